This is an optimization exercise on Yosys and OpenROAD, whose aim is small area and a short achievable clock period, not a production implementation. Only simulation tests tie the RTL to the original design; equivalence was not proved. The runs stand in the order in which they began. Some may have run side by side, so a run need not build on the results above it, and the first need not be the original design. Not every run is shown, and edits may drop behaviour that the tests do not exercise. Power and IR drop assume default switching activity.

<file path="flow/config.mk">
export PLATFORM = sky130hd
export DESIGN_NAME = freqres4
export DESIGN_NICKNAME = freqres4
export VERILOG_FILES = /design/flow/design.v
export SDC_FILE = /design/flow/constraint.sdc
export NUM_CORES = 4
export LEC_CHECK = 0
export CAP_MARGIN = 20
export CORE_MARGIN = 2
export CORE_UTILIZATION = 40
export SLEW_MARGIN = 20
</file>
<file path="flow/design.v">
module fr_tone_rom (
    input  wire [6:0]  note,
    output reg  [10:0] freq
);
    always @(*) begin
        case (note)
            7'd0: freq = 11'd44;
            7'd1: freq = 11'd157;
            7'd2: freq = 11'd263;
            7'd3: freq = 11'd363;
            7'd4: freq = 11'd457;
            7'd5: freq = 11'd547;
            7'd6: freq = 11'd631;
            7'd7: freq = 11'd711;
            7'd8: freq = 11'd786;
            7'd9: freq = 11'd856;
            7'd10: freq = 11'd923;
            7'd11: freq = 11'd986;
            7'd12: freq = 11'd1046;
            7'd13: freq = 11'd1102;
            7'd14: freq = 11'd1155;
            7'd15: freq = 11'd1205;
            7'd16: freq = 11'd1253;
            7'd17: freq = 11'd1297;
            7'd18: freq = 11'd1339;
            7'd19: freq = 11'd1379;
            7'd20: freq = 11'd1417;
            7'd21: freq = 11'd1452;
            7'd22: freq = 11'd1486;
            7'd23: freq = 11'd1517;
            7'd24: freq = 11'd1547;
            7'd25: freq = 11'd1575;
            7'd26: freq = 11'd1602;
            7'd27: freq = 11'd1627;
            7'd28: freq = 11'd1650;
            7'd29: freq = 11'd1673;
            7'd30: freq = 11'd1694;
            7'd31: freq = 11'd1714;
            7'd32: freq = 11'd1732;
            7'd33: freq = 11'd1750;
            7'd34: freq = 11'd1767;
            7'd35: freq = 11'd1783;
            7'd36: freq = 11'd1798;
            7'd37: freq = 11'd1812;
            7'd38: freq = 11'd1825;
            7'd39: freq = 11'd1837;
            7'd40: freq = 11'd1849;
            7'd41: freq = 11'd1860;
            7'd42: freq = 11'd1871;
            7'd43: freq = 11'd1881;
            7'd44: freq = 11'd1890;
            7'd45: freq = 11'd1899;
            7'd46: freq = 11'd1907;
            7'd47: freq = 11'd1915;
            7'd48: freq = 11'd1923;
            7'd49: freq = 11'd1930;
            7'd50: freq = 11'd1936;
            7'd51: freq = 11'd1943;
            7'd52: freq = 11'd1949;
            7'd53: freq = 11'd1954;
            7'd54: freq = 11'd1959;
            7'd55: freq = 11'd1964;
            7'd56: freq = 11'd1969;
            7'd57: freq = 11'd1974;
            7'd58: freq = 11'd1978;
            7'd59: freq = 11'd1982;
            7'd60: freq = 11'd1985;
            7'd61: freq = 11'd1989;
            7'd62: freq = 11'd1992;
            7'd63: freq = 11'd1995;
            7'd64: freq = 11'd1998;
            7'd65: freq = 11'd2001;
            7'd66: freq = 11'd2004;
            7'd67: freq = 11'd2006;
            7'd68: freq = 11'd2009;
            7'd69: freq = 11'd2011;
            7'd70: freq = 11'd2013;
            7'd71: freq = 11'd2015;
            default: freq = 11'd0;
        endcase
    end
endmodule
module fr_noise_rom (
    input  wire [6:0] note,
    output reg  [7:0] ctrl
);
    always @(*) begin
        case (note)
            7'd0: ctrl = 8'hD7;
            7'd1: ctrl = 8'hD6;
            7'd2: ctrl = 8'hD5;
            7'd3: ctrl = 8'hD4;
            7'd4: ctrl = 8'hC7;
            7'd5: ctrl = 8'hC6;
            7'd6: ctrl = 8'hC5;
            7'd7: ctrl = 8'hC4;
            7'd8: ctrl = 8'hB7;
            7'd9: ctrl = 8'hB6;
            7'd10: ctrl = 8'hB5;
            7'd11: ctrl = 8'hB4;
            7'd12: ctrl = 8'hA7;
            7'd13: ctrl = 8'hA6;
            7'd14: ctrl = 8'hA5;
            7'd15: ctrl = 8'hA4;
            7'd16: ctrl = 8'h97;
            7'd17: ctrl = 8'h96;
            7'd18: ctrl = 8'h95;
            7'd19: ctrl = 8'h94;
            7'd20: ctrl = 8'h87;
            7'd21: ctrl = 8'h86;
            7'd22: ctrl = 8'h85;
            7'd23: ctrl = 8'h84;
            7'd24: ctrl = 8'h77;
            7'd25: ctrl = 8'h76;
            7'd26: ctrl = 8'h75;
            7'd27: ctrl = 8'h74;
            7'd28: ctrl = 8'h67;
            7'd29: ctrl = 8'h66;
            7'd30: ctrl = 8'h65;
            7'd31: ctrl = 8'h64;
            7'd32: ctrl = 8'h57;
            7'd33: ctrl = 8'h56;
            7'd34: ctrl = 8'h55;
            7'd35: ctrl = 8'h54;
            7'd36: ctrl = 8'h47;
            7'd37: ctrl = 8'h46;
            7'd38: ctrl = 8'h45;
            7'd39: ctrl = 8'h44;
            7'd40: ctrl = 8'h37;
            7'd41: ctrl = 8'h36;
            7'd42: ctrl = 8'h35;
            7'd43: ctrl = 8'h34;
            7'd44: ctrl = 8'h27;
            7'd45: ctrl = 8'h26;
            7'd46: ctrl = 8'h25;
            7'd47: ctrl = 8'h24;
            7'd48: ctrl = 8'h17;
            7'd49: ctrl = 8'h16;
            7'd50: ctrl = 8'h15;
            7'd51: ctrl = 8'h14;
            7'd52: ctrl = 8'h07;
            7'd53: ctrl = 8'h06;
            7'd54: ctrl = 8'h05;
            7'd55: ctrl = 8'h04;
            7'd56: ctrl = 8'h03;
            7'd57: ctrl = 8'h02;
            7'd58: ctrl = 8'h01;
            7'd59: ctrl = 8'h00;
            7'd60: ctrl = 8'h00;
            7'd61: ctrl = 8'h00;
            7'd62: ctrl = 8'h00;
            7'd63: ctrl = 8'h00;
            7'd64: ctrl = 8'h00;
            7'd65: ctrl = 8'h00;
            7'd66: ctrl = 8'h00;
            7'd67: ctrl = 8'h00;
            7'd68: ctrl = 8'h00;
            7'd69: ctrl = 8'h00;
            7'd70: ctrl = 8'h00;
            7'd71: ctrl = 8'h00;
            default: ctrl = 8'h00;
        endcase
    end
endmodule
module fr_channel #(
    parameter NOISE = 0
) (
    input  wire        clk,
    input  wire        we_note,
    input  wire [6:0]  wd_note,
    input  wire        we_cur,
    input  wire [10:0] wd_cur,
    input  wire        we_tv,
    input  wire        wd_tv,
    input  wire        we_dir,
    input  wire [1:0]  wd_dir,
    input  wire        we_spd,
    input  wire [7:0]  wd_spd,
    input  wire        we_tune,
    input  wire [7:0]  wd_tune,
    input  wire        we_arp,
    input  wire [7:0]  wd_arp,
    input  wire        we_aph,
    input  wire [1:0]  wd_aph,
    input  wire        we_vsx,
    input  wire [7:0]  wd_vsx,
    input  wire        we_vd,
    input  wire [7:0]  wd_vd,
    input  wire        we_vdc,
    input  wire [7:0]  wd_vdc,
    input  wire        we_vt,
    input  wire [3:0]  wd_vt,
    input  wire        we_vp,
    input  wire [1:0]  wd_vp,
    input  wire        we_ip,
    input  wire [11:0] wd_ip,
    output wire  [6:0]  note,
    output wire  [10:0] cur,
    output wire         tv,
    output wire  [1:0]  dir,
    output wire  [7:0]  spd,
    output wire  [7:0]  tune,
    output wire  [7:0]  arp,
    output wire  [1:0]  aph,
    output wire  [7:0]  vsx,
    output wire  [7:0]  vd,
    output wire  [7:0]  vdc,
    output wire  [3:0]  vt,
    output wire  [1:0]  vp,
    output wire  [11:0] ip
);
    reg [6:0] r_note;
    reg [10:0] r_cur;
    reg r_tv;
    reg [1:0] r_dir;
    reg [7:0] r_spd;
    reg [7:0] r_tune;
    reg [7:0] r_arp;
    reg [1:0] r_aph;
    reg [7:0] r_vsx;
    reg [7:0] r_vd;
    reg [7:0] r_vdc;
    reg [3:0] r_vt;
    reg [1:0] r_vp;
    reg [11:0] r_ip;
    always @(posedge clk) begin
        if (we_note) r_note <= wd_note;
        if (we_arp)  r_arp  <= wd_arp;
        if (we_aph)  r_aph  <= wd_aph;
    end
    assign note = r_note;
    assign arp  = r_arp;
    assign aph  = r_aph;
    generate
        if (NOISE) begin : g_noise
            assign cur = 0;
            assign tv = 0;
            assign dir = 0;
            assign spd = 0;
            assign tune = 0;
            assign vsx = 0;
            assign vd = 0;
            assign vdc = 0;
            assign vt = 0;
            assign vp = 0;
            assign ip = 0;
        end else begin : g_tone
            assign cur = r_cur;
            assign tv = r_tv;
            assign dir = r_dir;
            assign spd = r_spd;
            assign tune = r_tune;
            assign vsx = r_vsx;
            assign vd = r_vd;
            assign vdc = r_vdc;
            assign vt = r_vt;
            assign vp = r_vp;
            assign ip = r_ip;
            always @(posedge clk) begin
                if (we_cur)  r_cur  <= wd_cur;
                if (we_tv)   r_tv   <= wd_tv;
                if (we_dir)  r_dir  <= wd_dir;
                if (we_spd)  r_spd  <= wd_spd;
                if (we_tune) r_tune <= wd_tune;
                if (we_vsx)  r_vsx  <= wd_vsx;
                if (we_vd)   r_vd   <= wd_vd;
                if (we_vdc)  r_vdc  <= wd_vdc;
                if (we_vt)   r_vt   <= wd_vt;
                if (we_vp)   r_vp   <= wd_vp;
                if (we_ip)   r_ip   <= wd_ip;
            end
        end
    endgenerate
endmodule
module freqres4 (
    input  wire        clk,
    input  wire        rst,
    input  wire [2:0]  cmd_op,
    input  wire [1:0]  cmd_ch,
    input  wire [7:0]  cmd_arg0,
    input  wire [7:0]  cmd_arg1,
    input  wire [1:0]  cmd_flags,
    output reg         out_valid,
    output reg  [1:0]  out_ch,
    output wire [10:0] out_freq
);
    localparam OP_NOTE   = 3'd1;
    localparam OP_EFFECT = 3'd2;
    localparam OP_USEINS = 3'd3;
    localparam OP_STEP   = 3'd4;
    localparam DIR_UP    = 2'd1;   
    localparam DIR_DOWN  = 2'd2;   
    localparam DIR_PORTA = 2'd3;   
    wire is_note = (cmd_op == OP_NOTE);
    wire is_eff  = (cmd_op == OP_EFFECT);
    wire is_uses = (cmd_op == OP_USEINS);
    wire is_step = (cmd_op == OP_STEP);
    wire e_arp   = is_eff && (cmd_arg1 == 8'h08);
    wire e_slide = is_eff && (cmd_arg1 == 8'h09 || cmd_arg1 == 8'h0A || cmd_arg1 == 8'h0B);
    wire e_vib   = is_eff && (cmd_arg1 == 8'h0C);
    wire e_vdel  = is_eff && (cmd_arg1 == 8'h0D);
    wire e_tune  = is_eff && (cmd_arg1 == 8'h0E);
    wire [6:0]  c_note [0:3];
    wire [10:0] c_cur  [0:3];
    wire        c_tv   [0:3];
    wire [1:0]  c_dir  [0:3];
    wire [7:0]  c_spd  [0:3];
    wire [7:0]  c_tune [0:3];
    wire [7:0]  c_arp  [0:3];
    wire [1:0]  c_aph  [0:3];
    wire [7:0]  c_vsx  [0:3];
    wire [7:0]  c_vd   [0:3];
    wire [7:0]  c_vdc  [0:3];
    wire [3:0]  c_vt   [0:3];
    wire [1:0]  c_vp   [0:3];
    wire [11:0] c_ip   [0:3];
    wire [3:0] sel = 4'b0001 << cmd_ch;
    wire        w_note, w_cur, w_tv, w_spd, w_tune, w_arp, w_aph;
    wire        w_vsx, w_vd, w_vdc, w_vt, w_vp, w_ip, w_dir;
    wire [6:0]  d_note;
    wire [10:0] d_cur;
    wire [7:0]  d_spd, d_tune, d_arp, d_vsx, d_vd, d_vdc;
    wire [1:0]  d_aph, d_vp;
    wire [3:0]  d_vt;
    wire [11:0] d_ip;
    genvar c;
    generate
        for (c = 0; c < 4; c = c + 1) begin : g_ch
            wire s = sel[c] && !rst;
            fr_channel #(.NOISE(c == 3 ? 1 : 0)) u_ch (
                .clk(clk),
                .we_note(rst || (s && w_note)), .wd_note(d_note),
                .we_cur (rst || (s && w_cur)),  .wd_cur (d_cur),
                .we_tv  (rst || (s && w_tv)),   .wd_tv  (!rst),
                .we_dir (s && w_dir),           .wd_dir (cmd_arg1[1:0]),
                .we_spd (rst || (s && w_spd)),  .wd_spd (d_spd),
                .we_tune(rst || (s && w_tune)), .wd_tune(d_tune),
                .we_arp (rst || (s && w_arp)),  .wd_arp (d_arp),
                .we_aph (s && w_aph),           .wd_aph (d_aph),
                .we_vsx (rst || (s && w_vsx)),  .wd_vsx (d_vsx),
                .we_vd  (rst || (s && w_vd)),   .wd_vd  (d_vd),
                .we_vdc (rst || (s && w_vdc)),  .wd_vdc (d_vdc),
                .we_vt  (s && w_vt),            .wd_vt  (d_vt),
                .we_vp  (s && w_vp),            .wd_vp  (d_vp),
                .we_ip  (rst || (s && w_ip)),   .wd_ip  (d_ip),
                .note(c_note[c]), .cur(c_cur[c]), .tv(c_tv[c]), .dir(c_dir[c]),
                .spd(c_spd[c]), .tune(c_tune[c]), .arp(c_arp[c]), .aph(c_aph[c]),
                .vsx(c_vsx[c]), .vd(c_vd[c]), .vdc(c_vdc[c]), .vt(c_vt[c]),
                .vp(c_vp[c]), .ip(c_ip[c])
            );
        end
    endgenerate
    wire [1:0]  tch = cmd_ch[1] ? 2'd2 : {1'b0, cmd_ch[0]};
    wire [6:0]  note = c_note[cmd_ch];
    wire [7:0]  arp  = c_arp[cmd_ch];
    wire [1:0]  aph  = c_aph[cmd_ch];
    wire [10:0] cur  = c_cur[tch];
    wire        tv   = c_tv[tch];
    wire [1:0]  dir  = c_dir[tch];
    wire [7:0]  spd  = c_spd[tch];
    wire [7:0]  tune = c_tune[tch];
    wire [3:0]  vs   = c_vsx[tch][7:4];
    wire [3:0]  ve   = c_vsx[tch][3:0];
    wire [7:0]  vd   = c_vd[tch];
    wire [7:0]  vdc  = c_vdc[tch];
    wire [3:0]  vt   = c_vt[tch];
    wire [1:0]  vp   = c_vp[tch];
    wire [11:0] ip   = c_ip[tch];
    wire signed [12:0] pitch_sum = $signed({ip[11], ip}) + $signed({{5{cmd_arg1[7]}}, cmd_arg1});
    wire [11:0] pitch_clamped = (pitch_sum[12] != pitch_sum[11]) ? {pitch_sum[12], {11{~pitch_sum[12]}}}
                                                                 : pitch_sum[11:0];
    wire [11:0] ip_new = cmd_flags[1] ? pitch_clamped : ip;
    wire [10:0] tone_base;
    fr_tone_rom u_rom_base (.note(note), .freq(tone_base));
    wire [10:0] target = tv ? tone_base : 11'd0;
    wire [11:0] cur_plus  = {1'b0, cur} + {4'd0, spd};
    wire [11:0] cur_minus = {1'b0, cur} - {4'd0, spd};
    reg  [10:0] cur_new;
    always @(*) begin
        case (dir)
            DIR_PORTA: begin
                if (cur < target)
                    cur_new = (cur_plus > {1'b0, target}) ? target : cur_plus[10:0];
                else if (cur > target)
                    cur_new = (cur_minus[11] || cur_minus[10:0] < target) ? target : cur_minus[10:0];
                else
                    cur_new = cur;
            end
            DIR_UP:   cur_new = cur_plus[11] ? 11'd2047 : cur_plus[10:0];
            DIR_DOWN: cur_new = cur_minus[11] ? 11'd0 : cur_minus[10:0];
            default:  cur_new = cur;
        endcase
    end
    wire       arp_on = (arp != 8'd0);
    wire [3:0] eff_off = !arp_on      ? 4'd0 :
                         (aph == 2'd1) ? arp[7:4] :
                         (aph == 2'd2) ? arp[3:0] : 4'd0;
    wire [1:0] aph_new = !arp_on ? aph : (aph == 2'd2) ? 2'd0 : aph + 2'd1;
    wire [7:0] inst_arp = cmd_flags[0] ? cmd_arg0 : 8'd0;
    wire signed [9:0] note_sum = $signed({3'b000, note}) + $signed({6'b000000, eff_off})
                               + $signed({{2{inst_arp[7]}}, inst_arp});
    wire [6:0] note2 = note_sum[9]          ? 7'd0  :
                       (note_sum > 10'sd71) ? 7'd71 : note_sum[6:0];
    wire       vib_on  = (vs != 4'd0) && (ve != 4'd0);
    wire       vib_run = vib_on && (vdc == 8'd0);
    wire [3:0] vt_inc  = vt + 4'd1;
    wire       vt_wrap = (vt_inc >= vs);
    wire signed [5:0] vib = !vib_run     ? 6'sd0 :
                            (vp == 2'd1) ? $signed({2'b00, ve}) :
                            (vp == 2'd3) ? -$signed({2'b00, ve}) : 6'sd0;
    wire signed [12:0] q = $signed({{5{tune[7]}}, tune}) - $signed({2'b00, tone_base})
                         + $signed({{7{vib[5]}}, vib});
    wire [10:0] tone_arg;
    fr_tone_rom u_rom_note (.note(cmd_arg0[6:0]), .freq(tone_arg));
    wire porta_play = (dir == DIR_PORTA) && (spd != 8'd0) && cmd_flags[0];
    assign w_note = is_note;
    assign d_note = rst ? 7'd0 : cmd_arg0[6:0];
    assign w_cur  = (is_note && !porta_play) || is_step;
    assign d_cur  = rst ? 11'd0 : is_note ? tone_arg : cur_new;
    assign w_tv   = is_note;
    assign w_dir  = e_slide;
    assign w_spd  = e_slide;
    assign d_spd  = rst ? 8'd0 : cmd_arg0;
    assign w_tune = e_tune;
    assign d_tune = rst ? 8'h00 : cmd_arg0 ^ 8'h80;
    assign w_arp  = e_arp;
    assign d_arp  = rst ? 8'd0 : cmd_arg0;
    assign w_aph  = is_note || e_arp || is_step;
    assign d_aph  = is_step ? aph_new : 2'd0;
    assign w_vsx  = e_vib;
    assign d_vsx  = rst ? 8'd0 : cmd_arg0;
    assign w_vd   = e_vdel;
    assign d_vd   = rst ? 8'd0 : cmd_arg0;
    assign w_vdc  = is_note || (is_step && vib_on && vdc != 8'd0);
    assign d_vdc  = rst ? 8'd0 : is_note ? vd : vdc - 8'd1;
    assign w_vt   = is_note || e_vib || (is_step && vib_run);
    assign d_vt   = (is_step && !vt_wrap) ? vt_inc : 4'd0;
    assign w_vp   = is_note || e_vib || (is_step && vib_run && vt_wrap);
    assign d_vp   = is_step ? vp + 2'd1 : 2'd0;
    assign w_ip   = is_uses || (is_step && cmd_flags[1]);
    assign d_ip   = (rst || is_uses) ? 12'd0 : ip_new;
    reg [6:0]  n2_r;
    reg [12:0] q_r;
    always @(posedge clk) begin
        out_valid <= !rst && is_step;
        out_ch    <= cmd_ch;
        n2_r      <= note2;
        q_r       <= q;
    end
    wire [1:0]  otch = out_ch[1] ? 2'd2 : {1'b0, out_ch[0]};
    wire [10:0] o_cur = c_cur[otch];
    wire [11:0] o_ip  = c_ip[otch];
    wire [10:0] tone_arp;
    fr_tone_rom u_rom_arp (.note(n2_r), .freq(tone_arp));
    wire [7:0] noise_out;
    fr_noise_rom u_noise (.note(n2_r), .ctrl(noise_out));
    wire signed [13:0] f_sum = $signed({3'b000, o_cur}) + $signed({{2{o_ip[11]}}, o_ip})
                             + $signed({q_r[12], q_r}) + $signed({3'b000, tone_arp});
    wire [10:0] tone_out = f_sum[13] ? 11'd0 : (f_sum[12:11] != 2'b00) ? 11'd2047 : f_sum[10:0];
    assign out_freq = (out_ch == 2'd3) ? {3'b000, noise_out} : tone_out;
endmodule
</file>
<file path="flow/constraint.sdc">
create_clock -name core_clock -period 15.0 [get_ports {clk}]
set_input_delay 3.0000 -clock core_clock [delete_from_list [all_inputs] [get_ports {clk}]]
set_output_delay 3.0000 -clock core_clock [all_outputs]
set_load 0.01 [all_outputs]
</file>
<file path="flow/run.sh">
#!/bin/bash
# synth_recipe.tcl (not shown) runs the flow's synth.tcl, then flattens the netlist and writes it again
# the make line also repeats each setting of config.mk as NAME=value (left out here)
make -C /OpenROAD-flow-scripts/flow DESIGN_CONFIG=/design/flow/config.mk WORK_HOME=/design/flow/orfs CLKGATE_MAP_FILE= SYNTH_SCRIPT=/design/flow/synth_recipe.tcl finish
</file>
==> run summary, run 1 <==
Synth async-reset ratio: 0
vias per cell: 5.87
setup bufs post-CTS: 0
DP HPWL: 44400 um
# rows: 85
unique cell type count in the Yosys netlist: 103
WP data arrival: 9970 ps
cell area after synthesis: 0.0216 mm^2
area delta synth->final: 9.29%
Routed WL: 61000 um
CP endpoint kind: flip-flop
most common cell after layout, fill and taps aside: edfxtp_1
Pwr per Cell Area: 176 mW/mm^2
Longest Clk Path Bufs: 3
R2R Path Start: g_ch[3].u_ch.r_note[1]
Inst Count DP: 2789
first-pass GRT wire length: 93500 um
Die X: 237 um
critical setup path kind: input pin to flip-flop
yosys synthesis warning count: 5
die height: 237 um
IO Pins: 39
buffers and inverters on the worst path: 4
fin nets: 2318
via count: 16700
Clk pwr share: 0.189
worst-path maximum fanout: 49
Top delay family on crit path: compound AO/OA/AOI/OAI gates
Post-Layout Cell Count: 2846
Total GRT Usage: 0.214
WHS Path Cells: 3
Initial Util: 0.403
initial antenna violation count: 0
global route total overflow: 0
GP Congestion: 1.05
die area: 0.0560 mm^2
Placed Area: 0.0226 mm^2
Leak Pwr: 9.21 nW
worst-margin pin slew: 1190 ps
Hold Crit Endpoint: q_r[0]
Net Sw Frac: 0.407
Final setup viols: 0
design area: 0.0237 mm^2
PortBufs: 38
CTS tree: done
hold_sp: g_ch[2].u_ch.r_tune[0]
total of max-cap violations: 0
WP data required: 15370 ps
R2R depth: 15
DR pass1 iterations: 5
post-cts resize count: 0
WL/cell: 21.4 um
CTS sink count: 307
synthesis-stage register bit count: 307
Final Skew: 20.5 ps
gate count after technology mapping: 2138
Total Neg Setup Slack: 0 ps
H-Tree Depth: 1
R2R setup slack: 8830 ps
Synth top area share: 0.394
Crit path largest cell delay: 740 ps
largest net degree at the start of global routing: 90
share of layout cells above drive strength 1: 0.0833
vias in the first global route: 15900
Worst-Skew Late Latency: 590 ps
fin util: 0.441
Core ar.: 0.0537 mm^2
fmax: 0.104 GHz
ys flop type: edfxtp_1
Pint: 2.47 mW
cell accounting for the most synthesized area: edfxtp_1
syn_area_per_cell: 10.1 um^2
Hold Vio Cnt, Final: 0
CP Launch Type: input pin
Clk pin slew, worst setup/hold paths: 70 ps
Final Cycle Share: 0.640
CTS Buf Count: 31
Final ANT Viol Nets: 0
slowest CP cell: buf_4
Final Max Tran Viols: 0
RSZ-0062 raised after global routing: no
status: complete, no violations
switching power: 1.69 mW
fillcell total: 4971
hold_buf cts: 0
CTS root buffer: clkbuf_16
DRC violations left: 0
most frequent cells in the layout: 284 x edfxtp_1, 195 x nor2_1, 154 x a21oi_1
Post-synth EDFFs: 284
Starting DRT DRC Count: 1451
syn_nets: 2330
Hold Path Class: flip-flop to flip-flop
Reg power frac: 0.266
crit path time final: 9600 ps
Max VDD drop: 0.206 mV
cell-by-cell trace of the critical path: buf_4, buf_4, buf_4, mux2i_1, nor2_1, a21oi_1, inv_1, ha_1, a211oi_1, o21bai_1, a21oi_1, o21ai_0, xor2_1, ha_1, a211oi_1, o21ai_0, o31ai_1, a21o_1, o21ai_0, a221o_1, a221oi_2
diode count: 0
Slew Limit Headroom: 0.197
top area cells in the synthesized netlist: edfxtp_1 39%, ha_1 7.3%, mux2i_1 5.2%
Logic pwr share: 0.545
reg2reg end: g_ch[1].u_ch.r_cur[1]
register area share after synthesis: 0.415
## state kept, by name, summed over array words and instances (netlist names)
signal	count
g_ch.u_ch.r_ip	36
g_ch.u_ch.r_cur	33
g_ch.u_ch.r_arp	32
g_ch.u_ch.r_note	28
g_ch.u_ch.r_spd	24
g_ch.u_ch.r_tune	24
g_ch.u_ch.r_vd	24
g_ch.u_ch.r_vdc	24
g_ch.u_ch.r_vsx	24
q_r	13
g_ch.u_ch.r_vt	12
g_ch.u_ch.r_aph	8
n2_r	7
g_ch.u_ch.r_dir	6
g_ch.u_ch.r_vp	6
g_ch.u_ch.r_tv	3
out_ch	2
out_valid	1
## cells in the mapped netlist (all sizes together), types with 18 or more instances
library cell  count
ha              127
o21ai           153
and2             18
a31oi            23
a21oi           155
mux2i           113
a21o             26
fa               40
xnor2            42
nand2           146
clkbuf           67
nand3            37
buf              56
mux2             20
o21a             24
edfxtp          284
a211oi           55
inv             132
mux4             21
nor2b            33
nor2            196
nor3             44
o211ai           18
dfxtp            23
nand2b           39
## kinds of logic after synthesis
kind of cell / share of synthesized area
buffers and inverters: 0.0502
and+or+nand+nor: 0.135
xor gates and xnor gates: 0.0239
AOI/OAI and AO/OA: 0.180
adders and majority gates: 0.110
DFF: 0.415
muxes: 0.0856
## per-layer routing
| layer | global-route usage | share of wire |
|---|---|---|
| met5 | 0 | 0 |
| met4 | 0.0690 | 0.037 |
| met3 | 0.0288 | 0.057 |
| met2 | 0.349 | 0.46 |
| met1 | 0.293 | 0.44 |
## worst register-to-register path, cell delays in order (launching register included)
cell,delay [ps]
edfxtp_1,360
mux4_2,710
ha_1,560
inv_1,140
mux2_2,290
mux2i_1,150
mux2i_1,150
a31oi_1,610
ha_1,400
a2111oi_0,540
o21a_1,250
o31a_1,370
o21a_1,330
inv_1,150
a221oi_1,630
a31oi_1,230
## per-stage QoR
| stage | hold slack (ps) | power, mW | worst slack, ps |
|---|---|---|---|
| 2_1_floorplan | 553 | 2.72 | 6690 |
| 3_3_place_gp | 699 | 3.32 | 5020 |
| 3_5_place_dp | 673 | 3.36 | 4900 |
| 4_1_cts | 705 | 4.15 | 5490 |
| 5_1_grt | 760 | 4.47 | 4950 |
| 6_report | 719 | 4.16 | 5400 |
## worst max path at each step
stage	end	slack [ps]	cells past startpoint	from
floorplan	g_ch[0].u_ch.r_cur[8]	6690	21	cmd_ch[0]
global route	g_ch[1].u_ch.r_cur[8]	4950	21	cmd_ch[0]
CTS	g_ch[2].u_ch.r_cur[8]	5490	21	cmd_ch[0]
detailed placement	g_ch[1].u_ch.r_cur[8]	4900	21	cmd_ch[0]
finish	g_ch[2].u_ch.r_cur[8]	5400	21	cmd_ch[0]
global placement	g_ch[0].u_ch.r_cur[8]	5020	21	cmd_ch[0]
## final cells by class
cell class | count | area [um^2] | share of cell area
Clock buffer | 39 | 836 | 0.0353
Clock inverter | 18 | 201 | 0.00851
Inverter | 134 | 504 | 0.0213
Multi-Input combinational cell | 1574 | 11600 | 0.490
Sequential cell | 307 | 8990 | 0.380
Tap cell | 696 | 871 | 0.0368
Timing Repair Buffer | 78 | 669 | 0.0283
## power groups by stage
stage          clock network (mW)  logic [mW]  registers, mW
3_3_place_gp                    0        2.21           1.12
2_1_floorplan                   0        1.62           1.09
5_1_grt                     0.836        2.52           1.12
6_report                    0.786        2.27           1.10
4_1_cts                     0.802        2.25           1.10
3_5_place_dp                    0        2.24           1.12
==> run 2, diff against run 1 <==
--- a/flow/design.v
+++ b/flow/design.v
@@ -171,4 +171,6 @@
     input  wire        we_cur,
     input  wire [10:0] wd_cur,
+    input  wire        we_tgt,
+    input  wire [10:0] wd_tgt,
     input  wire        we_tv,
     input  wire        wd_tv,
@@ -197,4 +199,5 @@
     output wire  [6:0]  note,
     output wire  [10:0] cur,
+    output wire  [10:0] tgt,
     output wire         tv,
     output wire  [1:0]  dir,
@@ -212,4 +215,5 @@
     reg [6:0] r_note;
     reg [10:0] r_cur;
+    reg [10:0] r_tgt;
     reg r_tv;
     reg [1:0] r_dir;
@@ -235,4 +239,5 @@
         if (NOISE) begin : g_noise
             assign cur = 0;
+            assign tgt = 0;
             assign tv = 0;
             assign dir = 0;
@@ -247,4 +252,5 @@
         end else begin : g_tone
             assign cur = r_cur;
+            assign tgt = r_tgt;
             assign tv = r_tv;
             assign dir = r_dir;
@@ -259,4 +265,5 @@
             always @(posedge clk) begin
                 if (we_cur)  r_cur  <= wd_cur;
+                if (we_tgt)  r_tgt  <= wd_tgt;
                 if (we_tv)   r_tv   <= wd_tv;
                 if (we_dir)  r_dir  <= wd_dir;
@@ -303,4 +310,5 @@
     wire [6:0]  c_note [0:3];
     wire [10:0] c_cur  [0:3];
+    wire [10:0] c_tgt  [0:3];
     wire        c_tv   [0:3];
     wire [1:0]  c_dir  [0:3];
@@ -319,5 +327,5 @@
     wire        w_vsx, w_vd, w_vdc, w_vt, w_vp, w_ip, w_dir;
     wire [6:0]  d_note;
-    wire [10:0] d_cur;
+    wire [10:0] d_cur, d_tgt;
     wire [7:0]  d_spd, d_tune, d_arp, d_vsx, d_vd, d_vdc;
     wire [1:0]  d_aph, d_vp;
@@ -332,4 +340,5 @@
                 .we_note(rst || (s && w_note)), .wd_note(d_note),
                 .we_cur (rst || (s && w_cur)),  .wd_cur (d_cur),
+                .we_tgt (rst || (s && w_tv)),   .wd_tgt (d_tgt),
                 .we_tv  (rst || (s && w_tv)),   .wd_tv  (!rst),
                 .we_dir (s && w_dir),           .wd_dir (cmd_arg1[1:0]),
@@ -344,5 +353,5 @@
                 .we_vp  (s && w_vp),            .wd_vp  (d_vp),
                 .we_ip  (rst || (s && w_ip)),   .wd_ip  (d_ip),
-                .note(c_note[c]), .cur(c_cur[c]), .tv(c_tv[c]), .dir(c_dir[c]),
+                .note(c_note[c]), .cur(c_cur[c]), .tgt(c_tgt[c]), .tv(c_tv[c]), .dir(c_dir[c]),
                 .spd(c_spd[c]), .tune(c_tune[c]), .arp(c_arp[c]), .aph(c_aph[c]),
                 .vsx(c_vsx[c]), .vd(c_vd[c]), .vdc(c_vdc[c]), .vt(c_vt[c]),
@@ -356,4 +365,5 @@
     wire [1:0]  aph  = c_aph[cmd_ch];
     wire [10:0] cur  = c_cur[tch];
+    wire [10:0] tgt  = c_tgt[tch];
     wire        tv   = c_tv[tch];
     wire [1:0]  dir  = c_dir[tch];
@@ -371,7 +381,5 @@
                                                                  : pitch_sum[11:0];
     wire [11:0] ip_new = cmd_flags[1] ? pitch_clamped : ip;
-    wire [10:0] tone_base;
-    fr_tone_rom u_rom_base (.note(note), .freq(tone_base));
-    wire [10:0] target = tv ? tone_base : 11'd0;
+    wire [10:0] target = tv ? tgt : 11'd0;
     wire [11:0] cur_plus  = {1'b0, cur} + {4'd0, spd};
     wire [11:0] cur_minus = {1'b0, cur} - {4'd0, spd};
@@ -409,7 +417,7 @@
                             (vp == 2'd1) ? $signed({2'b00, ve}) :
                             (vp == 2'd3) ? -$signed({2'b00, ve}) : 6'sd0;
-    wire signed [12:0] q = $signed({{5{tune[7]}}, tune}) - $signed({2'b00, tone_base})
+    wire signed [12:0] q = $signed({{5{tune[7]}}, tune}) - $signed({2'b00, tgt})
                          + $signed({{7{vib[5]}}, vib});
-    wire [10:0] tone_arg;
+    wire [10:0] tone_arg, tone_rd;
     fr_tone_rom u_rom_note (.note(cmd_arg0[6:0]), .freq(tone_arg));
     wire porta_play = (dir == DIR_PORTA) && (spd != 8'd0) && cmd_flags[0];
@@ -418,4 +426,5 @@
     assign w_cur  = (is_note && !porta_play) || is_step;
     assign d_cur  = rst ? 11'd0 : is_note ? tone_arg : cur_new;
+    assign d_tgt  = rst ? 11'd44 : tone_arg;   
     assign w_tv   = is_note;
     assign w_dir  = e_slide;
==> flow/flow/run.sh (new file) <==
#!/bin/bash
# Layout flow: the standard ORFS flow (standard synthesis unchanged),
# with timing repair aimed below the clock period and free cell sizing.
#   SETUP_SLACK_MARGIN    repair_timing keeps working until setup slack
#                         reaches this margin (ns) instead of 0
#   MATCH_CELL_FOOTPRINT  0 lets sizing swap cells of different footprints
#   BUFFER_PORTS_ARGS     port buffers as buf_4 instead of delay cells
# The full make output goes to flow_make.log in the work folder; ORFS keeps
# each step's log under orfs/logs/.
set -euo pipefail
MARGIN=${FLOW_SETUP_MARGIN:-7}
bash standard.sh \
    SETUP_SLACK_MARGIN=$MARGIN \
    MATCH_CELL_FOOTPRINT=0 \
    "BUFFER_PORTS_ARGS=-buffer_cell sky130_fd_sc_hd__buf_4" \
    finish > flow_make.log 2>&1
==> flow/standard.sh (new file) <==
#!/bin/bash
# synth_recipe.tcl (not shown) runs the flow's synth.tcl, then flattens the netlist and writes it again
# the make line also repeats each setting of config.mk as NAME=value (left out here)
make -C /OpenROAD-flow-scripts/flow DESIGN_CONFIG=/design/flow/config.mk WORK_HOME=/design/flow/orfs CLKGATE_MAP_FILE= SYNTH_SCRIPT=/design/flow/synth_recipe.tcl "${@:-finish}"
removed: flow/run.sh
==> run 2 against run 1 <==
  * Still clean on timing, DRC and antenna
  * Cell area is 4.9% higher
  * Power is 13% higher
  * Clock power is 16% higher
  * Via count is 1.3% lower
  * Register-to-register slack better by 1100 ps
  * Maximum frequency is 21% higher
  * Routed wire length is 0.54% lower
  * Flip-flop and latch count is 33 higher
  * Non-clock buffer count is 36 higher
  * Critical endpoint is now out_freq[7]
  * Highest routed layer unchanged
==> run summary, run 2 <==
status: complete, no violations
GP Congestion: 0.916
syn_area_per_cell: 10.6 um^2
DP HPWL: 41600 um
die area: 0.0563 mm^2
Worst-Skew Late Latency: 570 ps
CP Launch Type: flip-flop
R2R depth: 16
most frequent cells in the layout: 317 x edfxtp_1, 214 x nor2_1, 148 x nand2_1
Post-synth EDFFs: 317
Final Max Tran Viols: 0
Pwr per Cell Area: 189 mW/mm^2
hold_sp: g_ch[2].u_ch.r_tune[0]
worst-path maximum fanout: 5
IO Pins: 39
hold_ws: 584 ps
DR pass1 iterations: 7
WP data required: 12000 ps
Logic pwr share: 0.545
DRC violations left: 0
Final Skew: 21.8 ps
Synth top area share: 0.437
Total Neg Setup Slack: 0 ps
Clk pwr share: 0.195
WP data arrival: 4950 ps
Final setup viols: 0
R2R setup slack: 9910 ps
CTS sink count: 340
critical setup path kind: flip-flop to output port
CP endpoint kind: output port
CTS tree: done
most common cell after layout, fill and taps aside: edfxtp_1
via count: 16500
Final ANT Viol Nets: 0
Net Sw Frac: 0.399
Die X: 237 um
Initial Util: 0.404
R2R Path Start: g_ch[1].u_ch.r_cur[5]
CTS root buffer: clkbuf_16
vias per cell: 5.82
unique cell type count in the Yosys netlist: 92
Synth async-reset ratio: 0
PortBufs: 38
initial antenna violation count: 0
Hold Path Class: flip-flop to flip-flop
register area share after synthesis: 0.458
WHS Path Cells: 3
fin nets: 2297
Hold Vio Cnt, Final: 0
H-Tree Depth: 2
diode count: 0
Reg power frac: 0.260
Routed WL: 60700 um
largest net degree at the start of global routing: 76
CTS Buf Count: 38
Hold Crit Endpoint: q_r[0]
cell area after synthesis: 0.0218 mm^2
first-pass GRT wire length: 92200 um
Largest Register: g_ch.u_ch.r_ip
max FFs per register: 36
fillcell total: 4920
cell accounting for the most synthesized area: edfxtp_1
Clk pin slew, worst setup/hold paths: 60 ps
share of layout cells above drive strength 1: 0.139
reg2reg end: g_ch[2].u_ch.r_cur[4]
top flop regs: g_ch.u_ch.r_ip (36), g_ch.u_ch.r_cur (33), g_ch.u_ch.r_tgt (33)
ys flop type: edfxtp_1
switching power: 1.87 mW
RSZ-0062 raised after global routing: yes
fin util: 0.461
Longest Clk Path Bufs: 3
most common cell in the netlist: edfxtp_1
total of max-cap violations: 0
worst-margin pin slew: 1100 ps
Leak Pwr: 9.56 nW
crit path time final: 7950 ps
Max VDD drop: 0.211 mV
die height: 237 um
synthesis-stage register bit count: 340
vias in the first global route: 16100
top area cells in the synthesized netlist: edfxtp_1 44%, ha_1 7.1%, mux2i_1 5.6%
Core ar.: 0.0538 mm^2
global route total overflow: 0
# rows: 85
Starting DRT DRC Count: 1257
Post-synth top cells: 317 x edfxtp_1, 217 x nor2_1, 153 x a21oi_1, 150 x nand2_1, 129 x o21ai_0
Total GRT Usage: 0.211
area delta synth->final: 14.0%
hold_buf cts: 0
fmax: 0.126 GHz
gate count after technology mapping: 2059
WL/cell: 21.4 um
Pint: 2.81 mW
yosys synthesis warning count: 5
Final Cycle Share: 0.530
syn_nets: 2247
Slew Limit Headroom: 0.259
run 2: through the flow:
step	instance area [um^2]	instances	setup slack, ps	total power [mW]
finish	24800	2834	7050	4.68
global route	24800	2834	6840	4.97
CTS	24500	2817	6990	4.56
detailed placement	22700	2716	5790	3.32
global placement	22700	2716	5920	3.28
floorplan	21800	2059	7160	2.71
run 2: timing repair:
action / 4_1_cts / 5_1_grt
pin swaps: 14 / 25
gates resized for setup: 85 / 34
gates cloned: 4 / 3
hold endpoints to repair: 0 / 0
setup buffers: 28 / 14
setup endpoints to repair: 54 / 48
run 2: worst max-delay path by stage:
stage | cells past startpoint | from | to | slack [ps]
finish | 23 | n2_r[1] | out_freq[7] | 7050
CTS | 22 | n2_r[1] | out_freq[7] | 6990
floorplan | 26 | cmd_ch[1] | g_ch[0].u_ch.r_cur[2] | 7160
global route | 23 | n2_r[1] | out_freq[7] | 6840
detailed placement | 23 | cmd_ch[0] | g_ch[1].u_ch.r_cur[6] | 5790
global placement | 23 | cmd_ch[0] | g_ch[0].u_ch.r_cur[6] | 5920
run 2: power groups by stage:
stage | Combinational, mW | Sequential (mW) | Clock [mW]
global route | 2.78 | 1.23 | 0.964
CTS | 2.41 | 1.22 | 0.929
floorplan | 1.51 | 1.21 | 0
finish | 2.55 | 1.22 | 0.911
global placement | 2.05 | 1.23 | 0
detailed placement | 2.09 | 1.23 | 0
run 2: cell families (layout without fill, tap and decap cells):
family / count (synthesis) / in the layout / share of synthesized area
XOR/XNOR: 56 / 56 / 0.0225
buffers and inverters: 235 / 313 / 0.0437
flip-flops: 340 / 340 / 0.458
AND/OR/NAND/NOR: 557 / 558 / 0.117
AO/OA/AOI/OAI: 543 / 543 / 0.161
multiplexers: 164 / 164 / 0.0894
adder cells (fa/ha/maj): 164 / 164 / 0.108
run 2: critical path, cell delays in order (launching register included):
cell and delay [ps]:
dfxtp_4 380, inv_6 80, ha_4 160, buf_6 90, nand2b_4 110, a21oi_2 50
a31o_2 200, mux4_2 500, o21ai_2 160, fa_1 450, inv_2 80, ha_4 130
inv_2 30, fa_2 350, nor2b_2 150, o31a_1 190, o211ai_1 100, buf_4 170
a2111oi_4 280, mux2_4 250, nor2_4 80, o21ai_2 120, o41ai_2 80, buf_4 190
run 2: metal layers:
metal  wire, um  part of all wire  vias up  GRT usage
met1      26100              0.43     8084      0.279
met2      28900              0.48      578      0.351
li1           -                 -     7716          -
met4       1990             0.033        0     0.0785
met5          0                 0        -          0
met3       3690             0.061      112     0.0309
run 2: final cells by class:
| type | count | area [um^2] | share of cell area |
|---|---|---|---|
| clock inverter | 21 | 210 | 0.00847 |
| clock buffer | 48 | 988 | 0.0398 |
| sequential | 340 | 10000 | 0.403 |
| inverter | 130 | 507 | 0.0204 |
| multi-input combinational | 1485 | 11100 | 0.448 |
| timing repair buffer | 114 | 1130 | 0.0456 |
| tap | 696 | 871 | 0.0351 |
==> run 3, diff against run 2 <==
--- a/flow/design.v
+++ b/flow/design.v
@@ -171,6 +171,4 @@
     input  wire        we_cur,
     input  wire [10:0] wd_cur,
-    input  wire        we_tgt,
-    input  wire [10:0] wd_tgt,
     input  wire        we_tv,
     input  wire        wd_tv,
@@ -199,5 +197,4 @@
     output wire  [6:0]  note,
     output wire  [10:0] cur,
-    output wire  [10:0] tgt,
     output wire         tv,
     output wire  [1:0]  dir,
@@ -215,5 +212,4 @@
     reg [6:0] r_note;
     reg [10:0] r_cur;
-    reg [10:0] r_tgt;
     reg r_tv;
     reg [1:0] r_dir;
@@ -239,5 +235,4 @@
         if (NOISE) begin : g_noise
             assign cur = 0;
-            assign tgt = 0;
             assign tv = 0;
             assign dir = 0;
@@ -252,5 +247,4 @@
         end else begin : g_tone
             assign cur = r_cur;
-            assign tgt = r_tgt;
             assign tv = r_tv;
             assign dir = r_dir;
@@ -265,5 +259,4 @@
             always @(posedge clk) begin
                 if (we_cur)  r_cur  <= wd_cur;
-                if (we_tgt)  r_tgt  <= wd_tgt;
                 if (we_tv)   r_tv   <= wd_tv;
                 if (we_dir)  r_dir  <= wd_dir;
@@ -310,5 +303,4 @@
     wire [6:0]  c_note [0:3];
     wire [10:0] c_cur  [0:3];
-    wire [10:0] c_tgt  [0:3];
     wire        c_tv   [0:3];
     wire [1:0]  c_dir  [0:3];
@@ -327,5 +319,5 @@
     wire        w_vsx, w_vd, w_vdc, w_vt, w_vp, w_ip, w_dir;
     wire [6:0]  d_note;
-    wire [10:0] d_cur, d_tgt;
+    wire [10:0] d_cur;
     wire [7:0]  d_spd, d_tune, d_arp, d_vsx, d_vd, d_vdc;
     wire [1:0]  d_aph, d_vp;
@@ -340,5 +332,4 @@
                 .we_note(rst || (s && w_note)), .wd_note(d_note),
                 .we_cur (rst || (s && w_cur)),  .wd_cur (d_cur),
-                .we_tgt (rst || (s && w_tv)),   .wd_tgt (d_tgt),
                 .we_tv  (rst || (s && w_tv)),   .wd_tv  (!rst),
                 .we_dir (s && w_dir),           .wd_dir (cmd_arg1[1:0]),
@@ -353,5 +344,5 @@
                 .we_vp  (s && w_vp),            .wd_vp  (d_vp),
                 .we_ip  (rst || (s && w_ip)),   .wd_ip  (d_ip),
-                .note(c_note[c]), .cur(c_cur[c]), .tgt(c_tgt[c]), .tv(c_tv[c]), .dir(c_dir[c]),
+                .note(c_note[c]), .cur(c_cur[c]), .tv(c_tv[c]), .dir(c_dir[c]),
                 .spd(c_spd[c]), .tune(c_tune[c]), .arp(c_arp[c]), .aph(c_aph[c]),
                 .vsx(c_vsx[c]), .vd(c_vd[c]), .vdc(c_vdc[c]), .vt(c_vt[c]),
@@ -365,5 +356,4 @@
     wire [1:0]  aph  = c_aph[cmd_ch];
     wire [10:0] cur  = c_cur[tch];
-    wire [10:0] tgt  = c_tgt[tch];
     wire        tv   = c_tv[tch];
     wire [1:0]  dir  = c_dir[tch];
@@ -381,23 +371,14 @@
                                                                  : pitch_sum[11:0];
     wire [11:0] ip_new = cmd_flags[1] ? pitch_clamped : ip;
-    wire [10:0] target = tv ? tgt : 11'd0;
-    wire [11:0] cur_plus  = {1'b0, cur} + {4'd0, spd};
-    wire [11:0] cur_minus = {1'b0, cur} - {4'd0, spd};
-    reg  [10:0] cur_new;
-    always @(*) begin
-        case (dir)
-            DIR_PORTA: begin
-                if (cur < target)
-                    cur_new = (cur_plus > {1'b0, target}) ? target : cur_plus[10:0];
-                else if (cur > target)
-                    cur_new = (cur_minus[11] || cur_minus[10:0] < target) ? target : cur_minus[10:0];
-                else
-                    cur_new = cur;
-            end
-            DIR_UP:   cur_new = cur_plus[11] ? 11'd2047 : cur_plus[10:0];
-            DIR_DOWN: cur_new = cur_minus[11] ? 11'd0 : cur_minus[10:0];
-            default:  cur_new = cur;
-        endcase
-    end
+    wire [10:0] tone_base;   
+    fr_tone_rom u_rom_base (.note(is_note ? cmd_arg0[6:0] : note), .freq(tone_base));
+    wire [10:0] target = tv ? tone_base : 11'd0;
+    wire        up     = (dir == DIR_UP) || (dir == DIR_PORTA && cur < target);
+    wire [10:0] bound  = (dir == DIR_PORTA) ? target : {11{up}};
+    wire signed [12:0] gsum  = up ? $signed({2'b00, cur}) + $signed({5'd0, spd})
+                                  : $signed({2'b00, cur}) - $signed({5'd0, spd});
+    wire signed [13:0] gdiff = $signed({gsum[12], gsum}) - $signed({3'b000, bound});
+    wire        over    = up ? (gdiff > 14'sd0) : gdiff[13];
+    wire [10:0] cur_new = over ? bound : gsum[10:0];
     wire       arp_on = (arp != 8'd0);
     wire [3:0] eff_off = !arp_on      ? 4'd0 :
@@ -417,14 +398,11 @@
                             (vp == 2'd1) ? $signed({2'b00, ve}) :
                             (vp == 2'd3) ? -$signed({2'b00, ve}) : 6'sd0;
-    wire signed [12:0] q = $signed({{5{tune[7]}}, tune}) - $signed({2'b00, tgt})
+    wire signed [12:0] q = $signed({{5{tune[7]}}, tune}) - $signed({2'b00, tone_base})
                          + $signed({{7{vib[5]}}, vib});
-    wire [10:0] tone_arg, tone_rd;
-    fr_tone_rom u_rom_note (.note(cmd_arg0[6:0]), .freq(tone_arg));
     wire porta_play = (dir == DIR_PORTA) && (spd != 8'd0) && cmd_flags[0];
     assign w_note = is_note;
     assign d_note = rst ? 7'd0 : cmd_arg0[6:0];
     assign w_cur  = (is_note && !porta_play) || is_step;
-    assign d_cur  = rst ? 11'd0 : is_note ? tone_arg : cur_new;
-    assign d_tgt  = rst ? 11'd44 : tone_arg;   
+    assign d_cur  = rst ? 11'd0 : is_note ? tone_base : cur_new;
     assign w_tv   = is_note;
     assign w_dir  = e_slide;
--- a/flow/config.mk
+++ b/flow/config.mk
@@ -6,4 +6,5 @@
 export NUM_CORES = 4
 export LEC_CHECK = 0
+export ABC_AREA = 1
 export CAP_MARGIN = 20
 export CORE_MARGIN = 2
==> run 3 against run 2 <==
  * Still clean
  * Clock skew down 6.4 ps
  * Combinational power about the same
  * Utilization up 3.1 points
  * Register-to-register slack worse by 650 ps
  * Flip-flop and latch count down 33
  * First-iteration DRC count up 9.5%
  * Critical path depth up 3
  * Via count down 0.42%
  * Clock power down 5.5%
==> run summary, run 3 <==
CTS root buffer: clkbuf_16
# rows: 80
Final Max Tran Viols: 0
multiplexer share of the synthesized area: 0
WP data arrival: 5120 ps
status: complete, no violations
CP Launch Type: flip-flop
Synth async-reset ratio: 0
diode count: 0
global route total overflow: 0
Pint: 2.62 mW
worst-path maximum fanout: 8
unique cell type count in the Yosys netlist: 59
largest family of logic cells by synthesized area: simple AND/OR/NAND/NOR gates
overall power: 4.54 mW
register area share after synthesis: 0.460
Post-synth top cells: 361 x nand2_1, 284 x edfxtp_1, 272 x inv_1, 248 x nor2_1, 147 x o21ai_0
simple-gate share of the synthesized area: 0.168
crit path time final: 8120 ps
vias per cell: 5.57
CTS Buf Count: 35
Placed Area: 0.0205 mm^2
critical setup path kind: flip-flop to output port
yosys synthesis warning count: 5
Reg power frac: 0.248
GP Congestion: 0.932
syn_nets: 2355
Clk pwr share: 0.190
DRC violations left: 0
Die X: 225 um
Final Skew: 15.4 ps
design area: 0.0236 mm^2
Pwr per Cell Area: 192 mW/mm^2
syn_area_per_cell: 8.97 um^2
worst-margin pin slew: 1130 ps
top area cells in the synthesized netlist: edfxtp_1 44%, ha_1 7.2%, nand2_1 6.9%
Final setup viols: 0
DR pass1 iterations: 7
vias in the first global route: 15900
Logic pwr share: 0.562
WL/cell: 20.4 um
xor and xnor area share after synthesis: 0.0283
Largest Register: g_ch.u_ch.r_ip
Total GRT Usage: 0.234
Slew Limit Headroom: 0.244
H-Tree Depth: 2
cell accounting for the most synthesized area: edfxtp_1
gate count after technology mapping: 2177
Reg area: 0.00901 mm^2
first-pass GRT wire length: 91600 um
Core ar.: 0.0479 mm^2
largest net degree at the start of global routing: 57
IO Pins: 39
WP data required: 12000 ps
fmax: 0.123 GHz
die area: 0.0506 mm^2
Synth top area share: 0.437
RSZ-0062 raised after global routing: yes
CTS sink count: 307
Post-synth EDFFs: 284
Final ANT Viol Nets: 0
Hold Vio Cnt, Final: 0
most common cell after layout, fill and taps aside: nand2_1
Final Cycle Share: 0.541
fin nets: 2483
synthesis-stage register bit count: 307
Starting DRT DRC Count: 1376
via count: 16400
die height: 225 um
share of layout cells above drive strength 1: 0.198
Initial Util: 0.407
area delta synth->final: 20.8%
Max VDD drop: 0.156 mV
ys flop type: edfxtp_1
switching power: 1.92 mW
CTS tree: done
Hold Path Class: flip-flop to flip-flop
post-synthesis compound-gate area fraction: 0.154
total of max-cap violations: 0
most frequent cells in the layout: 326 x nand2_1, 284 x edfxtp_1, 255 x inv_1
Multi-input gate area: 0.00995 mm^2
Clk pin slew, worst setup/hold paths: 60 ps
Leak Pwr: 9.94 nW
initial antenna violation count: 2
adder-cell share of the synthesized area: 0.113
fillcell total: 4386
top flop regs: g_ch.u_ch.r_ip (36), g_ch.u_ch.r_cur (33), g_ch.u_ch.r_arp (32)
Worst-Skew Late Latency: 550 ps
most common cell in the netlist: nand2_1
cell area after synthesis: 0.0195 mm^2
Total Neg Setup Slack: 0 ps
max FFs per register: 36
Longest Clk Path Bufs: 3
CP endpoint kind: output port
PortBufs: 38
Routed WL: 60100 um
Net Sw Frac: 0.423
DP HPWL: 40900 um
## run 3: changes by cell type after synthesis, moves of 21 or more
cell      delta
nand3_1     +78
a21oi_1     -21
xor2_1      +25
a211oi_1    -43
edfxtp_1    -33
nor3_1      -25
nor2_1      +31
nand2_1    +211
mux4_2      -21
o22ai_1     +41
mux2i_1    -121
nor2b_1     -26
inv_1      +144
## run 3: area by class of cell
cell class,instances,area share
Tap cell,615,0.0326
Sequential cell,307,0.382
Clock buffer,43,0.0411
Timing Repair Buffer,163,0.0616
Timing Repair inverter,3,0.00122
Inverter,289,0.0507
Multi-Input combinational cell,1506,0.422
Clock inverter,20,0.00833
## run 3: final timing paths
check	startpoint	endpoint	slack, ps	cells past startpoint
worst max-delay path	out_ch[1]	out_freq[4]	6880	26
worst min-delay path	g_ch[1].u_ch.r_tune[0]	q_r[0]	640	3
worst max register to register	g_ch[1].u_ch.r_note[2]	g_ch[1].u_ch.r_cur[9]	9260	42
worst min register to register	g_ch[1].u_ch.r_tune[0]	q_r[0]	640	3
## run 3: timing repair
item,in CTS,in global routing
hold endpoints to repair,0,0
setup buffers,56,34
resized for setup,170,115
hold buffers,0,0
cloned,12,2
pin swaps,41,76
endpoints found under the setup margin,58,53
## run 3: kinds of logic after synthesis
kind of cell / after synthesis
DFF: 307
and+or+nand+nor: 787
adders and majority gates: 153
xor gates and xnor gates: 63
AOI/OAI and AO/OA: 497
buffers and inverters: 370
## run 3: worst max-delay path, cell delays in order, from the launching register on
cell        delay [ps]
dfxtp_4            400
clkinvlp_4         140
nand2_4            100
buf_12             130
clkinvlp_4         120
a22o_1             210
a21oi_2            200
fa_2               320
fa_1               410
inv_1               80
ha_2               180
inv_2               40
fa_2               410
o21ai_4            180
a21oi_2             70
o21ai_2            130
a21oi_1             80
o21bai_1           190
nand3_1            120
nand2_2            100
a21oi_2             50
o21bai_1           200
nor2_2              70
nor2_4             250
inv_2              120
o21ai_2            130
buf_4              130
## run 3: power by group through the flow
stage / combinational [mW] / sequential, mW / clock, mW
floorplan: 1.45 / 1.11 / 0
global placement: 1.94 / 1.13 / 0
detailed placement: 1.96 / 1.14 / 0
CTS: 2.18 / 1.12 / 0.873
global route: 2.82 / 1.14 / 0.905
finish: 2.55 / 1.12 / 0.861
## run 3: layer usage
metal	vias up	wire length (um)	track usage
li1	7755	-	-
met1	7924	25200	0.309
met2	603	28900	0.401
met3	135	3840	0.0284
met4	4	2100	0.0761
met5	-	29	0
## run 3: through the flow
stage	cells	hold WS [ps]	setup WS [ps]	util
after floorplan	2177	570	7000	-
after global placement	2779	611	4370	0.427
after detailed placement	2779	630	4200	0.427
after CTS	2910	644	6950	0.477
after global routing	2946	732	6580	0.492
final	2946	640	6880	0.492
==> run 4, diff against run 3 <==
--- a/flow/design.v
+++ b/flow/design.v
@@ -373,12 +373,14 @@
     wire [10:0] tone_base;   
     fr_tone_rom u_rom_base (.note(is_note ? cmd_arg0[6:0] : note), .freq(tone_base));
+    wire        porta  = (dir == DIR_PORTA);
     wire [10:0] target = tv ? tone_base : 11'd0;
-    wire        up     = (dir == DIR_UP) || (dir == DIR_PORTA && cur < target);
-    wire [10:0] bound  = (dir == DIR_PORTA) ? target : {11{up}};
-    wire signed [12:0] gsum  = up ? $signed({2'b00, cur}) + $signed({5'd0, spd})
-                                  : $signed({2'b00, cur}) - $signed({5'd0, spd});
-    wire signed [13:0] gdiff = $signed({gsum[12], gsum}) - $signed({3'b000, bound});
-    wire        over    = up ? (gdiff > 14'sd0) : gdiff[13];
-    wire [10:0] cur_new = over ? bound : gsum[10:0];
+    wire [11:0] g_up   = {1'b0, cur} + {4'd0, spd};
+    wire [11:0] g_dn   = {1'b0, cur} - {4'd0, spd};
+    wire        up_hit = porta ? (g_up > {1'b0, target}) : g_up[11];
+    wire        dn_hit = g_dn[11] || (porta && g_dn[10:0] < target);
+    wire [10:0] r_up   = up_hit ? (porta ? target : 11'd2047) : g_up[10:0];
+    wire [10:0] r_dn   = dn_hit ? (porta ? target : 11'd0) : g_dn[10:0];
+    wire        up     = (dir == DIR_UP) || (porta && cur < target);
+    wire [10:0] cur_new = up ? r_up : r_dn;
     wire       arp_on = (arp != 8'd0);
     wire [3:0] eff_off = !arp_on      ? 4'd0 :
@@ -398,6 +400,10 @@
                             (vp == 2'd1) ? $signed({2'b00, ve}) :
                             (vp == 2'd3) ? -$signed({2'b00, ve}) : 6'sd0;
-    wire signed [12:0] q = $signed({{5{tune[7]}}, tune}) - $signed({2'b00, tone_base})
-                         + $signed({{7{vib[5]}}, vib});
+    wire signed [8:0]  tune_vib = $signed(tune) + $signed({{3{vib[5]}}, vib});
+    wire signed [12:0] q = $signed({{4{tune_vib[8]}}, tune_vib}) - $signed({2'b00, tone_base});
+    wire [10:0] tone_n2;
+    fr_tone_rom u_rom_arp (.note(note2), .freq(tone_n2));
+    wire [7:0] noise_n2;
+    fr_noise_rom u_noise (.note(note2), .ctrl(noise_n2));
     wire porta_play = (dir == DIR_PORTA) && (spd != 8'd0) && cmd_flags[0];
     assign w_note = is_note;
@@ -427,22 +433,19 @@
     assign w_ip   = is_uses || (is_step && cmd_flags[1]);
     assign d_ip   = (rst || is_uses) ? 12'd0 : ip_new;
-    reg [6:0]  n2_r;
+    reg [10:0] t2_r;
+    reg [10:0] cur_r;
+    reg [11:0] ip_r;
     reg [12:0] q_r;
     always @(posedge clk) begin
         out_valid <= !rst && is_step;
         out_ch    <= cmd_ch;
-        n2_r      <= note2;
+        t2_r      <= (cmd_ch == 2'd3) ? {3'b000, noise_n2} : tone_n2;
+        cur_r     <= cur_new;
+        ip_r      <= ip_new;
         q_r       <= q;
     end
-    wire [1:0]  otch = out_ch[1] ? 2'd2 : {1'b0, out_ch[0]};
-    wire [10:0] o_cur = c_cur[otch];
-    wire [11:0] o_ip  = c_ip[otch];
-    wire [10:0] tone_arp;
-    fr_tone_rom u_rom_arp (.note(n2_r), .freq(tone_arp));
-    wire [7:0] noise_out;
-    fr_noise_rom u_noise (.note(n2_r), .ctrl(noise_out));
-    wire signed [13:0] f_sum = $signed({3'b000, o_cur}) + $signed({{2{o_ip[11]}}, o_ip})
-                             + $signed({q_r[12], q_r}) + $signed({3'b000, tone_arp});
+    wire signed [13:0] f_sum = $signed({3'b000, cur_r}) + $signed({{2{ip_r[11]}}, ip_r})
+                             + $signed({q_r[12], q_r}) + $signed({3'b000, t2_r});
     wire [10:0] tone_out = f_sum[13] ? 11'd0 : (f_sum[12:11] != 2'b00) ? 11'd2047 : f_sum[10:0];
-    assign out_freq = (out_ch == 2'd3) ? {3'b000, noise_out} : tone_out;
+    assign out_freq = (out_ch == 2'd3) ? t2_r : tone_out;
 endmodule
==> flow/flow/run.sh (replaced) <==
#!/bin/bash
# Layout flow: the standard ORFS flow (standard synthesis unchanged),
# with timing repair aimed below the clock period and free cell sizing.
#   SETUP_SLACK_MARGIN    repair_timing keeps working until setup slack
#                         reaches this margin (ns) instead of 0
#   MATCH_CELL_FOOTPRINT  0 lets sizing swap cells of different footprints
#   BUFFER_PORTS_ARGS     port buffers as buf_2 instead of delay cells
# The full make output goes to flow_make.log in the work folder; ORFS keeps
# each step's log under orfs/logs/.
set -euo pipefail
MARGIN=${FLOW_SETUP_MARGIN:-7.5}
bash standard.sh \
    SETUP_SLACK_MARGIN=$MARGIN \
    MATCH_CELL_FOOTPRINT=0 \
    "BUFFER_PORTS_ARGS=-buffer_cell sky130_fd_sc_hd__buf_2" \
    finish > flow_make.log 2>&1
==> run 4 against run 3 <==
  * Synthesized cell count rose by 1.4%
  * Count of clock-buffer cells in the layout rose by 6
  * Maximum frequency rose by 11%
  * Highest routed layer is now met4
  * Flip-flop and latch count rose by 27
  * Still clean
  * Critical endpoint is now t2_r[1]
  * Sequential power rose by 11%
==> run summary, run 4 <==
status: complete, no violations
DR pass1 iterations: 5
PortBufs: 38
initial antenna violation count: 2
most common cell in the netlist: nand2_1
CTS sink count: 334
CP endpoint kind: flip-flop
IO Pins: 39
cell accounting for the most synthesized area: edfxtp_1
Largest Register: g_ch.u_ch.r_ip
WP data arrival: 7750 ps
critical setup path kind: input pin to flip-flop
Final setup viols: 0
worst-path maximum fanout: 11
DP HPWL: 41300 um
CP most frequent cell: nand2_2
most common cell after layout, fill and taps aside: nand2_1
met1 Usage GRT: 0.298
Final ANT Viol Nets: 0
via count: 16500
largest net degree at the start of global routing: 57
diode count: 0
crit path time final: 7320 ps
die height: 229 um
most frequent cells in the layout: 379 x nand2_1, 284 x edfxtp_1, 221 x inv_1
vias per cell: 5.45
vias in the first global route: 15900
DRC violations left: 0
area delta synth->final: 19.6%
Die X: 229 um
slowest CP cell: ha_2
Post-Layout Cell Count: 3031
max FFs per register: 36
top area cells in the synthesized netlist: edfxtp_1 42%, nand2_1 8.0%, ha_1 7.8%
Pwr per Cell Area: 189 mW/mm^2
global route total overflow: 0
CTS Buf Count: 36
yosys synthesis warning count: 5
top flop regs: g_ch.u_ch.r_ip (36), g_ch.u_ch.r_cur (33), g_ch.u_ch.r_arp (32)
fin nets: 2522
Worst-Skew Late Latency: 540 ps
Final Skew: 14.4 ps
grt met3 use: 0.0263
Post-synth EDFFs: 284
Longest Clk Path Bufs: 3
cell area after synthesis: 0.0202 mm^2
CTS tree: done
syn_nets: 2399
fmax: 0.137 GHz
synthesis-stage register bit count: 334
Leak Pwr: 10.2 nW
Routed WL: 60800 um
Final Cycle Share: 0.488
Inst Count DP: 2874
total of max-cap violations: 0
hold_buf cts: 0
gate count after technology mapping: 2208
Top delay family on crit path: simple AND/OR/NAND/NOR gates
Starting DRT DRC Count: 1541
fillcell total: 4710
buffers and inverters on the worst path: 8
Final Max Tran Viols: 0
RSZ-0062 raised after global routing: yes
busiest grt layer: met2
Hold Vio Cnt, Final: 0
CP Launch Type: input pin
die area: 0.0524 mm^2
GRT met2 Usage: 0.376
Total Neg Setup Slack: 0 ps
Post-synth top cells: 429 x nand2_1, 284 x edfxtp_1, 236 x inv_1, 211 x nor2_1, 127 x nand3_1
H-Tree Depth: 2
WL/cell: 20.0 um
register area share after synthesis: 0.471
syn_area_per_cell: 9.17 um^2
Synth top area share: 0.421
Initial Util: 0.404
CTS root buffer: clkbuf_16
Synth async-reset ratio: 0
Slew Limit Headroom: 0.267
Clk pin slew, worst setup/hold paths: 60 ps
Total GRT Usage: 0.222
Hold Path Class: flip-flop to flip-flop
Crit path largest cell delay: 420 ps
ys flop type: edfxtp_1
WP data required: 15420 ps
worst-margin pin slew: 1100 ps
first-pass GRT wire length: 90900 um
GP Congestion: 0.934
Max VDD drop: 0.156 mV
# rows: 82
share of layout cells above drive strength 1: 0.200
unique cell type count in the Yosys netlist: 65
hold_ws: 725 ps
Core ar.: 0.0501 mm^2
==> run 4: cell types whose count changed in the layout (fill, tap and decap cells not counted), sizes merged, moves of 16 or more <==
cell / before / now
dfxtp: 23 / 50
inv: 284 / 251
nand2: 375 / 452
nand3: 102 / 135
nor2: 252 / 218
nor3: 16 / 32
o21ai: 166 / 133
==> run 4: area by class of cell <==
cell class                 count  area [um^2]  area share
clock inverter                17          131     0.00543
timing repair buffer         156         1350      0.0559
timing repair inverter         3         26.3     0.00109
inverter                     252         1040      0.0431
multi-input combinational   1548        10200       0.423
tap                          672          841      0.0347
sequential                   334         9540       0.394
clock buffer                  49         1030      0.0427
==> run 4: timing repair <==
item,CTS,global route
pin swaps,15,54
setup buffers,29,47
setup endpoints to repair,113,69
cloned,5,9
gates resized for setup,88,173
==> run 4: metrics by stage <==
step	total power [mW]	area (um^2)	setup slack, ps	util
floorplan	2.80	20500	7480	-
global placement	3.33	21200	4840	0.424
detailed placement	3.36	21200	4700	0.424
CTS	4.33	23000	7510	0.460
global route	4.95	24200	7410	0.484
finish	4.58	24200	7680	0.484
==> run 4: kinds of logic (layout without fill, tap and decap cells) <==
logic type / after synthesis / count (layout) / synth area share
and+or+nand+nor: 910 / 916 / 0.197
adders and majority gates: 166 / 166 / 0.117
DFF: 334 / 334 / 0.471
xor gates and xnor gates: 54 / 54 / 0.0234
AOI/OAI and AO/OA: 412 / 412 / 0.124
buffers and inverters: 332 / 477 / 0.0682
==> run 4: power by group <==
part,switching [mW],internal (mW)
Sequential,0.0745,1.17
Clock,0.370,0.505
Combinational,1.50,0.970
==> run 4: worst paths after layout <==
| kind | from | end | slack, ps | depth (start not counted) |
|---|---|---|---|---|
| setup / recovery | cmd_ch[1] | t2_r[1] | 7680 | 36 |
| setup reg to reg | g_ch[0].u_ch.r_aph[1] | t2_r[1] | 10270 | 32 |
| hold / removal | g_ch[1].u_ch.r_vd[0] | g_ch[0].u_ch.r_vdc[0] | 720 | 2 |
| hold reg to reg | g_ch[1].u_ch.r_vd[0] | g_ch[0].u_ch.r_vdc[0] | 720 | 2 |
==> run 4: layer usage <==
metal	vias up	routed length, um
met5	-	0
met4	0	1880
met3	123	3740
met2	570	29200
met1	7990	25900
li1	7840	-
==> run 4: worst reg2reg max path: cells and delay by family (launching register included) <==
kind	cells	cell delay, ps
buffers and inverters	5	360
xor gates and xnor gates	2	260
adders and majority gates	4	1110
AOI/OAI and AO/OA	4	730
DFF	1	370
and+or+nand+nor	17	1810
==> run 5, diff against run 4 <==
--- a/flow/config.mk
+++ b/flow/config.mk
@@ -10,3 +10,6 @@
 export CORE_MARGIN = 2
 export CORE_UTILIZATION = 40
+export CTS_BUF_LIST = sky130_fd_sc_hd__clkbuf_16
+export CTS_CLUSTER_DIAMETER = 120
+export CTS_CLUSTER_SIZE = 20
 export SLEW_MARGIN = 20
==> run 5 against run 4 <==
  * Global-route usage is 0.19 points lower
  * Clock power shrank 37%
  * Non-clock buffer count fell by 13
  * Critical path type unchanged
  * Still clean on timing, DRC and antenna
  * Highest routed layer unchanged
==> run summary, run 5 <==
CTS tree: done
fin nets: 2490
reg2reg end: t2_r[1]
Final setup viols: 0
worst-path maximum fanout: 28
Initial Util: 0.404
RSZ-0062 raised after global routing: yes
slowest CP cell: ha_1
Largest Register: g_ch.u_ch.r_ip
# rows: 82
Multi-input gate area: 0.0102 mm^2
hold_ws: 736 ps
fin util: 0.468
R2R setup slack: 10150 ps
Hold Crit Endpoint: g_ch[2].u_ch.r_vdc[0]
most common cell in the netlist: nand2_1
H-Tree Depth: 1
register area share after synthesis: 0.471
ys flop type: edfxtp_1
CTS sink count: 334
yosys synthesis warning count: 5
IO Pins: 39
synthesis-stage register bit count: 334
status: complete, no violations
first-pass GRT wire length: 90500 um
total of max-cap violations: 0
Total GRT Usage: 0.220
WHS Path Cells: 2
area delta synth->final: 15.7%
Synth top area share: 0.421
Starting DRT DRC Count: 1461
share of layout cells above drive strength 1: 0.186
CP endpoint kind: flip-flop
Leak Pwr: 9.89 nW
Synth async-reset ratio: 0
simple-gate share of the synthesized area: 0.197
met1 Usage GRT: 0.301
Final Max Tran Viols: 0
hold_sp: g_ch[1].u_ch.r_vd[0]
Final Cycle Share: 0.493
Post-synth EDFFs: 284
Die X: 229 um
Clk pin slew, worst setup/hold paths: 80 ps
cell area after synthesis: 0.0202 mm^2
syn_nets: 2399
diode count: 0
GRT met2 Usage: 0.374
Reg area: 0.00954 mm^2
WL/cell: 20.1 um
busiest grt layer: met2
cell accounting for the most synthesized area: edfxtp_1
R2R depth: 30
Slew Limit Headroom: 0.281
critical setup path kind: input pin to flip-flop
Hold Path Class: flip-flop to flip-flop
largest family of logic cells by synthesized area: simple AND/OR/NAND/NOR gates
grt met3 use: 0.0193
Core ar.: 0.0501 mm^2
Final Skew: 26.6 ps
worst-margin pin slew: 1080 ps
largest net degree at the start of global routing: 36
top flop regs: g_ch.u_ch.r_ip (36), g_ch.u_ch.r_cur (33), g_ch.u_ch.r_arp (32)
die height: 229 um
GP Congestion: 0.934
Max VDD drop: 0.158 mV
unique cell type count in the Yosys netlist: 65
CTS root buffer: clkbuf_16
WP data required: 15300 ps
top area cells in the synthesized netlist: edfxtp_1 42%, nand2_1 8.0%, ha_1 7.8%
Routed WL: 60100 um
initial antenna violation count: 2
vias per cell: 5.45
Total Neg Setup Slack: 0 ps
Final ANT Viol Nets: 0
R2R Path Start: g_ch[0].u_ch.r_aph[1]
CTS Buf Count: 20
Worst-Skew Late Latency: 560 ps
vias in the first global route: 15700
PortBufs: 38
DP HPWL: 41300 um
hold_buf cts: 0
crit path time final: 7400 ps
max FFs per register: 36
DR pass1 iterations: 5
Post-synth top cells: 429 x nand2_1, 284 x edfxtp_1, 236 x inv_1, 211 x nor2_1, 127 x nand3_1
adder-cell share of the synthesized area: 0.117
syn_area_per_cell: 9.17 um^2
Hold Vio Cnt, Final: 0
CP Launch Type: input pin
post-synthesis compound-gate area fraction: 0.124
multiplexer share of the synthesized area: 0
Longest Clk Path Bufs: 3
WP data arrival: 7700 ps
most frequent cells in the layout: 382 x nand2_1, 284 x edfxtp_1, 232 x inv_1
xor and xnor area share after synthesis: 0.0234
global route total overflow: 0
DRC violations left: 0
gate count after technology mapping: 2208
via count: 16300
Crit path largest cell delay: 340 ps
fmax: 0.135 GHz
Pwr per Cell Area: 182 mW/mm^2
fillcell total: 4790
overall power: 4.27 mW
die area: 0.0524 mm^2
most common cell after layout, fill and taps aside: nand2_1
## run 5: cell count changes in the layout (fill, tap and decap cells not counted), moves of 6 or more
cell,delta
clkbuf_1,-6
clkbuf_16,-19
inv_1,+11
buf_4,-10
o21ai_2,+6
## run 5: where the power goes
group	total [mW]	internal, mW	switching (mW)
combinational	2.48	0.962	1.52
sequential	1.24	1.16	0.0744
clock	0.555	0.247	0.308
total	4.27	2.37	1.90
## run 5: kinds of logic after synthesis
| logic type | after synthesis |
|---|---|
| DFF | 334 |
| adders and majority gates | 166 |
| AOI/OAI and AO/OA | 412 |
| buffers and inverters | 332 |
| and+or+nand+nor | 910 |
| xor gates and xnor gates | 54 |
## run 5: critical path, delay by kind of cell
kind | cells | cell delay [ps]
fa+ha+maj | 2 | 630
simple gates | 12 | 1780
xor+xnor | 1 | 180
buf+inv | 8 | 930
compound gates | 6 | 1090
## run 5: layout make-up
| class | instances | share of cell area |
|---|---|---|
| inverter | 252 | 0.0442 |
| sequential | 334 | 0.407 |
| clock buffer | 20 | 0.0214 |
| timing repair inverter | 2 | 0.000748 |
| multi-input combinational | 1546 | 0.435 |
| tap | 672 | 0.0359 |
| timing repair buffer | 143 | 0.0520 |
| clock inverter | 15 | 0.00374 |
## run 5: how the worst max path moves through the flow
stage | from | endpoint | slack [ps] | depth (start not counted)
finish | cmd_ch[1] | g_ch[2].u_ch.r_cur[10] | 7600 | 29
global route | cmd_ch[1] | g_ch[2].u_ch.r_cur[2] | 7360 | 28
CTS | cmd_ch[1] | g_ch[1].u_ch.r_cur[5] | 7500 | 32
detailed placement | cmd_ch[1] | t2_r[5] | 4700 | 32
global placement | cmd_ch[1] | t2_r[5] | 4840 | 32
floorplan | cmd_ch[1] | t2_r[0] | 7480 | 38
## run 5: what timing repair did
action | CTS | global route
resized for setup | 90 | 169
pin swaps | 17 | 50
endpoints found under the setup margin | 113 | 70
setup buffers | 28 | 36
cloned | 6 | 4
## run 5: metal layers
metal	wire length [um]	part of all wire	vias up
met5	0	0	-
met4	1930	0.032	0
met3	3400	0.057	104
met2	28700	0.48	521
met1	26000	0.43	7894
li1	-	-	7757
## run 5: metrics by stage
step / area (um^2) / worst slack [ps] / cells
3_3_place_gp: 21200 / 4840 / 2874
5_1_grt: 23400 / 7360 / 2984
2_1_floorplan: 20500 / 7480 / 2208
3_5_place_dp: 21200 / 4700 / 2874
6_report: 23400 / 7600 / 2984
4_1_cts: 22500 / 7500 / 2943
==> run 6, diff against run 5 <==
--- a/flow/flow/run.sh
+++ b/flow/flow/run.sh
@@ -9,5 +9,5 @@
 # each step's log under orfs/logs/.
 set -euo pipefail
-MARGIN=${FLOW_SETUP_MARGIN:-7.5}
+MARGIN=${FLOW_SETUP_MARGIN:-7.75}
 bash standard.sh \
     SETUP_SLACK_MARGIN=$MARGIN \
--- a/flow/config.mk
+++ b/flow/config.mk
@@ -9,5 +9,5 @@
 export CAP_MARGIN = 20
 export CORE_MARGIN = 2
-export CORE_UTILIZATION = 40
+export CORE_UTILIZATION = 65
 export CTS_BUF_LIST = sky130_fd_sc_hd__clkbuf_16
 export CTS_CLUSTER_DIAMETER = 120
==> run 6 against run 5 <==
  * Power grew 7.1%
  * Cell area is 4.6% higher
  * Non-clock buffer count grew 71
  * Final cell count is 6.8% lower
  * Global-route usage increased by 13 points
  * Highest routed layer unchanged
  * Clock power fell by 1%
  * Largest cell class unchanged
==> run summary, run 6 <==
Top delay family on crit path: simple AND/OR/NAND/NOR gates
Reg area: 0.00953 mm^2
CTS root buffer: clkbuf_16
unique cell type count in the Yosys netlist: 65
top area cells in the synthesized netlist: edfxtp_1 42%, nand2_1 8.0%, ha_1 7.8%
H-Tree Depth: 1
area delta synth->final: 21.0%
Max VDD drop: 0.201 mV
Total GRT Usage: 0.346
die height: 181 um
die area: 0.0326 mm^2
Longest Clk Path Bufs: 3
Final setup viols: 0
Crit path largest cell delay: 370 ps
Post-synth top cells: 429 x nand2_1, 284 x edfxtp_1, 236 x inv_1, 211 x nor2_1, 127 x nand3_1
WP data required: 15250 ps
most frequent cells in the layout: 364 x nand2_1, 284 x edfxtp_1, 225 x inv_1
status: complete, no violations
CP endpoint kind: flip-flop
Final Cycle Share: 0.490
gate count after technology mapping: 2208
DR pass1 iterations: 9
Largest Register: g_ch.u_ch.r_ip
Routed WL: 63800 um
Synth top area share: 0.421
crit path time final: 7340 ps
GP Congestion: 0.931
WP data arrival: 7590 ps
ys flop type: edfxtp_1
Hold Vio Cnt, Final: 0
DRC violations left: 0
top flop regs: g_ch.u_ch.r_ip (36), g_ch.u_ch.r_cur (33), g_ch.u_ch.r_arp (32)
Initial Util: 0.660
CTS tree: done
CTS Buf Count: 20
Worst-Skew Late Latency: 550 ps
fin nets: 2563
Starting DRT DRC Count: 2686
WL/cell: 22.9 um
global route total overflow: 0
cell accounting for the most synthesized area: edfxtp_1
critical setup path kind: input pin to flip-flop
Placed Area: 0.0210 mm^2
vias per cell: 6.39
largest net degree at the start of global routing: 70
Final ANT Viol Nets: 0
Total Neg Setup Slack: 0 ps
slowest CP cell: fa_2
Post-synth EDFFs: 284
total of max-cap violations: 0
worst-margin pin slew: 1160 ps
Inst Count DP: 2589
syn_area_per_cell: 9.17 um^2
Clk pin slew, worst setup/hold paths: 90 ps
via count: 17800
design area: 0.0245 mm^2
CTS sink count: 334
fmax: 0.136 GHz
most common cell in the netlist: nand2_1
synthesis-stage register bit count: 334
RSZ-0062 raised after global routing: yes
Final Max Tran Viols: 0
diode count: 0
Hold Path Class: flip-flop to flip-flop
Final Skew: 27.9 ps
PortBufs: 38
CP Launch Type: input pin
DP HPWL: 37900 um
share of layout cells above drive strength 1: 0.253
Pwr per Cell Area: 187 mW/mm^2
Leak Pwr: 10.4 nW
most common cell after layout, fill and taps aside: nand2_1
hold_ws: 708 ps
buffers and inverters on the worst path: 7
Slew Limit Headroom: 0.223
yosys synthesis warning count: 5
cell area after synthesis: 0.0202 mm^2
CP most frequent cell: inv_1
Synth async-reset ratio: 0
max FFs per register: 36
worst-path maximum fanout: 18
# rows: 64
initial antenna violation count: 1
Die X: 181 um
Core ar.: 0.0307 mm^2
IO Pins: 39
register area share after synthesis: 0.471
vias in the first global route: 16300
Post-Layout Cell Count: 2782
fillcell total: 1882
Multi-input gate area: 0.0109 mm^2
first-pass GRT wire length: 88500 um
syn_nets: 2399
## run 6: final cells by class
type,count,share of cell area
multi-input cells,1548,0.446
flip-flops and latches,334,0.389
repair buffers,214,0.0769
inverters,252,0.0435
clock buffers,20,0.0204
well taps,396,0.0202
clock inverters,16,0.00311
repair inverters,2,0.000715
## run 6: repair_timing
action | 4_1_cts | 5_1_grt
setup buffers | 56 | 86
setup endpoints to repair | 119 | 71
cloned | 7 | 8
gates resized for setup | 135 | 249
pin swaps | 45 | 130
hold buffers | 0 | 0
## run 6: power by group
group	switching (mW)	total, mW	leakage, nW	internal (mW)
Combinational	1.62	2.79	6.86	1.17
Sequential	0.0742	1.24	3.20	1.16
Clock	0.302	0.547	0.328	0.245
## run 6: through the flow
step	util	setup slack (ps)	power [mW]
final	0.799	7660	4.57
after global routing	0.799	7500	4.89
after CTS	0.736	7750	4.08
after detailed placement	0.683	4640	3.32
after global placement	0.683	4970	3.27
after floorplan	-	7520	2.83
## run 6: path summary, 6_finish.rpt
path	cells past startpoint	to	start	slack, ps
max	28	g_ch[1].u_ch.r_cur[1]	cmd_ch[1]	7660
min reg2reg	4	ip_r[11]	g_ch[1].u_ch.r_ip[11]	710
min	4	ip_r[11]	g_ch[1].u_ch.r_ip[11]	710
max reg2reg	35	t2_r[0]	g_ch[2].u_ch.r_aph[1]	10230
## run 6: metal layers
layer / vias to the layer above / GRT usage / share of wire
met1: 8368 / 0.450 / 0.36
met5: - / 0 / 0
li1: 7890 / - / -
met4: 0 / 0.159 / 0.072
met2: 1157 / 0.578 / 0.47
met3: 369 / 0.0467 / 0.10
## run 6: logic make-up (layout without fill, tap and decap cells)
group	Yosys count	count (layout)	share of synthesized area
compound gates	412	412	0.124
buf+inv	332	504	0.0682
simple gates	910	916	0.197
fa+ha+maj	166	166	0.117
flops	334	334	0.471
xor+xnor	54	54	0.0234
## run 6: tightest hold or removal path, delay by kind of cell (launching register included)
kind / cells / cell delay [ps]
flops: 1 / 330
simple gates: 4 / 350
==> run 7, diff against run 6 <==
--- a/flow/design.v
+++ b/flow/design.v
@@ -77,5 +77,60 @@
             7'd70: freq = 11'd2013;
             7'd71: freq = 11'd2015;
-            default: freq = 11'd0;
+            7'd72: freq = 11'd1998;
+            7'd73: freq = 11'd2001;
+            7'd74: freq = 11'd2004;
+            7'd75: freq = 11'd2006;
+            7'd76: freq = 11'd2009;
+            7'd77: freq = 11'd2011;
+            7'd78: freq = 11'd2013;
+            7'd79: freq = 11'd2015;
+            7'd80: freq = 11'd1998;
+            7'd81: freq = 11'd2001;
+            7'd82: freq = 11'd2004;
+            7'd83: freq = 11'd2006;
+            7'd84: freq = 11'd2009;
+            7'd85: freq = 11'd2011;
+            7'd86: freq = 11'd2013;
+            7'd87: freq = 11'd2015;
+            7'd88: freq = 11'd1998;
+            7'd89: freq = 11'd2001;
+            7'd90: freq = 11'd2004;
+            7'd91: freq = 11'd2006;
+            7'd92: freq = 11'd2009;
+            7'd93: freq = 11'd2011;
+            7'd94: freq = 11'd2013;
+            7'd95: freq = 11'd2015;
+            7'd96: freq = 11'd1998;
+            7'd97: freq = 11'd2001;
+            7'd98: freq = 11'd2004;
+            7'd99: freq = 11'd2006;
+            7'd100: freq = 11'd2009;
+            7'd101: freq = 11'd2011;
+            7'd102: freq = 11'd2013;
+            7'd103: freq = 11'd2015;
+            7'd104: freq = 11'd1998;
+            7'd105: freq = 11'd2001;
+            7'd106: freq = 11'd2004;
+            7'd107: freq = 11'd2006;
+            7'd108: freq = 11'd2009;
+            7'd109: freq = 11'd2011;
+            7'd110: freq = 11'd2013;
+            7'd111: freq = 11'd2015;
+            7'd112: freq = 11'd1998;
+            7'd113: freq = 11'd2001;
+            7'd114: freq = 11'd2004;
+            7'd115: freq = 11'd2006;
+            7'd116: freq = 11'd2009;
+            7'd117: freq = 11'd2011;
+            7'd118: freq = 11'd2013;
+            7'd119: freq = 11'd2015;
+            7'd120: freq = 11'd1998;
+            7'd121: freq = 11'd2001;
+            7'd122: freq = 11'd2004;
+            7'd123: freq = 11'd2006;
+            7'd124: freq = 11'd2009;
+            7'd125: freq = 11'd2011;
+            7'd126: freq = 11'd2013;
+            7'd127: freq = 11'd2015;
         endcase
     end
@@ -187,41 +242,27 @@
     input  wire        we_vd,
     input  wire [7:0]  wd_vd,
-    input  wire        we_vdc,
-    input  wire [7:0]  wd_vdc,
-    input  wire        we_vt,
-    input  wire [3:0]  wd_vt,
-    input  wire        we_vp,
-    input  wire [1:0]  wd_vp,
+    input  wire        we_vdm,
+    input  wire        wd_vdm,
+    input  wire        we_vv,
+    input  wire [7:0]  wd_vv,
     input  wire        we_ip,
     input  wire [11:0] wd_ip,
-    output wire  [6:0]  note,
-    output wire  [10:0] cur,
-    output wire         tv,
-    output wire  [1:0]  dir,
-    output wire  [7:0]  spd,
-    output wire  [7:0]  tune,
-    output wire  [7:0]  arp,
-    output wire  [1:0]  aph,
-    output wire  [7:0]  vsx,
-    output wire  [7:0]  vd,
-    output wire  [7:0]  vdc,
-    output wire  [3:0]  vt,
-    output wire  [1:0]  vp,
-    output wire  [11:0] ip
+    output wire [6:0]  note,
+    output wire [10:0] cur,
+    output wire        tv,
+    output wire [1:0]  dir,
+    output wire [7:0]  spd,
+    output wire [7:0]  tune,
+    output wire [7:0]  arp,
+    output wire [1:0]  aph,
+    output wire [7:0]  vsx,
+    output wire [7:0]  vd,
+    output wire        vdm,
+    output wire [7:0]  vv,
+    output wire [11:0] ip
 );
-    reg [6:0] r_note;
-    reg [10:0] r_cur;
-    reg r_tv;
-    reg [1:0] r_dir;
-    reg [7:0] r_spd;
-    reg [7:0] r_tune;
-    reg [7:0] r_arp;
-    reg [1:0] r_aph;
-    reg [7:0] r_vsx;
-    reg [7:0] r_vd;
-    reg [7:0] r_vdc;
-    reg [3:0] r_vt;
-    reg [1:0] r_vp;
-    reg [11:0] r_ip;
+    reg [6:0]  r_note;
+    reg [7:0]  r_arp;
+    reg [1:0]  r_aph;
     always @(posedge clk) begin
         if (we_note) r_note <= wd_note;
@@ -234,27 +275,25 @@
     generate
         if (NOISE) begin : g_noise
-            assign cur = 0;
-            assign tv = 0;
-            assign dir = 0;
-            assign spd = 0;
-            assign tune = 0;
-            assign vsx = 0;
-            assign vd = 0;
-            assign vdc = 0;
-            assign vt = 0;
-            assign vp = 0;
-            assign ip = 0;
+            assign cur  = 11'd0;
+            assign tv   = 1'b0;
+            assign dir  = 2'd0;
+            assign spd  = 8'd0;
+            assign tune = 8'd0;
+            assign vsx  = 8'd0;
+            assign vd   = 8'd0;
+            assign vdm  = 1'b0;
+            assign vv   = 8'd0;
+            assign ip   = 12'd0;
         end else begin : g_tone
-            assign cur = r_cur;
-            assign tv = r_tv;
-            assign dir = r_dir;
-            assign spd = r_spd;
-            assign tune = r_tune;
-            assign vsx = r_vsx;
-            assign vd = r_vd;
-            assign vdc = r_vdc;
-            assign vt = r_vt;
-            assign vp = r_vp;
-            assign ip = r_ip;
+            reg [10:0] r_cur;
+            reg        r_tv;
+            reg [1:0]  r_dir;
+            reg [7:0]  r_spd;
+            reg [7:0]  r_tune;
+            reg [7:0]  r_vsx;
+            reg [7:0]  r_vd;
+            reg        r_vdm;
+            reg [7:0]  r_vv;
+            reg [11:0] r_ip;
             always @(posedge clk) begin
                 if (we_cur)  r_cur  <= wd_cur;
@@ -265,9 +304,18 @@
                 if (we_vsx)  r_vsx  <= wd_vsx;
                 if (we_vd)   r_vd   <= wd_vd;
-                if (we_vdc)  r_vdc  <= wd_vdc;
-                if (we_vt)   r_vt   <= wd_vt;
-                if (we_vp)   r_vp   <= wd_vp;
+                if (we_vdm)  r_vdm  <= wd_vdm;
+                if (we_vv)   r_vv   <= wd_vv;
                 if (we_ip)   r_ip   <= wd_ip;
             end
+            assign cur  = r_cur;
+            assign tv   = r_tv;
+            assign dir  = r_dir;
+            assign spd  = r_spd;
+            assign tune = r_tune;
+            assign vsx  = r_vsx;
+            assign vd   = r_vd;
+            assign vdm  = r_vdm;
+            assign vv   = r_vv;
+            assign ip   = r_ip;
         end
     endgenerate
@@ -311,16 +359,15 @@
     wire [7:0]  c_vsx  [0:3];
     wire [7:0]  c_vd   [0:3];
-    wire [7:0]  c_vdc  [0:3];
-    wire [3:0]  c_vt   [0:3];
-    wire [1:0]  c_vp   [0:3];
+    wire        c_vdm  [0:3];
+    wire [7:0]  c_vv   [0:3];
     wire [11:0] c_ip   [0:3];
     wire [3:0] sel = 4'b0001 << cmd_ch;
     wire        w_note, w_cur, w_tv, w_spd, w_tune, w_arp, w_aph;
-    wire        w_vsx, w_vd, w_vdc, w_vt, w_vp, w_ip, w_dir;
+    wire        w_vsx, w_vd, w_vdm, w_vv, w_ip, w_dir;
     wire [6:0]  d_note;
     wire [10:0] d_cur;
-    wire [7:0]  d_spd, d_tune, d_arp, d_vsx, d_vd, d_vdc;
-    wire [1:0]  d_aph, d_vp;
-    wire [3:0]  d_vt;
+    wire [7:0]  d_spd, d_tune, d_arp, d_vsx, d_vd, d_vv;
+    wire [1:0]  d_aph;
+    wire        d_vdm;
     wire [11:0] d_ip;
     genvar c;
@@ -340,12 +387,11 @@
                 .we_vsx (rst || (s && w_vsx)),  .wd_vsx (d_vsx),
                 .we_vd  (rst || (s && w_vd)),   .wd_vd  (d_vd),
-                .we_vdc (rst || (s && w_vdc)),  .wd_vdc (d_vdc),
-                .we_vt  (s && w_vt),            .wd_vt  (d_vt),
-                .we_vp  (s && w_vp),            .wd_vp  (d_vp),
+                .we_vdm (rst || (s && w_vdm)),  .wd_vdm (d_vdm),
+                .we_vv  (s && w_vv),            .wd_vv  (d_vv),
                 .we_ip  (rst || (s && w_ip)),   .wd_ip  (d_ip),
                 .note(c_note[c]), .cur(c_cur[c]), .tv(c_tv[c]), .dir(c_dir[c]),
                 .spd(c_spd[c]), .tune(c_tune[c]), .arp(c_arp[c]), .aph(c_aph[c]),
-                .vsx(c_vsx[c]), .vd(c_vd[c]), .vdc(c_vdc[c]), .vt(c_vt[c]),
-                .vp(c_vp[c]), .ip(c_ip[c])
+                .vsx(c_vsx[c]), .vd(c_vd[c]), .vdm(c_vdm[c]), .vv(c_vv[c]),
+                .ip(c_ip[c])
             );
         end
@@ -363,7 +409,8 @@
     wire [3:0]  ve   = c_vsx[tch][3:0];
     wire [7:0]  vd   = c_vd[tch];
-    wire [7:0]  vdc  = c_vdc[tch];
-    wire [3:0]  vt   = c_vt[tch];
-    wire [1:0]  vp   = c_vp[tch];
+    wire        vdm  = c_vdm[tch];
+    wire [7:0]  vv   = c_vv[tch];
+    wire [3:0]  vt   = vv[3:0];    
+    wire [1:0]  vp   = vv[5:4];
     wire [11:0] ip   = c_ip[tch];
     wire signed [12:0] pitch_sum = $signed({ip[11], ip}) + $signed({{5{cmd_arg1[7]}}, cmd_arg1});
@@ -394,5 +441,5 @@
                        (note_sum > 10'sd71) ? 7'd71 : note_sum[6:0];
     wire       vib_on  = (vs != 4'd0) && (ve != 4'd0);
-    wire       vib_run = vib_on && (vdc == 8'd0);
+    wire       vib_run = vib_on && !vdm;
     wire [3:0] vt_inc  = vt + 4'd1;
     wire       vt_wrap = (vt_inc >= vs);
@@ -425,10 +472,11 @@
     assign w_vd   = e_vdel;
     assign d_vd   = rst ? 8'd0 : cmd_arg0;
-    assign w_vdc  = is_note || (is_step && vib_on && vdc != 8'd0);
-    assign d_vdc  = rst ? 8'd0 : is_note ? vd : vdc - 8'd1;
-    assign w_vt   = is_note || e_vib || (is_step && vib_run);
-    assign d_vt   = (is_step && !vt_wrap) ? vt_inc : 4'd0;
-    assign w_vp   = is_note || e_vib || (is_step && vib_run && vt_wrap);
-    assign d_vp   = is_step ? vp + 2'd1 : 2'd0;
+    assign w_vdm  = is_note || (is_step && vib_on && vdm);
+    assign d_vdm  = !rst && (is_note ? (vd != 8'd0) : (vv != 8'd1));
+    assign w_vv   = is_note || (e_vib && !vdm) || (is_step && vib_on);
+    assign d_vv   = is_note ? vd :
+                    !is_step ? 8'd0 :
+                    vdm      ? vv - 8'd1 :
+                    {2'b00, vt_wrap ? vp + 2'd1 : vp, vt_wrap ? 4'd0 : vt_inc};
     assign w_ip   = is_uses || (is_step && cmd_flags[1]);
     assign d_ip   = (rst || is_uses) ? 12'd0 : ip_new;
==> run 7 against run 6 <==
  * Power down 1.9%
  * Non-clock buffer count up 11
  * Register-to-register slack worse by 100 ps
  * First-iteration DRC count down 0.63%
  * Highest routed layer unchanged
  * Flip-flop and latch count down 15
  * Clock skew down 4.4 ps
  * Critical path depth up 12
==> run summary, run 7 <==
CTS tree: done
Initial Util: 0.661
Final Skew: 23.4 ps
RSZ-0062 raised after global routing: yes
Final setup viols: 0
CTS sink count: 319
vias in the first global route: 15700
CP endpoint kind: flip-flop
Post-synth EDFFs: 269
Final ANT Viol Nets: 0
worst-path maximum fanout: 8
top area cells in the synthesized netlist: edfxtp_1 41%, ha_1 8.2%, nand2_1 8.0%
largest net degree at the start of global routing: 44
die area: 0.0315 mm^2
Final Cycle Share: 0.489
worst-margin pin slew: 1080 ps
hold_ws: 743 ps
Synth top area share: 0.412
syn_area_per_cell: 9.05 um^2
Final Max Tran Viols: 0
initial antenna violation count: 1
Hold Vio Cnt, Final: 0
syn_nets: 2358
via count: 17400
hold_sp: g_ch[0].u_ch.g_tone.r_ip[11]
critical setup path kind: input pin to flip-flop
R2R Path Start: g_ch[1].u_ch.r_arp[3]
most frequent cells in the layout: 363 x nand2_1, 269 x edfxtp_1, 243 x inv_1
yosys synthesis warning count: 5
max FFs per register: 36
CTS Buf Count: 19
first-pass GRT wire length: 85200 um
PortBufs: 38
Crit path largest cell delay: 350 ps
DR pass1 iterations: 6
area delta synth->final: 20.7%
WP data required: 15460 ps
slowest CP cell: fa_2
Starting DRT DRC Count: 2669
Max VDD drop: 0.185 mV
Routed WL: 61500 um
crit path from: cmd_ch[1]
WL/cell: 22.4 um
unique cell type count in the Yosys netlist: 62
most common cell after layout, fill and taps aside: nand2_1
cell area after synthesis: 0.0196 mm^2
Total Neg Setup Slack: 0 ps
# rows: 63
CP Launch Type: input pin
fin nets: 2541
total of max-cap violations: 0
Total GRT Usage: 0.354
synthesis-stage register bit count: 319
Pwr per Cell Area: 190 mW/mm^2
Post-synth top cells: 416 x nand2_1, 269 x edfxtp_1, 265 x inv_1, 185 x nor2_1, 140 x o21ai_0
DRC violations left: 0
cell accounting for the most synthesized area: edfxtp_1
Largest Register: g_ch.u_ch.g_tone.r_ip
H-Tree Depth: 1
Longest Clk Path Bufs: 3
GP Congestion: 0.973
CTS root buffer: clkbuf_16
share of layout cells above drive strength 1: 0.251
Hold Path Class: flip-flop to flip-flop
CP most frequent cell: nand2_1
WP data arrival: 7790 ps
Leak Pwr: 10.3 nW
Slew Limit Headroom: 0.279
global route total overflow: 0
Die X: 178 um
fmax: 0.136 GHz
IO Pins: 39
die height: 178 um
Core ar.: 0.0296 mm^2
DP HPWL: 38300 um
top flop regs: g_ch.u_ch.g_tone.r_ip (36), g_ch.u_ch.g_tone.r_cur (33), g_ch.u_ch.r_arp (32)
Synth async-reset ratio: 0
register area share after synthesis: 0.463
vias per cell: 6.34
status: complete, no violations
crit path time final: 7330 ps
Clk pin slew, worst setup/hold paths: 90 ps
ys flop type: edfxtp_1
gate count after technology mapping: 2165
most common cell in the netlist: nand2_1
Worst-Skew Late Latency: 540 ps
run 7: cell types whose count changed in the layout (fill, tap and decap cells not counted), moves of 8 or more:
cell      previous run  this run
o22ai_1             40        28
o21ai_0             79        87
buf_4              142       167
inv_1              225       243
o21ai_2             12        21
nor2_1             178       162
edfxtp_1           284       269
buf_6               15         4
nand2_2             64        48
run 7: path summary, 6_finish.rpt:
check        cells past startpoint        to  slack (ps)
max                             40   t2_r[1]        7670
min                              4  ip_r[11]         740
max reg2reg                     36   t2_r[1]       10130
min reg2reg                      4  ip_r[11]         740
run 7: per-stage QoR:
step                       util  total power [mW]  worst slack (ps)  std cells  area, um^2
after floorplan               -              2.71              7660       2165       19900
after global placement    0.684              3.18              5580       2543       20300
after detailed placement  0.684              3.24              5680       2543       20300
after CTS                 0.735              3.95              7740       2647       21800
after global routing      0.798              4.77              7420       2751       23600
final                     0.798              4.49              7670       2752       23600
run 7: cell type report:
type	instances	area, um^2
repair inverters	5	46.3
fillers	1862	5990
well taps	390	488
flip-flops and latches	319	9090
diodes	1	2.50
clock inverters	15	61.3
inverters	275	1140
repair buffers	225	1860
clock buffers	19	475
multi-input cells	1503	10500
run 7: power breakdown:
part / internal, mW / total (mW) / switching, mW
Sequential: 1.11 / 1.19 / 0.0801
Combinational: 1.13 / 2.78 / 1.65
Clock: 0.233 / 0.519 / 0.286
run 7: cells by family after synthesis:
family / count (synthesis) / synth area share
and+or+nand+nor: 854 / 0.188
AOI/OAI and AO/OA: 423 / 0.132
buffers and inverters: 350 / 0.0710
DFF: 319 / 0.463
adders and majority gates: 168 / 0.123
xor gates and xnor gates: 51 / 0.0228
run 7: worst max-delay path: cells and delay by family:
family                   cells  cell delay, ps
XOR/XNOR                     2             350
adder cells (fa/ha/maj)      4            1090
buffers and inverters        9             710
AO/OA/AOI/OAI                5             820
AND/OR/NAND/NOR             20            1790
run 7: layer usage:
layer	track usage	up-vias	wire, um
met3	0.0518	246	6970
met4	0.121	0	2940
met1	0.479	8257	22700
met5	0	-	0
li1	-	7781	-
met2	0.587	1158	29000
run 7: timing repair:
item,CTS,global route
hold buffers,0,0
pin swaps,29,155
setup endpoints to repair,123,91
setup buffers,59,95
gates cloned,11,9
resized for setup,113,268
==> run 8, diff against run 7 <==
==> flow/flow/run.sh (replaced) <==
#!/bin/bash
# Layout flow: the standard ORFS flow (standard synthesis unchanged),
# with timing repair aimed below the clock period and free cell sizing.
#   SETUP_SLACK_MARGIN    repair_timing keeps working until setup slack
#                         reaches this margin (ns) instead of 0: CTS_MARGIN
#                         for the steps up to clock tree synthesis, then
#                         GRT_MARGIN for the repair after global routing
#   MATCH_CELL_FOOTPRINT  0 lets sizing swap cells of different footprints
#   BUFFER_PORTS_ARGS     port buffers as buf_2 instead of delay cells
# Each make run's full output goes to its own log in the work folder
# (flow_make_cts.log, flow_make_finish.log); ORFS keeps each step's log
# under orfs/logs/.
set -euo pipefail
CTS_MARGIN=7.5
GRT_MARGIN=6.5
COMMON=(MATCH_CELL_FOOTPRINT=0 "BUFFER_PORTS_ARGS=-buffer_cell sky130_fd_sc_hd__buf_2")
bash standard.sh "${COMMON[@]}" SETUP_SLACK_MARGIN=$CTS_MARGIN cts > flow_make_cts.log 2>&1
bash standard.sh "${COMMON[@]}" SETUP_SLACK_MARGIN=$GRT_MARGIN finish > flow_make_finish.log 2>&1
--- a/flow/config.mk
+++ b/flow/config.mk
@@ -9,5 +9,5 @@
 export CAP_MARGIN = 20
 export CORE_MARGIN = 2
-export CORE_UTILIZATION = 65
+export CORE_UTILIZATION = 40
 export CTS_BUF_LIST = sky130_fd_sc_hd__clkbuf_16
 export CTS_CLUSTER_DIAMETER = 120
==> run 8 against run 7 <==
  * Combinational power down 25%
  * Critical path depth down 5
  * Hold slack better by 17 ps
==> run summary, run 8 <==
status: complete, no violations
syn_area_per_cell: 9.05 um^2
vias in the first global route: 14900
Die X: 225 um
worst-path maximum fanout: 22
Final Cycle Share: 0.511
synthesis-stage register bit count: 319
Total Neg Setup Slack: 0 ps
diode count: 0
via count: 15400
Synth top area share: 0.412
top area cells in the synthesized netlist: edfxtp_1 41%, ha_1 8.2%, nand2_1 8.0%
yosys synthesis warning count: 5
PortBufs: 38
Hold Vio Cnt, Final: 0
top flop regs: g_ch.u_ch.g_tone.r_ip (36), g_ch.u_ch.g_tone.r_cur (33), g_ch.u_ch.r_arp (32)
Final Skew: 27.0 ps
Leak Pwr: 9.34 nW
crit path time final: 7660 ps
CTS root buffer: clkbuf_16
largest net degree at the start of global routing: 63
DP HPWL: 39400 um
worst-margin pin slew: 975 ps
Hold Path Class: flip-flop to flip-flop
first-pass GRT wire length: 84400 um
WP data required: 15410 ps
design area: 0.0216 mm^2
GP Congestion: 0.935
ys flop type: edfxtp_1
Longest Clk Path Bufs: 3
Clk pin slew, worst setup/hold paths: 80 ps
gate count after technology mapping: 2165
IO Pins: 39
CP most frequent cell: inv_1
die height: 225 um
vias per cell: 5.43
Slew Limit Headroom: 0.349
Synth async-reset ratio: 0
# rows: 81
fin nets: 2400
fmax: 0.130 GHz
syn_nets: 2358
die area: 0.0508 mm^2
CP endpoint kind: flip-flop
register area share after synthesis: 0.463
most common cell in the netlist: nand2_1
slowest CP cell: ha_1
Final setup viols: 0
cell accounting for the most synthesized area: edfxtp_1
Routed WL: 54100 um
Post-synth top cells: 416 x nand2_1, 269 x edfxtp_1, 265 x inv_1, 185 x nor2_1, 140 x o21ai_0
CP Launch Type: input pin
Post-synth EDFFs: 269
global route total overflow: 0
initial antenna violation count: 3
Worst-Skew Late Latency: 550 ps
DRC violations left: 0
max FFs per register: 36
total of max-cap violations: 0
CTS tree: done
Max VDD drop: 0.121 mV
Placed Area: 0.0205 mm^2
Largest Register: g_ch.u_ch.g_tone.r_ip
unique cell type count in the Yosys netlist: 62
Core ar.: 0.0486 mm^2
Final ANT Viol Nets: 0
Final WS setup: 7340 ps
area delta synth->final: 10.2%
CTS sink count: 319
most common cell after layout, fill and taps aside: nand2_1
WP data arrival: 8080 ps
Starting DRT DRC Count: 1484
critical setup path kind: input pin to flip-flop
most frequent cells in the layout: 410 x nand2_1, 274 x inv_1, 269 x edfxtp_1
share of layout cells above drive strength 1: 0.108
CTS Buf Count: 20
Total GRT Usage: 0.214
cell area after synthesis: 0.0196 mm^2
Initial Util: 0.403
Crit path largest cell delay: 360 ps
pre-CTS setup slack: 5460 ps
Pwr per Cell Area: 177 mW/mm^2
DR pass1 iterations: 5
RSZ-0062 raised after global routing: no
Final Max Tran Viols: 0
H-Tree Depth: 1
WL/cell: 19.0 um
==> run 8: worst paths after layout <==
| check | cells after the start | endpoint | slack [ps] | from |
|---|---|---|---|---|
| min | 4 | ip_r[11] | 760 | g_ch[1].u_ch.g_tone.r_ip[11] |
| max | 35 | t2_r[7] | 7340 | cmd_ch[1] |
| min reg2reg | 4 | ip_r[11] | 760 | g_ch[1].u_ch.g_tone.r_ip[11] |
| max reg2reg | 31 | t2_r[7] | 9910 | g_ch[1].u_ch.r_arp[2] |
==> run 8: cell type report <==
| class | count | area [um^2] |
|---|---|---|
| Clock buffer | 20 | 500 |
| Clock inverter | 16 | 90.1 |
| Fill cell | 4710 | 27100 |
| Inverter | 275 | 1060 |
| Multi-Input combinational cell | 1496 | 9370 |
| Sequential cell | 319 | 9080 |
| Tap cell | 622 | 778 |
| Timing Repair Buffer | 93 | 683 |
| Timing Repair inverter | 2 | 15.0 |
==> run 8: cells by family after synthesis <==
group	synth area share
AO/OA/AOI/OAI	0.132
AND/OR/NAND/NOR	0.188
XOR/XNOR	0.0228
adder cells (fa/ha/maj)	0.123
buffers and inverters	0.0710
flip-flops	0.463
==> run 8: layer usage <==
| metal | global-route usage | wire length [um] | vias to the layer above |
|---|---|---|---|
| met2 | 0.366 | 26000 | 513 |
| met5 | 0 | 0 | - |
| met4 | 0.0558 | 1290 | 0 |
| met1 | 0.290 | 23800 | 7372 |
| li1 | - | - | 7479 |
| met3 | 0.0209 | 3010 | 80 |
==> run 8: where the power goes <==
group	total, mW	internal [mW]	switching, mW
clock network	0.542	0.249	0.293
registers	1.18	1.11	0.0674
logic	2.09	0.805	1.29
total	3.81	2.16	1.65
==> run 8: worst max-delay path, delay by kind of cell <==
kind	cells	cell delay, ps
compound gates	11	1740
simple gates	11	1460
buf+inv	10	1010
fa+ha+maj	2	660
xor+xnor	1	160
==> run 8: through the flow <==
step	util	hold slack [ps]	cells	power, mW
global route	0.444	788	2843	4.18
detailed placement	0.422	732	2781	3.20
finish	0.444	760	2843	3.81
CTS	0.443	754	2842	3.82
floorplan	-	570	2165	2.70
global placement	0.422	730	2781	3.19
==> run 8: what timing repair did <==
action / in CTS / in global routing
resized for setup: 78 / 0
setup endpoints to repair: 117 / 0
hold buffers: 0 / 0
setup buffers: 22 / 0
==> run 9, diff against run 8 <==
--- a/flow/flow/run.sh
+++ b/flow/flow/run.sh
@@ -12,6 +12,6 @@
 # under orfs/logs/.
 set -euo pipefail
-CTS_MARGIN=7.5
-GRT_MARGIN=6.5
+CTS_MARGIN=7.75
+GRT_MARGIN=7
 COMMON=(MATCH_CELL_FOOTPRINT=0 "BUFFER_PORTS_ARGS=-buffer_cell sky130_fd_sc_hd__buf_2")
 bash standard.sh "${COMMON[@]}" SETUP_SLACK_MARGIN=$CTS_MARGIN cts > flow_make_cts.log 2>&1
==> run 9 against run 8 <==
  * Non-clock buffer count rose by 58
  * Critical path type unchanged
  * Synthesized cell count is the same
  * Highest routed layer unchanged
  * Via count increased by 3.3%
  * Register-to-register slack improved by 130 ps
  * Utilization grew 1.7 points
  * Setup slack better by 270 ps
  * Sequential share of layout area shrank 1.6 points
  * Synthesized area is the same
  * Largest power group unchanged
==> run summary, run 9 <==
Clk pin slew, worst setup/hold paths: 90 ps
worst-path maximum fanout: 7
die area: 0.0508 mm^2
fin nets: 2461
total of max-cap violations: 0
Pwr per Cell Area: 181 mW/mm^2
Synth top area share: 0.412
syn_area_per_cell: 9.05 um^2
Max VDD drop: 0.142 mV
status: complete, no violations
Multi-input gate area: 0.00963 mm^2
Total Neg Setup Slack: 0 ps
first-pass GRT wire length: 87900 um
CP endpoint kind: flip-flop
hold_buf cts: 0
Final Skew: 12.7 ps
worst-margin pin slew: 1030 ps
Top delay family on crit path: simple AND/OR/NAND/NOR gates
Largest Register: g_ch.u_ch.g_tone.r_ip
buffers and inverters on the worst path: 8
cell accounting for the most synthesized area: edfxtp_1
most common cell after layout, fill and taps aside: nand2_1
initial antenna violation count: 1
Final setup viols: 0
synthesis-stage register bit count: 319
CTS Buf Count: 19
global route total overflow: 0
Post-synth top cells: 416 x nand2_1, 269 x edfxtp_1, 265 x inv_1, 185 x nor2_1, 140 x o21ai_0
overall power: 4.05 mW
Final Cycle Share: 0.493
critical setup path kind: input pin to flip-flop
RSZ-0062 raised after global routing: no
Die X: 225 um
Crit path largest cell delay: 360 ps
register area share after synthesis: 0.463
CTS sink count: 319
gate count after technology mapping: 2165
fillcell total: 4608
CTS root buffer: clkbuf_16
vias in the first global route: 15500
top area cells in the synthesized netlist: edfxtp_1 41%, ha_1 8.2%, nand2_1 8.0%
top flop regs: g_ch.u_ch.g_tone.r_ip (36), g_ch.u_ch.g_tone.r_cur (33), g_ch.u_ch.r_arp (32)
Final ANT Viol Nets: 0
ys flop type: edfxtp_1
WL/cell: 19.7 um
Final Max Tran Viols: 0
largest net degree at the start of global routing: 41
CP Launch Type: input pin
Starting DRT DRC Count: 1468
H-Tree Depth: 1
via count: 16000
WP data arrival: 7880 ps
Leak Pwr: 9.73 nW
DRC violations left: 0
Worst-Skew Late Latency: 540 ps
Hold Path Class: flip-flop to flip-flop
WP data required: 15490 ps
cell area after synthesis: 0.0196 mm^2
Initial Util: 0.403
hold_ws: 704 ps
Core ar.: 0.0486 mm^2
PortBufs: 38
unique cell type count in the Yosys netlist: 62
area delta synth->final: 14.5%
crit path time final: 7390 ps
vias per cell: 5.49
syn_nets: 2358
Reg area: 0.00908 mm^2
fmax: 0.135 GHz
Post-synth EDFFs: 269
Hold Vio Cnt, Final: 0
GP Congestion: 0.965
Longest Clk Path Bufs: 3
most common cell in the netlist: nand2_1
Total GRT Usage: 0.226
die height: 225 um
slowest CP cell: fa_2
Routed WL: 57200 um
Slew Limit Headroom: 0.316
yosys synthesis warning count: 5
share of layout cells above drive strength 1: 0.153
most frequent cells in the layout: 397 x nand2_1, 269 x edfxtp_1, 267 x inv_1
IO Pins: 39
DR pass1 iterations: 8
DP HPWL: 39900 um
CP most frequent cell: nand2_1
max FFs per register: 36
# rows: 81
Synth async-reset ratio: 0
CTS tree: done
==> run 9: cell types whose count changed in the layout (fill, tap and decap cells not counted), sizes merged, moves of 2 or more <==
cell / delta
clkinv: +2
clkbuf: +4
inv: -2
buf: +53
nand2: +2
==> run 9: worst paths after layout <==
| path | cells after the start | start | end | slack [ps] |
|---|---|---|---|---|
| setup / recovery | 41 | cmd_ch[1] | t2_r[1] | 7610 |
| hold / removal | 4 | g_ch[1].u_ch.g_tone.r_ip[11] | ip_r[11] | 700 |
| setup reg to reg | 38 | g_ch[3].u_ch.r_aph[0] | t2_r[1] | 10040 |
| hold reg to reg | 4 | g_ch[1].u_ch.g_tone.r_ip[11] | ip_r[11] | 700 |
==> run 9: kinds of logic after synthesis <==
logic type / after synthesis / share of synthesized area
xor gates and xnor gates: 51 / 0.0228
buffers and inverters: 350 / 0.0710
and+or+nand+nor: 854 / 0.188
DFF: 319 / 0.463
adders and majority gates: 168 / 0.123
AOI/OAI and AO/OA: 423 / 0.132
==> run 9: what timing repair did <==
action                     CTS  global route
setup buffers               76             0
resized for setup          134             0
setup endpoints to repair  123             0
==> run 9: routing by layer <==
layer | up-vias | GRT usage | routed length [um]
met5 | - | 0 | 0
met4 | 0 | 0.0690 | 1620
met3 | 101 | 0.0330 | 4180
met2 | 606 | 0.387 | 27500
met1 | 7640 | 0.296 | 23900
li1 | 7603 | - | -
==> run 9: power by group <==
part	internal (mW)	total, mW	leakage, nW	switching [mW]
clock network	0.241	0.528	0.321	0.287
registers	1.11	1.18	3.04	0.0675
logic	0.962	2.34	6.37	1.38
==> run 9: layout make-up <==
cell class                      count  share of cell area
Inverter                          275              0.0492
Clock inverter                     15             0.00335
Sequential cell                   319               0.405
Antenna cell                        1            0.000112
Timing Repair Buffer              151              0.0556
Clock buffer                       19              0.0212
Multi-Input combinational cell   1499               0.430
Tap cell                          622              0.0347
Timing Repair inverter              3             0.00134
==> run 9: metrics by stage <==
| stage | std cells | setup WS [ps] | util | cell area, um^2 |
|---|---|---|---|---|
| 3_3_place_gp | 2779 | 5290 | 0.423 | 20600 |
| 3_5_place_dp | 2780 | 5470 | 0.423 | 20600 |
| 4_1_cts | 2902 | 7710 | 0.461 | 22400 |
| 2_1_floorplan | 2165 | 7660 | - | 19900 |
| 5_1_grt | 2903 | 7060 | 0.461 | 22400 |
| 6_report | 2904 | 7610 | 0.461 | 22400 |
==> run 9: tightest hold or removal path: stages (launching register included) <==
cell and delay, ps:
edfxtp_1 330, nor2_1 40, nor2_1 140, nand2_1 80
nand2_1 80
==> run 10, diff against run 9 <==
--- a/flow/design.v
+++ b/flow/design.v
@@ -397,8 +397,20 @@
         end
     endgenerate
+    wire [6:0] c_nb   [0:3];
+    wire [1:0] c_aphn [0:3];
+    generate
+        for (c = 0; c < 4; c = c + 1) begin : g_arp
+            wire [7:0] a   = c_arp[c];
+            wire [1:0] ph  = c_aph[c];
+            wire       on  = (a != 8'd0);
+            wire [3:0] off = (ph == 2'd1) ? a[7:4] : (ph == 2'd2) ? a[3:0] : 4'd0;
+            assign c_nb[c]   = c_note[c] + {3'd0, off};
+            assign c_aphn[c] = !on ? ph : (ph == 2'd2) ? 2'd0 : ph + 2'd1;
+        end
+    endgenerate
     wire [1:0]  tch = cmd_ch[1] ? 2'd2 : {1'b0, cmd_ch[0]};
-    wire [6:0]  note = c_note[cmd_ch];
-    wire [7:0]  arp  = c_arp[cmd_ch];
-    wire [1:0]  aph  = c_aph[cmd_ch];
+    wire [6:0]  note    = c_note[cmd_ch];
+    wire [6:0]  nb      = c_nb[cmd_ch];
+    wire [1:0]  aph_new = c_aphn[cmd_ch];
     wire [10:0] cur  = c_cur[tch];
     wire        tv   = c_tv[tch];
@@ -430,12 +442,6 @@
     wire        up     = (dir == DIR_UP) || (porta && cur < target);
     wire [10:0] cur_new = up ? r_up : r_dn;
-    wire       arp_on = (arp != 8'd0);
-    wire [3:0] eff_off = !arp_on      ? 4'd0 :
-                         (aph == 2'd1) ? arp[7:4] :
-                         (aph == 2'd2) ? arp[3:0] : 4'd0;
-    wire [1:0] aph_new = !arp_on ? aph : (aph == 2'd2) ? 2'd0 : aph + 2'd1;
     wire [7:0] inst_arp = cmd_flags[0] ? cmd_arg0 : 8'd0;
-    wire signed [9:0] note_sum = $signed({3'b000, note}) + $signed({6'b000000, eff_off})
-                               + $signed({{2{inst_arp[7]}}, inst_arp});
+    wire signed [9:0] note_sum = $signed({3'b000, nb}) + $signed({{2{inst_arp[7]}}, inst_arp});
     wire [6:0] note2 = note_sum[9]          ? 7'd0  :
                        (note_sum > 10'sd71) ? 7'd71 : note_sum[6:0];
--- a/flow/flow/run.sh
+++ b/flow/flow/run.sh
@@ -13,5 +13,5 @@
 set -euo pipefail
 CTS_MARGIN=7.75
-GRT_MARGIN=7
+GRT_MARGIN=6.5
 COMMON=(MATCH_CELL_FOOTPRINT=0 "BUFFER_PORTS_ARGS=-buffer_cell sky130_fd_sc_hd__buf_2")
 bash standard.sh "${COMMON[@]}" SETUP_SLACK_MARGIN=$CTS_MARGIN cts > flow_make_cts.log 2>&1
--- a/flow/config.mk
+++ b/flow/config.mk
@@ -10,6 +10,6 @@
 export CORE_MARGIN = 2
 export CORE_UTILIZATION = 40
-export CTS_BUF_LIST = sky130_fd_sc_hd__clkbuf_16
-export CTS_CLUSTER_DIAMETER = 120
-export CTS_CLUSTER_SIZE = 20
+export CTS_BUF_LIST = sky130_fd_sc_hd__clkbuf_8
+export CTS_CLUSTER_DIAMETER = 80
+export CTS_CLUSTER_SIZE = 12
 export SLEW_MARGIN = 20
==> run 10 against run 9 <==
  * Still clean
  * Critical path depth fell by 8
  * Synthesized area rose by 3.6%
  * Sequential share of layout area rose by 0.27 points
  * Count of clock-buffer cells in the layout rose by 15
  * Synthesized cell count rose by 4.1%
  * Final cell count rose by 3.4%
  * Flip-flop and latch count did not move
  * Via count rose by 2.9%
  * Non-clock buffer count fell by 57
  * Clock skew rose by 50 ps
  * First-iteration DRC count rose by 5.6%
  * Critical path type unchanged
==> run summary, run 10 <==
status: complete, no violations
Final ANT Viol Nets: 0
Starting DRT DRC Count: 1550
CTS root buffer: clkbuf_8
Pwr per Cell Area: 182 mW/mm^2
die area: 0.0525 mm^2
Post-synth top cells: 407 x nand2_1, 297 x inv_1, 269 x edfxtp_1, 188 x nor2_1, 144 x nand3_1
Final Skew: 62.2 ps
unique cell type count in the Yosys netlist: 65
most common cell after layout, fill and taps aside: nand2_1
CP Launch Type: input pin
most frequent cells in the layout: 403 x nand2_1, 301 x inv_1, 269 x edfxtp_1
fin nets: 2521
via count: 16400
synthesis-stage register bit count: 319
vias per cell: 5.47
hold_buf cts: 0
CP endpoint kind: flip-flop
Core ar.: 0.0501 mm^2
RSZ-0062 raised after global routing: no
Pint: 2.27 mW
global route total overflow: 0
yosys synthesis warning count: 5
# rows: 82
slowest CP cell: buf_8
GP Congestion: 0.940
Net Sw Frac: 0.442
Clk pin slew, worst setup/hold paths: 90 ps
Reg power frac: 0.292
fmax: 0.136 GHz
Initial Util: 0.405
syn_nets: 2459
Synth top area share: 0.398
register area share after synthesis: 0.447
crit path time final: 7350 ps
Total Neg Setup Slack: 0 ps
critical setup path kind: input pin to flip-flop
Largest Register: g_ch.u_ch.g_tone.r_ip
Routed WL: 59700 um
Max VDD drop: 0.158 mV
Crit path largest cell delay: 390 ps
Hold Path Class: flip-flop to flip-flop
max FFs per register: 36
CTS tree: done
cell accounting for the most synthesized area: edfxtp_1
vias in the first global route: 16200
Hold Vio Cnt, Final: 0
WP data required: 15490 ps
Die X: 229 um
fillcell total: 4920
Total GRT Usage: 0.225
IO Pins: 39
syn_area_per_cell: 9.00 um^2
CTS Buf Count: 34
Final Cycle Share: 0.490
Synth async-reset ratio: 0
Slew Limit Headroom: 0.281
Logic pwr share: 0.573
switching power: 1.80 mW
largest net degree at the start of global routing: 60
PortBufs: 38
Worst-Skew Late Latency: 640 ps
overall power: 4.06 mW
WP data arrival: 7840 ps
die height: 229 um
Final setup viols: 0
DRC violations left: 0
CP most frequent cell: nand2_1
Final WS setup: 7650 ps
Clk pwr share: 0.134
DP HPWL: 42300 um
WL/cell: 19.9 um
worst-margin pin slew: 1070 ps
pre-CTS setup slack: 6000 ps
design area: 0.0223 mm^2
initial antenna violation count: 2
Placed Area: 0.0213 mm^2
CTS sink count: 319
Leak Pwr: 9.67 nW
share of layout cells above drive strength 1: 0.115
fin util: 0.445
top flop regs: g_ch.u_ch.g_tone.r_ip (36), g_ch.u_ch.g_tone.r_cur (33), g_ch.u_ch.r_arp (32)
worst-path maximum fanout: 59
DR pass1 iterations: 7
ys flop type: edfxtp_1
Longest Clk Path Bufs: 3
first-pass GRT wire length: 91700 um
Final Max Tran Viols: 0
Post-synth EDFFs: 269
top area cells in the synthesized netlist: edfxtp_1 40%, ha_1 8.4%, nand2_1 7.5%
cell area after synthesis: 0.0203 mm^2
area delta synth->final: 9.82%
most common cell in the netlist: nand2_1
gate count after technology mapping: 2254
total of max-cap violations: 0
H-Tree Depth: 2
==> run 10: cell count changes after synthesis, sizes merged, moves of 9 or more <==
cell and change:
inv +34, o22ai +20, o21ai -19, nand3 +12, clkbuf -11, ha +9
nand4 +9
==> run 10: cell families after synthesis <==
group / count (synthesis) / synth area share
AO/OA/AOI/OAI: 430 / 0.134
XOR/XNOR: 56 / 0.0245
adder cells (fa/ha/maj): 180 / 0.127
buffers and inverters: 382 / 0.0752
flip-flops: 319 / 0.447
AND/OR/NAND/NOR: 887 / 0.192
==> run 10: layout make-up <==
type	count	area (um^2)	area share
diodes	1	2.50	0.000112
clock buffers	34	468	0.0210
clock inverters	15	120	0.00539
inverters	311	1190	0.0534
multi-input cells	1556	9860	0.443
flip-flops and latches	319	9080	0.408
well taps	672	841	0.0377
repair buffers	94	717	0.0322
==> run 10: critical path, delay by kind of cell <==
kind / cells / cell delay [ps]
buf+inv: 7 / 960
fa+ha+maj: 3 / 830
compound gates: 4 / 590
xor+xnor: 1 / 130
simple gates: 18 / 2310
==> run 10: timing repair <==
action                                  CTS  global route
setup buffers                            18             0
hold endpoints to repair                  0             0
endpoints found under the setup margin  112             0
gates resized for setup                  64             0
==> run 10: final timing paths <==
kind,from,endpoint,slack [ps],cells past startpoint
setup / recovery,cmd_ch[1],q_r[12],7650,33
hold / removal,g_ch[0].u_ch.g_tone.r_ip[11],ip_r[11],720,4
setup reg to reg,g_ch[2].u_ch.r_aph[1],t2_r[4],9330,34
hold reg to reg,g_ch[0].u_ch.g_tone.r_ip[11],ip_r[11],720,4
==> run 10: power groups by stage <==
stage               registers [mW]  logic [mW]  clock network (mW)
floorplan                     1.17        1.53                   0
global placement              1.21        2.02                   0
detailed placement            1.21        2.04                   0
CTS                           1.19        2.30               0.564
global route                  1.20        2.60               0.594
finish                        1.19        2.33               0.546
==> run 10: per-stage QoR <==
step	cells	hold slack, ps
after floorplan	2254	570
after global placement	2928	719
after detailed placement	2928	720
after CTS	3000	731
after global routing	3002	811
final	3002	719
==> run 10: routing by layer <==
layer / wire length (um) / vias up / track usage / share of wire
met4: 1930 / 0 / 0.0838 / 0.032
met2: 28300 / 525 / 0.381 / 0.47
met3: 3170 / 104 / 0.0279 / 0.053
met5: 0 / - / 0 / 0
met1: 26200 / 7929 / 0.295 / 0.44
li1: - / 7850 / - / -
==> run 11, diff against run 10 <==
--- a/flow/design.v
+++ b/flow/design.v
@@ -397,20 +397,8 @@
         end
     endgenerate
-    wire [6:0] c_nb   [0:3];
-    wire [1:0] c_aphn [0:3];
-    generate
-        for (c = 0; c < 4; c = c + 1) begin : g_arp
-            wire [7:0] a   = c_arp[c];
-            wire [1:0] ph  = c_aph[c];
-            wire       on  = (a != 8'd0);
-            wire [3:0] off = (ph == 2'd1) ? a[7:4] : (ph == 2'd2) ? a[3:0] : 4'd0;
-            assign c_nb[c]   = c_note[c] + {3'd0, off};
-            assign c_aphn[c] = !on ? ph : (ph == 2'd2) ? 2'd0 : ph + 2'd1;
-        end
-    endgenerate
     wire [1:0]  tch = cmd_ch[1] ? 2'd2 : {1'b0, cmd_ch[0]};
-    wire [6:0]  note    = c_note[cmd_ch];
-    wire [6:0]  nb      = c_nb[cmd_ch];
-    wire [1:0]  aph_new = c_aphn[cmd_ch];
+    wire [6:0]  note = c_note[cmd_ch];
+    wire [7:0]  arp  = c_arp[cmd_ch];
+    wire [1:0]  aph  = c_aph[cmd_ch];
     wire [10:0] cur  = c_cur[tch];
     wire        tv   = c_tv[tch];
@@ -442,6 +430,12 @@
     wire        up     = (dir == DIR_UP) || (porta && cur < target);
     wire [10:0] cur_new = up ? r_up : r_dn;
+    wire       arp_on = (arp != 8'd0);
+    wire [3:0] eff_off = !arp_on      ? 4'd0 :
+                         (aph == 2'd1) ? arp[7:4] :
+                         (aph == 2'd2) ? arp[3:0] : 4'd0;
+    wire [1:0] aph_new = !arp_on ? aph : (aph == 2'd2) ? 2'd0 : aph + 2'd1;
     wire [7:0] inst_arp = cmd_flags[0] ? cmd_arg0 : 8'd0;
-    wire signed [9:0] note_sum = $signed({3'b000, nb}) + $signed({{2{inst_arp[7]}}, inst_arp});
+    wire signed [9:0] note_sum = $signed({3'b000, note}) + $signed({6'b000000, eff_off})
+                               + $signed({{2{inst_arp[7]}}, inst_arp});
     wire [6:0] note2 = note_sum[9]          ? 7'd0  :
                        (note_sum > 10'sd71) ? 7'd71 : note_sum[6:0];
--- a/flow/flow/run.sh
+++ b/flow/flow/run.sh
@@ -12,5 +12,5 @@
 # under orfs/logs/.
 set -euo pipefail
-CTS_MARGIN=7.75
+CTS_MARGIN=7.5
 GRT_MARGIN=6.5
 COMMON=(MATCH_CELL_FOOTPRINT=0 "BUFFER_PORTS_ARGS=-buffer_cell sky130_fd_sc_hd__buf_2")
==> run 11 against run 10 <==
  * Synthesized cell count shrank 3.9%
  * Register-to-register slack better by 440 ps
  * Combinational power shrank 9.9%
  * Via count shrank 6.1%
  * Count of clock-buffer cells in the layout decreased by 2
  * Cell area shrank 3.7%
  * Global-route usage decreased by 1.0 points
  * Utilization is 0.37 points lower
==> run summary, run 11 <==
CTS root buffer: clkbuf_8
Hold Vio Cnt, Final: 0
PortBufs: 38
Multi-input gate area: 0.00934 mm^2
switching power: 1.65 mW
DRC violations left: 0
Logic pwr share: 0.554
CTS tree: done
buffers and inverters on the worst path: 9
Initial Util: 0.403
WHS Path Cells: 4
Final Cycle Share: 0.512
diode count: 0
die height: 225 um
slowest CP cell: ha_1
Net Sw Frac: 0.436
Slew Limit Headroom: 0.344
vias per cell: 5.39
critical setup path kind: input pin to flip-flop
status: complete, no violations
Worst-Skew Late Latency: 650 ps
yosys synthesis warning count: 5
Pint: 2.14 mW
overall power: 3.79 mW
Clk pwr share: 0.135
R2R depth: 34
DR pass1 iterations: 6
H-Tree Depth: 1
area delta synth->final: 9.60%
Total Neg Setup Slack: 0 ps
most common cell after layout, fill and taps aside: nand2_1
share of layout cells above drive strength 1: 0.107
# rows: 81
first-pass GRT wire length: 84700 um
fmax: 0.130 GHz
Reg power frac: 0.310
WP data required: 15580 ps
Core ar.: 0.0486 mm^2
most common cell in the netlist: nand2_1
Die X: 225 um
CTS Buf Count: 31
Leak Pwr: 9.34 nW
worst-margin pin slew: 983 ps
most frequent cells in the layout: 410 x nand2_1, 283 x inv_1, 269 x edfxtp_1
cell area after synthesis: 0.0196 mm^2
via count: 15400
Pwr per Cell Area: 177 mW/mm^2
syn_nets: 2358
Clk pin slew, worst setup/hold paths: 80 ps
Synth top area share: 0.412
Max VDD drop: 0.121 mV
DP HPWL: 39400 um
max FFs per register: 36
vias in the first global route: 15000
hold_ws: 760 ps
CP endpoint kind: flip-flop
Routed WL: 54100 um
global route total overflow: 0
gate count after technology mapping: 2165
Top delay family on crit path: compound AO/OA/AOI/OAI gates
Hold Path Class: flip-flop to flip-flop
cell accounting for the most synthesized area: edfxtp_1
Final setup viols: 0
GP Congestion: 0.935
Reg area: 0.00908 mm^2
register area share after synthesis: 0.463
initial antenna violation count: 3
syn_area_per_cell: 9.05 um^2
fin nets: 2404
Longest Clk Path Bufs: 3
ys flop type: edfxtp_1
CP most frequent cell: nand2_1
Synth async-reset ratio: 0
synthesis-stage register bit count: 319
fillcell total: 4753
top area cells in the synthesized netlist: edfxtp_1 41%, ha_1 8.2%, nand2_1 8.0%
Largest Register: g_ch.u_ch.g_tone.r_ip
largest net degree at the start of global routing: 63
top flop regs: g_ch.u_ch.g_tone.r_ip (36), g_ch.u_ch.g_tone.r_cur (33), g_ch.u_ch.r_arp (32)
total of max-cap violations: 0
Post-synth EDFFs: 269
Starting DRT DRC Count: 1419
Final Skew: 43.3 ps
number of cells on the critical path: 38
WP data arrival: 8270 ps
Total GRT Usage: 0.215
Crit path largest cell delay: 360 ps
RSZ-0062 raised after global routing: no
Post-synth top cells: 416 x nand2_1, 269 x edfxtp_1, 265 x inv_1, 185 x nor2_1, 140 x o21ai_0
crit path time final: 7680 ps
unique cell type count in the Yosys netlist: 62
Final Max Tran Viols: 0
IO Pins: 39
CTS sink count: 319
die area: 0.0508 mm^2
Final ANT Viol Nets: 0
worst-path maximum fanout: 22
CP Launch Type: input pin
WL/cell: 18.9 um
run 11: cell type report:
| cell class | count | area share |
|---|---|---|
| Tap cell | 622 | 0.0362 |
| Timing Repair Buffer | 86 | 0.0291 |
| Sequential cell | 319 | 0.423 |
| Multi-Input combinational cell | 1496 | 0.435 |
| Clock buffer | 32 | 0.0205 |
| Inverter | 275 | 0.0491 |
| Clock inverter | 25 | 0.00629 |
| Timing Repair inverter | 2 | 0.000699 |
run 11: metal layers:
layer,part of all wire,global-route usage,up-vias,routed length (um)
li1,-,-,7477,-
met3,0.056,0.0239,74,3020
met2,0.48,0.368,465,26100
met5,0,0,-,0
met4,0.023,0.0575,0,1230
met1,0.44,0.288,7394,23700
run 11: worst register-to-register path: cells and delay by family (launching register included):
| kind | cells | cell delay [ps] |
|---|---|---|
| AND/OR/NAND/NOR | 12 | 1000 |
| XOR/XNOR | 1 | 160 |
| AO/OA/AOI/OAI | 12 | 2170 |
| flip-flops | 1 | 390 |
| adder cells (fa/ha/maj) | 3 | 990 |
| buffers and inverters | 6 | 450 |
run 11: through the flow:
stage	util	cells	cell area (um^2)	worst slack, ps
finish	0.441	2857	21500	7320
global route	0.441	2857	21500	6880
CTS	0.441	2856	21500	7510
detailed placement	0.422	2781	20500	5460
global placement	0.422	2781	20500	5460
floorplan	-	2165	19700	7500
run 11: final timing paths:
check             slack (ps)                         start       end
setup reg to reg        9770         g_ch[1].u_ch.r_arp[2]   t2_r[0]
hold reg to reg          760  g_ch[1].u_ch.g_tone.r_ip[11]  ip_r[11]
hold / removal           760  g_ch[1].u_ch.g_tone.r_ip[11]  ip_r[11]
setup / recovery        7320                     cmd_ch[1]   t2_r[0]
run 11: power groups by stage:
stage	clock [mW]	sequential [mW]	combinational [mW]
finish	0.513	1.18	2.10
global route	0.563	1.19	2.41
CTS	0.528	1.18	2.09
detailed placement	0	1.20	2.00
global placement	0	1.20	1.99
floorplan	0	1.17	1.52
run 11: what timing repair did:
| action | CTS | global route |
|---|---|---|
| hold buffers | 0 | 0 |
| hold endpoints to repair | 0 | 0 |
| setup endpoints to repair | 117 | 0 |
| setup buffers | 16 | 0 |
| resized for setup | 64 | 0 |
run 11: kinds of logic (layout without fill, tap and decap cells):
logic type,Yosys count,in the layout,synth area share
xor gates and xnor gates,51,51,0.0228
and+or+nand+nor,854,854,0.188
adders and majority gates,168,168,0.123
AOI/OAI and AO/OA,423,423,0.132
buffers and inverters,350,420,0.0710
DFF,319,319,0.463
==> run 12, diff against run 11 <==
--- a/flow/design.v
+++ b/flow/design.v
@@ -397,8 +397,20 @@
         end
     endgenerate
+    wire [6:0] c_nb   [0:3];
+    wire [1:0] c_aphn [0:3];
+    generate
+        for (c = 0; c < 4; c = c + 1) begin : g_arp
+            wire [7:0] a   = c_arp[c];
+            wire [1:0] ph  = c_aph[c];
+            wire       on  = (a != 8'd0);
+            wire [3:0] off = (ph == 2'd1) ? a[7:4] : (ph == 2'd2) ? a[3:0] : 4'd0;
+            assign c_nb[c]   = c_note[c] + {3'd0, off};
+            assign c_aphn[c] = !on ? ph : (ph == 2'd2) ? 2'd0 : ph + 2'd1;
+        end
+    endgenerate
     wire [1:0]  tch = cmd_ch[1] ? 2'd2 : {1'b0, cmd_ch[0]};
-    wire [6:0]  note = c_note[cmd_ch];
-    wire [7:0]  arp  = c_arp[cmd_ch];
-    wire [1:0]  aph  = c_aph[cmd_ch];
+    wire [6:0]  note    = c_note[cmd_ch];
+    wire [6:0]  nb      = c_nb[cmd_ch];
+    wire [1:0]  aph_new = c_aphn[cmd_ch];
     wire [10:0] cur  = c_cur[tch];
     wire        tv   = c_tv[tch];
@@ -430,12 +442,6 @@
     wire        up     = (dir == DIR_UP) || (porta && cur < target);
     wire [10:0] cur_new = up ? r_up : r_dn;
-    wire       arp_on = (arp != 8'd0);
-    wire [3:0] eff_off = !arp_on      ? 4'd0 :
-                         (aph == 2'd1) ? arp[7:4] :
-                         (aph == 2'd2) ? arp[3:0] : 4'd0;
-    wire [1:0] aph_new = !arp_on ? aph : (aph == 2'd2) ? 2'd0 : aph + 2'd1;
     wire [7:0] inst_arp = cmd_flags[0] ? cmd_arg0 : 8'd0;
-    wire signed [9:0] note_sum = $signed({3'b000, note}) + $signed({6'b000000, eff_off})
-                               + $signed({{2{inst_arp[7]}}, inst_arp});
+    wire signed [9:0] note_sum = $signed({3'b000, nb}) + $signed({{2{inst_arp[7]}}, inst_arp});
     wire [6:0] note2 = note_sum[9]          ? 7'd0  :
                        (note_sum > 10'sd71) ? 7'd71 : note_sum[6:0];
@@ -481,4 +487,5 @@
     assign w_ip   = is_uses || (is_step && cmd_flags[1]);
     assign d_ip   = (rst || is_uses) ? 12'd0 : ip_new;
+    wire       is_ch3 = (cmd_ch == 2'd3);
     reg [10:0] t2_r;
     reg [10:0] cur_r;
@@ -488,12 +495,12 @@
         out_valid <= !rst && is_step;
         out_ch    <= cmd_ch;
-        t2_r      <= (cmd_ch == 2'd3) ? {3'b000, noise_n2} : tone_n2;
-        cur_r     <= cur_new;
-        ip_r      <= ip_new;
-        q_r       <= q;
+        t2_r      <= is_ch3 ? {3'b000, noise_n2} : tone_n2;
+        cur_r     <= is_ch3 ? 11'd0 : cur_new;
+        ip_r      <= is_ch3 ? 12'd0 : ip_new;
+        q_r       <= is_ch3 ? 13'd0 : q;
     end
     wire signed [13:0] f_sum = $signed({3'b000, cur_r}) + $signed({{2{ip_r[11]}}, ip_r})
                              + $signed({q_r[12], q_r}) + $signed({3'b000, t2_r});
     wire [10:0] tone_out = f_sum[13] ? 11'd0 : (f_sum[12:11] != 2'b00) ? 11'd2047 : f_sum[10:0];
-    assign out_freq = (out_ch == 2'd3) ? t2_r : tone_out;
+    assign out_freq = tone_out;   
 endmodule
--- a/flow/flow/run.sh
+++ b/flow/flow/run.sh
@@ -12,5 +12,5 @@
 # under orfs/logs/.
 set -euo pipefail
-CTS_MARGIN=7.5
+CTS_MARGIN=7.75
 GRT_MARGIN=6.5
 COMMON=(MATCH_CELL_FOOTPRINT=0 "BUFFER_PORTS_ARGS=-buffer_cell sky130_fd_sc_hd__buf_2")
==> run 12 against run 11 <==
  * Cell area grew 3.3%
  * Register-to-register slack got worse by 1000 ps
  * Clock power is 3% lower
  * Critical path type unchanged
  * Utilization up 0.25 points
  * Clock skew fell by 7.8 ps
==> run summary, run 12 <==
status: complete, no violations
CP most frequent cell: nand2_1
Final Max Tran Viols: 0
R2R Path Start: g_ch[3].u_ch.r_aph[1]
slowest CP cell: fa_1
Inst Count DP: 2926
Post-synth EDFFs: 269
syn_nets: 2465
Crit path largest cell delay: 350 ps
CP Launch Type: input pin
worst-path maximum fanout: 11
Leak Pwr: 9.67 nW
CP endpoint kind: flip-flop
Routed WL: 59800 um
fmax: 0.136 GHz
Total GRT Usage: 0.227
most common cell after layout, fill and taps aside: nand2_1
Final ANT Viol Nets: 0
register area share after synthesis: 0.450
Worst-Skew Late Latency: 660 ps
CTS tree: done
design area: 0.0222 mm^2
Final Cycle Share: 0.492
unique cell type count in the Yosys netlist: 63
cell accounting for the most synthesized area: edfxtp_1
WL/cell: 19.9 um
Clk pin slew, worst setup/hold paths: 80 ps
top area cells in the synthesized netlist: edfxtp_1 40%, ha_1 8.5%, nand2_1 7.5%
area delta synth->final: 9.92%
Post-Layout Cell Count: 3004
IO Pins: 39
top flop regs: g_ch.u_ch.g_tone.r_ip (36), g_ch.u_ch.g_tone.r_cur (33), g_ch.u_ch.r_arp (32)
via count: 16400
Final WS setup: 7620 ps
DR pass1 iterations: 8
worst-margin pin slew: 1150 ps
H-Tree Depth: 1
hold_ws: 840 ps
critical setup path kind: input pin to flip-flop
CTS root buffer: clkbuf_8
vias in the first global route: 16200
WP data required: 15570 ps
fin nets: 2512
gate count after technology mapping: 2260
syn_area_per_cell: 8.93 um^2
diode count: 0
GP Congestion: 0.937
crit path from: cmd_ch[0]
hold_buf cts: 0
Placed Area: 0.0212 mm^2
Initial Util: 0.404
first-pass GRT wire length: 93000 um
initial antenna violation count: 0
Longest Clk Path Bufs: 3
Post-synth top cells: 403 x nand2_1, 298 x inv_1, 269 x edfxtp_1, 217 x nor2_1, 138 x nand3_1
Final Skew: 35.5 ps
# rows: 82
cell area after synthesis: 0.0202 mm^2
Core ar.: 0.0500 mm^2
Largest Register: g_ch.u_ch.g_tone.r_ip
overall power: 3.87 mW
largest net degree at the start of global routing: 46
RSZ-0062 raised after global routing: no
Starting DRT DRC Count: 1475
DP HPWL: 41400 um
yosys synthesis warning count: 5
pre-CTS setup slack: 5630 ps
hold_sp: g_ch[1].u_ch.g_tone.r_ip[6]
Slew Limit Headroom: 0.230
vias per cell: 5.47
ys flop type: edfxtp_1
WP data arrival: 7950 ps
max FFs per register: 36
Hold Vio Cnt, Final: 0
die area: 0.0523 mm^2
most common cell in the netlist: nand2_1
fin util: 0.444
Synth async-reset ratio: 0
DRC violations left: 0
Pwr per Cell Area: 175 mW/mm^2
total of max-cap violations: 0
crit path time final: 7380 ps
Final setup viols: 0
Hold Path Class: flip-flop to flip-flop
global route total overflow: 0
CTS Buf Count: 31
synthesis-stage register bit count: 319
share of layout cells above drive strength 1: 0.101
Synth top area share: 0.400
PortBufs: 38
Total Neg Setup Slack: 0 ps
die height: 229 um
most frequent cells in the layout: 400 x nand2_1, 317 x inv_1, 269 x edfxtp_1
Max VDD drop: 0.134 mV
CTS sink count: 319
Die X: 229 um
==> run 12: cell count changes after synthesis, moves of 8 or more <==
cell,delta
o21ai_0,-8
a21oi_1,+8
ha_1,+9
inv_1,+33
nor3_1,-8
nand2_1,-13
o22ai_1,+22
nor2_1,+32
nor4_1,-9
buf_4,+10
==> run 12: cell type report <==
cell class | instances | area (um^2)
Clock buffer | 31 | 427
Clock inverter | 27 | 118
Fill cell | 4852 | 27800
Inverter | 309 | 1200
Multi-Input combinational cell | 1560 | 9840
Sequential cell | 319 | 9080
Tap cell | 672 | 841
Timing Repair Buffer | 84 | 657
Timing Repair inverter | 2 | 17.5
==> run 12: worst max-delay path: cells and delay by family <==
family | cells | cell delay (ps)
simple gates | 18 | 1940
compound gates | 8 | 1060
buf+inv | 10 | 1000
fa+ha+maj | 4 | 940
==> run 12: logic make-up (layout without fill, tap and decap cells) <==
group                      count (synthesis)  in the layout  synth area share
and+or+nand+nor                          859            862             0.181
AOI/OAI and AO/OA                        465            466             0.143
buffers and inverters                    385            453            0.0758
DFF                                      319            319             0.450
adders and majority gates                180            180             0.128
xor gates and xnor gates                  52             52            0.0226
==> run 12: report_power, final <==
part / switching (mW) / internal (mW) / total [mW]
logic: 1.36 / 0.843 / 2.20
registers: 0.0691 / 1.10 / 1.17
clock network: 0.304 / 0.194 / 0.499
==> run 12: path summary, 6_finish.rpt <==
kind	end	slack (ps)	depth (start not counted)
max	q_r[12]	7620	40
min reg2reg	ip_r[6]	840	4
min	ip_r[6]	840	4
max reg2reg	t2_r[0]	8740	29
==> run 12: repair_timing <==
action | CTS | global route
setup endpoints to repair | 118 | 0
resized for setup | 72 | 0
setup buffers | 11 | 0
==> run 12: per-layer routing <==
metal,global-route usage,vias to the layer above,share of wire
met5,0,-,0
met1,0.297,7937,0.44
met4,0.0731,0,0.031
met3,0.0273,113,0.052
li1,-,7845,-
met2,0.391,536,0.48
==> run 13, diff against run 12 <==
--- a/flow/flow/run.sh
+++ b/flow/flow/run.sh
@@ -12,5 +12,5 @@
 # under orfs/logs/.
 set -euo pipefail
-CTS_MARGIN=7.75
+CTS_MARGIN=7.9
 GRT_MARGIN=6.5
 COMMON=(MATCH_CELL_FOOTPRINT=0 "BUFFER_PORTS_ARGS=-buffer_cell sky130_fd_sc_hd__buf_2")
==> run 13 against run 12 <==
  * Synthesized cell count unchanged
  * Utilization rose by 0.38 points
  * First-iteration DRC count down 4.3%
==> run summary, run 13 <==
grt met3 use: 0.0205
Worst-Skew Late Latency: 650 ps
busiest grt layer: met2
Synth async-reset ratio: 0
top flop regs: g_ch.u_ch.g_tone.r_ip (36), g_ch.u_ch.g_tone.r_cur (33), g_ch.u_ch.r_arp (32)
Final Skew: 39.7 ps
Crit path largest cell delay: 350 ps
CTS root buffer: clkbuf_8
R2R setup slack: 8860 ps
Max VDD drop: 0.177 mV
slowest CP cell: fa_1
worst-path maximum fanout: 45
WL/cell: 19.4 um
GRT met2 Usage: 0.380
Total Neg Setup Slack: 0 ps
status: complete, no violations
Routed WL: 58300 um
crit path time final: 7490 ps
die height: 229 um
yosys synthesis warning count: 5
initial antenna violation count: 0
global route total overflow: 0
Clk pin slew, worst setup/hold paths: 80 ps
Hold Path Class: flip-flop to flip-flop
worst-margin pin slew: 1080 ps
GP Congestion: 0.925
most frequent cells in the layout: 394 x nand2_1, 317 x inv_1, 269 x edfxtp_1
Final Max Tran Viols: 0
Post-synth EDFFs: 269
Slew Limit Headroom: 0.278
vias in the first global route: 16200
syn_nets: 2465
CP endpoint kind: flip-flop
PortBufs: 38
pre-CTS setup slack: 5700 ps
WP data arrival: 8050 ps
fin nets: 2521
CTS sink count: 319
Leak Pwr: 9.74 nW
via count: 16400
R2R depth: 30
Pwr per Cell Area: 180 mW/mm^2
diode count: 0
Longest Clk Path Bufs: 3
first-pass GRT wire length: 90800 um
cell accounting for the most synthesized area: edfxtp_1
Final ANT Viol Nets: 0
Final setup viols: 0
CTS tree: done
synthesis-stage register bit count: 319
Core ar.: 0.0500 mm^2
DRC violations left: 0
CP Launch Type: input pin
share of layout cells above drive strength 1: 0.112
Post-synth top cells: 403 x nand2_1, 298 x inv_1, 269 x edfxtp_1, 217 x nor2_1, 138 x nand3_1
vias per cell: 5.43
Post-Layout Cell Count: 3012
gate count after technology mapping: 2260
DP HPWL: 41400 um
Hold Vio Cnt, Final: 0
total of max-cap violations: 0
WP data required: 15570 ps
Die X: 229 um
Total GRT Usage: 0.220
Largest Register: g_ch.u_ch.g_tone.r_ip
most common cell in the netlist: nand2_1
RSZ-0062 raised after global routing: no
Final Cycle Share: 0.499
top area cells in the synthesized netlist: edfxtp_1 40%, ha_1 8.5%, nand2_1 7.5%
design area: 0.0224 mm^2
critical setup path kind: input pin to flip-flop
Initial Util: 0.404
Starting DRT DRC Count: 1411
# rows: 82
Hold Crit Endpoint: g_ch[0].u_ch.g_tone.r_vv[5]
R2R Path Start: g_ch[3].u_ch.r_aph[1]
IO Pins: 39
Placed Area: 0.0212 mm^2
DR pass1 iterations: 6
Final WS setup: 7510 ps
hold_sp: g_ch[1].u_ch.g_tone.r_vd[5]
area delta synth->final: 10.9%
WHS Path Cells: 4
met1 Usage GRT: 0.292
Inst Count DP: 2930
syn_area_per_cell: 8.93 um^2
CP most frequent cell: nor2_1
H-Tree Depth: 1
register area share after synthesis: 0.450
largest net degree at the start of global routing: 46
CTS Buf Count: 31
fmax: 0.134 GHz
cell area after synthesis: 0.0202 mm^2
unique cell type count in the Yosys netlist: 63
ys flop type: edfxtp_1
reg2reg end: t2_r[4]
die area: 0.0523 mm^2
Synth top area share: 0.400
max FFs per register: 36
most common cell after layout, fill and taps aside: nand2_1
-- run 13: cell counts after synthesis --
Identical to the previous run, type by type.
-- run 13: what timing repair did --
action | CTS | global route
gates resized for setup | 95 | 0
endpoints found under the setup margin | 119 | 0
hold buffers | 0 | 0
setup buffers | 17 | 0
-- run 13: logic make-up after synthesis --
family          share of synthesized area
xor+xnor                           0.0226
buf+inv                            0.0758
flops                               0.450
fa+ha+maj                           0.128
simple gates                        0.181
compound gates                      0.143
-- run 13: power breakdown --
| part | total (mW) | switching, mW | internal (mW) |
|---|---|---|---|
| registers | 1.17 | 0.0701 | 1.10 |
| clock network | 0.511 | 0.300 | 0.211 |
| logic | 2.34 | 1.41 | 0.932 |
| total | 4.03 | 1.78 | 2.25 |
-- run 13: layout make-up --
| cell class | instances | area, um^2 |
|---|---|---|
| tap | 672 | 841 |
| timing repair buffer | 95 | 796 |
| clock inverter | 26 | 134 |
| sequential | 319 | 9080 |
| fill | 4879 | 27600 |
| inverter | 309 | 1180 |
| clock buffer | 31 | 427 |
| multi-input combinational | 1560 | 9900 |
-- run 13: how the worst max path moves through the flow --
stage	startpoint	to	slack [ps]	cells after the start
finish	cmd_ch[1]	q_r[12]	7510	36
global route	cmd_ch[1]	q_r[12]	7140	35
CTS	cmd_ch[1]	q_r[12]	7700	36
detailed placement	cmd_ch[1]	q_r[12]	5700	27
global placement	cmd_ch[1]	q_r[12]	5840	27
floorplan	cmd_ch[0]	g_ch[0].u_ch.g_tone.r_cur[2]	7690	36
-- run 13: metrics by stage --
step | utilization | total power, mW | hold WS (ps)
after detailed placement | 0.424 | 3.22 | 752
after floorplan | - | 2.67 | 653
final | 0.448 | 4.03 | 774
after global placement | 0.424 | 3.21 | 754
after global routing | 0.448 | 4.37 | 845
after CTS | 0.448 | 4.01 | 776
-- run 13: routing by layer --
| layer | up-vias | routed length [um] |
|---|---|---|
| met5 | - | 0 |
| met4 | 0 | 1710 |
| met3 | 103 | 2520 |
| met2 | 465 | 28000 |
| met1 | 7934 | 26100 |
| li1 | 7867 | - |
-- run 13: critical path: cells and delay by family --
| kind | cells | cell delay, ps |
|---|---|---|
| simple gates | 17 | 2080 |
| compound gates | 8 | 1120 |
| buf+inv | 8 | 1020 |
| fa+ha+maj | 3 | 740 |
==> run 14, diff against run 13 <==
--- a/flow/design.v
+++ b/flow/design.v
@@ -226,4 +226,6 @@
     input  wire        we_cur,
     input  wire [10:0] wd_cur,
+    input  wire        we_tgt,
+    input  wire [10:0] wd_tgt,
     input  wire        we_tv,
     input  wire        wd_tv,
@@ -250,4 +252,5 @@
     output wire [6:0]  note,
     output wire [10:0] cur,
+    output wire [10:0] tgt,
     output wire        tv,
     output wire [1:0]  dir,
@@ -276,4 +279,5 @@
         if (NOISE) begin : g_noise
             assign cur  = 11'd0;
+            assign tgt  = 11'd0;
             assign tv   = 1'b0;
             assign dir  = 2'd0;
@@ -287,4 +291,5 @@
         end else begin : g_tone
             reg [10:0] r_cur;
+            reg [10:0] r_tgt;
             reg        r_tv;
             reg [1:0]  r_dir;
@@ -298,4 +303,5 @@
             always @(posedge clk) begin
                 if (we_cur)  r_cur  <= wd_cur;
+                if (we_tgt)  r_tgt  <= wd_tgt;
                 if (we_tv)   r_tv   <= wd_tv;
                 if (we_dir)  r_dir  <= wd_dir;
@@ -309,4 +315,5 @@
             end
             assign cur  = r_cur;
+            assign tgt  = r_tgt;
             assign tv   = r_tv;
             assign dir  = r_dir;
@@ -351,4 +358,5 @@
     wire [6:0]  c_note [0:3];
     wire [10:0] c_cur  [0:3];
+    wire [10:0] c_tgt  [0:3];
     wire        c_tv   [0:3];
     wire [1:0]  c_dir  [0:3];
@@ -366,5 +374,5 @@
     wire        w_vsx, w_vd, w_vdm, w_vv, w_ip, w_dir;
     wire [6:0]  d_note;
-    wire [10:0] d_cur;
+    wire [10:0] d_cur, d_tgt;
     wire [7:0]  d_spd, d_tune, d_arp, d_vsx, d_vd, d_vv;
     wire [1:0]  d_aph;
@@ -379,4 +387,5 @@
                 .we_note(rst || (s && w_note)), .wd_note(d_note),
                 .we_cur (rst || (s && w_cur)),  .wd_cur (d_cur),
+                .we_tgt (rst || (s && w_tv)),   .wd_tgt (d_tgt),
                 .we_tv  (rst || (s && w_tv)),   .wd_tv  (!rst),
                 .we_dir (s && w_dir),           .wd_dir (cmd_arg1[1:0]),
@@ -390,5 +399,5 @@
                 .we_vv  (s && w_vv),            .wd_vv  (d_vv),
                 .we_ip  (rst || (s && w_ip)),   .wd_ip  (d_ip),
-                .note(c_note[c]), .cur(c_cur[c]), .tv(c_tv[c]), .dir(c_dir[c]),
+                .note(c_note[c]), .cur(c_cur[c]), .tgt(c_tgt[c]), .tv(c_tv[c]), .dir(c_dir[c]),
                 .spd(c_spd[c]), .tune(c_tune[c]), .arp(c_arp[c]), .aph(c_aph[c]),
                 .vsx(c_vsx[c]), .vd(c_vd[c]), .vdm(c_vdm[c]), .vv(c_vv[c]),
@@ -414,4 +423,5 @@
     wire [1:0]  aph_new = c_aphn[cmd_ch];
     wire [10:0] cur  = c_cur[tch];
+    wire [10:0] tgt  = c_tgt[tch];
     wire        tv   = c_tv[tch];
     wire [1:0]  dir  = c_dir[tch];
@@ -430,8 +440,6 @@
                                                                  : pitch_sum[11:0];
     wire [11:0] ip_new = cmd_flags[1] ? pitch_clamped : ip;
-    wire [10:0] tone_base;   
-    fr_tone_rom u_rom_base (.note(is_note ? cmd_arg0[6:0] : note), .freq(tone_base));
     wire        porta  = (dir == DIR_PORTA);
-    wire [10:0] target = tv ? tone_base : 11'd0;
+    wire [10:0] target = tv ? tgt : 11'd0;
     wire [11:0] g_up   = {1'b0, cur} + {4'd0, spd};
     wire [11:0] g_dn   = {1'b0, cur} - {4'd0, spd};
@@ -454,7 +462,9 @@
                             (vp == 2'd3) ? -$signed({2'b00, ve}) : 6'sd0;
     wire signed [8:0]  tune_vib = $signed(tune) + $signed({{3{vib[5]}}, vib});
-    wire signed [12:0] q = $signed({{4{tune_vib[8]}}, tune_vib}) - $signed({2'b00, tone_base});
-    wire [10:0] tone_n2;
-    fr_tone_rom u_rom_arp (.note(note2), .freq(tone_n2));
+    wire signed [12:0] q = $signed({{4{tune_vib[8]}}, tune_vib}) - $signed({2'b00, tgt});
+    wire [10:0] tone_rd;
+    fr_tone_rom u_rom (.note(is_note ? cmd_arg0[6:0] : note2), .freq(tone_rd));
+    wire [10:0] tone_n2  = tone_rd;
+    wire [10:0] tone_arg = tone_rd;
     wire [7:0] noise_n2;
     fr_noise_rom u_noise (.note(note2), .ctrl(noise_n2));
@@ -463,5 +473,6 @@
     assign d_note = rst ? 7'd0 : cmd_arg0[6:0];
     assign w_cur  = (is_note && !porta_play) || is_step;
-    assign d_cur  = rst ? 11'd0 : is_note ? tone_base : cur_new;
+    assign d_cur  = rst ? 11'd0 : is_note ? tone_arg : cur_new;
+    assign d_tgt  = rst ? 11'd44 : tone_arg;   
     assign w_tv   = is_note;
     assign w_dir  = e_slide;
--- a/flow/flow/run.sh
+++ b/flow/flow/run.sh
@@ -12,5 +12,5 @@
 # under orfs/logs/.
 set -euo pipefail
-CTS_MARGIN=7.9
+CTS_MARGIN=7.75
 GRT_MARGIN=6.5
 COMMON=(MATCH_CELL_FOOTPRINT=0 "BUFFER_PORTS_ARGS=-buffer_cell sky130_fd_sc_hd__buf_2")
==> run 14 against run 13 <==
  * Clock power rose by 9.6%
  * Synthesized area rose by 1.9%
  * Maximum frequency rose by 1.3%
  * Sequential share of layout area rose by 4.3 points
  * Largest cell class is now registers
==> run summary, run 14 <==
Routed WL: 56900 um
DP HPWL: 41100 um
syn_nets: 2372
DR pass1 iterations: 6
Top delay family on crit path: simple AND/OR/NAND/NOR gates
fmax: 0.135 GHz
R2R setup slack: 9050 ps
via count: 15700
Final WS setup: 7610 ps
most frequent cells in the layout: 361 x nand2_1, 302 x edfxtp_1, 280 x inv_1
RSZ-0062 raised after global routing: no
Max VDD drop: 0.139 mV
pre-CTS setup slack: 6000 ps
Die X: 231 um
CTS sink count: 352
worst-path maximum fanout: 48
Final Max Tran Viols: 0
Final setup viols: 0
Synth top area share: 0.441
Crit path largest cell delay: 410 ps
syn_area_per_cell: 9.46 um^2
Leak Pwr: 9.62 nW
Total Neg Setup Slack: 0 ps
yosys synthesis warning count: 5
Post-synth EDFFs: 302
Multi-input gate area: 0.00923 mm^2
max FFs per register: 36
Total GRT Usage: 0.216
Reg area: 0.0101 mm^2
top area cells in the synthesized netlist: edfxtp_1 44%, ha_1 8.1%, nand2_1 6.6%
WL/cell: 19.4 um
Clk pin slew, worst setup/hold paths: 90 ps
Synth async-reset ratio: 0
ys flop type: edfxtp_1
Core ar.: 0.0511 mm^2
H-Tree Depth: 2
Pwr per Cell Area: 173 mW/mm^2
vias in the first global route: 15500
critical setup path kind: input pin to flip-flop
WP data arrival: 7780 ps
synthesis-stage register bit count: 352
Final Skew: 60.3 ps
crit path time final: 7390 ps
slowest CP cell: nor2_1
first-pass GRT wire length: 88900 um
Hold Vio Cnt, Final: 0
total of max-cap violations: 0
initial antenna violation count: 2
largest net degree at the start of global routing: 49
most common cell after layout, fill and taps aside: nand2_1
PortBufs: 38
CP endpoint kind: flip-flop
Final Cycle Share: 0.493
Hold Path Class: flip-flop to flip-flop
IO Pins: 39
Worst-Skew Late Latency: 610 ps
worst-margin pin slew: 954 ps
fin util: 0.439
top flop regs: g_ch.u_ch.g_tone.r_ip (36), g_ch.u_ch.g_tone.r_cur (33), g_ch.u_ch.g_tone.r_tgt (33)
CTS Buf Count: 36
CP most frequent cell: nand2_1
CTS root buffer: clkbuf_8
Placed Area: 0.0215 mm^2
Post-synth top cells: 363 x nand2_1, 302 x edfxtp_1, 261 x inv_1, 241 x nor2_1, 133 x ha_1
die height: 231 um
Final ANT Viol Nets: 0
vias per cell: 5.36
design area: 0.0224 mm^2
DRC violations left: 0
# rows: 83
register area share after synthesis: 0.490
share of layout cells above drive strength 1: 0.106
unique cell type count in the Yosys netlist: 67
Longest Clk Path Bufs: 3
GP Congestion: 1.02
Slew Limit Headroom: 0.357
most common cell in the netlist: nand2_1
CTS tree: done
WP data required: 15390 ps
buffers and inverters on the worst path: 7
status: complete, no violations
area delta synth->final: 9.06%
gate count after technology mapping: 2172
cell area after synthesis: 0.0206 mm^2
fillcell total: 4967
die area: 0.0532 mm^2
cell accounting for the most synthesized area: edfxtp_1
fin nets: 2422
global route total overflow: 0
Initial Util: 0.402
Largest Register: g_ch.u_ch.g_tone.r_ip
CP Launch Type: input pin
Starting DRT DRC Count: 1365
[run 14: cell types whose count changed after synthesis, sizes merged, moves of 7 or more]
cell | before | now
edfxtp | 269 | 302
nand2 | 411 | 380
nand3 | 140 | 111
inv | 307 | 282
nor2 | 226 | 246
a21oi | 124 | 116
o21ai | 144 | 151
[run 14: worst paths after layout]
kind                                                   from  cells after the start                           end
worst max-delay path                              cmd_ch[0]                     30  g_ch[1].u_ch.g_tone.r_cur[0]
worst min-delay path            g_ch[0].u_ch.g_tone.r_vd[0]                      2   g_ch[1].u_ch.g_tone.r_vv[0]
worst max register to register        g_ch[1].u_ch.r_aph[0]                     33  g_ch[1].u_ch.g_tone.r_cur[6]
worst min register to register  g_ch[0].u_ch.g_tone.r_vd[0]                      2   g_ch[1].u_ch.g_tone.r_vv[0]
[run 14: cells by family after synthesis]
family | Yosys count | share of synthesized area
xor gates and xnor gates | 45 | 0.0192
buffers and inverters | 350 | 0.0681
muxes | 1 | 0.000487
adders and majority gates | 175 | 0.122
and+or+nand+nor | 820 | 0.174
DFF | 352 | 0.490
AOI/OAI and AO/OA | 429 | 0.127
[run 14: stage by stage]
step           instances  hold WS [ps]  power (mW)
6_report            2930           769        3.89
4_1_cts             2929           782        3.91
3_5_place_dp        2854           752        3.25
2_1_floorplan       2172           645        2.70
5_1_grt             2930           845        4.24
3_3_place_gp        2853           752        3.22
[run 14: routing by layer]
layer  vias to the layer above  share of wire  wire [um]  track usage
li1                       7557              -          -            -
met1                      7584           0.45      25300        0.300
met2                       496           0.47      26500        0.356
met3                        69          0.064       3630       0.0256
met4                         0          0.025       1410       0.0625
met5                         -              0          0            0
[run 14: worst register-to-register path: cells and delay by family, from the launching register on]
family                     cells  cell delay, ps
and+or+nand+nor               17            2260
adders and majority gates      4            1370
AOI/OAI and AO/OA              6            1120
DFF                            1             430
buffers and inverters          6             530
[run 14: timing repair]
action / CTS / global route
endpoints found under the setup margin: 103 / 0
setup buffers: 8 / 0
hold buffers: 0 / 0
gates resized for setup: 42 / 0
[run 14: final cells by class]
cell class | instances | area share
clock buffers | 36 | 0.0221
inverters | 283 | 0.0484
clock inverters | 29 | 0.00569
repair buffers | 78 | 0.0250
diodes | 1 | 0.000112
flip-flops and latches | 352 | 0.449
multi-input cells | 1471 | 0.412
well taps | 680 | 0.0380
[run 14: report_power, final]
group,leakage [nW],internal (mW),switching (mW)
clock network,0.395,0.228,0.332
registers,3.36,1.23,0.0669
logic,5.86,0.764,1.27
total,9.62,2.22,1.67
==> run 15, diff against run 14 <==
--- a/flow/flow/run.sh
+++ b/flow/flow/run.sh
@@ -12,5 +12,5 @@
 # under orfs/logs/.
 set -euo pipefail
-CTS_MARGIN=7.75
+CTS_MARGIN=8
 GRT_MARGIN=6.5
 COMMON=(MATCH_CELL_FOOTPRINT=0 "BUFFER_PORTS_ARGS=-buffer_cell sky130_fd_sc_hd__buf_2")
==> run 15 against run 14 <==
  * Highest routed layer unchanged
  * Hold slack gained 30 ps
  * Clock skew grew 17 ps
  * Utilization grew 0.53 points
  * Non-clock buffer count grew 10
  * Sequential power is essentially flat
  * Die area is the same
  * Largest power group unchanged
  * Critical endpoint is now g_ch[1].u_ch.g_tone.r_cur[2]
  * Setup slack gained 300 ps
  * Via count grew 1.2%
  * Synthesized cell count is the same
==> run summary, run 15 <==
first-pass GRT wire length: 89200 um
RSZ-0062 raised after global routing: no
WL/cell: 19.9 um
most common cell in the netlist: nand2_1
Die X: 231 um
global route total overflow: 0
gate count after technology mapping: 2172
Routed WL: 58500 um
die area: 0.0532 mm^2
Multi-input gate area: 0.00937 mm^2
area delta synth->final: 10.4%
WHS Path Cells: 4
CP Launch Type: input pin
CP most frequent cell: nand2_1
via count: 15900
unique cell type count in the Yosys netlist: 67
fin nets: 2433
WP data required: 15400 ps
yosys synthesis warning count: 5
worst-path maximum fanout: 18
slowest CP cell: fa_2
most common cell after layout, fill and taps aside: nand2_1
Post-synth EDFFs: 302
Total GRT Usage: 0.219
max FFs per register: 36
Starting DRT DRC Count: 1315
top area cells in the synthesized netlist: edfxtp_1 44%, ha_1 8.1%, nand2_1 6.6%
Final ANT Viol Nets: 0
Core ar.: 0.0511 mm^2
vias in the first global route: 15500
fillcell total: 4916
# rows: 83
Initial Util: 0.402
Largest Register: g_ch.u_ch.g_tone.r_ip
initial antenna violation count: 0
fmax: 0.141 GHz
Clk pin slew, worst setup/hold paths: 90 ps
busiest grt layer: met2
met1 Usage GRT: 0.299
R2R depth: 31
die height: 231 um
Final setup viols: 0
CTS tree: done
worst-margin pin slew: 1080 ps
Final Cycle Share: 0.473
crit path time final: 7090 ps
Hold Path Class: flip-flop to flip-flop
CTS root buffer: clkbuf_8
Post-synth top cells: 363 x nand2_1, 302 x edfxtp_1, 261 x inv_1, 241 x nor2_1, 133 x ha_1
Final Skew: 76.8 ps
Synth async-reset ratio: 0
status: complete, no violations
cell accounting for the most synthesized area: edfxtp_1
Worst-Skew Late Latency: 640 ps
H-Tree Depth: 2
IO Pins: 39
share of layout cells above drive strength 1: 0.121
vias per cell: 5.41
PortBufs: 38
total of max-cap violations: 0
top flop regs: g_ch.u_ch.g_tone.r_ip (36), g_ch.u_ch.g_tone.r_cur (33), g_ch.u_ch.g_tone.r_tgt (33)
Longest Clk Path Bufs: 3
GP Congestion: 0.974
Pwr per Cell Area: 181 mW/mm^2
register area share after synthesis: 0.490
DP HPWL: 41000 um
Crit path largest cell delay: 360 ps
syn_area_per_cell: 9.46 um^2
CTS Buf Count: 35
Leak Pwr: 9.70 nW
Hold Vio Cnt, Final: 0
Synth top area share: 0.441
Total Neg Setup Slack: 0 ps
Reg area: 0.0101 mm^2
most frequent cells in the layout: 359 x nand2_1, 302 x edfxtp_1, 275 x inv_1
cell area after synthesis: 0.0206 mm^2
DR pass1 iterations: 5
fin util: 0.444
WP data arrival: 7490 ps
Slew Limit Headroom: 0.278
critical setup path kind: input pin to flip-flop
Max VDD drop: 0.172 mV
GRT met2 Usage: 0.361
CTS sink count: 352
ys flop type: edfxtp_1
Final Max Tran Viols: 0
largest net degree at the start of global routing: 50
synthesis-stage register bit count: 352
syn_nets: 2372
grt met3 use: 0.0275
CP endpoint kind: flip-flop
DRC violations left: 0
## run 15: stage by stage
stage                     hold WS, ps  setup slack [ps]  total power [mW]  cells  instance area (um^2)
final                             799              7910              4.10   2937                 22700
after global routing              850              7440              4.43   2936                 22700
after CTS                         788              7920              4.09   2936                 22700
after detailed placement          776              6490              3.24   2855                 21600
after global placement            766              6710              3.21   2855                 21600
after floorplan                   645              7900              2.70   2172                 20700
## run 15: final timing paths
path	start	to	slack (ps)
setup reg to reg	g_ch[1].u_ch.r_aph[0]	g_ch[0].u_ch.g_tone.r_cur[4]	9140
hold / removal	g_ch[0].u_ch.g_tone.r_ip[5]	ip_r[5]	800
hold reg to reg	g_ch[0].u_ch.g_tone.r_ip[5]	ip_r[5]	800
setup / recovery	cmd_ch[0]	g_ch[1].u_ch.g_tone.r_cur[2]	7910
## run 15: report_power, final
| part | internal (mW) | leakage [nW] | switching (mW) | total [mW] |
|---|---|---|---|---|
| Sequential | 1.23 | 3.36 | 0.0613 | 1.29 |
| Combinational | 0.887 | 5.96 | 1.36 | 2.25 |
| Clock | 0.226 | 0.381 | 0.335 | 0.561 |
## run 15: kinds of logic (layout without fill, tap and decap cells)
family / Yosys count / after routing / synth area share
AND/OR/NAND/NOR: 820 / 822 / 0.174
AO/OA/AOI/OAI: 429 / 430 / 0.127
XOR/XNOR: 45 / 45 / 0.0192
buffers and inverters: 350 / 431 / 0.0681
other: 0 / 1 / 0
multiplexers: 1 / 1 / 0.000487
adder cells (fa/ha/maj): 175 / 175 / 0.122
flip-flops: 352 / 352 / 0.490
## run 15: metal layers
layer / share of wire / vias up
li1: - / 7575
met1: 0.45 / 7725
met2: 0.46 / 501
met3: 0.057 / 98
met4: 0.030 / 0
met5: 0 / -
## run 15: cell type report
| class | instances | share of cell area |
|---|---|---|
| multi-input cells | 1473 | 0.413 |
| clock buffers | 36 | 0.0218 |
| well taps | 680 | 0.0375 |
| inverters | 283 | 0.0483 |
| clock inverters | 24 | 0.00502 |
| diodes | 1 | 0.000110 |
| repair buffers | 88 | 0.0304 |
| flip-flops and latches | 352 | 0.444 |
## run 15: critical path: cells and delay by family
| family | cells | cell delay (ps) |
|---|---|---|
| xor+xnor | 1 | 160 |
| fa+ha+maj | 3 | 830 |
| buf+inv | 8 | 870 |
| simple gates | 17 | 1750 |
| compound gates | 5 | 830 |
## run 15: repair_timing
action / CTS / global route
setup endpoints to repair: 105 / 0
hold endpoints to repair: 0 / 0
gates resized for setup: 72 / 0
hold buffers: 0 / 0
setup buffers: 15 / 0
==> run 16, diff against run 15 <==
--- a/flow/design.v
+++ b/flow/design.v
@@ -452,6 +452,6 @@
     wire [7:0] inst_arp = cmd_flags[0] ? cmd_arg0 : 8'd0;
     wire signed [9:0] note_sum = $signed({3'b000, nb}) + $signed({{2{inst_arp[7]}}, inst_arp});
-    wire [6:0] note2 = note_sum[9]          ? 7'd0  :
-                       (note_sum > 10'sd71) ? 7'd71 : note_sum[6:0];
+    wire n2_low  = note_sum[9];
+    wire n2_high = !note_sum[9] && (note_sum[8:0] > 9'd71);
     wire       vib_on  = (vs != 4'd0) && (ve != 4'd0);
     wire       vib_run = vib_on && !vdm;
@@ -464,9 +464,10 @@
     wire signed [12:0] q = $signed({{4{tune_vib[8]}}, tune_vib}) - $signed({2'b00, tgt});
     wire [10:0] tone_rd;
-    fr_tone_rom u_rom (.note(is_note ? cmd_arg0[6:0] : note2), .freq(tone_rd));
-    wire [10:0] tone_n2  = tone_rd;
+    fr_tone_rom u_rom (.note(is_note ? cmd_arg0[6:0] : note_sum[6:0]), .freq(tone_rd));
+    wire [10:0] tone_n2  = n2_low ? 11'd44 : n2_high ? 11'd2015 : tone_rd;   
     wire [10:0] tone_arg = tone_rd;
-    wire [7:0] noise_n2;
-    fr_noise_rom u_noise (.note(note2), .ctrl(noise_n2));
+    wire [7:0]  noise_rd;
+    fr_noise_rom u_noise (.note(note_sum[6:0]), .ctrl(noise_rd));
+    wire [7:0]  noise_n2 = n2_low ? 8'hD7 : n2_high ? 8'h00 : noise_rd;      
     wire porta_play = (dir == DIR_PORTA) && (spd != 8'd0) && cmd_flags[0];
     assign w_note = is_note;
--- a/flow/flow/run.sh
+++ b/flow/flow/run.sh
@@ -12,5 +12,5 @@
 # under orfs/logs/.
 set -euo pipefail
-CTS_MARGIN=8
+CTS_MARGIN=8.25
 GRT_MARGIN=6.5
 COMMON=(MATCH_CELL_FOOTPRINT=0 "BUFFER_PORTS_ARGS=-buffer_cell sky130_fd_sc_hd__buf_2")
==> run 16 against run 15 <==
  * Setup slack gained 310 ps
  * Combinational power shrank 4%
  * Routed wire length grew 4.4%
  * Maximum frequency grew 4.6%
  * First-iteration DRC count grew 8.1%
  * Die area grew 4.3%
  * Via count grew 5.3%
  * Synthesized cell count grew 6.4%
  * Still clean on timing, DRC and antenna
  * Register-to-register slack gained 920 ps
  * Sequential power is essentially flat
  * Count of clock-buffer cells in the layout is the same
==> run summary, run 16 <==
Placed Area: 0.0222 mm^2
register area share after synthesis: 0.469
Routed WL: 61100 um
most common cell after layout, fill and taps aside: nand2_1
critical setup path kind: input pin to flip-flop
Longest Clk Path Bufs: 3
Total GRT Usage: 0.217
Pwr per Cell Area: 172 mW/mm^2
Final Skew: 36.5 ps
unique cell type count in the Yosys netlist: 71
CP Launch Type: input pin
area delta synth->final: 8.30%
Hold Path Class: flip-flop to flip-flop
Post-synth EDFFs: 302
CTS sink count: 352
WP data required: 15300 ps
GP Congestion: 0.924
RSZ-0062 raised after global routing: no
R2R setup slack: 10060 ps
yosys synthesis warning count: 5
hold_ws: 736 ps
diode count: 0
status: complete, no violations
Core ar.: 0.0528 mm^2
DRC violations left: 0
initial antenna violation count: 0
fin util: 0.440
Leak Pwr: 9.96 nW
R2R Path Start: g_ch[2].u_ch.r_aph[1]
worst-margin pin slew: 1100 ps
share of layout cells above drive strength 1: 0.125
Hold Crit Endpoint: g_ch[2].u_ch.g_tone.r_vv[2]
Net Sw Frac: 0.436
most common cell in the netlist: nand2_1
crit path time final: 6780 ps
vias per cell: 5.46
max FFs per register: 36
Final Max Tran Viols: 0
first-pass GRT wire length: 93000 um
H-Tree Depth: 2
global route total overflow: 0
WP data arrival: 7070 ps
DP HPWL: 43200 um
vias in the first global route: 16100
Final ANT Viol Nets: 0
die area: 0.0555 mm^2
switching power: 1.74 mW
WHS Path Cells: 2
Synth top area share: 0.423
cell accounting for the most synthesized area: edfxtp_1
CTS Buf Count: 35
fmax: 0.148 GHz
Initial Util: 0.407
Synth async-reset ratio: 0
syn_nets: 2508
Largest Register: g_ch.u_ch.g_tone.r_ip
CP endpoint kind: flip-flop
top flop regs: g_ch.u_ch.g_tone.r_ip (36), g_ch.u_ch.g_tone.r_cur (33), g_ch.u_ch.g_tone.r_tgt (33)
synthesis-stage register bit count: 352
Die X: 236 um
ys flop type: edfxtp_1
PortBufs: 38
Worst-Skew Late Latency: 590 ps
cell area after synthesis: 0.0215 mm^2
syn_area_per_cell: 9.29 um^2
Starting DRT DRC Count: 1422
Logic pwr share: 0.540
R2R depth: 23
die height: 236 um
via count: 16700
reg2reg end: g_ch[2].u_ch.g_tone.r_cur[2]
Total Neg Setup Slack: 0 ps
crit path from: cmd_ch[1]
# rows: 84
top area cells in the synthesized netlist: edfxtp_1 42%, nand2_1 7.7%, ha_1 7.6%
Final WS setup: 8220 ps
Max VDD drop: 0.145 mV
IO Pins: 39
fin nets: 2553
DR pass1 iterations: 6
Post-synth top cells: 441 x nand2_1, 302 x edfxtp_1, 266 x inv_1, 212 x nor2_1, 160 x nand3_1
Pint: 2.25 mW
Final setup viols: 0
design area: 0.0232 mm^2
most frequent cells in the layout: 440 x nand2_1, 302 x edfxtp_1, 281 x inv_1
Slew Limit Headroom: 0.265
total of max-cap violations: 0
CTS root buffer: clkbuf_8
Clk pin slew, worst setup/hold paths: 90 ps
WL/cell: 19.9 um
Hold Vio Cnt, Final: 0
Clk pwr share: 0.138
pre-CTS setup slack: 6410 ps
CTS tree: done
hold_sp: g_ch[0].u_ch.g_tone.r_vd[2]
worst-path maximum fanout: 31
Reg power frac: 0.323
Final Cycle Share: 0.452
largest net degree at the start of global routing: 40
gate count after technology mapping: 2310
==> run 16: area by class of cell <==
| class | count | area (um^2) |
|---|---|---|
| multi-input combinational | 1607 | 10000 |
| sequential | 352 | 10100 |
| clock inverter | 22 | 97.6 |
| fill | 5097 | 29500 |
| timing repair buffer | 76 | 569 |
| timing repair inverter | 2 | 22.5 |
| tap | 688 | 861 |
| clock buffer | 36 | 495 |
| inverter | 281 | 1090 |
==> run 16: power groups by stage <==
stage	sequential (mW)	combinational (mW)	clock [mW]
4_1_cts	1.29	2.15	0.565
6_report	1.29	2.16	0.550
3_5_place_dp	1.31	1.99	0
2_1_floorplan	1.28	1.46	0
3_3_place_gp	1.31	1.97	0
5_1_grt	1.30	2.43	0.599
==> run 16: worst max-delay path by stage <==
| stage | end | cells after the start |
|---|---|---|
| floorplan | g_ch[0].u_ch.g_tone.r_cur[1] | 31 |
| global placement | g_ch[0].u_ch.g_tone.r_cur[10] | 27 |
| detailed placement | g_ch[2].u_ch.g_tone.r_cur[10] | 24 |
| CTS | out_freq[10] | 14 |
| global route | g_ch[1].u_ch.g_tone.r_cur[2] | 24 |
| finish | g_ch[1].u_ch.g_tone.r_cur[10] | 17 |
==> run 16: per-layer routing <==
layer | GRT usage | part of all wire | wire length [um]
met4 | 0.0762 | 0.034 | 2070
met5 | 0 | 0 | 0
met2 | 0.344 | 0.45 | 27500
met3 | 0.0345 | 0.072 | 4400
met1 | 0.303 | 0.44 | 27100
==> run 16: worst max-delay path: stages <==
cell	delay, ps
buf_6	260
clkinv_16	180
nand2_8	170
buf_16	200
o21ai_0	120
nor2_2	630
nand2_1	440
ha_1	430
a21oi_1	60
o21ai_0	330
a21oi_1	80
nand3_1	110
nand2_1	290
inv_2	360
nand3_1	130
nand2_1	110
a21oi_1	100
==> run 16: cell families after synthesis <==
logic type               Yosys count  share of synthesized area
flip-flops                       352                      0.469
AO/OA/AOI/OAI                    398                      0.117
AND/OR/NAND/NOR                  993                      0.209
XOR/XNOR                          39                     0.0163
buffers and inverters            355                     0.0730
adder cells (fa/ha/maj)          173                      0.116
==> run 16: stage by stage <==
step / total power [mW] / instances
after floorplan: 2.74 / 2310
after global placement: 3.28 / 2989
after detailed placement: 3.30 / 2990
after CTS: 4.00 / 3064
after global routing: 4.33 / 3064
final: 4.00 / 3064
==> run 16: repair_timing <==
| item | 4_1_cts | 5_1_grt |
|---|---|---|
| hold buffers | 0 | 0 |
| setup buffers | 8 | 0 |
| endpoints found under the setup margin | 161 | 0 |
| endpoints found under the hold margin | 0 | 0 |
| resized for setup | 48 | 0 |
==> run 17, diff against run 16 <==
--- a/flow/flow/run.sh
+++ b/flow/flow/run.sh
@@ -12,5 +12,5 @@
 # under orfs/logs/.
 set -euo pipefail
-CTS_MARGIN=8.25
+CTS_MARGIN=8.4
 GRT_MARGIN=6.5
 COMMON=(MATCH_CELL_FOOTPRINT=0 "BUFFER_PORTS_ARGS=-buffer_cell sky130_fd_sc_hd__buf_2")
==> run 17 against run 16 <==
  * Combinational power up 7%
  * Hold slack improved by 34 ps
  * Count of clock-buffer cells in the layout is 1 higher
  * Final cell count rose by 0.13%
  * Highest routed layer unchanged
  * Non-clock buffer count down 2
  * First-iteration DRC count up 1.8%
  * Synthesized cell count unchanged
  * Die area unchanged
  * Largest cell class is now multi-input gates
==> run summary, run 17 <==
status: complete, no violations
most common cell after layout, fill and taps aside: nand2_1
CTS tree: done
Max VDD drop: 0.158 mV
crit path time final: 6740 ps
Pint: 2.36 mW
CTS sink count: 352
die area: 0.0555 mm^2
Total GRT Usage: 0.224
Leak Pwr: 9.99 nW
IO Pins: 39
fin util: 0.443
Crit path largest cell delay: 520 ps
Synth top area share: 0.423
max FFs per register: 36
switching power: 1.83 mW
CP Launch Type: input pin
most common cell in the netlist: nand2_1
Final setup viols: 0
Core ar.: 0.0528 mm^2
Post-synth top cells: 441 x nand2_1, 302 x edfxtp_1, 266 x inv_1, 212 x nor2_1, 160 x nand3_1
hold_ws: 769 ps
area delta synth->final: 8.88%
Slew Limit Headroom: 0.296
H-Tree Depth: 2
Final Max Tran Viols: 0
yosys synthesis warning count: 5
DP HPWL: 43400 um
Hold Vio Cnt, Final: 0
Initial Util: 0.407
synthesis-stage register bit count: 352
Logic pwr share: 0.554
Final ANT Viol Nets: 0
Total Neg Setup Slack: 0 ps
Largest Register: g_ch.u_ch.g_tone.r_ip
Die X: 236 um
top area cells in the synthesized netlist: edfxtp_1 42%, nand2_1 7.7%, ha_1 7.6%
critical setup path kind: input pin to flip-flop
Clk pwr share: 0.139
DRC violations left: 0
CP endpoint kind: flip-flop
hold_buf cts: 0
Starting DRT DRC Count: 1448
global route total overflow: 0
met1 Usage GRT: 0.319
cell accounting for the most synthesized area: edfxtp_1
design area: 0.0234 mm^2
worst-margin pin slew: 1050 ps
Clk pin slew, worst setup/hold paths: 90 ps
slowest CP cell: fa_1
share of layout cells above drive strength 1: 0.136
syn_area_per_cell: 9.29 um^2
R2R setup slack: 10130 ps
largest net degree at the start of global routing: 40
# rows: 84
grt met3 use: 0.0251
fillcell total: 5101
most frequent cells in the layout: 437 x nand2_1, 302 x edfxtp_1, 282 x inv_1
cell-by-cell trace of the critical path: buf_8, clkinv_16, nand2_8, buf_16, o22a_1, o21a_1, inv_1, ha_1, nand3_1, and2_1, inv_2, nor2_4, nand2_1, nor2_4, inv_2, fa_1, inv_1, ha_1, inv_1, nor4_1, nand3_1, nand4_1, o21ai_0, a21oi_1
Reg area: 0.0101 mm^2
CTS Buf Count: 36
vias in the first global route: 16400
GP Congestion: 0.937
RSZ-0062 raised after global routing: no
fin nets: 2550
busiest grt layer: met2
syn_nets: 2508
Routed WL: 62400 um
CP most frequent cell: inv_1
Reg power frac: 0.308
ys flop type: edfxtp_1
top flop regs: g_ch.u_ch.g_tone.r_ip (36), g_ch.u_ch.g_tone.r_cur (33), g_ch.u_ch.g_tone.r_tgt (33)
CTS root buffer: clkbuf_8
WP data arrival: 7240 ps
Post-synth EDFFs: 302
via count: 16900
initial antenna violation count: 2
GRT met2 Usage: 0.360
Synth async-reset ratio: 0
Placed Area: 0.0223 mm^2
DR pass1 iterations: 5
WL/cell: 20.4 um
register area share after synthesis: 0.469
PortBufs: 38
total of max-cap violations: 0
Final Cycle Share: 0.449
unique cell type count in the Yosys netlist: 71
gate count after technology mapping: 2310
worst-path maximum fanout: 29
Longest Clk Path Bufs: 3
first-pass GRT wire length: 96700 um
Worst-Skew Late Latency: 580 ps
die height: 236 um
Net Sw Frac: 0.437
Multi-input gate area: 0.0101 mm^2
Pwr per Cell Area: 179 mW/mm^2
fmax: 0.148 GHz
WP data required: 15500 ps
Final Skew: 41.5 ps
vias per cell: 5.50
cell area after synthesis: 0.0215 mm^2
Hold Path Class: flip-flop to flip-flop
[run 17: stage by stage]
stage | instances | total power, mW | worst slack, ps
6_report | 3068 | 4.18 | 8260
3_5_place_dp | 2988 | 3.33 | 6730
3_3_place_gp | 2987 | 3.32 | 6770
2_1_floorplan | 2310 | 2.76 | 8400
4_1_cts | 3067 | 4.19 | 8340
5_1_grt | 3068 | 4.54 | 7930
[run 17: cell type report]
class,count,area share
multi-input cells,1605,0.433
flip-flops and latches,352,0.431
inverters,281,0.0466
well taps,688,0.0369
repair buffers,74,0.0236
clock buffers,37,0.0218
clock inverters,28,0.00541
repair inverters,2,0.000964
diodes,1,0.000107
[run 17: what timing repair did]
item,CTS,global route
resized for setup,73,0
endpoints found under the setup margin,158,0
setup buffers,7,0
[run 17: power groups by stage]
stage                     Combinational, mW  Sequential (mW)  Clock (mW)
after floorplan                        1.47             1.28           0
after global placement                 2.01             1.31           0
after detailed placement               2.02             1.31           0
after CTS                              2.31             1.29       0.597
after global routing                   2.61             1.30       0.629
final                                  2.32             1.29       0.581
[run 17: path summary, 6_finish.rpt]
kind,startpoint,endpoint,cells past startpoint
hold reg to reg,g_ch[0].u_ch.g_tone.r_vd[7],g_ch[0].u_ch.g_tone.r_vv[7],2
setup / recovery,cmd_ch[1],q_r[11],24
hold / removal,g_ch[0].u_ch.g_tone.r_vd[7],g_ch[0].u_ch.g_tone.r_vv[7],2
setup reg to reg,g_ch[0].u_ch.r_aph[1],g_ch[1].u_ch.g_tone.r_cur[7],21
[run 17: routing by layer]
metal	part of all wire	wire length, um
met5	0	0
met4	0.026	1650
met3	0.061	3800
met2	0.46	28400
met1	0.46	28600
[run 17: kinds of logic (layout without fill, tap and decap cells)]
group                      count (synthesis)  count (layout)  synth area share
buffers and inverters                    355             422            0.0730
AOI/OAI and AO/OA                        398             398             0.117
and+or+nand+nor                          993             995             0.209
xor gates and xnor gates                  39              39            0.0163
DFF                                      352             352             0.469
other                                      0               1                 0
adders and majority gates                173             173             0.116
[run 17: worst max-delay path: cells and delay by family]
family / cells / cell delay (ps)
buffers and inverters: 8 / 1000
AO/OA/AOI/OAI: 4 / 610
adder cells (fa/ha/maj): 3 / 1050
AND/OR/NAND/NOR: 9 / 1520
==> run 18, diff against run 17 <==
--- a/flow/design.v
+++ b/flow/design.v
@@ -467,7 +467,7 @@
     wire [10:0] tone_n2  = n2_low ? 11'd44 : n2_high ? 11'd2015 : tone_rd;   
     wire [10:0] tone_arg = tone_rd;
-    wire [7:0]  noise_rd;
-    fr_noise_rom u_noise (.note(note_sum[6:0]), .ctrl(noise_rd));
-    wire [7:0]  noise_n2 = n2_low ? 8'hD7 : n2_high ? 8'h00 : noise_rd;      
+    wire [6:0]  note2 = n2_low ? 7'd0 : n2_high ? 7'd71 : note_sum[6:0];
+    wire [7:0]  noise_n2;
+    fr_noise_rom u_noise (.note(note2), .ctrl(noise_n2));
     wire porta_play = (dir == DIR_PORTA) && (spd != 8'd0) && cmd_flags[0];
     assign w_note = is_note;
--- a/flow/flow/run.sh
+++ b/flow/flow/run.sh
@@ -12,5 +12,5 @@
 # under orfs/logs/.
 set -euo pipefail
-CTS_MARGIN=8.4
+CTS_MARGIN=8.6
 GRT_MARGIN=6.5
 COMMON=(MATCH_CELL_FOOTPRINT=0 "BUFFER_PORTS_ARGS=-buffer_cell sky130_fd_sc_hd__buf_2")
==> run 18 against run 17 <==
  * Flip-flop and latch count is the same
  * Die area shrank 2.6%
  * Sequential power is essentially flat
  * Maximum frequency shrank 0.27%
  * Power shrank 1.3%
  * Final cell count shrank 1.5%
  * Clock power shrank 5.5%
  * Global-route usage is essentially flat
==> run summary, run 18 <==
status: complete, no violations
Inst Count DP: 2946
Post-Layout Cell Count: 3023
Crit path largest cell delay: 530 ps
cell area after synthesis: 0.0209 mm^2
GP Congestion: 0.942
CTS Buf Count: 35
max FFs per register: 36
# rows: 83
vias per cell: 5.50
syn_nets: 2472
Leak Pwr: 9.89 nW
buffers and inverters on the worst path: 4
worst-path maximum fanout: 2
Final setup viols: 0
first-pass GRT wire length: 93100 um
Slew Limit Headroom: 0.283
Pwr per Cell Area: 179 mW/mm^2
CTS root buffer: clkbuf_8
Clk pin slew, worst setup/hold paths: 90 ps
Longest Clk Path Bufs: 3
Post-synth EDFFs: 302
top area cells in the synthesized netlist: edfxtp_1 43%, nand2_1 8.2%, ha_1 7.7%
Final Max Tran Viols: 0
largest net degree at the start of global routing: 47
Worst-Skew Late Latency: 590 ps
critical setup path kind: flip-flop to output port
Final Skew: 34.1 ps
Starting DRT DRC Count: 1561
register area share after synthesis: 0.482
most frequent cells in the layout: 449 x nand2_1, 302 x edfxtp_1, 277 x inv_1
DRC violations left: 0
IO Pins: 39
gate count after technology mapping: 2276
syn_area_per_cell: 9.18 um^2
Synth async-reset ratio: 0
PortBufs: 38
slowest CP cell: fa_1
yosys synthesis warning count: 5
most common cell after layout, fill and taps aside: nand2_1
worst-margin pin slew: 1060 ps
Largest Register: g_ch.u_ch.g_tone.r_ip
vias in the first global route: 15900
synthesis-stage register bit count: 352
CTS sink count: 352
cell accounting for the most synthesized area: edfxtp_1
most common cell in the netlist: nand2_1
pre-CTS setup slack: 6720 ps
top flop regs: g_ch.u_ch.g_tone.r_ip (36), g_ch.u_ch.g_tone.r_cur (33), g_ch.u_ch.g_tone.r_tgt (33)
CP endpoint kind: output port
Max VDD drop: 0.155 mV
Final WS setup: 8250 ps
hold_ws: 780 ps
RSZ-0062 raised after global routing: no
WP data required: 12000 ps
Die X: 232 um
WP data arrival: 3750 ps
hold_buf cts: 0
fin nets: 2521
Hold Vio Cnt, Final: 0
Core ar.: 0.0515 mm^2
Final Cycle Share: 0.450
DR pass1 iterations: 6
Final ANT Viol Nets: 0
cell-by-cell trace of the critical path: fa_1, fa_1, ha_2, inv_1, fa_2, buf_4, o31ai_1, a211oi_1, xor2_1, nand2_1, nand2_1, inv_1, buf_2
CTS tree: done
Top delay family on crit path: adder cells
Initial Util: 0.405
Routed WL: 60300 um
ys flop type: edfxtp_1
fmax: 0.148 GHz
Synth top area share: 0.434
DP HPWL: 42400 um
diode count: 0
initial antenna violation count: 1
H-Tree Depth: 2
Total GRT Usage: 0.224
die area: 0.0541 mm^2
share of layout cells above drive strength 1: 0.116
total of max-cap violations: 0
CP Launch Type: flip-flop
unique cell type count in the Yosys netlist: 57
Post-synth top cells: 456 x nand2_1, 302 x edfxtp_1, 263 x inv_1, 200 x nand3_1, 200 x nor2_1
Total Neg Setup Slack: 0 ps
crit path time final: 6750 ps
Hold Path Class: flip-flop to flip-flop
WL/cell: 19.9 um
via count: 16600
area delta synth->final: 10.5%
die height: 232 um
global route total overflow: 0
-- run 18: cell type report --
type / count / area (um^2)
clock buffer: 35 / 482
clock inverter: 20 / 83.8
fill: 4941 / 28400
inverter: 273 / 1070
multi-input combinational: 1579 / 9840
sequential: 352 / 10100
tap: 680 / 851
timing repair buffer: 82 / 653
timing repair inverter: 2 / 22.5
-- run 18: path summary, 6_finish.rpt --
kind	endpoint	cells after the start	slack [ps]	start
setup / recovery	out_freq[9]	13	8250	ip_r[1]
hold / removal	ip_r[7]	4	780	g_ch[0].u_ch.g_tone.r_ip[7]
setup reg to reg	g_ch[0].u_ch.g_tone.r_cur[7]	19	10120	g_ch[0].u_ch.r_aph[1]
hold reg to reg	ip_r[7]	4	780	g_ch[0].u_ch.g_tone.r_ip[7]
-- run 18: stage by stage --
| stage | cell area (um^2) | utilization | total power [mW] |
|---|---|---|---|
| 4_1_cts | 23100 | 0.448 | 4.12 |
| 3_3_place_gp | 21900 | 0.425 | 3.34 |
| 2_1_floorplan | 21200 | - | 2.74 |
| 3_5_place_dp | 21900 | 0.425 | 3.35 |
| 6_report | 23100 | 0.448 | 4.13 |
| 5_1_grt | 23100 | 0.448 | 4.46 |
-- run 18: what timing repair did --
action	CTS	global route
gates resized for setup	89	0
setup endpoints to repair	158	0
setup buffers	13	0
-- run 18: worst reg2reg max path: stages (launching register included) --
cell and delay [ps]:
edfxtp_1 450, or2_2 370, o21ai_0 270, ha_1 290
a21oi_1 160, nor2_1 70, o21ai_0 260, a21oi_1 140
a41oi_1 260, ha_1 340, a21oi_1 230, nand2_1 80
nand2_1 90, nand2_1 150, o21ai_4 480, nand3_1 180
nand3_1 110, nand3_1 180, o21ai_0 400, a21oi_2 80
-- run 18: power breakdown --
part	switching, mW	internal [mW]
Clock	0.332	0.217
Sequential	0.0634	1.22
Combinational	1.43	0.868
Total	1.82	2.31
-- run 18: routing by layer --
layer	part of all wire	track usage	vias to the layer above
met3	0.069	0.0268	86
met4	0.020	0.0533	2
met1	0.45	0.318	8001
met2	0.46	0.364	624
met5	0.00022	0	-
li1	-	-	7918
-- run 18: logic make-up after synthesis --
family                     after synthesis  share of synthesized area
buffers and inverters                  349                     0.0689
and+or+nand+nor                        974                      0.202
xor gates and xnor gates                40                     0.0168
adders and majority gates              171                      0.118
DFF                                    352                      0.482
AOI/OAI and AO/OA                      390                      0.113
==> run 19, diff against run 18 <==
--- a/flow/flow/run.sh
+++ b/flow/flow/run.sh
@@ -12,5 +12,5 @@
 # under orfs/logs/.
 set -euo pipefail
-CTS_MARGIN=8.6
+CTS_MARGIN=8.25
 GRT_MARGIN=6.5
 COMMON=(MATCH_CELL_FOOTPRINT=0 "BUFFER_PORTS_ARGS=-buffer_cell sky130_fd_sc_hd__buf_2")
==> run 19 against run 18 <==
  * Still clean on timing, DRC and antenna
  * Flip-flop and latch count did not move
  * Sequential power barely moved
  * Setup slack got worse by 140 ps
  * Global-route usage barely moved
  * Routed wire length fell by 1.1%
  * Cell area fell by 1.3%
  * Die area did not move
  * Via count fell by 0.58%
  * Final cell count fell by 0.20%
  * Register-to-register slack got worse by 310 ps
  * Clock power barely moved
==> run summary, run 19 <==
area delta synth->final: 9.06%
Final Skew: 38.2 ps
Final Cycle Share: 0.460
Final Max Tran Viols: 0
crit path time final: 6890 ps
critical setup path kind: input pin to flip-flop
IO Pins: 39
Final ANT Viol Nets: 0
WP data required: 15270 ps
vias in the first global route: 16300
die height: 232 um
Die X: 232 um
largest net degree at the start of global routing: 67
Clk pin slew, worst setup/hold paths: 80 ps
WL/cell: 19.8 um
most common cell after layout, fill and taps aside: nand2_1
CTS root buffer: clkbuf_8
Leak Pwr: 9.81 nW
share of layout cells above drive strength 1: 0.0950
fmax: 0.145 GHz
GP Congestion: 0.907
gate count after technology mapping: 2276
worst-margin pin slew: 1210 ps
GRT met2 Usage: 0.368
Total GRT Usage: 0.223
met1 Usage GRT: 0.306
unique cell type count in the Yosys netlist: 57
CP endpoint kind: flip-flop
slowest CP cell: ha_1
worst-path maximum fanout: 30
Crit path largest cell delay: 370 ps
fin util: 0.442
Final setup viols: 0
CTS Buf Count: 35
Total Neg Setup Slack: 0 ps
Core ar.: 0.0515 mm^2
grt met3 use: 0.0265
initial antenna violation count: 4
Post-synth EDFFs: 302
Hold Vio Cnt, Final: 0
RSZ-0062 raised after global routing: no
register area share after synthesis: 0.482
via count: 16500
yosys synthesis warning count: 5
Synth top area share: 0.434
buffers and inverters on the worst path: 8
Largest Register: g_ch.u_ch.g_tone.r_ip
Initial Util: 0.405
Post-synth top cells: 456 x nand2_1, 302 x edfxtp_1, 263 x inv_1, 200 x nand3_1, 200 x nor2_1
Max VDD drop: 0.156 mV
Worst-Skew Late Latency: 580 ps
syn_nets: 2472
H-Tree Depth: 2
synthesis-stage register bit count: 352
DP HPWL: 42400 um
CTS tree: done
DRC violations left: 0
WP data arrival: 7170 ps
Starting DRT DRC Count: 1406
first-pass GRT wire length: 92600 um
Routed WL: 59700 um
status: complete, no violations
hold_buf cts: 0
PortBufs: 38
max FFs per register: 36
most frequent cells in the layout: 453 x nand2_1, 302 x edfxtp_1, 276 x inv_1
CP Launch Type: input pin
syn_area_per_cell: 9.18 um^2
vias per cell: 5.48
cell accounting for the most synthesized area: edfxtp_1
# rows: 83
die area: 0.0541 mm^2
Top delay family on crit path: simple AND/OR/NAND/NOR gates
Pwr per Cell Area: 178 mW/mm^2
cell area after synthesis: 0.0209 mm^2
top area cells in the synthesized netlist: edfxtp_1 43%, nand2_1 8.2%, ha_1 7.7%
DR pass1 iterations: 7
R2R setup slack: 9810 ps
total of max-cap violations: 0
Synth async-reset ratio: 0
global route total overflow: 0
fin nets: 2513
busiest grt layer: met2
most common cell in the netlist: nand2_1
CTS sink count: 352
Slew Limit Headroom: 0.185
ys flop type: edfxtp_1
Longest Clk Path Bufs: 3
Hold Path Class: flip-flop to flip-flop
top flop regs: g_ch.u_ch.g_tone.r_ip (36), g_ch.u_ch.g_tone.r_cur (33), g_ch.u_ch.g_tone.r_tgt (33)
==> run 19: cell counts after synthesis <==
Identical to the previous run, type by type.
==> run 19: report_power, final <==
group | leakage, nW | switching (mW) | internal [mW] | total (mW)
registers | 3.36 | 0.0668 | 1.22 | 1.29
clock network | 0.366 | 0.323 | 0.227 | 0.550
logic | 6.08 | 1.37 | 0.845 | 2.21
==> run 19: worst paths after layout <==
kind,end,from,cells after the start
setup / recovery,g_ch[2].u_ch.g_tone.r_cur[3],cmd_ch[1],27
hold / removal,ip_r[11],g_ch[0].u_ch.g_tone.r_ip[11],4
setup reg to reg,g_ch[2].u_ch.g_tone.r_cur[3],g_ch[0].u_ch.r_aph[1],23
hold reg to reg,ip_r[11],g_ch[0].u_ch.g_tone.r_ip[11],4
==> run 19: tightest hold or removal path, delay by kind of cell (launching register included) <==
kind | cells | cell delay [ps]
AOI/OAI and AO/OA | 1 | 120
and+or+nand+nor | 3 | 280
DFF | 1 | 330
==> run 19: final cells by class <==
class / instances / area (um^2)
Multi-Input combinational cell: 1576 / 9610
Sequential cell: 352 / 10100
Antenna cell: 1 / 2.50
Inverter: 273 / 1040
Clock inverter: 19 / 76.3
Tap cell: 680 / 851
Clock buffer: 37 / 509
Timing Repair Buffer: 79 / 613
Fill cell: 5073 / 28700
==> run 19: metrics by stage <==
step	hold WS, ps	instances	power [mW]	area, um^2	worst slack [ps]
after CTS	779	3016	4.06	22800	8250
after detailed placement	741	2947	3.32	21800	6560
after global routing	848	3017	4.39	22800	7770
after global placement	746	2947	3.30	21700	6740
after floorplan	645	2276	2.72	20900	8260
final	761	3017	4.06	22800	8110
==> run 19: metal layers <==
metal  share of wire  wire (um)  vias to the layer above
li1                -          -                     7897
met1            0.44      26500                     7965
met2            0.46      27700                      568
met3           0.060       3600                      105
met4           0.030       1810                        0
met5               0          0                        -
==> run 19: what timing repair did <==
action                                  4_1_cts  5_1_grt
gates resized for setup                      62        0
endpoints found under the setup margin      107        0
setup buffers                                 9        0
endpoints found under the hold margin         0        0
==> run 19: logic make-up (layout without fill, tap and decap cells) <==
kind of cell / count (synthesis) / in the layout / synth area share
flops: 352 / 352 / 0.482
buf+inv: 349 / 408 / 0.0689
xor+xnor: 40 / 40 / 0.0168
compound gates: 390 / 390 / 0.113
simple gates: 974 / 975 / 0.202
fa+ha+maj: 171 / 171 / 0.118
other cells: 0 / 1 / 0
==> run 20, diff against run 19 <==
--- a/flow/design.v
+++ b/flow/design.v
@@ -499,19 +499,21 @@
     assign w_ip   = is_uses || (is_step && cmd_flags[1]);
     assign d_ip   = (rst || is_uses) ? 12'd0 : ip_new;
-    wire       is_ch3 = (cmd_ch == 2'd3);
-    reg [10:0] t2_r;
-    reg [10:0] cur_r;
-    reg [11:0] ip_r;
-    reg [12:0] q_r;
+    wire        is_ch3 = (cmd_ch == 2'd3);
+    wire [13:0] ra = is_ch3 ? 14'd0 : {3'b000, cur_new};
+    wire [13:0] rb = is_ch3 ? 14'd0 : {{2{ip_new[11]}}, ip_new};
+    wire [13:0] rc = is_ch3 ? {6'd0, noise_n2} : {3'b000, tone_n2};
+    wire [13:0] cs_s = ra ^ rb ^ rc;
+    wire [13:0] cs_c = {(ra[12:0] & rb[12:0]) | (ra[12:0] & rc[12:0]) | (rb[12:0] & rc[12:0]), 1'b0};
+    reg  [13:0] s_r;
+    reg  [13:0] c_r;
+    reg  [12:0] q_r;
     always @(posedge clk) begin
         out_valid <= !rst && is_step;
         out_ch    <= cmd_ch;
-        t2_r      <= is_ch3 ? {3'b000, noise_n2} : tone_n2;
-        cur_r     <= is_ch3 ? 11'd0 : cur_new;
-        ip_r      <= is_ch3 ? 12'd0 : ip_new;
+        s_r       <= cs_s;
+        c_r       <= cs_c;
         q_r       <= is_ch3 ? 13'd0 : q;
     end
-    wire signed [13:0] f_sum = $signed({3'b000, cur_r}) + $signed({{2{ip_r[11]}}, ip_r})
-                             + $signed({q_r[12], q_r}) + $signed({3'b000, t2_r});
+    wire signed [13:0] f_sum = $signed(s_r) + $signed(c_r) + $signed({q_r[12], q_r});
     wire [10:0] tone_out = f_sum[13] ? 11'd0 : (f_sum[12:11] != 2'b00) ? 11'd2047 : f_sum[10:0];
     assign out_freq = tone_out;   
--- a/flow/flow/run.sh
+++ b/flow/flow/run.sh
@@ -12,5 +12,5 @@
 # under orfs/logs/.
 set -euo pipefail
-CTS_MARGIN=8.25
+CTS_MARGIN=8.5
 GRT_MARGIN=6.5
 COMMON=(MATCH_CELL_FOOTPRINT=0 "BUFFER_PORTS_ARGS=-buffer_cell sky130_fd_sc_hd__buf_2")
==> run 20 against run 19 <==
  * Largest cell class is now multi-input gates
  * Synthesized cell count up 2.3%
  * Still clean on timing, DRC and antenna
  * Flip-flop and latch count down 11
  * Maximum frequency up 3.7%
==> run summary, run 20 <==
Final Skew: 41.0 ps
syn_nets: 2525
Post-Layout Cell Count: 3088
diode count: 0
crit path time final: 6650 ps
IO Pins: 39
worst-margin pin slew: 932 ps
Slew Limit Headroom: 0.378
CTS sink count: 341
slowest CP cell: fa_1
fmax: 0.150 GHz
WL/cell: 20.1 um
share of layout cells above drive strength 1: 0.119
Initial Util: 0.406
Final setup viols: 0
syn_area_per_cell: 8.98 um^2
CTS tree: done
Synth async-reset ratio: 0
Die X: 233 um
Longest Clk Path Bufs: 3
GP Congestion: 0.908
Max VDD drop: 0.128 mV
Final Max Tran Viols: 0
Total Neg Setup Slack: 0 ps
cell accounting for the most synthesized area: edfxtp_1
register area share after synthesis: 0.471
Core ar.: 0.0515 mm^2
DP HPWL: 43100 um
Largest Register: g_ch.u_ch.g_tone.r_ip
H-Tree Depth: 2
top flop regs: g_ch.u_ch.g_tone.r_ip (36), g_ch.u_ch.g_tone.r_cur (33), g_ch.u_ch.g_tone.r_tgt (33)
area delta synth->final: 11.2%
fin nets: 2586
status: complete, no violations
most common cell in the netlist: nand2_1
gate count after technology mapping: 2328
Inst Count DP: 2996
worst-path maximum fanout: 10
DRC violations left: 0
CP Launch Type: input pin
CP endpoint kind: flip-flop
CTS root buffer: clkbuf_8
Reg area: 0.00985 mm^2
Starting DRT DRC Count: 1857
Crit path largest cell delay: 550 ps
# rows: 83
yosys synthesis warning count: 5
die height: 233 um
Synth top area share: 0.434
Total GRT Usage: 0.232
synthesis-stage register bit count: 341
Final ANT Viol Nets: 0
first-pass GRT wire length: 95700 um
WP data required: 15510 ps
die area: 0.0541 mm^2
unique cell type count in the Yosys netlist: 58
top area cells in the synthesized netlist: edfxtp_1 43%, nand2_1 9.0%, ha_1 7.8%
Hold Path Class: flip-flop to flip-flop
Hold Vio Cnt, Final: 0
Clk pin slew, worst setup/hold paths: 90 ps
critical setup path kind: input pin to flip-flop
total of max-cap violations: 0
global route total overflow: 0
Worst-Skew Late Latency: 630 ps
hold_buf cts: 0
CTS Buf Count: 34
WP data arrival: 7160 ps
CP most frequent cell: inv_1
most frequent cells in the layout: 490 x nand2_1, 310 x inv_1, 302 x edfxtp_1
via count: 17000
Multi-input gate area: 0.00996 mm^2
fillcell total: 4952
most common cell after layout, fill and taps aside: nand2_1
cell area after synthesis: 0.0209 mm^2
vias per cell: 5.50
Post-synth top cells: 503 x nand2_1, 302 x edfxtp_1, 298 x inv_1, 191 x nand3_1, 180 x nor2_1
DR pass1 iterations: 6
initial antenna violation count: 0
overall power: 3.65 mW
Final Cycle Share: 0.443
Pwr per Cell Area: 157 mW/mm^2
PortBufs: 38
Routed WL: 61900 um
Post-synth EDFFs: 302
Leak Pwr: 10.2 nW
max FFs per register: 36
ys flop type: edfxtp_1
largest net degree at the start of global routing: 53
RSZ-0062 raised after global routing: no
vias in the first global route: 16300
## run 20: changes by cell type in the layout (fill, tap and decap cells not counted), moves of 16 or more
cell,delta
nor2_1,-23
nand2_1,+37
o21ai_1,+18
nand3_2,+16
nand3_1,-30
inv_1,+34
## run 20: path summary, 6_finish.rpt
path                                                  start                           to  slack, ps  cells past startpoint
worst max-delay path                              cmd_ch[0]                       s_r[1]       8350                     27
worst min-delay path            g_ch[2].u_ch.g_tone.r_vd[2]  g_ch[0].u_ch.g_tone.r_vv[2]        760                      4
worst max register to register        g_ch[0].u_ch.r_aph[1]                       s_r[4]       9480                     24
worst min register to register  g_ch[2].u_ch.g_tone.r_vd[2]  g_ch[0].u_ch.g_tone.r_vv[2]        760                      4
## run 20: per-layer routing
metal  wire [um]  vias to the layer above  global-route usage  share of wire
met2       28400                      646               0.375           0.46
li1            -                     8037                   -              -
met5           0                        -                   0              0
met1       27900                     8207               0.330           0.45
met3        4310                       86              0.0310          0.070
met4        1300                        0              0.0520          0.021
## run 20: worst max-delay path: cells and delay by family
| family | cells | cell delay, ps |
|---|---|---|
| buf+inv | 6 | 580 |
| compound gates | 6 | 790 |
| fa+ha+maj | 4 | 1380 |
| simple gates | 11 | 1380 |
## run 20: area by class of cell
cell class              instances  share of cell area
repair inverters                5             0.00199
inverters                     314              0.0526
clock inverters                21             0.00414
flip-flops and latches        341               0.424
well taps                     680              0.0366
clock buffers                  34              0.0201
repair buffers                 88              0.0324
multi-input cells            1605               0.429
## run 20: kinds of logic (layout without fill, tap and decap cells)
| logic type | after synthesis | after routing | synth area share |
|---|---|---|---|
| compound gates | 401 | 401 | 0.115 |
| xor+xnor | 37 | 37 | 0.0155 |
| fa+ha+maj | 172 | 172 | 0.118 |
| buf+inv | 389 | 462 | 0.0766 |
| flops | 341 | 341 | 0.471 |
| simple gates | 988 | 995 | 0.204 |
## run 20: stage by stage
| step | area (um^2) | hold slack [ps] | setup slack, ps | util |
|---|---|---|---|---|
| global placement | 21900 | 722 | 6080 | 0.425 |
| detailed placement | 21900 | 741 | 6010 | 0.425 |
| CTS | 23200 | 757 | 8500 | 0.451 |
| floorplan | 21100 | 646 | 8120 | - |
| global route | 23200 | 826 | 8030 | 0.451 |
| finish | 23200 | 759 | 8350 | 0.451 |
## run 20: power breakdown
part | total (mW) | switching, mW | leakage (nW) | internal, mW
Sequential | 1.25 | 0.0554 | 3.27 | 1.19
Clock | 0.540 | 0.327 | 0.344 | 0.213
Combinational | 1.87 | 1.20 | 6.58 | 0.661
Total | 3.65 | 1.59 | 10.2 | 2.07
## run 20: timing repair
| action | CTS | global route |
|---|---|---|
| resized for setup | 92 | 0 |
| setup buffers | 21 | 0 |
| endpoints found under the setup margin | 150 | 0 |
==> run 21, diff against run 20 <==
--- a/flow/flow/run.sh
+++ b/flow/flow/run.sh
@@ -12,5 +12,5 @@
 # under orfs/logs/.
 set -euo pipefail
-CTS_MARGIN=8.5
+CTS_MARGIN=8.6
 GRT_MARGIN=6.5
 COMMON=(MATCH_CELL_FOOTPRINT=0 "BUFFER_PORTS_ARGS=-buffer_cell sky130_fd_sc_hd__buf_2")
==> run 21 against run 20 <==
  * Utilization is 0.98 points higher
  * Combinational power rose by 5%
  * First-iteration DRC count decreased by 6.7%
  * Register-to-register slack better by 260 ps
  * Synthesized area is the same
  * Clock power hardly changed
  * Critical path type unchanged
  * Power grew 2.7%
  * Non-clock buffer count is 15 higher
  * Largest power group unchanged
  * Routed wire length rose by 2.5%
  * Via count grew 0.60%
  * Sequential share of layout area down 0.89 points
==> run summary, run 21 <==
status: complete, no violations
R2R depth: 23
most common cell after layout, fill and taps aside: nand2_1
syn_nets: 2525
Initial Util: 0.406
simple-gate share of the synthesized area: 0.204
die height: 233 um
RSZ-0062 raised after global routing: no
Longest Clk Path Bufs: 3
worst-path maximum fanout: 9
adder-cell share of the synthesized area: 0.118
worst-margin pin slew: 858 ps
vias in the first global route: 16500
slowest CP cell: fa_1
Worst-Skew Late Latency: 580 ps
Core ar.: 0.0515 mm^2
WP data arrival: 7020 ps
Top delay family on crit path: simple AND/OR/NAND/NOR gates
CTS Buf Count: 34
H-Tree Depth: 2
Clk pin slew, worst setup/hold paths: 80 ps
Post-synth top cells: 503 x nand2_1, 302 x edfxtp_1, 298 x inv_1, 191 x nand3_1, 180 x nor2_1
global route total overflow: 0
Final setup viols: 0
Final Cycle Share: 0.438
gate count after technology mapping: 2328
fmax: 0.152 GHz
ys flop type: edfxtp_1
xor and xnor area share after synthesis: 0.0155
Top Layer Used: met4
WL/cell: 20.4 um
most common cell in the netlist: nand2_1
top flop regs: g_ch.u_ch.g_tone.r_ip (36), g_ch.u_ch.g_tone.r_cur (33), g_ch.u_ch.g_tone.r_tgt (33)
Crit path largest cell delay: 480 ps
GP Congestion: 0.903
Die X: 233 um
WL met3: 4780 um
critical setup path kind: input pin to flip-flop
crit path time final: 6570 ps
Final ANT Viol Nets: 0
yosys synthesis warning count: 5
first-pass GRT wire length: 97400 um
Slew Limit Headroom: 0.428
Hold Path Class: flip-flop to flip-flop
cell area after synthesis: 0.0209 mm^2
routed wire length on met2: 28800 um
hold_ws: 726 ps
Final Max Tran Viols: 0
Starting DRT DRC Count: 1732
DP HPWL: 43700 um
vias per cell: 5.49
Post-synth EDFFs: 302
max FFs per register: 36
most frequent cells in the layout: 482 x nand2_1, 308 x inv_1, 302 x edfxtp_1
top area cells in the synthesized netlist: edfxtp_1 43%, nand2_1 9.0%, ha_1 7.8%
buffers and inverters on the worst path: 5
Placed Area: 0.0219 mm^2
IO Pins: 39
CTS root buffer: clkbuf_8
WHS Path Cells: 4
CP endpoint: s_r[8]
reg2reg end: g_ch[2].u_ch.g_tone.r_cur[4]
Synth top area share: 0.434
CTS tree: done
Hold Vio Cnt, Final: 0
syn_area_per_cell: 8.98 um^2
PortBufs: 38
R2R setup slack: 9740 ps
met1 WL: 28000 um
CTS sink count: 341
Leak Pwr: 10.3 nW
initial antenna violation count: 1
Synth async-reset ratio: 0
WP data required: 15450 ps
die area: 0.0541 mm^2
crit path from: cmd_ch[1]
cell accounting for the most synthesized area: edfxtp_1
Largest Register: g_ch.u_ch.g_tone.r_ip
Total Neg Setup Slack: 0 ps
largest net degree at the start of global routing: 46
via count: 17100
multiplexer share of the synthesized area: 0
unique cell type count in the Yosys netlist: 58
synthesis-stage register bit count: 341
CP Launch Type: input pin
total of max-cap violations: 0
pre-CTS setup slack: 6320 ps
# rows: 83
Pwr per Cell Area: 158 mW/mm^2
Total GRT Usage: 0.237
largest family of logic cells by synthesized area: simple AND/OR/NAND/NOR gates
DRC violations left: 0
area delta synth->final: 13.7%
CP endpoint kind: flip-flop
register area share after synthesis: 0.471
Max VDD drop: 0.121 mV
number of cells on the critical path: 27
post-synthesis compound-gate area fraction: 0.115
Routed WL: 63500 um
Final Skew: 44.3 ps
fin nets: 2605
design area: 0.0238 mm^2
share of layout cells above drive strength 1: 0.146
DR pass1 iterations: 5
R2R Path Start: g_ch[0].u_ch.r_aph[1]
Final WS setup: 8430 ps
## run 21: cell counts after synthesis
Identical to the previous run, type by type.
## run 21: per-layer routing
metal	global-route usage	vias up
met2	0.382	675
li1	-	8094
met1	0.327	8192
met3	0.0384	117
met4	0.0758	0
met5	0	-
## run 21: stage by stage
step,util,power (mW),std cells
after floorplan,-,2.56,2328
after CTS,0.461,3.74,3111
after detailed placement,0.426,3.06,2996
after global placement,0.426,3.04,2996
final,0.461,3.75,3112
after global routing,0.461,4.05,3112
## run 21: layout make-up
type / instances / area (um^2)
antenna: 1 / 2.50
clock buffer: 35 / 482
clock inverter: 24 / 96.3
fill: 4983 / 27800
inverter: 314 / 1240
multi-input combinational: 1608 / 10300
sequential: 341 / 9850
tap: 680 / 851
timing repair buffer: 103 / 898
timing repair inverter: 6 / 56.3
## run 21: worst min-delay path, stage by stage, from the launching register on
cell and delay [ps]:
edfxtp_1 320, nand2_1 50, nand3_1 90, nand2_1 50, nand2_1 90
## run 21: timing repair
item / CTS / global route
hold buffers: 0 / 0
resized for setup: 159 / 0
endpoints found under the setup margin: 156 / 0
setup buffers: 37 / 0
## run 21: worst min-delay path by stage
stage | startpoint | to | slack [ps]
final | g_ch[1].u_ch.g_tone.r_vd[2] | g_ch[2].u_ch.g_tone.r_vv[2] | 730
after global routing | g_ch[1].u_ch.g_tone.r_vd[2] | g_ch[2].u_ch.g_tone.r_vv[2] | 800
after CTS | g_ch[1].u_ch.g_tone.r_vd[2] | g_ch[2].u_ch.g_tone.r_vv[2] | 730
after detailed placement | g_ch[1].u_ch.g_tone.r_vd[2] | g_ch[2].u_ch.g_tone.r_vv[2] | 710
after global placement | g_ch[1].u_ch.g_tone.r_vd[2] | g_ch[2].u_ch.g_tone.r_vv[2] | 720
after floorplan | g_ch[1].u_ch.g_tone.r_vd[2] | g_ch[0].u_ch.g_tone.r_vv[2] | 650
## run 21: cell families (layout without fill, tap and decap cells)
family          after synthesis  after routing
xor+xnor                     37             37
other cells                   0              1
buf+inv                     389            482
compound gates              401            401
fa+ha+maj                   172            172
flops                       341            341
simple gates                988            998
## run 21: where the power goes
group	internal, mW	leakage [nW]	total [mW]	switching (mW)
clock network	0.218	0.373	0.537	0.319
registers	1.19	3.27	1.25	0.0562
logic	0.711	6.70	1.97	1.26
==> run 22, diff against run 21 <==
--- a/flow/design.v
+++ b/flow/design.v
@@ -499,21 +499,19 @@
     assign w_ip   = is_uses || (is_step && cmd_flags[1]);
     assign d_ip   = (rst || is_uses) ? 12'd0 : ip_new;
-    wire        is_ch3 = (cmd_ch == 2'd3);
-    wire [13:0] ra = is_ch3 ? 14'd0 : {3'b000, cur_new};
-    wire [13:0] rb = is_ch3 ? 14'd0 : {{2{ip_new[11]}}, ip_new};
-    wire [13:0] rc = is_ch3 ? {6'd0, noise_n2} : {3'b000, tone_n2};
-    wire [13:0] cs_s = ra ^ rb ^ rc;
-    wire [13:0] cs_c = {(ra[12:0] & rb[12:0]) | (ra[12:0] & rc[12:0]) | (rb[12:0] & rc[12:0]), 1'b0};
-    reg  [13:0] s_r;
-    reg  [13:0] c_r;
-    reg  [12:0] q_r;
+    wire       is_ch3 = (cmd_ch == 2'd3);
+    reg [10:0] t2_r;
+    reg [10:0] cur_r;
+    reg [11:0] ip_r;
+    reg [12:0] q_r;
     always @(posedge clk) begin
         out_valid <= !rst && is_step;
         out_ch    <= cmd_ch;
-        s_r       <= cs_s;
-        c_r       <= cs_c;
+        t2_r      <= is_ch3 ? {3'b000, noise_n2} : tone_n2;
+        cur_r     <= is_ch3 ? 11'd0 : cur_new;
+        ip_r      <= is_ch3 ? 12'd0 : ip_new;
         q_r       <= is_ch3 ? 13'd0 : q;
     end
-    wire signed [13:0] f_sum = $signed(s_r) + $signed(c_r) + $signed({q_r[12], q_r});
+    wire signed [13:0] f_sum = $signed({3'b000, cur_r}) + $signed({{2{ip_r[11]}}, ip_r})
+                             + $signed({q_r[12], q_r}) + $signed({3'b000, t2_r});
     wire [10:0] tone_out = f_sum[13] ? 11'd0 : (f_sum[12:11] != 2'b00) ? 11'd2047 : f_sum[10:0];
     assign out_freq = tone_out;   
--- a/flow/flow/run.sh
+++ b/flow/flow/run.sh
@@ -12,5 +12,5 @@
 # under orfs/logs/.
 set -euo pipefail
-CTS_MARGIN=8.6
+CTS_MARGIN=8.5
 GRT_MARGIN=6.5
 COMMON=(MATCH_CELL_FOOTPRINT=0 "BUFFER_PORTS_ARGS=-buffer_cell sky130_fd_sc_hd__buf_2")
==> run 22 against run 21 <==
  * Non-clock buffer count decreased by 19
  * Still clean
  * Global-route usage down 1.1 points
  * Synthesized cell count decreased by 2.2%
  * Sequential power grew 3%
==> run summary, run 22 <==
status: complete, no violations
global route total overflow: 0
Slew Limit Headroom: 0.342
Longest Clk Path Bufs: 3
worst-path maximum fanout: 10
fmax: 0.151 GHz
Logic pwr share: 0.550
syn_area_per_cell: 9.18 um^2
CTS sink count: 352
Final setup viols: 0
Post-synth EDFFs: 302
Synth async-reset ratio: 0
vias per cell: 5.51
ys flop type: edfxtp_1
gate count after technology mapping: 2276
WP data arrival: 3620 ps
unique cell type count in the Yosys netlist: 57
hold_sp: g_ch[0].u_ch.g_tone.r_vd[5]
Clk pin slew, worst setup/hold paths: 90 ps
PortBufs: 38
top flop regs: g_ch.u_ch.g_tone.r_ip (36), g_ch.u_ch.g_tone.r_cur (33), g_ch.u_ch.g_tone.r_tgt (33)
die area: 0.0541 mm^2
IO Pins: 39
met1 Usage GRT: 0.319
via count: 16700
largest net degree at the start of global routing: 39
Hold Crit Endpoint: g_ch[0].u_ch.g_tone.r_vv[5]
Post-Layout Cell Count: 3033
DRC violations left: 0
Reg power frac: 0.314
initial antenna violation count: 3
most frequent cells in the layout: 447 x nand2_1, 302 x edfxtp_1, 283 x inv_1
Leak Pwr: 9.94 nW
critical setup path kind: flip-flop to output port
yosys synthesis warning count: 5
CTS root buffer: clkbuf_8
R2R Path Start: g_ch[0].u_ch.r_aph[1]
most common cell in the netlist: nand2_1
Pint: 2.32 mW
Final ANT Viol Nets: 0
CP endpoint kind: output port
Routed WL: 61000 um
Hold Vio Cnt, Final: 0
WHS Path Cells: 4
reg2reg end: g_ch[2].u_ch.g_tone.r_cur[1]
cell area after synthesis: 0.0209 mm^2
Largest Register: g_ch.u_ch.g_tone.r_ip
Synth top area share: 0.434
die height: 232 um
crit path time final: 6620 ps
CTS tree: done
max FFs per register: 36
Starting DRT DRC Count: 1692
Total Neg Setup Slack: 0 ps
Final Skew: 51.9 ps
most common cell after layout, fill and taps aside: nand2_1
Pwr per Cell Area: 178 mW/mm^2
CP Launch Type: flip-flop
GRT met2 Usage: 0.372
first-pass GRT wire length: 93600 um
DP HPWL: 42900 um
top area cells in the synthesized netlist: edfxtp_1 43%, nand2_1 8.2%, ha_1 7.7%
switching power: 1.80 mW
Final Cycle Share: 0.441
overall power: 4.12 mW
busiest grt layer: met2
CTS Buf Count: 35
vias in the first global route: 16000
cell accounting for the most synthesized area: edfxtp_1
syn_nets: 2472
register area share after synthesis: 0.482
WL/cell: 20.1 um
Hold Path Class: flip-flop to flip-flop
Initial Util: 0.405
hold_ws: 775 ps
Net Sw Frac: 0.437
Final Max Tran Viols: 0
GP Congestion: 0.916
grt met3 use: 0.0208
RSZ-0062 raised after global routing: no
Inst Count DP: 2950
worst-margin pin slew: 977 ps
total of max-cap violations: 0
Die X: 232 um
fin nets: 2521
DR pass1 iterations: 5
# rows: 83
synthesis-stage register bit count: 352
H-Tree Depth: 2
Core ar.: 0.0515 mm^2
area delta synth->final: 10.6%
Clk pwr share: 0.136
R2R setup slack: 9930 ps
Max VDD drop: 0.178 mV
share of layout cells above drive strength 1: 0.116
Worst-Skew Late Latency: 600 ps
Total GRT Usage: 0.226
WP data required: 12000 ps
R2R depth: 21
Post-synth top cells: 456 x nand2_1, 302 x edfxtp_1, 263 x inv_1, 200 x nand3_1, 200 x nor2_1
run 22: cell count changes after synthesis, moves of 7 or more:
cell / change
inv_1: -35
o21ai_1: -19
buf_2: +7
or2_2: +15
dfxtp_1: +11
nand2_1: -47
nand3_1: +9
nor2_1: +20
run 22: cell families (layout without fill, tap and decap cells):
kind of cell | count (synthesis) | after routing | share of synthesized area
AO/OA/AOI/OAI | 390 | 390 | 0.113
adder cells (fa/ha/maj) | 171 | 171 | 0.118
XOR/XNOR | 40 | 40 | 0.0168
AND/OR/NAND/NOR | 974 | 976 | 0.202
other | 0 | 1 | 0
buffers and inverters | 349 | 423 | 0.0689
flip-flops | 352 | 352 | 0.482
run 22: routing by layer:
metal / routed length, um / up-vias
met5: 12 / -
met4: 1520 / 2
met3: 3240 / 90
met2: 28400 / 529
met1: 27900 / 8148
li1: - / 7930
run 22: what timing repair did:
action                                  CTS  global route
resized for setup                        87             0
hold buffers                              0             0
endpoints found under the setup margin  155             0
setup buffers                            10             0
run 22: cell type report:
| cell class | instances | area (um^2) |
|---|---|---|
| repair buffers | 84 | 682 |
| flip-flops and latches | 352 | 10100 |
| fillers | 4938 | 28400 |
| clock inverters | 28 | 119 |
| repair inverters | 2 | 22.5 |
| inverters | 273 | 1060 |
| well taps | 680 | 851 |
| clock buffers | 36 | 495 |
| diodes | 1 | 2.50 |
| multi-input cells | 1577 | 9780 |
run 22: worst max path at each step:
stage | from | endpoint
2_1_floorplan | cmd_ch[0] | g_ch[0].u_ch.g_tone.r_cur[0]
3_3_place_gp | cmd_ch[1] | g_ch[0].u_ch.g_tone.r_cur[7]
3_5_place_dp | cmd_ch[1] | g_ch[0].u_ch.g_tone.r_cur[7]
4_1_cts | cur_r[1] | out_freq[7]
5_1_grt | cmd_ch[0] | g_ch[0].u_ch.g_tone.r_cur[6]
6_report | t2_r[4] | out_freq[4]
run 22: metrics by stage:
step	utilization	setup slack (ps)	cell area (um^2)
final	0.448	8380	23100
after global routing	0.448	8120	23100
after CTS	0.448	8350	23100
after detailed placement	0.425	6570	21900
after global placement	0.425	6660	21900
after floorplan	-	8480	21100
run 22: power by group through the flow:
stage | registers (mW) | clock network (mW) | logic, mW
final | 1.29 | 0.561 | 2.27
after CTS | 1.29 | 0.573 | 2.24
after detailed placement | 1.31 | 0 | 1.99
after floorplan | 1.29 | 0 | 1.45
after global placement | 1.31 | 0 | 1.97
after global routing | 1.30 | 0.609 | 2.52
run 22: worst max-delay path: stages (launching register included):
cell and delay (ps):
dfxtp_2 350, fa_1 550, fa_1 460, ha_4 320, inv_1 90, nor3_2 190, nand3_1 100, nand4_1 120
xor2_1 190, nand3_2 190, a21oi_1 160, o21ai_0 110, nand2_1 70, inv_1 30, buf_2 120
==> run 23, diff against run 22 <==
--- a/flow/flow/run.sh
+++ b/flow/flow/run.sh
@@ -12,5 +12,5 @@
 # under orfs/logs/.
 set -euo pipefail
-CTS_MARGIN=8.5
+CTS_MARGIN=8.7
 GRT_MARGIN=6.5
 COMMON=(MATCH_CELL_FOOTPRINT=0 "BUFFER_PORTS_ARGS=-buffer_cell sky130_fd_sc_hd__buf_2")
==> run 23 against run 22 <==
  * Clock power fell by 0.9%
  * Routed wire length decreased by 0.25%
  * Largest cell class unchanged
  * Hold slack improved by 4.8 ps
  * Highest routed layer unchanged
  * Final cell count rose by 0.43%
==> run summary, run 23 <==
share of layout cells above drive strength 1: 0.131
Largest Register: g_ch.u_ch.g_tone.r_ip
RSZ-0062 raised after global routing: no
synthesis-stage register bit count: 352
# rows: 83
top area cells in the synthesized netlist: edfxtp_1 43%, nand2_1 8.2%, ha_1 7.7%
Final Max Tran Viols: 0
cell area after synthesis: 0.0209 mm^2
Hold Path Class: flip-flop to flip-flop
CP endpoint kind: output port
die area: 0.0541 mm^2
WL/cell: 20.0 um
H-Tree Depth: 2
Starting DRT DRC Count: 1503
Core ar.: 0.0515 mm^2
Initial Util: 0.405
Synth top area share: 0.434
Placed Area: 0.0219 mm^2
total of max-cap violations: 0
Worst-Skew Late Latency: 600 ps
Slew Limit Headroom: 0.426
most common cell in the netlist: nand2_1
Max VDD drop: 0.181 mV
initial antenna violation count: 2
vias per cell: 5.52
Final Cycle Share: 0.451
ys flop type: edfxtp_1
max FFs per register: 36
CP Launch Type: flip-flop
first-pass GRT wire length: 95100 um
die height: 232 um
global route total overflow: 0
fin nets: 2543
syn_nets: 2472
cell-by-cell trace of the critical path: fa_1, fa_1, ha_4, nand2_1, o21ai_1, nand2_1, nand4_1, a21oi_1, nor2_1, nor2_2, xor2_2, buf_6, o21ai_1, inv_1, buf_2
Total GRT Usage: 0.228
Synth async-reset ratio: 0
worst-margin pin slew: 856 ps
Total Neg Setup Slack: 0 ps
diode count: 0
WP data arrival: 3770 ps
Multi-input gate area: 0.00995 mm^2
vias in the first global route: 16500
CTS sink count: 352
design area: 0.0234 mm^2
Final Skew: 47.1 ps
worst-path maximum fanout: 6
DP HPWL: 42800 um
gate count after technology mapping: 2276
register area share after synthesis: 0.482
routed wire length on met2: 28600 um
DR pass1 iterations: 5
DRC violations left: 0
Die X: 232 um
IO Pins: 39
WL met3: 3860 um
most frequent cells in the layout: 444 x nand2_1, 302 x edfxtp_1, 276 x inv_1
Post-synth top cells: 456 x nand2_1, 302 x edfxtp_1, 263 x inv_1, 200 x nand3_1, 200 x nor2_1
Routed WL: 60900 um
Post-synth EDFFs: 302
Top Layer Used: met5
Final setup viols: 0
Reg area: 0.0101 mm^2
Leak Pwr: 10.0 nW
Crit path largest cell delay: 620 ps
top flop regs: g_ch.u_ch.g_tone.r_ip (36), g_ch.u_ch.g_tone.r_cur (33), g_ch.u_ch.g_tone.r_tgt (33)
PortBufs: 38
fmax: 0.148 GHz
crit path time final: 6770 ps
CTS Buf Count: 35
status: complete, no violations
slowest CP cell: fa_1
WP data required: 12000 ps
most common cell after layout, fill and taps aside: nand2_1
Final ANT Viol Nets: 0
largest net degree at the start of global routing: 49
met1 WL: 27000 um
area delta synth->final: 11.9%
fillcell total: 5005
yosys synthesis warning count: 5
unique cell type count in the Yosys netlist: 57
hold_buf cts: 0
CTS tree: done
GP Congestion: 0.974
CTS root buffer: clkbuf_8
syn_area_per_cell: 9.18 um^2
Longest Clk Path Bufs: 3
critical setup path kind: flip-flop to output port
via count: 16800
cell accounting for the most synthesized area: edfxtp_1
Clk pin slew, worst setup/hold paths: 90 ps
Pwr per Cell Area: 181 mW/mm^2
Hold Vio Cnt, Final: 0
==> run 23: cell counts after synthesis <==
No cell type changed its count.
==> run 23: layout make-up <==
class | instances | area share
sequential | 352 | 0.431
clock inverter | 20 | 0.00380
tap | 680 | 0.0364
inverter | 273 | 0.0458
multi-input combinational | 1580 | 0.426
timing repair buffer | 102 | 0.0347
timing repair inverter | 3 | 0.00145
clock buffer | 36 | 0.0212
==> run 23: cells by family after synthesis <==
group / Yosys count / synth area share
xor+xnor: 40 / 0.0168
compound gates: 390 / 0.113
simple gates: 974 / 0.202
flops: 352 / 0.482
fa+ha+maj: 171 / 0.118
buf+inv: 349 / 0.0689
==> run 23: power breakdown <==
group	leakage, nW	total [mW]	switching [mW]	internal, mW
Combinational	6.29	2.39	1.46	0.928
Clock	0.359	0.556	0.332	0.224
Sequential	3.36	1.29	0.0651	1.22
==> run 23: worst paths after layout <==
check / endpoint / start / slack (ps) / cells after the start
hold / removal: ip_r[0] / g_ch[0].u_ch.g_tone.r_ip[0] / 780 / 4
setup / recovery: out_freq[0] / t2_r[5] / 8230 / 15
setup reg to reg: g_ch[1].u_ch.g_tone.r_cur[10] / g_ch[0].u_ch.r_aph[1] / 9990 / 23
hold reg to reg: ip_r[0] / g_ch[0].u_ch.g_tone.r_ip[0] / 780 / 4
==> run 23: what timing repair did <==
item,4_1_cts,5_1_grt
setup buffers,29,0
resized for setup,105,0
setup endpoints to repair,186,0
==> run 23: per-layer routing <==
metal	up-vias	GRT usage
met5	-	0
met4	2	0.0605
met3	94	0.0278
met2	599	0.376
met1	8157	0.318
li1	7966	-
==> run 23: critical path, delay by kind of cell, from the launching register on <==
kind / cells / cell delay, ps
fa+ha+maj: 3 / 1380
xor+xnor: 1 / 200
simple gates: 5 / 550
flops: 1 / 340
compound gates: 3 / 350
buf+inv: 3 / 370
==> run 23: metrics by stage <==
| stage | utilization | instances | power, mW | setup WS [ps] | hold slack, ps |
|---|---|---|---|---|---|
| finish | 0.454 | 3046 | 4.23 | 8230 | 780 |
| global route | 0.454 | 3046 | 4.55 | 7990 | 847 |
| CTS | 0.453 | 3045 | 4.21 | 8250 | 762 |
| detailed placement | 0.426 | 2949 | 3.35 | 6540 | 730 |
| global placement | 0.426 | 2949 | 3.34 | 6600 | 755 |
| floorplan | - | 2276 | 2.74 | 8490 | 645 |

## afterwards: timing with drivers on the ports
The flow's constraints put no driver on any port. The routed layouts listed below were extracted and timed again, unchanged, in two steps.
Step 1, drivers: a clkbuf_16 drives clk and a buf_2 each remaining input, both assumed.
Step 2 adds t to the input delays and takes it off the output delays; t is the mean of the earliest and latest rising clock arrival at the registers after step 1. Input paths then give back, and output paths get back, about the clock's delay inside the block.
a / b / c = ideal / step 1 / step 2; a / b = the first two.
run	t (ns)	setup slack, ns	worst register clock-pin slew, ns
run 1	0.637	5.399 / 5.420 / 4.783	0.07 / 0.07
run 2	0.614	7.054 / 6.997 / 6.548	0.06 / 0.06
run 3	0.593	6.884 / 6.740 / 6.148	0.06 / 0.06
run 4	0.590	7.678 / 7.647 / 7.057	0.07 / 0.07
run 5	0.605	7.602 / 7.590 / 6.985	0.09 / 0.09
run 6	0.591	7.656 / 7.621 / 7.030	0.10 / 0.10
run 7	0.577	7.670 / 7.493 / 6.917	0.10 / 0.10
run 8	0.589	7.336 / 7.340 / 6.751	0.09 / 0.09
run 9	0.585	7.605 / 7.423 / 6.838	0.09 / 0.09
run 10	0.657	7.653 / 7.683 / 7.026	0.09 / 0.09
run 11	0.674	7.315 / 7.315 / 6.640	0.09 / 0.09
run 12	0.687	7.623 / 7.629 / 6.942	0.09 / 0.09
run 13	0.684	7.513 / 7.528 / 6.844	0.10 / 0.10
run 14	0.631	7.609 / 7.639 / 7.008	0.09 / 0.09
run 15	0.654	7.909 / 7.890 / 7.277	0.09 / 0.09
run 16	0.620	8.222 / 8.233 / 7.613	0.09 / 0.09
run 17	0.611	8.265 / 8.260 / 7.648	0.09 / 0.09
run 18	0.623	8.246 / 8.195 / 7.900	0.09 / 0.09
run 19	0.614	8.107 / 8.141 / 7.527	0.10 / 0.10
run 20	0.657	8.351 / 8.320 / 7.662	0.09 / 0.09
run 21	0.611	8.431 / 8.403 / 7.792	0.09 / 0.09
run 22	0.625	8.384 / 8.331 / 7.804	0.09 / 0.09
run 23	0.632	8.234 / 8.182 / 7.960	0.10 / 0.10
After both steps every run listed still meets setup and hold. The setup slack of run 9, which loses most, moves by -0.182 ns with the drivers and by -0.767 ns with both steps.
